Context: an optimization exercise on an open-source flow, tuned for small area. The choices shown serve that exercise and are no tape-out recipe. At most, simulation tests tie the RTL to the original design; equivalence was not proved. Order is by start time. A run may have started before the one above it ended, and the first run may already hold edits. Some runs may be left out. An edit can pass the tests and still lose a function that they never use. For runs 1, 5 and 6, only the layout was checked, not whether the RTL still works. No activity file was given, so power comes from the tool's default toggle rates.

==> flow/run.sh <==
#!/bin/bash
# synth_recipe.tcl (not shown) runs the flow's synth.tcl, then flattens the netlist and writes it again
# the make line also repeats each setting of config.mk as NAME=value (left out here)
make -C /OpenROAD-flow-scripts/flow DESIGN_CONFIG=/design/flow/config.mk WORK_HOME=/design/flow/orfs CLKGATE_MAP_FILE= SYNTH_SCRIPT=/design/flow/synth_recipe.tcl finish
==> flow/config.mk <==
export PLATFORM = sky130hd
export DESIGN_NAME = display_font_rom
export DESIGN_NICKNAME = display_font_rom
export VERILOG_FILES = /design/flow/design.v
export SDC_FILE = /design/flow/constraint.sdc
export NUM_CORES = 4
export LEC_CHECK = 0
export CAP_MARGIN = 20
export CORE_MARGIN = 2
export CORE_UTILIZATION = 40
export SLEW_MARGIN = 20
==> flow/constraint.sdc <==
create_clock -name core_clock -period 10.0 [get_ports {clk}]
set_input_delay 2.0000 -clock core_clock [delete_from_list [all_inputs] [get_ports {clk}]]
set_output_delay 2.0000 -clock core_clock [all_outputs]
set_load 0.01 [all_outputs]
==> flow/design.v <==
module dfr_font_rom (
    input  wire [7:0] code,
    output reg  [7:0] glyph
);
    always @(*) begin
        case (code)
            8'h20: glyph = 8'h00; 8'h21: glyph = 8'h06; 8'h22: glyph = 8'h22; 8'h23: glyph = 8'h7E;
            8'h24: glyph = 8'h6D; 8'h25: glyph = 8'h52; 8'h26: glyph = 8'h46; 8'h27: glyph = 8'h20;
            8'h28: glyph = 8'h29; 8'h29: glyph = 8'h0B; 8'h2A: glyph = 8'h21; 8'h2B: glyph = 8'h70;
            8'h2C: glyph = 8'h10; 8'h2D: glyph = 8'h40; 8'h2E: glyph = 8'h80; 8'h2F: glyph = 8'h52;
            8'h30: glyph = 8'h3F; 8'h31: glyph = 8'h06; 8'h32: glyph = 8'h5B; 8'h33: glyph = 8'h4F;
            8'h34: glyph = 8'h66; 8'h35: glyph = 8'h6D; 8'h36: glyph = 8'h7D; 8'h37: glyph = 8'h07;
            8'h38: glyph = 8'h7F; 8'h39: glyph = 8'h6F; 8'h3A: glyph = 8'h09; 8'h3B: glyph = 8'h0D;
            8'h3C: glyph = 8'h61; 8'h3D: glyph = 8'h48; 8'h3E: glyph = 8'h43; 8'h3F: glyph = 8'h53;
            8'h40: glyph = 8'h5F; 8'h41: glyph = 8'h77; 8'h42: glyph = 8'h7C; 8'h43: glyph = 8'h39;
            8'h44: glyph = 8'h5E; 8'h45: glyph = 8'h79; 8'h46: glyph = 8'h71; 8'h47: glyph = 8'h3D;
            8'h48: glyph = 8'h76; 8'h49: glyph = 8'h30; 8'h4A: glyph = 8'h1E; 8'h4B: glyph = 8'h75;
            8'h4C: glyph = 8'h38; 8'h4D: glyph = 8'h15; 8'h4E: glyph = 8'h37; 8'h4F: glyph = 8'h3F;
            8'h50: glyph = 8'h73; 8'h51: glyph = 8'h6B; 8'h52: glyph = 8'h33; 8'h53: glyph = 8'h6D;
            8'h54: glyph = 8'h78; 8'h55: glyph = 8'h3E; 8'h56: glyph = 8'h3E; 8'h57: glyph = 8'h2A;
            8'h58: glyph = 8'h76; 8'h59: glyph = 8'h6E; 8'h5A: glyph = 8'h5B; 8'h5B: glyph = 8'h39;
            8'h5C: glyph = 8'h64; 8'h5D: glyph = 8'h0F; 8'h5E: glyph = 8'h23; 8'h5F: glyph = 8'h08;
            8'h60: glyph = 8'h02; 8'h61: glyph = 8'h5F; 8'h62: glyph = 8'h7C; 8'h63: glyph = 8'h58;
            8'h64: glyph = 8'h5E; 8'h65: glyph = 8'h7B; 8'h66: glyph = 8'h71; 8'h67: glyph = 8'h6F;
            8'h68: glyph = 8'h74; 8'h69: glyph = 8'h10; 8'h6A: glyph = 8'h0C; 8'h6B: glyph = 8'h75;
            8'h6C: glyph = 8'h30; 8'h6D: glyph = 8'h14; 8'h6E: glyph = 8'h54; 8'h6F: glyph = 8'h5C;
            8'h70: glyph = 8'h73; 8'h71: glyph = 8'h67; 8'h72: glyph = 8'h50; 8'h73: glyph = 8'h6D;
            8'h74: glyph = 8'h78; 8'h75: glyph = 8'h1C; 8'h76: glyph = 8'h1C; 8'h77: glyph = 8'h14;
            8'h78: glyph = 8'h76; 8'h79: glyph = 8'h6E; 8'h7A: glyph = 8'h5B; 8'h7B: glyph = 8'h46;
            8'h7C: glyph = 8'h30; 8'h7D: glyph = 8'h70; 8'h7E: glyph = 8'h01;
            default: glyph = 8'h00;
        endcase
    end
endmodule
module dfr_segment_encoder (
    input  wire [7:0]   code,
    input  wire [4:0]   nseg,
    input  wire [39:0]  segmap,      
    output reg  [19:0]  pins,
    output wire         dp_only
);
    localparam [7:0] DP_GLYPH = 8'h80;
    wire [7:0] glyph;
    dfr_font_rom u_rom (.code(code), .glyph(glyph));
    assign dp_only = (glyph == DP_GLYPH);
    integer i;
    always @(*) begin
        pins = 20'd0;
        for (i = 0; i < 8; i = i + 1)
            if (glyph[i] && (i < nseg))
                pins[segmap[5*i +: 5]] = 1'b1;
    end
endmodule
module display_font_rom (
    input  wire        clk,
    input  wire        rst,          
    input  wire        tick,         
    input  wire        in_valid,
    input  wire [31:0] in_data,
    output wire        in_ready,
    output reg         rsp_valid,
    output reg  [31:0] rsp_data,
    output reg         load,         
    output reg         din,          
    output reg         sclk          
);
    localparam TEXT_CAP         = 32;
    localparam BLINK_HALF_TICKS = 2;
    localparam SCROLL_TICKS     = 3;
    localparam [3:0] OP_SETUP    = 4'h1, OP_SET_TEXT = 4'h2, OP_ALIGN = 4'h3,
                     OP_EFFECT   = 4'h4, OP_SCROLL   = 4'h5, OP_DEMO  = 4'h6,
                     OP_PRINT    = 4'h7;
    localparam [3:0] ST_OK = 4'd0, ST_OUT_OF_RANGE = 4'd1, ST_BAD_MAP = 4'd2,
                     ST_IGNORED = 4'd3, ST_BAD_CMD = 4'd4;
    localparam [1:0] EFF_NONE = 2'd0, EFF_BLINK = 2'd1, EFF_SCROLL = 2'd2;
    localparam [2:0] S_IDLE = 3'd0, S_ADVANCE = 3'd1, S_REBUILD = 3'd2,
                     S_TX_LOW = 3'd3, S_TX_SHIFT = 3'd4, S_TX_HIGH = 3'd5;
    localparam [1:0] C_HDR = 2'd0, C_PAY = 2'd1, C_EXEC = 2'd2;
    reg        configured;
    reg  [4:0] nseg, ndig;
    reg  [4:0] segmap [0:19];
    reg  [4:0] posmap [0:19];
    reg  [7:0] text [0:TEXT_CAP-1];
    reg  [5:0] text_len;
    reg  [4:0] start_pos, max_pos;
    reg  [1:0] align;
    reg  [1:0] effect;
    reg  [7:0] cycle_num;
    reg  [5:0] visible_idx, visible_len;
    reg        content_changed;
    reg        demo_mode;
    reg  [7:0] demo_cycle_num;
    reg  [6:0] demo_idx;
    reg  [7:0] demo_cycles_left;
    reg        blink_on;
    reg  [1:0] eff_timer;
    reg  [7:0] cycles_left;
    reg  [23:0] frame [0:19];
    reg  [2:0]  fsm;
    reg  [4:0]  digit_idx, bit_idx;
    reg         shift_phase;
    reg  [23:0] shreg;
    reg         tick_pending;
    reg  [4:0]  rb_pos;
    reg  [6:0]  rb_k;
    reg  [1:0]  cstate;
    reg  [3:0]  c_op;
    reg  [7:0]  c_a, c_b;
    reg  [11:0] c_n;
    reg  [11:0] c_cnt;           
    reg         c_win_ok;        
    reg         c_map_ok;        
    reg  [19:0] c_used;          
    integer i;
    wire [5:0] win_w = {1'b0, max_pos} - {1'b0, start_pos} + 6'd1;
    wire [6:0] ss_next    = {1'b0, visible_idx} + 7'd1;
    wire       ss_wrap    = (ss_next + {1'b0, win_w}) > {1'b0, text_len};
    wire [5:0] ss_idx     = ss_wrap ? 6'd0 : ss_next[5:0];
    wire       ss_count   = ss_wrap && (cycle_num != 8'd0);
    wire       ss_done    = ss_count && (cycles_left == 8'd1);
    wire [7:0] ds_next    = {1'b0, demo_idx} + 8'd1;
    wire       ds_wrap    = (ds_next + {3'b0, ndig}) > 8'd95;
    wire [6:0] ds_idx     = ds_wrap ? 7'd0 : ds_next[6:0];
    wire       ds_count   = ds_wrap && (demo_cycle_num != 8'd0);
    wire       ds_done    = ds_count && (demo_cycles_left == 8'd1);
    wire busy_rebuild = (fsm == S_ADVANCE) || (fsm == S_REBUILD) ||
                        ((fsm == S_IDLE) && tick_pending);
    assign in_ready = (cstate == C_PAY) || ((cstate == C_HDR) && !busy_rebuild);
    wire        hdr_fire = in_valid && in_ready && (cstate == C_HDR);
    wire        pay_fire = in_valid && in_ready && (cstate == C_PAY);
    wire [3:0]  h_op = in_data[31:28];
    wire [7:0]  h_a  = in_data[27:20];
    wire [7:0]  h_b  = in_data[19:12];
    wire [11:0] h_n  = in_data[11:0];
    wire [7:0] h_hi   = (h_op == OP_PRINT) ? ({3'b0, ndig} - 8'd1) : h_b;
    wire       h_win  = configured && (h_a <= h_hi) && (h_hi < {3'b0, ndig}) &&
                        (h_hi <= TEXT_CAP);
    wire text_cmd_ok = c_win_ok && ((c_op == OP_SET_TEXT) ||
                                    ((c_op == OP_PRINT) && !demo_mode));
    wire [1:0]       al_sel = (c_a[1:0] == 2'd3) ? 2'd0 : c_a[1:0];
    wire signed [7:0] al_d  = $signed({2'b0, text_len}) - $signed({2'b0, win_w});
    wire [5:0]       al_right  = (al_d > 0) ? al_d[5:0] : 6'd0;
    wire [5:0]       al_center = (al_d > 0) ? al_d[6:1] : 6'd0;
    wire [5:0] n_stored = (c_n > TEXT_CAP) ? TEXT_CAP[5:0] : c_n[5:0];
    wire [8:0] setup_sum = {1'b0, c_a} + {1'b0, c_b};
    wire       setup_ok  = !configured && (c_n == {3'b0, setup_sum}) &&
                           (c_a != 8'd0) && (c_b != 8'd0) && (setup_sum <= 9'd20) &&
                           c_map_ok;
    wire [7:0] pb       = in_data[7:0];
    wire       pb_range = (pb <= 8'd19);
    wire       pb_dup   = pb_range && c_used[pb[4:0]];
    wire [6:0] k_start = demo_mode ? demo_idx : {1'b0, visible_idx};
    wire [6:0] demo_rem = 7'd95 - demo_idx;
    wire [6:0] k_end   = demo_mode ? (demo_idx + ((demo_rem < {2'b0, ndig}) ? demo_rem : {2'b0, ndig}))
                                   : ({1'b0, visible_idx} + {1'b0, visible_len});
    wire [4:0] win_lo  = demo_mode ? 5'd0 : start_pos;
    wire [4:0] win_hi  = demo_mode ? (ndig - 5'd1) : max_pos;
    wire       show    = demo_mode || !((effect == EFF_BLINK) && !blink_on);
    wire [6:0] k_cur   = (rb_pos == 5'd0) ? k_start : rb_k;
    wire [6:0] k_nxt   = k_cur + 7'd1;
    wire [7:0] c0      = demo_mode ? (8'h20 + {1'b0, k_cur}) : text[k_cur[4:0]];
    wire [7:0] c1      = demo_mode ? (8'h20 + {1'b0, k_nxt}) : text[k_nxt[4:0]];
    wire [19:0] pins0, pins1;
    wire        dp0, dp1;
    dfr_segment_encoder u_enc0 (
        .code(c0), .nseg(nseg),
        .segmap({segmap[7], segmap[6], segmap[5], segmap[4],
                 segmap[3], segmap[2], segmap[1], segmap[0]}),
        .pins(pins0), .dp_only(dp0));
    dfr_segment_encoder u_enc1 (
        .code(c1), .nseg(nseg),
        .segmap({segmap[7], segmap[6], segmap[5], segmap[4],
                 segmap[3], segmap[2], segmap[1], segmap[0]}),
        .pins(pins1), .dp_only(dp1));
    wire        in_win = (rb_pos >= win_lo) && (rb_pos <= win_hi) && (k_cur < k_end);
    wire        merge  = in_win && !dp0 && (k_nxt < k_end) && dp1;
    wire [19:0] segs   = pins0 | (merge ? pins1 : 20'd0);
    wire [23:0] sel    = 24'd1 << posmap[rb_pos];
    wire [23:0] rb_frame = sel | ((show && in_win) ? {4'd0, segs} : 24'd0);
    wire [6:0]  rb_k_next = in_win ? (merge ? k_cur + 7'd2 : k_cur + 7'd1) : k_cur;
    always @(posedge clk) begin
        if (rst) begin
            configured <= 1'b0;
            nseg <= 5'd0;
            ndig <= 5'd0;
            for (i = 0; i < 20; i = i + 1) begin
                segmap[i] <= 5'd0;
                posmap[i] <= 5'd0;
            end
            text_len <= 6'd0;
            start_pos <= 5'd0;
            max_pos <= 5'd0;
            align <= 2'd0;
            effect <= EFF_NONE;
            cycle_num <= 8'd0;
            visible_idx <= 6'd0;
            visible_len <= 6'd0;
            content_changed <= 1'b0;
            demo_mode <= 1'b0;
            demo_cycle_num <= 8'd0;
            demo_idx <= 7'd0;
            demo_cycles_left <= 8'd0;
            blink_on <= 1'b1;
            eff_timer <= 2'd0;
            cycles_left <= 8'd0;
            fsm <= S_IDLE;
            digit_idx <= 5'd0;
            bit_idx <= 5'd0;
            shift_phase <= 1'b0;
            shreg <= 24'd0;
            tick_pending <= 1'b0;
            rb_pos <= 5'd0;
            rb_k <= 7'd0;
            load <= 1'b1;
            din <= 1'b0;
            sclk <= 1'b0;
            cstate <= C_HDR;
            c_op <= 4'd0;
            c_a <= 8'd0;
            c_b <= 8'd0;
            c_n <= 12'd0;
            c_cnt <= 12'd0;
            c_win_ok <= 1'b0;
            c_map_ok <= 1'b0;
            c_used <= 20'd0;
            rsp_valid <= 1'b0;
            rsp_data <= 32'd0;
        end else begin
            rsp_valid <= 1'b0;
            if (tick)
                tick_pending <= 1'b1;
            case (cstate)
                C_HDR: if (hdr_fire) begin
                    c_op <= h_op;
                    c_a <= h_a;
                    c_b <= h_b;
                    c_n <= h_n;
                    c_cnt <= 12'd0;
                    c_win_ok <= h_win;
                    c_map_ok <= 1'b1;
                    c_used <= 20'd0;
                    cstate <= (h_n == 12'd0) ? C_EXEC : C_PAY;
                end
                C_PAY: if (pay_fire) begin
                    if (c_op == OP_SETUP && !configured) begin
                        if (!pb_range || pb_dup)
                            c_map_ok <= 1'b0;
                        if (pb_range)
                            c_used[pb[4:0]] <= 1'b1;
                        if (c_cnt < {4'd0, c_a}) begin
                            if (c_cnt < 12'd20)
                                segmap[c_cnt[4:0]] <= pb[4:0];
                        end else if (c_cnt - {4'd0, c_a} < 12'd20) begin
                            posmap[c_cnt[4:0] - c_a[4:0]] <= pb[4:0];
                        end
                    end
                    if (text_cmd_ok && c_cnt < TEXT_CAP)
                        text[c_cnt[4:0]] <= pb;
                    c_cnt <= c_cnt + 12'd1;
                    if (c_cnt + 12'd1 == c_n)
                        cstate <= C_EXEC;
                end
                C_EXEC: begin
                    cstate <= C_HDR;
                    rsp_valid <= 1'b1;
                    rsp_data <= {16'd0, ST_OK, 12'd0};
                    case (c_op)
                        OP_SETUP: begin
                            if (setup_ok) begin
                                nseg <= c_a[4:0];
                                ndig <= c_b[4:0];
                                configured <= 1'b1;
                                content_changed <= 1'b1;
                            end else begin
                                rsp_data <= {16'd0, ST_BAD_MAP, 12'd0};
                            end
                        end
                        OP_SET_TEXT, OP_PRINT: begin
                            if (c_op == OP_PRINT && demo_mode) begin
                                rsp_data <= {16'd0, ST_IGNORED, c_n};
                            end else if (!c_win_ok) begin
                                rsp_data <= {16'd0, ST_OUT_OF_RANGE, 12'd0};
                            end else begin
                                text_len <= n_stored;
                                start_pos <= c_a[4:0];
                                max_pos <= (c_op == OP_PRINT) ? (ndig - 5'd1) : c_b[4:0];
                                visible_idx <= 6'd0;
                                if (c_op == OP_PRINT)
                                    visible_len <= (n_stored < (ndig - c_a[4:0])) ?
                                                   n_stored : {1'b0, ndig - c_a[4:0]};
                                else
                                    visible_len <= (n_stored < (c_b[5:0] - c_a[5:0] + 6'd1)) ?
                                                   n_stored : (c_b[5:0] - c_a[5:0] + 6'd1);
                                content_changed <= 1'b1;
                                if (c_op == OP_PRINT)
                                    rsp_data <= {16'd0, ST_OK, 6'd0, n_stored};
                            end
                        end
                        OP_ALIGN: begin
                            align <= al_sel;
                            if (effect != EFF_SCROLL) begin
                                case (al_sel)
                                    2'd0:    visible_idx <= 6'd0;
                                    2'd2:    visible_idx <= al_right;
                                    default: visible_idx <= al_center;
                                endcase
                            end
                            content_changed <= 1'b1;
                        end
                        OP_EFFECT: begin
                            effect <= (c_a[1:0] == 2'd3) ? EFF_NONE : c_a[1:0];
                            cycle_num <= c_b;
                            cycles_left <= c_b;
                            blink_on <= 1'b1;
                            eff_timer <= 2'd0;
                            if (c_a[1:0] == EFF_SCROLL)
                                visible_idx <= 6'd0;
                            content_changed <= 1'b1;
                        end
                        OP_SCROLL: begin
                            if (effect == EFF_SCROLL) begin
                                visible_idx <= ss_idx;
                                content_changed <= 1'b1;
                                if (ss_count)
                                    cycles_left <= cycles_left - 8'd1;
                                if (ss_done)
                                    effect <= EFF_NONE;
                            end
                        end
                        OP_DEMO: begin
                            demo_mode <= (c_a[1:0] == 2'd1);
                            demo_cycle_num <= c_b;
                            demo_cycles_left <= c_b;
                            demo_idx <= 7'd0;
                            eff_timer <= 2'd0;
                            content_changed <= 1'b1;
                        end
                        default: begin
                            rsp_data <= {16'd0, ST_BAD_CMD, 12'd0};
                        end
                    endcase
                end
                default: cstate <= C_HDR;
            endcase
            case (fsm)
                S_IDLE: begin
                    if (tick_pending && cstate == C_HDR && !hdr_fire) begin
                        tick_pending <= tick;
                        if (configured)
                            fsm <= S_ADVANCE;
                    end
                end
                S_ADVANCE: begin
                    if (demo_mode) begin
                        if (eff_timer + 2'd1 >= SCROLL_TICKS) begin
                            eff_timer <= 2'd0;
                            demo_idx <= ds_idx;
                            content_changed <= 1'b1;
                            if (ds_count)
                                demo_cycles_left <= demo_cycles_left - 8'd1;
                            if (ds_done)
                                demo_mode <= 1'b0;
                        end else begin
                            eff_timer <= eff_timer + 2'd1;
                        end
                    end else if (effect == EFF_BLINK) begin
                        if (eff_timer + 2'd1 >= BLINK_HALF_TICKS) begin
                            eff_timer <= 2'd0;
                            blink_on <= !blink_on;
                            content_changed <= 1'b1;
                            if (!blink_on && cycle_num != 8'd0) begin
                                cycles_left <= cycles_left - 8'd1;
                                if (cycles_left == 8'd1)
                                    effect <= EFF_NONE;
                            end
                        end else begin
                            eff_timer <= eff_timer + 2'd1;
                        end
                    end else if (effect == EFF_SCROLL) begin
                        if (eff_timer + 2'd1 >= SCROLL_TICKS) begin
                            eff_timer <= 2'd0;
                            visible_idx <= ss_idx;
                            content_changed <= 1'b1;
                            if (ss_count)
                                cycles_left <= cycles_left - 8'd1;
                            if (ss_done)
                                effect <= EFF_NONE;
                        end else begin
                            eff_timer <= eff_timer + 2'd1;
                        end
                    end else begin
                        eff_timer <= 2'd0;
                    end
                    rb_pos <= 5'd0;
                    fsm <= S_REBUILD;
                end
                S_REBUILD: begin
                    if (!content_changed) begin
                        digit_idx <= 5'd0;
                        fsm <= S_TX_LOW;
                    end else begin
                        frame[rb_pos] <= rb_frame;
                        rb_k <= rb_k_next;
                        rb_pos <= rb_pos + 5'd1;
                        if (rb_pos == ndig - 5'd1) begin
                            content_changed <= 1'b0;
                            digit_idx <= 5'd0;
                            fsm <= S_TX_LOW;
                        end
                    end
                end
                S_TX_LOW: begin
                    load <= 1'b0;
                    shreg <= frame[digit_idx];
                    bit_idx <= 5'd23;
                    shift_phase <= 1'b0;
                    fsm <= S_TX_SHIFT;
                end
                S_TX_SHIFT: begin
                    if (!shift_phase) begin
                        din <= shreg[bit_idx];
                        sclk <= 1'b0;
                        shift_phase <= 1'b1;
                    end else begin
                        sclk <= 1'b1;
                        shift_phase <= 1'b0;
                        if (bit_idx == 5'd0)
                            fsm <= S_TX_HIGH;
                        else
                            bit_idx <= bit_idx - 5'd1;
                    end
                end
                S_TX_HIGH: begin
                    sclk <= 1'b0;
                    din <= 1'b0;
                    load <= 1'b1;
                    if (digit_idx == ndig - 5'd1) begin
                        fsm <= S_IDLE;
                    end else begin
                        digit_idx <= digit_idx + 5'd1;
                        fsm <= S_TX_LOW;
                    end
                end
                default: fsm <= S_IDLE;
            endcase
        end
    end
endmodule
==> results.txt, run 1 <==
Starting Density=0.4036; Post-CTS Setup Inserts=0; Seq cells post-synth=1,164; CP max-delay cell=nor4_1; syn avg cell area=11.74 um2; worst vdd ir=0.1660 mV; top cells by area, synth=edfxtp_1, mux4_2, dfxtp_1, ha_1, mux2i_1; fmax=112.5 MHz; final hold violations=0; CTS tree=done; Hold WC Path Type=reg2reg; I/O Pins=73; relative slew slack=0.1723; later-pin clock latency in the skew report=0.81 ns; endpoint class of the critical path=register; Clock Sinks=1,164; fin. max-slew vios=0; leading area contributor after synthesis=edfxtp_1; Post-synth EDFFs=936; final setup fails=0; htree depth=3; Cell Chain, Critical Path=inv_1 > ha_1 > nor4b_4 > mux2i_2 > clkinv_2 > buf_4 > buf_4 > nor3_1 > a31oi_1 > o211ai_1 > o31ai_2 > nor2_1 > inv_1 > ha_1 > mux2i_1 > a2111oi_0 > a31oi_1 > a31oi_4 > nor3_1 > nor4_1 > a31oi_1 > a211o_1; maxcap violations=0; hpwl dp=140,100 um; Seq/Total Area, Yosys=0.5171; via count=46,236; maximum number of pins on one net before global-route repair=97; RD Place Congestion=0.9614; CP top delay family=compound AO/OA/AOI/OAI gates; layout cell share with drive strength beyond 1=0.1422; Crit Path Class=reg2reg; # rows=145; pre-CTS setup slack=1.366 ns; unrepaired setup endpoints after global routing=no; ys async rst share=0; Area Overhead vs Synth=11.71%; Placed Instance Area=66,220 um2; CP max FO=42; clock root buffer master=clkbuf_16; Mapped Area=63,190 um2; register area=32,690 um2; Iter 0 DRT Violations=5,430; deepest clock path buffer count=3; post-layout min period=8.890 ns; Setup Total Neg Slack=0 ns; leakage power=23.56 nW; most common cell after layout, fill and taps aside=edfxtp_1; clock-pin slew on the worst setup and hold paths=0.06 ns; Fill cells=14,253; outcome=timing/DRC/antenna clean; Mapped Cells=5,382; DRC viols=0; Nets=5,678; Ys Warns=3; vias in the first global route=44,438; GRT Util Overall=0.2477; worst path bufs/invs=5; post-synth top area share=0.4448; Yosys cell types=120; startpoint types=register; post-route ant nets=0; remaining global-route overflow=0; Worst Slack Setup Final=1.110 ns; Core Area=156,600 um2; vias per cell=6.090; chip width=401.5 um; pwr/cell area=155.5 nW/um2; initial antenna violation count=5; Num CTS Buffers=120; cts hold-fix bufs=0; fin crit share=0.8890; post-route cell area=70,590 um2; Die ar.=161,200 um2; required time worst endpoint=10.34 ns; most common cell type on the critical path=a31oi_1; final wirelength=204,200 um; first-pass GRT wire length=299,700 um; final clock skew=0.1004 ns; Worst-Margin Slew=1.231 ns; CTS resizes=0; Critical Path Max Stage Delay=0.81 ns; Die Height=401.5 um; Port-buffer cells=55; most frequent cells in the layout=edfxtp_1, nand2_1, nor2_1, a21oi_1, mux4_2; area of the multi-input gates=28,790 um2; Pre-antenna DRT Iters=7; most used flip-flop cell after synthesis=edfxtp_1; DR WL/cell=26.90 um; critical path arrival=9.23 ns
worst reg2reg max path: cells and delay by family, from the launching register on:
kind | cells | cell delay (ns)
buf+inv | 5 | 1.73
flops | 1 | 0.35
fa+ha+maj | 2 | 0.66
compound gates | 8 | 3.17
mux | 2 | 0.35
simple gates | 5 | 2.20
kinds of logic after synthesis:
kind of cell,share of synthesized area
mux,0.1356
xor+xnor,0.01748
fa+ha+maj,0.04396
other cells,0.00005935
compound gates,0.1134
simple gates,0.1360
buf+inv,0.03645
flops,0.5171
where the power goes:
| group | switching, mW | internal [mW] | total (mW) |
|---|---|---|---|
| Clock | 2.01 | 2.82 | 4.83 |
| Combinational | 0.535 | 0.269 | 0.804 |
| Sequential | 0.0836 | 5.26 | 5.34 |
| Total | 2.63 | 8.35 | 11.0 |
state kept, by name (all words and copies together) (netlist names), 8 cells and up, named ones only:
register          count
c_a                   8
text                256
demo_cycles_left      8
c_b                   8
c_cnt                12
c_used               20
posmap              160
segmap               40
rsp_data             15
frame               480
shreg                24
demo_cycle_num        8
c_n                  12
cycles_left           8
cycle_num             8
layout make-up:
cell class,instances,area share
Tap cell,2058,0.03648
Clock buffer,153,0.04690
Sequential cell,1164,0.4631
Antenna cell,1,0.00003545
Timing Repair Buffer,195,0.02304
Inverter,163,0.008721
Clock inverter,76,0.01393
Multi-Input combinational cell,3782,0.4078
per-layer routing:
metal | up-vias | part of all wire | track usage | wire, um
met3 | 424 | 0.079 | 0.04123 | 16100
met2 | 2112 | 0.46 | 0.3958 | 94940
met5 | - | 0 | 0 | 0
met4 | 0 | 0.042 | 0.09566 | 8503
met1 | 23216 | 0.41 | 0.3374 | 84680
li1 | 20484 | - | - | -
cells in the mapped netlist, types with 32 or more instances:
cell type / n
edfxtp_1: 936
nand2_1: 528
nor2_1: 447
a21oi_1: 293
mux4_2: 263
mux2i_1: 235
dfxtp_1: 228
clkbuf_1: 226
ha_1: 206
nor3_1: 186
o21ai_0: 168
inv_1: 153
nand3_1: 120
and2_1: 99
and3_1: 83
xnor2_1: 79
a31oi_1: 58
nor2b_1: 53
a211oi_1: 48
a22oi_1: 47
nand2b_1: 47
buf_4: 46
xor2_1: 44
a21o_1: 37
nand4_1: 36
nor4_1: 36
buf_2: 33
or3_1: 33
o211ai_1: 32
o21a_1: 32
or2_2: 32
final timing paths:
kind,startpoint,end,slack (ns),depth (start not counted)
worst max-delay path,rb_pos[0]$_SDFFE_PP0P_,frame[2][7]$_DFFE_PP_,1.11,22
worst min-delay path,cycle_num[5]$_SDFFE_PP0P_,cycle_num[5]$_SDFFE_PP0P_,0.45,2
worst max register to register,rb_pos[0]$_SDFFE_PP0P_,frame[2][7]$_DFFE_PP_,1.11,22
worst min register to register,cycle_num[5]$_SDFFE_PP0P_,cycle_num[5]$_SDFFE_PP0P_,0.45,2
metrics by stage:
step	power [mW]	std cells	utilization	hold WS [ns]
floorplan	5.943	5458	-	0.4198
global placement	6.222	7359	0.4228	0.4336
detailed placement	6.234	7360	0.4229	0.4372
CTS	11.04	7589	0.4504	0.4526
global route	11.30	7591	0.4508	0.4674
finish	10.98	7592	0.4508	0.4515
==> inputs of run 2 (changes only) <==
==> flow/design.v (replaced) <==
module dfr_font_rom (
    input  wire [7:0] code,
    output reg  [7:0] glyph
);
    always @(*) begin
        case (code)
            8'h20: glyph = 8'h00; 8'h21: glyph = 8'h06; 8'h22: glyph = 8'h22; 8'h23: glyph = 8'h7E;
            8'h24: glyph = 8'h6D; 8'h25: glyph = 8'h52; 8'h26: glyph = 8'h46; 8'h27: glyph = 8'h20;
            8'h28: glyph = 8'h29; 8'h29: glyph = 8'h0B; 8'h2A: glyph = 8'h21; 8'h2B: glyph = 8'h70;
            8'h2C: glyph = 8'h10; 8'h2D: glyph = 8'h40; 8'h2E: glyph = 8'h80; 8'h2F: glyph = 8'h52;
            8'h30: glyph = 8'h3F; 8'h31: glyph = 8'h06; 8'h32: glyph = 8'h5B; 8'h33: glyph = 8'h4F;
            8'h34: glyph = 8'h66; 8'h35: glyph = 8'h6D; 8'h36: glyph = 8'h7D; 8'h37: glyph = 8'h07;
            8'h38: glyph = 8'h7F; 8'h39: glyph = 8'h6F; 8'h3A: glyph = 8'h09; 8'h3B: glyph = 8'h0D;
            8'h3C: glyph = 8'h61; 8'h3D: glyph = 8'h48; 8'h3E: glyph = 8'h43; 8'h3F: glyph = 8'h53;
            8'h40: glyph = 8'h5F; 8'h41: glyph = 8'h77; 8'h42: glyph = 8'h7C; 8'h43: glyph = 8'h39;
            8'h44: glyph = 8'h5E; 8'h45: glyph = 8'h79; 8'h46: glyph = 8'h71; 8'h47: glyph = 8'h3D;
            8'h48: glyph = 8'h76; 8'h49: glyph = 8'h30; 8'h4A: glyph = 8'h1E; 8'h4B: glyph = 8'h75;
            8'h4C: glyph = 8'h38; 8'h4D: glyph = 8'h15; 8'h4E: glyph = 8'h37; 8'h4F: glyph = 8'h3F;
            8'h50: glyph = 8'h73; 8'h51: glyph = 8'h6B; 8'h52: glyph = 8'h33; 8'h53: glyph = 8'h6D;
            8'h54: glyph = 8'h78; 8'h55: glyph = 8'h3E; 8'h56: glyph = 8'h3E; 8'h57: glyph = 8'h2A;
            8'h58: glyph = 8'h76; 8'h59: glyph = 8'h6E; 8'h5A: glyph = 8'h5B; 8'h5B: glyph = 8'h39;
            8'h5C: glyph = 8'h64; 8'h5D: glyph = 8'h0F; 8'h5E: glyph = 8'h23; 8'h5F: glyph = 8'h08;
            8'h60: glyph = 8'h02; 8'h61: glyph = 8'h5F; 8'h62: glyph = 8'h7C; 8'h63: glyph = 8'h58;
            8'h64: glyph = 8'h5E; 8'h65: glyph = 8'h7B; 8'h66: glyph = 8'h71; 8'h67: glyph = 8'h6F;
            8'h68: glyph = 8'h74; 8'h69: glyph = 8'h10; 8'h6A: glyph = 8'h0C; 8'h6B: glyph = 8'h75;
            8'h6C: glyph = 8'h30; 8'h6D: glyph = 8'h14; 8'h6E: glyph = 8'h54; 8'h6F: glyph = 8'h5C;
            8'h70: glyph = 8'h73; 8'h71: glyph = 8'h67; 8'h72: glyph = 8'h50; 8'h73: glyph = 8'h6D;
            8'h74: glyph = 8'h78; 8'h75: glyph = 8'h1C; 8'h76: glyph = 8'h1C; 8'h77: glyph = 8'h14;
            8'h78: glyph = 8'h76; 8'h79: glyph = 8'h6E; 8'h7A: glyph = 8'h5B; 8'h7B: glyph = 8'h46;
            8'h7C: glyph = 8'h30; 8'h7D: glyph = 8'h70; 8'h7E: glyph = 8'h01;
            default: glyph = 8'h00;
        endcase
    end
endmodule
module dfr_segment_encoder (
    input  wire [7:0] code,        
    output wire [6:0] packed_glyph
);
    localparam [6:0] DP_CODE = 7'h60;
    wire [7:0] glyph;
    dfr_font_rom u_rom (.code(code), .glyph(glyph));
    assign packed_glyph = glyph[7] ? DP_CODE : glyph[6:0];
endmodule
module dfr_glyph_unpack (
    input  wire [6:0] packed_glyph,
    output wire [7:0] glyph,
    output wire       dp_only
);
    localparam [6:0] DP_CODE = 7'h60;
    assign dp_only = (packed_glyph == DP_CODE);
    assign glyph   = dp_only ? 8'h80 : {1'b0, packed_glyph};
endmodule
module display_font_rom (
    input  wire        clk,
    input  wire        rst,          
    input  wire        tick,         
    input  wire        in_valid,
    input  wire [31:0] in_data,
    output wire        in_ready,
    output wire        rsp_valid,
    output wire [31:0] rsp_data,
    output reg         load,         
    output reg         din,          
    output reg         sclk          
);
    localparam [3:0] OP_SETUP    = 4'h1, OP_SET_TEXT = 4'h2, OP_ALIGN = 4'h3,
                     OP_EFFECT   = 4'h4, OP_SCROLL   = 4'h5, OP_DEMO  = 4'h6,
                     OP_PRINT    = 4'h7;
    localparam [2:0] ST_OK = 3'd0, ST_OUT_OF_RANGE = 3'd1, ST_BAD_MAP = 3'd2,
                     ST_IGNORED = 3'd3, ST_BAD_CMD = 3'd4;
    localparam [1:0] EFF_NONE = 2'd0, EFF_BLINK = 2'd1, EFF_SCROLL = 2'd2;
    localparam [2:0] S_IDLE = 3'd0, S_ADVANCE = 3'd1, S_INIT = 3'd2,
                     S_FETCH = 3'd3, S_BUILD = 3'd4, S_SHIFT = 3'd5;
    localparam [1:0] C_HDR = 2'd0, C_PAY = 2'd1, C_EXEC = 2'd2, C_RSP = 2'd3;
    reg  [4:0]   rt;                 
    reg  [4:0]   rp;                 
    reg  [223:0] tring;              
    reg  [99:0]  pring;              
    wire [4:0] rt_next = rt + 5'd1;
    wire [4:0] rp_next = (rp == 5'd19) ? 5'd0 : rp + 5'd1;
    reg        configured;
    reg  [4:0] nseg, ndig;
    reg  [5:0] text_len;
    reg  [4:0] start_pos;
    reg  [4:0] win_w;                
    reg  [4:0] visible_idx;
    reg  [1:0] effect;
    reg        counted;              
    reg  [7:0] cycles_left;
    reg        demo_mode;
    reg        demo_counted;
    reg  [6:0] demo_idx;
    reg  [7:0] demo_cycles_left;
    reg        blink_on;
    reg  [1:0] eff_timer;
    reg  [2:0]  fsm;
    reg         tick_pending;
    reg  [4:0]  pos;                 
    reg  [6:0]  k;                   
    reg  [4:0]  rem;                 
    reg  [4:0]  bc;                  
    reg  [7:0]  lit;                 
    reg  [19:0] fbits;               
    reg  [1:0]  cstate;
    reg  [11:0] c_n, c_cnt;
    reg  [2:0]  c_st;
    reg         c_setup;             
    reg         c_text;              
    reg         c_print;
    wire [5:0] vis_len = (text_len < {1'b0, win_w}) ? text_len : {1'b0, win_w};
    wire [6:0] ss_next  = {2'b0, visible_idx} + 7'd1;
    wire       ss_wrap  = (ss_next + {2'b0, win_w}) > {1'b0, text_len};
    wire [4:0] ss_idx   = ss_wrap ? 5'd0 : ss_next[4:0];
    wire       ss_count = ss_wrap && counted;
    wire       ss_done  = ss_count && (cycles_left == 8'd1);
    wire [7:0] ds_next  = {1'b0, demo_idx} + 8'd1;
    wire       ds_wrap  = (ds_next + {3'b0, ndig}) > 8'd95;
    wire [6:0] ds_idx   = ds_wrap ? 7'd0 : ds_next[6:0];
    wire       ds_count = ds_wrap && demo_counted;
    wire       ds_done  = ds_count && (demo_cycles_left == 8'd1);
    wire hdr_state = (cstate == C_HDR) || (cstate == C_RSP);
    wire need_t    = c_text && (c_cnt < 12'd32);
    wire need_p    = c_setup && (c_st == ST_OK);
    wire pay_rdy   = !(need_t && (rt_next != c_cnt[4:0])) &&
                     !(need_p && (rp_next != c_cnt[4:0]));
    assign in_ready = (cstate == C_PAY) ? pay_rdy
                                        : (hdr_state && (fsm == S_IDLE) && !tick_pending);
    wire        hdr_fire = in_valid && in_ready && hdr_state;
    wire        pay_fire = in_valid && in_ready && (cstate == C_PAY);
    wire [3:0]  h_op = in_data[31:28];
    wire [7:0]  h_a  = in_data[27:20];
    wire [7:0]  h_b  = in_data[19:12];
    wire [11:0] h_n  = in_data[11:0];
    wire [7:0]  pb   = in_data[7:0];
    wire [8:0] h_sum    = {1'b0, h_a} + {1'b0, h_b};
    wire       h_map_ok = (h_n == {3'b0, h_sum}) && (h_a != 8'd0) && (h_b != 8'd0) &&
                          (h_sum <= 9'd20);
    wire       h_print = (h_op == OP_PRINT);
    wire       h_textop = (h_op == OP_SET_TEXT) || h_print;
    wire [7:0] h_hi    = h_print ? ({3'b0, ndig} - 8'd1) : h_b;
    wire       h_win   = configured && (h_a <= h_hi) && (h_hi < {3'b0, ndig});
    wire       h_ign   = h_print && demo_mode;
    wire       h_text_ok = h_textop && h_win && !h_ign;
    wire [5:0] h_len   = (h_n > 12'd32) ? 6'd32 : h_n[5:0];
    wire [1:0]       al_sel = (h_a[1:0] == 2'd3) ? 2'd0 : h_a[1:0];
    wire signed [7:0] al_d  = $signed({2'b0, text_len}) - $signed({3'b0, win_w});
    wire [4:0]       al_right  = (al_d > 0) ? al_d[4:0] : 5'd0;
    wire [4:0]       al_center = (al_d > 0) ? al_d[5:1] : 5'd0;
    wire [11:0] rsp_cnt = (c_st == ST_IGNORED) ? c_n :
                          (c_print && c_st == ST_OK) ? ((c_n > 12'd32) ? 12'd32 : c_n) :
                          12'd0;
    assign rsp_valid = (cstate == C_RSP);
    assign rsp_data  = {16'd0, 1'b0, c_st, rsp_cnt};
    wire [7:0] rom_code = (fsm == S_IDLE) ? pb : (8'h20 + {1'b0, k});
    wire [6:0] rom_g;
    dfr_segment_encoder u_enc (.code(rom_code), .packed_glyph(rom_g));
    wire [6:0] tap0 = tring[6:0];        
    wire [6:0] tap1 = tring[223:217];    
    wire [6:0] cur_g = demo_mode ? rom_g : tap0;
    wire [7:0] cur_glyph;
    wire       dp0, dp1t;
    dfr_glyph_unpack u_un0 (.packed_glyph(cur_g), .glyph(cur_glyph), .dp_only(dp0));
    dfr_glyph_unpack u_un1 (.packed_glyph(tap1), .glyph(), .dp_only(dp1t));
    wire       dp1    = demo_mode ? (k == 7'd13) : dp1t;    
    wire [4:0] win_lo = demo_mode ? 5'd0 : start_pos;
    wire       in_win = (pos >= win_lo) && (rem != 5'd0);
    wire       merge  = in_win && !dp0 && (rem[4:1] != 4'd0) && dp1;
    wire       show   = demo_mode || !((effect == EFF_BLINK) && !blink_on);
    wire       fetch_wait = in_win && !demo_mode && (rt != k[4:0]);
    wire [4:0] pin    = pring[4:0];
    wire [4:0] selslot = nseg + pos;
    wire       seg_hit = (rp[4:3] == 2'b00) && (rp < nseg) && lit[rp[2:0]];
    wire       hit     = seg_hit || (rp == selslot);
    wire       f_set   = ((fsm == S_BUILD) && hit) || (pay_fire && c_setup);
    wire [4:0] f_idx   = (fsm == S_BUILD) ? pin : pb[4:0];
    wire       pb_dup  = fbits[pb[4:0]];
    integer i;
    always @(posedge clk) begin
        rt <= rt_next;
        rp <= rp_next;
        tring <= {tring[216:0],
                  (pay_fire && need_t) ? rom_g : tring[223:217]};
        pring <= {pring[94:0],
                  (pay_fire && need_p) ? pb[4:0] : pring[99:95]};
        if ((fsm == S_IDLE) && (cstate != C_PAY)) begin
            fbits <= 20'd0;
        end else if ((fsm == S_SHIFT) && sclk && (bc != 5'd23) && (bc >= 5'd3)) begin
            fbits <= {fbits[18:0], 1'b0};
        end else if (f_set) begin
            for (i = 0; i < 20; i = i + 1)
                if (f_idx == i)
                    fbits[i] <= 1'b1;
        end
        if (rst) begin
            rt <= 5'd0;
            rp <= 5'd0;
            configured <= 1'b0;
            nseg <= 5'd0;
            ndig <= 5'd0;
            text_len <= 6'd0;
            start_pos <= 5'd0;
            win_w <= 5'd1;
            visible_idx <= 5'd0;
            effect <= EFF_NONE;
            counted <= 1'b0;
            cycles_left <= 8'd0;
            demo_mode <= 1'b0;
            demo_counted <= 1'b0;
            demo_idx <= 7'd0;
            demo_cycles_left <= 8'd0;
            blink_on <= 1'b1;
            eff_timer <= 2'd0;
            fsm <= S_IDLE;
            tick_pending <= 1'b0;
            load <= 1'b1;
            din <= 1'b0;
            sclk <= 1'b0;
            cstate <= C_HDR;
        end else begin
            if (tick)
                tick_pending <= 1'b1;
            case (cstate)
                C_HDR, C_RSP: begin
                    cstate <= C_HDR;
                    if (hdr_fire) begin
                        c_n <= h_n;
                        c_cnt <= 12'd0;
                        c_setup <= 1'b0;
                        c_text <= 1'b0;
                        c_print <= h_print;
                        c_st <= ST_OK;
                        cstate <= (h_n == 12'd0) ? C_EXEC : C_PAY;
                        case (h_op)
                            OP_SETUP: begin
                                c_setup <= !configured;
                                if (configured || !h_map_ok)
                                    c_st <= ST_BAD_MAP;
                                if (!configured) begin
                                    nseg <= h_a[4:0];
                                    ndig <= h_b[4:0];
                                end
                            end
                            OP_SET_TEXT, OP_PRINT: begin
                                if (h_ign)
                                    c_st <= ST_IGNORED;
                                else if (!h_win)
                                    c_st <= ST_OUT_OF_RANGE;
                                if (h_text_ok) begin
                                    c_text <= 1'b1;
                                    text_len <= h_len;
                                    start_pos <= h_a[4:0];
                                    win_w <= h_hi[4:0] - h_a[4:0] + 5'd1;
                                    visible_idx <= 5'd0;
                                end
                            end
                            OP_ALIGN: begin
                                if (effect != EFF_SCROLL) begin
                                    case (al_sel)
                                        2'd0:    visible_idx <= 5'd0;
                                        2'd2:    visible_idx <= al_right;
                                        default: visible_idx <= al_center;
                                    endcase
                                end
                            end
                            OP_EFFECT: begin
                                effect <= (h_a[1:0] == 2'd3) ? EFF_NONE : h_a[1:0];
                                counted <= (h_b != 8'd0);
                                cycles_left <= h_b;
                                blink_on <= 1'b1;
                                eff_timer <= 2'd0;
                                if (h_a[1:0] == EFF_SCROLL)
                                    visible_idx <= 5'd0;
                            end
                            OP_SCROLL: begin
                                if (effect == EFF_SCROLL) begin
                                    visible_idx <= ss_idx;
                                    if (ss_count)
                                        cycles_left <= cycles_left - 8'd1;
                                    if (ss_done)
                                        effect <= EFF_NONE;
                                end
                            end
                            OP_DEMO: begin
                                demo_mode <= (h_a[1:0] == 2'd1);
                                demo_counted <= (h_b != 8'd0);
                                demo_cycles_left <= h_b;
                                demo_idx <= 7'd0;
                                eff_timer <= 2'd0;
                            end
                            default: c_st <= ST_BAD_CMD;
                        endcase
                    end
                end
                C_PAY: if (pay_fire) begin
                    if (c_setup && ((pb > 8'd19) || pb_dup))
                        c_st <= ST_BAD_MAP;
                    c_cnt <= c_cnt + 12'd1;
                    if (c_cnt + 12'd1 == c_n)
                        cstate <= C_EXEC;
                end
                default: begin   
                    if (c_setup && (c_st == ST_OK))
                        configured <= 1'b1;
                    cstate <= C_RSP;
                end
            endcase
            case (fsm)
                S_IDLE: begin
                    if (tick_pending && hdr_state && !hdr_fire) begin
                        tick_pending <= tick;
                        if (configured)
                            fsm <= S_ADVANCE;
                    end
                end
                S_ADVANCE: begin
                    if (demo_mode) begin
                        if (eff_timer == 2'd2) begin
                            eff_timer <= 2'd0;
                            demo_idx <= ds_idx;
                            if (ds_count)
                                demo_cycles_left <= demo_cycles_left - 8'd1;
                            if (ds_done)
                                demo_mode <= 1'b0;
                        end else begin
                            eff_timer <= eff_timer + 2'd1;
                        end
                    end else if (effect == EFF_BLINK) begin
                        if (eff_timer != 2'd0) begin
                            eff_timer <= 2'd0;
                            blink_on <= !blink_on;
                            if (!blink_on && counted) begin
                                cycles_left <= cycles_left - 8'd1;
                                if (cycles_left == 8'd1)
                                    effect <= EFF_NONE;
                            end
                        end else begin
                            eff_timer <= eff_timer + 2'd1;
                        end
                    end else if (effect == EFF_SCROLL) begin
                        if (eff_timer == 2'd2) begin
                            eff_timer <= 2'd0;
                            visible_idx <= ss_idx;
                            if (ss_count)
                                cycles_left <= cycles_left - 8'd1;
                            if (ss_done)
                                effect <= EFF_NONE;
                        end else begin
                            eff_timer <= eff_timer + 2'd1;
                        end
                    end else begin
                        eff_timer <= 2'd0;
                    end
                    fsm <= S_INIT;
                end
                S_INIT: begin
                    pos <= 5'd0;
                    k <= demo_mode ? demo_idx : {2'b0, visible_idx};
                    rem <= demo_mode ? ndig : vis_len[4:0];
                    fsm <= S_FETCH;
                end
                S_FETCH: begin
                    if (!fetch_wait) begin
                        lit <= (in_win && show) ? (cur_glyph | (merge ? 8'h80 : 8'h00)) : 8'h00;
                        if (in_win) begin
                            k <= k + (merge ? 7'd2 : 7'd1);
                            rem <= rem - (merge ? 5'd2 : 5'd1);
                        end
                        bc <= 5'd0;
                        fsm <= S_BUILD;
                    end
                end
                S_BUILD: begin
                    bc <= bc + 5'd1;
                    if (bc == 5'd19) begin
                        load <= 1'b0;
                        din <= 1'b0;
                        bc <= 5'd0;
                        fsm <= S_SHIFT;
                    end
                end
                S_SHIFT: begin
                    if (!sclk) begin
                        sclk <= 1'b1;
                    end else begin
                        sclk <= 1'b0;
                        if (bc == 5'd23) begin
                            load <= 1'b1;
                            if (pos == ndig - 5'd1) begin
                                fsm <= S_IDLE;
                            end else begin
                                pos <= pos + 5'd1;
                                fsm <= S_FETCH;
                            end
                        end else begin
                            bc <= bc + 5'd1;
                            din <= (bc >= 5'd3) ? fbits[19] : 1'b0;
                        end
                    end
                end
                default: fsm <= S_IDLE;
            endcase
        end
    end
endmodule
==> run 2 against run 1 <==
Net effect:
- register-to-register slack improved by 3.1 ns
- critical path depth is 3 lower
- die area is 66% lower
- power fell by 58%
- hold slack lost 0.15 ns
- wire length fell by 71%
- via count is 65% lower
- global-route usage is 4.0 points lower
- worst setup slack better by 2.1 ns
- synthesized cell count decreased by 61%
- largest cell class unchanged
- non-clock buffer count decreased by 114
- critical endpoint is now k[5]$_DFFE_PP_
- largest power group unchanged
- still clean on timing, DRC and antenna
==> results.txt, run 2 <==
Yosys cell types=109 (-9.2%); Placed Cells incl. Taps=2,765 (-62%); Seq/Total Area, Yosys=0.4848 (-0.03221); post-layout min period=6.822 ns (-2.068 ns); fmax=146.6 MHz (+30%); outcome=timing/DRC/antenna clean; fin crit share=0.6822 (-0.2068); Hold WC Path Type=reg2reg; leakage power=9.274 nW (-61%); most common cell in the netlist=dfxtp_1; Setup Total Neg Slack=0 ns (unchanged); Cell Count, Final, Fillers Out=2,858 (-62%); startpoint types=input port; pre-CTS setup slack=2.597 ns (+1.231 ns); endpoint class of the critical path=register; CTS resizes=0 (unchanged); Placed Instance Area=22,340 um2 (-66%); hpwl dp=41,160 um (-71%); Clock Sinks=486 (-58%); met3 Usage GRT=0.03289 (-0.008332); Layout Utilization=0.4583 (+0.007472); htree depth=2 (-1); max FFs per register=224 (-53%); required time worst endpoint=10.31 ns (-0.03 ns); most used flip-flop cell after synthesis=dfxtp_1; total power=4.655 mW (-58%); layout cell share with drive strength beyond 1=0.08571 (-0.05652); Post-CTS Setup Inserts=0 (unchanged); chip width=234.8 um (-42%); Gate power share=0.131 (+0.058); switch share=0.2662 (+0.02687); Port-buffer cells=55 (unchanged); # rows=84 (-42%); Hold WS=0.3003 ns (-0.1512 ns); Top reg by flops=tring; deepest clock path buffer count=3 (unchanged); top cells by area, synth=dfxtp_1, edfxtp_1, ha_1, mux2i_1, nor2_1; remaining global-route overflow=0 (unchanged); final wirelength=58,280 um (-71%); final hold violations=0 (unchanged); DRC viols=0 (unchanged); maximum number of pins on one net before global-route repair=46 (-53%); post-synth top area share=0.4003 (-0.04454); Pre-antenna DRT Iters=5 (-2); pwr/cell area=192.9 nW/um2 (+24%); clock root buffer master=clkbuf_16; CP max FO=22 (-48%); relative slew slack=0.2740 (+0.1017); clock share of power=0.419 (-0.021); Post-synth EDFFs=60 (-94%); worst vdd ir=0.2185 mV (+32%); Crit Path Class=in2reg; first-pass GRT wire length=91,720 um (-69%); Worst-Margin Slew=1.085 ns (-0.1463 ns); Fill cells=4,906 (-66%); sequential power share=0.450 (-0.037); cts hold-fix bufs=0 (unchanged); most common library cells after synthesis=dfxtp_1, nor2_1, nand2_1; final setup fails=0 (unchanged); Ys Warns=2 (-1); via count=16,216 (-65%); later-pin clock latency in the skew report=0.61 ns (-0.20 ns); maxcap violations=0 (unchanged); met1 usage in global routing=0.2926 (-0.04486); Seq cells post-synth=486 (-58%); met2 usage=0.3202 (-0.07552); most frequent cells in the layout=dfxtp_1, nor2_1, nand2_1, a21oi_1, ha_1; busiest grt layer=met2; I/O Pins=73 (unchanged); Starting Density=0.4046 (+0.001047); Worst Slack Setup Final=3.178 ns (+2.068 ns); CTS tree=done; syn avg cell area=10.12 um2 (-14%); initial antenna violation count=0 (-5); critical path arrival=7.13 ns (-2.10 ns); Area Overhead vs Synth=13.27%; fin. max-slew vios=0 (unchanged); Die ar.=55,130 um2 (-66%); Mapped Cells=2,106 (-61%); DR WL/cell=20.39 um (-24%); post-route ant nets=0 (unchanged); vias per cell=5.674 (-6.8%); vias in the first global route=15,803 (-64%); final clock skew=0.02765 ns (-0.07273 ns); Num CTS Buffers=51 (-57%); Nets=2,269 (-60%); Die Height=234.8 um (-42%); clock-pin slew on the worst setup and hold paths=0.06 ns (about the same); post-route cell area=24,130 um2 (-66%); register area=10,330 um2 (-68%); leading area contributor after synthesis=dfxtp_1; Iter 0 DRT Violations=1,304 (-76%); Core Area=52,660 um2 (-66%); GRT Util Overall=0.2074 (-0.04032); Mapped Area=21,310 um2 (-66%); unrepaired setup endpoints after global routing=no; most common cell after layout, fill and taps aside=dfxtp_1; P_sw=1.239 mW (-53%); area of the multi-input gates=10,080 um2 (-65%); RD Place Congestion=0.9096 (-5.4%); ys async rst share=0 (unchanged); antenna diode count=0 (-1); cell-internal power=3.416 mW (-59%)
## run 2: changes by cell type after synthesis, sizes merged, moves of 67 or more
cell,delta
o21ai,-108
clkbuf,-157
dfxtp,+198
mux4,-258
ha,-112
edfxtp,-876
and2,-70
a21oi,-187
nor3,-140
nand2,-404
nor2,-293
mux2i,-165
inv,-73
and3,-67
## run 2: worst paths after layout
kind                        endpoint  slack, ns                 from  cells past startpoint
setup / recovery      k[5]$_DFFE_PP_       3.18           in_data[0]                     19
hold / removal    tring[178]$_DFF_P_       0.30   tring[171]$_DFF_P_                      0
setup reg to reg      k[5]$_DFFE_PP_       4.18  fsm[0]$_SDFFE_PP0P_                     19
hold reg to reg   tring[178]$_DFF_P_       0.30   tring[171]$_DFF_P_                      0
## run 2: cell type report
| cell class | instances | area share |
|---|---|---|
| clock buffers | 72 | 0.06341 |
| clock inverters | 21 | 0.01068 |
| inverters | 89 | 0.01384 |
| multi-input cells | 1421 | 0.4177 |
| flip-flops and latches | 486 | 0.4280 |
| well taps | 688 | 0.03567 |
| repair buffers | 81 | 0.03069 |
## run 2: critical path, stage by stage
cell	delay, ns
clkdlybuf4s50_1	0.40
buf_4	0.26
mux2i_2	0.41
inv_1	0.18
ha_1	0.68
or3b_2	0.49
a211oi_1	0.24
a31oi_1	0.07
and4_1	0.20
nor3_1	0.61
a2111oi_4	0.16
nand3_2	0.16
nor2b_1	0.33
ha_1	0.30
a21oi_1	0.16
nor2b_1	0.08
and3_1	0.19
xnor2_1	0.12
o21ai_0	0.09
## run 2: cell families after synthesis
| family | after synthesis | synth area share |
|---|---|---|
| and+or+nand+nor | 640 | 0.1598 |
| DFF | 486 | 0.4848 |
| AOI/OAI and AO/OA | 469 | 0.1550 |
| buffers and inverters | 215 | 0.04551 |
| adders and majority gates | 103 | 0.06366 |
| xor gates and xnor gates | 98 | 0.04093 |
| muxes | 94 | 0.05003 |
| other | 1 | 0.0001760 |
## run 2: power by group through the flow
stage,clock [mW],combinational (mW),sequential [mW]
after floorplan,0,0.421,2.10
after global placement,0,0.592,2.14
after detailed placement,0,0.597,2.14
after CTS,2.00,0.601,2.09
after global routing,2.08,0.658,2.10
final,1.95,0.608,2.10
## run 2: per-layer routing
| metal | routed length, um | share of wire |
|---|---|---|
| met5 | 0 | 0 |
| met1 | 26860 | 0.46 |
| met3 | 3805 | 0.065 |
| met2 | 25660 | 0.44 |
| met4 | 1945 | 0.033 |
==> inputs of run 3 (changes only) <==
--- a/flow/config.mk
+++ b/flow/config.mk
@@ -5,6 +5,7 @@
 export SDC_FILE = /design/flow/constraint.sdc
 export NUM_CORES = 4
 export LEC_CHECK = 0
+export ABC_AREA = 1
 export CAP_MARGIN = 20
 export CORE_MARGIN = 2
 export CORE_UTILIZATION = 40
==> run 3 against run 2 <==
Net effect:
- still clean on timing, DRC and antenna
- cell count is 9.6% higher
- die area is 5.5% lower
- global-route usage is 1.2 points lower
- largest power group unchanged
==> results.txt, run 3 <==
Post-synth EDFFs=60 (unchanged); CP max-delay cell=clkdlybuf4s50_1; deepest clock path buffer count=3 (unchanged); required time worst endpoint=10.32 ns (about the same); most common cell after layout, fill and taps aside=nand2_1; Hold WC Path Type=reg2reg; DR WL/cell=16.52 um (-19%); final clock skew=0.02609 ns (-0.001556 ns); R2R Path Start=fsm[2]$_SDFFE_PP0P_; CTS tree=done; RD Place Congestion=0.9113 (+0.19%); Port-buffer cells=55 (unchanged); post-layout min period=6.600 ns (-0.2221 ns); Seq/Total Area, Yosys=0.5135 (+0.02865); cts hold-fix bufs=0 (unchanged); chip width=228.3 um (-2.8%); unrepaired setup endpoints after global routing=no; ys async rst share=0 (unchanged); relative slew slack=0.3294 (+0.05544); post-route cell area=23,080 um2 (-4.4%); Post-CTS Setup Inserts=0 (unchanged); Mapped Area=20,120 um2 (-5.6%); htree depth=2 (unchanged); Die ar.=52,100 um2 (-5.5%); final wirelength=51,730 um (-11%); I/O Pins=73 (unchanged); Core Area=49,860 um2 (-5.3%); outcome=timing/DRC/antenna clean; most frequent cells in the layout=nand2_1, dfxtp_1, inv_1, nor2_1, o21ai_0; # rows=82 (-2.4%); CTS resizes=0 (unchanged); startpoint types=input port; clock-pin slew on the worst setup and hold paths=0.06 ns (about the same); Layout Utilization=0.4628 (+0.004491); critical path arrival=6.92 ns (-0.21 ns); GRT Util Overall=0.1958 (-0.01161); first-pass GRT wire length=81,730 um (-11%); Num CTS Buffers=50 (-2.0%); most common cell in the netlist=nand2_1; Mapped Cells=2,361 (+12%); most used flip-flop cell after synthesis=dfxtp_1; Die Height=228.3 um (-2.8%); layout cell share with drive strength beyond 1=0.06100 (-0.02471); Crit Reg-Reg Endpoint=k[6]$_DFFE_PP_; most common cell type on the critical path=nand2_1; most common library cells after synthesis=nand2_1, dfxtp_1, inv_1; hpwl dp=37,610 um (-8.6%); Setup Total Neg Slack=0 ns (unchanged); Worst-Margin Slew=1.004 ns (-0.08099 ns); DRC viols=0 (unchanged); total power=5.597 mW (+20%); leading area contributor after synthesis=dfxtp_1; fin. max-slew vios=0 (unchanged); Area Overhead vs Synth=14.72%; max FFs per register=224 (unchanged); syn avg cell area=8.520 um2 (-16%); vias per cell=4.971 (-12%); via count=15,565 (-4.0%); Critical Path Max Stage Delay=0.71 ns (+0.03 ns); flop2flop setup slack=5.06 ns (+0.88 ns); Pre-antenna DRT Iters=6 (+1); endpoint class of the critical path=register; Clock Sinks=486 (unchanged); worst vdd ir=0.1264 mV (-42%); remaining global-route overflow=0 (unchanged); pwr/cell area=242.5 nW/um2 (+26%); maxcap violations=0 (unchanged); Ys Warns=2 (unchanged); clock root buffer master=clkbuf_16; Worst setup startpoint=in_data[0]; top cells by area, synth=dfxtp_1, edfxtp_1, nand2_1, ha_1, inv_1; final hold violations=0 (unchanged); vias in the first global route=15,052 (-4.8%); later-pin clock latency in the skew report=0.61 ns (about the same); leakage power=9.901 nW (+6.8%); Placed Instance Area=21,250 um2 (-4.9%); Worst setup endpoint=k[6]$_DFFE_PP_; CP max FO=15 (-32%); post-route ant nets=0 (unchanged); Seq cells post-synth=486 (unchanged); maximum number of pins on one net before global-route repair=47 (+2.2%); Starting Density=0.4034 (-0.001177); antenna diode count=0 (unchanged); fin crit share=0.6600 (-0.02221); Top reg by flops=tring; post-synth top area share=0.4239 (+0.02365); fmax=151.5 MHz (+3.4%); R2R depth=29 (+10); initial antenna violation count=0 (unchanged); Yosys cell types=58 (-47%); Crit Path Class=in2reg; Hold Path Stages=0 (unchanged); final setup fails=0 (unchanged); Nets=2,556 (+13%); Iter 0 DRT Violations=1,227 (-5.9%)
run 3: cell count changes in the layout (fill, tap and decap cells not counted), sizes merged, moves of 28 or more:
cell and delta:
o21ai +90, and2 -29, nor2 +66, nor2b -33
mux2i -71, inv +194, nand2 +329, nand3 +86
nand2b -29, xnor2 -35, a21oi +28
run 3: how the worst min path moves through the flow:
stage / slack, ns / end / startpoint
after global routing: 0.31 / tring[161]$_DFF_P_ / tring[154]$_DFF_P_
final: 0.31 / tring[41]$_DFF_P_ / tring[34]$_DFF_P_
after detailed placement: 0.31 / pring[28]$_DFF_P_ / pring[23]$_DFF_P_
after global placement: 0.31 / tring[57]$_DFF_P_ / tring[50]$_DFF_P_
after floorplan: 0.31 / pring[10]$_DFF_P_ / pring[5]$_DFF_P_
after CTS: 0.31 / tring[41]$_DFF_P_ / tring[34]$_DFF_P_
run 3: report_power, final:
part,internal [mW],switching (mW)
clock network,1.20,0.795
registers,2.05,0.0625
logic,0.444,1.04
run 3: cell type report:
class	instances	area [um2]
Clock buffer	71	1505
Clock inverter	23	320.3
Fill cell	4845	26790
Inverter	285	1070
Multi-Input combinational cell	1526	8363
Sequential cell	486	10330
Tap cell	672	840.8
Timing Repair Buffer	68	648.1
run 3: logic make-up after synthesis:
group	count (synthesis)	synth area share
buffers and inverters	365	0.07426
other	1	0.0001864
AOI/OAI and AO/OA	385	0.1070
xor gates and xnor gates	83	0.03682
adders and majority gates	103	0.06742
and+or+nand+nor	938	0.2008
DFF	486	0.5135
run 3: layer usage:
layer | GRT usage | wire length [um] | part of all wire | vias up
met1 | 0.2621 | 23510 | 0.45 | 7241
met3 | 0.03100 | 2788 | 0.054 | 91
met5 | 0 | 0 | 0 | -
li1 | - | - | - | 7804
met2 | 0.3208 | 23770 | 0.46 | 429
met4 | 0.06965 | 1659 | 0.032 | 0
run 3: stage by stage:
| stage | hold slack, ns | std cells | setup slack (ns) |
|---|---|---|---|
| floorplan | 0.3096 | 2377 | 4.566 |
| global placement | 0.3104 | 3037 | 2.883 |
| detailed placement | 0.3121 | 3037 | 2.807 |
| CTS | 0.3058 | 3131 | 3.427 |
| global route | 0.3147 | 3131 | 2.808 |
| finish | 0.3054 | 3131 | 3.400 |
run 3: worst max-delay path, delay by kind of cell:
family	cells	cell delay, ns
buffers and inverters	6	1.69
AND/OR/NAND/NOR	17	1.56
adder cells (fa/ha/maj)	3	1.00
AO/OA/AOI/OAI	2	0.50
XOR/XNOR	1	0.14
==> inputs of run 4 (changes only) <==
--- a/flow/config.mk
+++ b/flow/config.mk
@@ -9,4 +9,5 @@
 export CAP_MARGIN = 20
 export CORE_MARGIN = 2
 export CORE_UTILIZATION = 40
+export CTS_BUF_LIST = sky130_fd_sc_hd__clkbuf_4
 export SLEW_MARGIN = 20
==> run 4 against run 3 <==
Net effect:
- global-route usage increased by 0.23 points
- fmax rose by 3.7%
- via count up 3.5%
- register-to-register slack is essentially flat
- worst setup slack improved by 0.24 ns
- wire length is 0.86% higher
- sequential power about the same
- critical endpoint unchanged
- largest power group unchanged
- utilization fell by 0.43 points
==> results.txt, run 4 <==
CP max-delay cell=clkdlybuf4s50_1; fin. max-slew vios=0 (unchanged); Starting Density=0.4034 (unchanged); Seq/Total Area, Yosys=0.5135 (unchanged); Crit Reg-Reg Endpoint=k[6]$_DFFE_PP_; post-synthesis mux area share=0 (unchanged); maximum number of pins on one net before global-route repair=47 (unchanged); leading area contributor after synthesis=dfxtp_1; top cells by area, synth=dfxtp_1, edfxtp_1, nand2_1, ha_1, inv_1; Critical Path Max Stage Delay=0.72 ns (about the same); max layer used=met4; hpwl dp=37,610 um (unchanged); min-delay src=pring[33]$_DFF_P_; Crit Path Class=in2reg; most common cell type on the critical path=nand2_1; clock share of power=0.313 (-0.043); Fill cells=4,984 (+2.9%); Num CTS Buffers=121 (+140%); Iter 0 DRT Violations=1,062 (-13%); CP max FO=15 (unchanged); startpoint types=input port; outcome=timing/DRC/antenna clean; cts hold-fix bufs=0 (unchanged); CTS resizes=0 (unchanged); post-route cell area=22,860 um2 (-0.94%); Core Area=49,860 um2 (unchanged); Mapped Cells=2,361 (unchanged); critical path arrival=6.94 ns (+0.02 ns); pwr/cell area=229.8 nW/um2 (-5.3%); Setup Total Neg Slack=0 ns (unchanged); remaining global-route overflow=0 (unchanged); CTS tree=done; Post-synth EDFFs=60 (unchanged); flop2flop setup slack=5.05 ns (about the same); Post-CTS Setup Inserts=0 (unchanged); post-synth top area share=0.4239 (unchanged); clock-pin slew on the worst setup and hold paths=0.07 ns (about the same); Die Height=228.3 um (unchanged); Ys Warns=2 (unchanged); GRT Util Overall=0.1981 (+0.002317); clock root buffer master=clkbuf_4; # rows=82 (unchanged); final hold violations=0 (unchanged); Pre-antenna DRT Iters=6 (unchanged); Top reg by flops=tring; ys async rst share=0 (unchanged); Worst-Margin Slew=1.022 ns (+0.01824 ns); most used flip-flop cell after synthesis=dfxtp_1; later-pin clock latency in the skew report=0.91 ns (+0.30 ns); most common cell after layout, fill and taps aside=nand2_1; Hold Path Stages=0 (unchanged); deepest clock path buffer count=3 (unchanged); RD Place Congestion=0.9113 (unchanged); syn avg cell area=8.520 um2 (unchanged); via count=16,113 (+3.5%); Routed met2 length=24,120 um (+1.5%); Clock Sinks=486 (unchanged); fmax=157.2 MHz (+3.7%); final setup fails=0 (unchanged); met1 WL=23,470 um (-0.17%); relative slew slack=0.3172 (-0.01218); xor-xnor portion of the synthesized cell area=0.03682 (unchanged); DRC viols=0 (unchanged); main combinational cell family by area after synthesis=simple AND/OR/NAND/NOR gates; most common library cells after synthesis=nand2_1, dfxtp_1, inv_1; cell-internal power=3.356 mW (-9.2%); Area Overhead vs Synth=13.64%; final clock skew=0.08161 ns (+0.05552 ns); vias per cell=4.935 (-0.73%); simple-gate share of the synthesized area=0.2008 (unchanged); max FFs per register=224 (unchanged); worst vdd ir=0.09205 mV (-27%); unrepaired setup endpoints after global routing=no; Yosys cell types=58 (unchanged); Port-buffer cells=55 (unchanged); total power=5.252 mW (-6.2%); htree depth=3 (+1); most frequent cells in the layout=nand2_1, dfxtp_1, inv_1, nor2_1, clkbuf_4; Seq cells post-synth=486 (unchanged); Worst setup startpoint=in_data[0]; initial antenna violation count=2 (+2); fin crit share=0.6363 (-0.02369); routed wl met3=3058 um (+9.7%); layout cell share with drive strength beyond 1=0.1012 (+0.04020); Mapped Area=20,120 um2 (unchanged); endpoint class of the critical path=register; I/O Pins=73 (unchanged); Gate power share=0.284 (+0.018); final wirelength=52,180 um (+0.86%); first-pass GRT wire length=82,540 um (+0.99%); chip width=228.3 um (unchanged); most common cell in the netlist=nand2_1; sequential power share=0.403 (+0.025); post-layout min period=6.363 ns (-0.2369 ns); Nets=2,627 (+2.8%); R2R depth=29 (unchanged); switch share=0.3611 (+0.02141); maxcap violations=0 (unchanged); post-synthesis adder-cell area fraction=0.06742 (unchanged); Worst Hold End=pring[38]$_DFF_P_; required time worst endpoint=10.58 ns (+0.26 ns); DR WL/cell=15.98 um (-3.3%); Hold WC Path Type=reg2reg; Die ar.=52,100 um2 (unchanged); vias in the first global route=15,631 (+3.8%); P_sw=1.896 mW (-0.24%); leakage power=9.964 nW (+0.63%); R2R Path Start=fsm[2]$_SDFFE_PP0P_; Placed Instance Area=21,250 um2 (unchanged); post-route ant nets=0 (unchanged); fraction of the mapped netlist area in compound gates=0.1070 (unchanged)
run 4: cell counts after synthesis:
Identical to the previous run, type by type.
run 4: worst max-delay path by stage:
stage | end | slack (ns)
after global placement | k[6]$_DFFE_PP_ | 2.88
after floorplan | k[6]$_DFFE_PP_ | 4.57
after CTS | k[6]$_DFFE_PP_ | 3.75
final | k[6]$_DFFE_PP_ | 3.64
after detailed placement | k[6]$_DFFE_PP_ | 2.81
after global routing | k[6]$_DFFE_PP_ | 3.14
run 4: area by class of cell:
cell class	instances	area [um2]	area share
Sequential cell	486	10330	0.4519
Multi-Input combinational cell	1526	8363	0.3658
Clock buffer	186	1396	0.06108
Inverter	285	1070	0.04680
Tap cell	672	840.8	0.03678
Timing Repair Buffer	68	648.1	0.02835
Clock inverter	38	202.7	0.008866
Antenna cell	4	10.01	0.0004379
run 4: routing by layer:
layer,vias up,GRT usage
met5,-,0
li1,8027,-
met2,498,0.3204
met1,7502,0.2584
met3,86,0.04238
met4,0,0.07904
run 4: kinds of logic after synthesis:
group                    after synthesis
AO/OA/AOI/OAI                        385
XOR/XNOR                              83
adder cells (fa/ha/maj)              103
buffers and inverters                365
flip-flops                           486
other                                  1
AND/OR/NAND/NOR                      938
run 4: per-stage QoR:
step / setup WS (ns) / std cells / utilization / hold slack, ns
global placement: 2.883 / 3037 / 0.4261 / 0.3104
detailed placement: 2.807 / 3037 / 0.4261 / 0.3121
floorplan: 4.566 / 2377 / - / 0.3096
CTS: 3.748 / 3261 / 0.4582 / 0.2960
global route: 3.137 / 3265 / 0.4585 / 0.3210
finish: 3.637 / 3265 / 0.4585 / 0.2951
run 4: power groups by stage:
stage,registers (mW),clock network [mW],logic [mW]
after global placement,2.16,0,1.48
after floorplan,2.14,0,1.08
after global routing,2.12,1.82,1.67
after CTS,2.12,1.71,1.48
after detailed placement,2.16,0,1.47
final,2.12,1.65,1.49
run 4: critical path, delay by kind of cell:
family	cells	cell delay (ns)
AOI/OAI and AO/OA	2	0.48
xor gates and xnor gates	1	0.14
adders and majority gates	3	1.00
buffers and inverters	6	1.71
and+or+nand+nor	17	1.58
==> inputs of run 5 (changes only) <==
--- a/flow/design.v
+++ b/flow/design.v
@@ -1,54 +1,43 @@
 module dfr_font_rom (
-    input  wire [7:0] code,
+    input  wire [6:0] code,
     output reg  [7:0] glyph
 );
     always @(*) begin
         case (code)
-            8'h20: glyph = 8'h00; 8'h21: glyph = 8'h06; 8'h22: glyph = 8'h22; 8'h23: glyph = 8'h7E;
-            8'h24: glyph = 8'h6D; 8'h25: glyph = 8'h52; 8'h26: glyph = 8'h46; 8'h27: glyph = 8'h20;
-            8'h28: glyph = 8'h29; 8'h29: glyph = 8'h0B; 8'h2A: glyph = 8'h21; 8'h2B: glyph = 8'h70;
-            8'h2C: glyph = 8'h10; 8'h2D: glyph = 8'h40; 8'h2E: glyph = 8'h80; 8'h2F: glyph = 8'h52;
-            8'h30: glyph = 8'h3F; 8'h31: glyph = 8'h06; 8'h32: glyph = 8'h5B; 8'h33: glyph = 8'h4F;
-            8'h34: glyph = 8'h66; 8'h35: glyph = 8'h6D; 8'h36: glyph = 8'h7D; 8'h37: glyph = 8'h07;
-            8'h38: glyph = 8'h7F; 8'h39: glyph = 8'h6F; 8'h3A: glyph = 8'h09; 8'h3B: glyph = 8'h0D;
-            8'h3C: glyph = 8'h61; 8'h3D: glyph = 8'h48; 8'h3E: glyph = 8'h43; 8'h3F: glyph = 8'h53;
-            8'h40: glyph = 8'h5F; 8'h41: glyph = 8'h77; 8'h42: glyph = 8'h7C; 8'h43: glyph = 8'h39;
-            8'h44: glyph = 8'h5E; 8'h45: glyph = 8'h79; 8'h46: glyph = 8'h71; 8'h47: glyph = 8'h3D;
-            8'h48: glyph = 8'h76; 8'h49: glyph = 8'h30; 8'h4A: glyph = 8'h1E; 8'h4B: glyph = 8'h75;
-            8'h4C: glyph = 8'h38; 8'h4D: glyph = 8'h15; 8'h4E: glyph = 8'h37; 8'h4F: glyph = 8'h3F;
-            8'h50: glyph = 8'h73; 8'h51: glyph = 8'h6B; 8'h52: glyph = 8'h33; 8'h53: glyph = 8'h6D;
-            8'h54: glyph = 8'h78; 8'h55: glyph = 8'h3E; 8'h56: glyph = 8'h3E; 8'h57: glyph = 8'h2A;
-            8'h58: glyph = 8'h76; 8'h59: glyph = 8'h6E; 8'h5A: glyph = 8'h5B; 8'h5B: glyph = 8'h39;
-            8'h5C: glyph = 8'h64; 8'h5D: glyph = 8'h0F; 8'h5E: glyph = 8'h23; 8'h5F: glyph = 8'h08;
-            8'h60: glyph = 8'h02; 8'h61: glyph = 8'h5F; 8'h62: glyph = 8'h7C; 8'h63: glyph = 8'h58;
-            8'h64: glyph = 8'h5E; 8'h65: glyph = 8'h7B; 8'h66: glyph = 8'h71; 8'h67: glyph = 8'h6F;
-            8'h68: glyph = 8'h74; 8'h69: glyph = 8'h10; 8'h6A: glyph = 8'h0C; 8'h6B: glyph = 8'h75;
-            8'h6C: glyph = 8'h30; 8'h6D: glyph = 8'h14; 8'h6E: glyph = 8'h54; 8'h6F: glyph = 8'h5C;
-            8'h70: glyph = 8'h73; 8'h71: glyph = 8'h67; 8'h72: glyph = 8'h50; 8'h73: glyph = 8'h6D;
-            8'h74: glyph = 8'h78; 8'h75: glyph = 8'h1C; 8'h76: glyph = 8'h1C; 8'h77: glyph = 8'h14;
-            8'h78: glyph = 8'h76; 8'h79: glyph = 8'h6E; 8'h7A: glyph = 8'h5B; 8'h7B: glyph = 8'h46;
-            8'h7C: glyph = 8'h30; 8'h7D: glyph = 8'h70; 8'h7E: glyph = 8'h01;
+            7'h20: glyph = 8'h00; 7'h21: glyph = 8'h06; 7'h22: glyph = 8'h22; 7'h23: glyph = 8'h7E;
+            7'h24: glyph = 8'h6D; 7'h25: glyph = 8'h52; 7'h26: glyph = 8'h46; 7'h27: glyph = 8'h20;
+            7'h28: glyph = 8'h29; 7'h29: glyph = 8'h0B; 7'h2A: glyph = 8'h21; 7'h2B: glyph = 8'h70;
+            7'h2C: glyph = 8'h10; 7'h2D: glyph = 8'h40; 7'h2E: glyph = 8'h80; 7'h2F: glyph = 8'h52;
+            7'h30: glyph = 8'h3F; 7'h31: glyph = 8'h06; 7'h32: glyph = 8'h5B; 7'h33: glyph = 8'h4F;
+            7'h34: glyph = 8'h66; 7'h35: glyph = 8'h6D; 7'h36: glyph = 8'h7D; 7'h37: glyph = 8'h07;
+            7'h38: glyph = 8'h7F; 7'h39: glyph = 8'h6F; 7'h3A: glyph = 8'h09; 7'h3B: glyph = 8'h0D;
+            7'h3C: glyph = 8'h61; 7'h3D: glyph = 8'h48; 7'h3E: glyph = 8'h43; 7'h3F: glyph = 8'h53;
+            7'h40: glyph = 8'h5F; 7'h41: glyph = 8'h77; 7'h42: glyph = 8'h7C; 7'h43: glyph = 8'h39;
+            7'h44: glyph = 8'h5E; 7'h45: glyph = 8'h79; 7'h46: glyph = 8'h71; 7'h47: glyph = 8'h3D;
+            7'h48: glyph = 8'h76; 7'h49: glyph = 8'h30; 7'h4A: glyph = 8'h1E; 7'h4B: glyph = 8'h75;
+            7'h4C: glyph = 8'h38; 7'h4D: glyph = 8'h15; 7'h4E: glyph = 8'h37; 7'h4F: glyph = 8'h3F;
+            7'h50: glyph = 8'h73; 7'h51: glyph = 8'h6B; 7'h52: glyph = 8'h33; 7'h53: glyph = 8'h6D;
+            7'h54: glyph = 8'h78; 7'h55: glyph = 8'h3E; 7'h56: glyph = 8'h3E; 7'h57: glyph = 8'h2A;
+            7'h58: glyph = 8'h76; 7'h59: glyph = 8'h6E; 7'h5A: glyph = 8'h5B; 7'h5B: glyph = 8'h39;
+            7'h5C: glyph = 8'h64; 7'h5D: glyph = 8'h0F; 7'h5E: glyph = 8'h23; 7'h5F: glyph = 8'h08;
+            7'h60: glyph = 8'h02; 7'h61: glyph = 8'h5F; 7'h62: glyph = 8'h7C; 7'h63: glyph = 8'h58;
+            7'h64: glyph = 8'h5E; 7'h65: glyph = 8'h7B; 7'h66: glyph = 8'h71; 7'h67: glyph = 8'h6F;
+            7'h68: glyph = 8'h74; 7'h69: glyph = 8'h10; 7'h6A: glyph = 8'h0C; 7'h6B: glyph = 8'h75;
+            7'h6C: glyph = 8'h30; 7'h6D: glyph = 8'h14; 7'h6E: glyph = 8'h54; 7'h6F: glyph = 8'h5C;
+            7'h70: glyph = 8'h73; 7'h71: glyph = 8'h67; 7'h72: glyph = 8'h50; 7'h73: glyph = 8'h6D;
+            7'h74: glyph = 8'h78; 7'h75: glyph = 8'h1C; 7'h76: glyph = 8'h1C; 7'h77: glyph = 8'h14;
+            7'h78: glyph = 8'h76; 7'h79: glyph = 8'h6E; 7'h7A: glyph = 8'h5B; 7'h7B: glyph = 8'h46;
+            7'h7C: glyph = 8'h30; 7'h7D: glyph = 8'h70; 7'h7E: glyph = 8'h01;
             default: glyph = 8'h00;
         endcase
     end
 endmodule
 module dfr_segment_encoder (
-    input  wire [7:0] code,        
-    output wire [6:0] packed_glyph
-);
-    localparam [6:0] DP_CODE = 7'h60;
-    wire [7:0] glyph;
-    dfr_font_rom u_rom (.code(code), .glyph(glyph));
-    assign packed_glyph = glyph[7] ? DP_CODE : glyph[6:0];
-endmodule
-module dfr_glyph_unpack (
-    input  wire [6:0] packed_glyph,
-    output wire [7:0] glyph,
-    output wire       dp_only
+    input  wire [7:0] code,
+    output wire [6:0] stored
 );
-    localparam [6:0] DP_CODE = 7'h60;
-    assign dp_only = (packed_glyph == DP_CODE);
-    assign glyph   = dp_only ? 8'h80 : {1'b0, packed_glyph};
+    wire printable = !code[7] && (code[6:5] != 2'b00) && (code[6:0] != 7'h7F);
+    assign stored = printable ? code[6:0] : 7'h20;
 endmodule
 module display_font_rom (
     input  wire        clk,
@@ -70,14 +59,15 @@
                      ST_IGNORED = 3'd3, ST_BAD_CMD = 3'd4;
     localparam [1:0] EFF_NONE = 2'd0, EFF_BLINK = 2'd1, EFF_SCROLL = 2'd2;
     localparam [2:0] S_IDLE = 3'd0, S_ADVANCE = 3'd1, S_INIT = 3'd2,
-                     S_FETCH = 3'd3, S_BUILD = 3'd4, S_SHIFT = 3'd5;
+                     S_FETCH = 3'd3, S_ALIGN = 3'd4, S_SHIFT = 3'd5;
     localparam [1:0] C_HDR = 2'd0, C_PAY = 2'd1, C_EXEC = 2'd2, C_RSP = 2'd3;
     reg  [4:0]   rt;                 
-    reg  [4:0]   rp;                 
+    reg  [4:0]   rq;                 
     reg  [223:0] tring;              
-    reg  [99:0]  pring;              
+    reg  [104:0] pring;              
     wire [4:0] rt_next = rt + 5'd1;
-    wire [4:0] rp_next = (rp == 5'd19) ? 5'd0 : rp + 5'd1;
+    wire [4:0] rq_next = (rq >= 5'd11) ? rq - 5'd11 : rq + 5'd10;
+    localparam [4:0] PIN_NONE = 5'd31;
     reg        configured;
     reg  [4:0] nseg, ndig;
     reg  [5:0] text_len;
@@ -85,11 +75,9 @@
     reg  [4:0] win_w;                
     reg  [4:0] visible_idx;
     reg  [1:0] effect;
-    reg        counted;              
-    reg  [7:0] cycles_left;
+    reg  [7:0] cycles_left;          
     reg        demo_mode;
-    reg        demo_counted;
-    reg  [6:0] demo_idx;
+    reg  [6:0] demo_idx;             
     reg  [7:0] demo_cycles_left;
     reg        blink_on;
     reg  [1:0] eff_timer;
@@ -100,29 +88,31 @@
     reg  [4:0]  rem;                 
     reg  [4:0]  bc;                  
     reg  [7:0]  lit;                 
-    reg  [19:0] fbits;               
     reg  [1:0]  cstate;
     reg  [11:0] c_n, c_cnt;
     reg  [2:0]  c_st;
     reg         c_setup;             
     reg         c_text;              
     reg         c_print;
+    reg         c_clr;               
     wire [5:0] vis_len = (text_len < {1'b0, win_w}) ? text_len : {1'b0, win_w};
     wire [6:0] ss_next  = {2'b0, visible_idx} + 7'd1;
     wire       ss_wrap  = (ss_next + {2'b0, win_w}) > {1'b0, text_len};
     wire [4:0] ss_idx   = ss_wrap ? 5'd0 : ss_next[4:0];
-    wire       ss_count = ss_wrap && counted;
+    wire       ss_count = ss_wrap && (cycles_left != 8'd0);
     wire       ss_done  = ss_count && (cycles_left == 8'd1);
     wire [7:0] ds_next  = {1'b0, demo_idx} + 8'd1;
-    wire       ds_wrap  = (ds_next + {3'b0, ndig}) > 8'd95;
-    wire [6:0] ds_idx   = ds_wrap ? 7'd0 : ds_next[6:0];
-    wire       ds_count = ds_wrap && demo_counted;
+    wire       ds_wrap  = (ds_next + {3'b0, ndig}) > 8'h7F;
+    wire [6:0] ds_idx   = ds_wrap ? 7'h20 : ds_next[6:0];
+    wire       ds_count = ds_wrap && (demo_cycles_left != 8'd0);
     wire       ds_done  = ds_count && (demo_cycles_left == 8'd1);
     wire hdr_state = (cstate == C_HDR) || (cstate == C_RSP);
     wire need_t    = c_text && (c_cnt < 12'd32);
     wire need_p    = c_setup && (c_st == ST_OK);
-    wire pay_rdy   = !(need_t && (rt_next != c_cnt[4:0])) &&
-                     !(need_p && (rp_next != c_cnt[4:0]));
+    wire pin_ok    = (in_data[7:0] <= 8'd19);
+    wire pay_rdy   = !c_clr &&
+                     !(need_t && (rt_next != c_cnt[4:0])) &&
+                     !(need_p && pin_ok && (rq_next != in_data[4:0]));
     assign in_ready = (cstate == C_PAY) ? pay_rdy
                                         : (hdr_state && (fsm == S_IDLE) && !tick_pending);
     wire        hdr_fire = in_valid && in_ready && hdr_state;
@@ -137,8 +127,9 @@
                           (h_sum <= 9'd20);
     wire       h_print = (h_op == OP_PRINT);
     wire       h_textop = (h_op == OP_SET_TEXT) || h_print;
-    wire [7:0] h_hi    = h_print ? ({3'b0, ndig} - 8'd1) : h_b;
-    wire       h_win   = configured && (h_a <= h_hi) && (h_hi < {3'b0, ndig});
+    wire       h_win   = configured && (h_print ? (h_a < {3'b0, ndig})
+                                                : ((h_a <= h_b) && (h_b < {3'b0, ndig})));
+    wire [4:0] h_end   = h_print ? ndig : (h_b[4:0] + 5'd1);    
     wire       h_ign   = h_print && demo_mode;
     wire       h_text_ok = h_textop && h_win && !h_ign;
     wire [5:0] h_len   = (h_n > 12'd32) ? 6'd32 : h_n[5:0];
@@ -151,49 +142,37 @@
                           12'd0;
     assign rsp_valid = (cstate == C_RSP);
     assign rsp_data  = {16'd0, 1'b0, c_st, rsp_cnt};
-    wire [7:0] rom_code = (fsm == S_IDLE) ? pb : (8'h20 + {1'b0, k});
-    wire [6:0] rom_g;
-    dfr_segment_encoder u_enc (.code(rom_code), .packed_glyph(rom_g));
+    wire [6:0] pb_code;
+    dfr_segment_encoder u_enc (.code(pb), .stored(pb_code));
     wire [6:0] tap0 = tring[6:0];        
     wire [6:0] tap1 = tring[223:217];    
-    wire [6:0] cur_g = demo_mode ? rom_g : tap0;
+    wire [6:0] cur_code = demo_mode ? k : tap0;
     wire [7:0] cur_glyph;
-    wire       dp0, dp1t;
-    dfr_glyph_unpack u_un0 (.packed_glyph(cur_g), .glyph(cur_glyph), .dp_only(dp0));
-    dfr_glyph_unpack u_un1 (.packed_glyph(tap1), .glyph(), .dp_only(dp1t));
-    wire       dp1    = demo_mode ? (k == 7'd13) : dp1t;    
+    dfr_font_rom u_rom (.code(cur_code), .glyph(cur_glyph));
+    wire       dp0    = (cur_code == 7'h2E);                     
+    wire       dp1    = demo_mode ? (k == 7'h2D) : (tap1 == 7'h2E);    
     wire [4:0] win_lo = demo_mode ? 5'd0 : start_pos;
     wire       in_win = (pos >= win_lo) && (rem != 5'd0);
     wire       merge  = in_win && !dp0 && (rem[4:1] != 4'd0) && dp1;
     wire       show   = demo_mode || !((effect == EFF_BLINK) && !blink_on);
     wire       fetch_wait = in_win && !demo_mode && (rt != k[4:0]);
-    wire [4:0] pin    = pring[4:0];
+    wire [4:0] role    = pring[4:0];
     wire [4:0] selslot = nseg + pos;
-    wire       seg_hit = (rp[4:3] == 2'b00) && (rp < nseg) && lit[rp[2:0]];
-    wire       hit     = seg_hit || (rp == selslot);
-    wire       f_set   = ((fsm == S_BUILD) && hit) || (pay_fire && c_setup);
-    wire [4:0] f_idx   = (fsm == S_BUILD) ? pin : pb[4:0];
-    wire       pb_dup  = fbits[pb[4:0]];
-    integer i;
+    wire       seg_hit = (role[4:3] == 2'b00) && (role < nseg) && lit[role[2:0]];
+    wire       pin_bit = seg_hit || (role == selslot);
+    wire [4:0] tail    = pring[104:100];         
+    wire       pb_dup  = (tail != PIN_NONE);
     always @(posedge clk) begin
         rt <= rt_next;
-        rp <= rp_next;
+        rq <= rq_next;
         tring <= {tring[216:0],
-                  (pay_fire && need_t) ? rom_g : tring[223:217]};
-        pring <= {pring[94:0],
-                  (pay_fire && need_p) ? pb[4:0] : pring[99:95]};
-        if ((fsm == S_IDLE) && (cstate != C_PAY)) begin
-            fbits <= 20'd0;
-        end else if ((fsm == S_SHIFT) && sclk && (bc != 5'd23) && (bc >= 5'd3)) begin
-            fbits <= {fbits[18:0], 1'b0};
-        end else if (f_set) begin
-            for (i = 0; i < 20; i = i + 1)
-                if (f_idx == i)
-                    fbits[i] <= 1'b1;
-        end
+                  (pay_fire && need_t) ? pb_code : tring[223:217]};
+        pring <= {pring[99:0],
+                  c_clr ? PIN_NONE : (pay_fire && need_p) ? c_cnt[4:0] : tail};
         if (rst) begin
             rt <= 5'd0;
-            rp <= 5'd0;
+            rq <= 5'd0;
+            c_clr <= 1'b0;
             configured <= 1'b0;
             nseg <= 5'd0;
             ndig <= 5'd0;
@@ -202,11 +181,9 @@
             win_w <= 5'd1;
             visible_idx <= 5'd0;
             effect <= EFF_NONE;
-            counted <= 1'b0;
             cycles_left <= 8'd0;
             demo_mode <= 1'b0;
-            demo_counted <= 1'b0;
-            demo_idx <= 7'd0;
+            demo_idx <= 7'h20;
             demo_cycles_left <= 8'd0;
             blink_on <= 1'b1;
             eff_timer <= 2'd0;
@@ -233,6 +210,8 @@
                         case (h_op)
                             OP_SETUP: begin
                                 c_setup <= !configured;
+                                c_clr <= !configured && h_map_ok;
+                                bc <= 5'd0;
                                 if (configured || !h_map_ok)
                                     c_st <= ST_BAD_MAP;
                                 if (!configured) begin
@@ -249,7 +228,7 @@
                                     c_text <= 1'b1;
                                     text_len <= h_len;
                                     start_pos <= h_a[4:0];
-                                    win_w <= h_hi[4:0] - h_a[4:0] + 5'd1;
+                                    win_w <= h_end - h_a[4:0];
                                     visible_idx <= 5'd0;
                                 end
                             end
@@ -264,7 +243,6 @@
                             end
                             OP_EFFECT: begin
                                 effect <= (h_a[1:0] == 2'd3) ? EFF_NONE : h_a[1:0];
-                                counted <= (h_b != 8'd0);
                                 cycles_left <= h_b;
                                 blink_on <= 1'b1;
                                 eff_timer <= 2'd0;
@@ -282,17 +260,20 @@
                             end
                             OP_DEMO: begin
                                 demo_mode <= (h_a[1:0] == 2'd1);
-                                demo_counted <= (h_b != 8'd0);
                                 demo_cycles_left <= h_b;
-                                demo_idx <= 7'd0;
+                                demo_idx <= 7'h20;
                                 eff_timer <= 2'd0;
                             end
                             default: c_st <= ST_BAD_CMD;
                         endcase
                     end
                 end
-                C_PAY: if (pay_fire) begin
-                    if (c_setup && ((pb > 8'd19) || pb_dup))
+                C_PAY: if (c_clr) begin
+                    bc <= bc + 5'd1;
+                    if (bc == 5'd20)
+                        c_clr <= 1'b0;
+                end else if (pay_fire) begin
+                    if (c_setup && (!pin_ok || pb_dup))
                         c_st <= ST_BAD_MAP;
                     c_cnt <= c_cnt + 12'd1;
                     if (c_cnt + 12'd1 == c_n)
@@ -328,7 +309,7 @@
                         if (eff_timer != 2'd0) begin
                             eff_timer <= 2'd0;
                             blink_on <= !blink_on;
-                            if (!blink_on && counted) begin
+                            if (!blink_on && (cycles_left != 8'd0)) begin
                                 cycles_left <= cycles_left - 8'd1;
                                 if (cycles_left == 8'd1)
                                     effect <= EFF_NONE;
@@ -365,15 +346,13 @@
                             k <= k + (merge ? 7'd2 : 7'd1);
                             rem <= rem - (merge ? 5'd2 : 5'd1);
                         end
-                        bc <= 5'd0;
-                        fsm <= S_BUILD;
+                        fsm <= S_ALIGN;
                     end
                 end
-                S_BUILD: begin
-                    bc <= bc + 5'd1;
-                    if (bc == 5'd19) begin
+                S_ALIGN: begin
+                    if (rq == 5'd2) begin
                         load <= 1'b0;
-                        din <= 1'b0;
+                        din <= 1'b0;         
                         bc <= 5'd0;
                         fsm <= S_SHIFT;
                     end
@@ -393,7 +372,7 @@
                             end
                         end else begin
                             bc <= bc + 5'd1;
-                            din <= (bc >= 5'd3) ? fbits[19] : 1'b0;
+                            din <= (bc >= 5'd3) ? pin_bit : 1'b0;
                         end
                     end
                 end
--- a/flow/config.mk
+++ b/flow/config.mk
@@ -9,5 +9,7 @@
 export CAP_MARGIN = 20
 export CORE_MARGIN = 2
 export CORE_UTILIZATION = 40
-export CTS_BUF_LIST = sky130_fd_sc_hd__clkbuf_4
+export CTS_BUF_LIST = sky130_fd_sc_hd__clkbuf_8
+export CTS_CLUSTER_DIAMETER = 50
+export CTS_CLUSTER_SIZE = 20
 export SLEW_MARGIN = 20
==> run 5 against run 4 <==
Net effect:
- still clean
- combinational power shrank 49%
- via count fell by 7.5%
- wire length fell by 3.7%
- hold slack better by 0.013 ns
- sequential power grew 7%
- power shrank 20%
- die area is 4.9% lower
- area after synthesis decreased by 5.0%
- final area is 7.3% lower
- global-route usage is 0.31 points higher
- first-iteration DRC count rose by 15%
- register-to-register slack improved by 0.53 ns
==> results.txt, run 5 <==
outcome=timing/DRC/antenna clean; Clock Sinks=470 (-3.3%); Top reg by flops=tring; top cells by area, synth=dfxtp_1, edfxtp_1, ha_1, nand2_1, inv_1; clock-pin slew on the worst setup and hold paths=0.11 ns (+0.04 ns); leading area contributor after synthesis=dfxtp_1; maximum number of pins on one net before global-route repair=37 (-21%); cell-internal power=2.879 mW (-14%); most frequent cells in the layout=dfxtp_1, nand2_1, inv_1, nor2_1, a21oi_1; final hold violations=0 (unchanged); leakage power=9.009 nW (-9.6%); max FFs per register=224 (unchanged); CTS resizes=0 (unchanged); fraction of the mapped netlist area in compound gates=0.1153 (+0.008296); CP max-delay cell=clkdlybuf4s50_1; # rows=80 (-2.4%); Post-CTS Setup Inserts=0 (unchanged); CP max FO=6 (-9); post-route cell area=21,180 um2 (-7.3%); deepest clock path buffer count=3 (unchanged); remaining global-route overflow=0 (unchanged); fmax=167.7 MHz (+6.7%); post-route ant nets=0 (unchanged); Layout Utilization=0.4464 (-0.01203); post-synth top area share=0.4294 (+0.005470); CTS tree=done; cts hold-fix bufs=0 (unchanged); post-synthesis adder-cell area fraction=0.07711 (+0.009688); most common cell after layout, fill and taps aside=dfxtp_1; fin. max-slew vios=0 (unchanged); Yosys cell types=61 (+5.2%); final clock skew=0.05240 ns (-0.02921 ns); DRC viols=0 (unchanged); Pre-antenna DRT Iters=6 (unchanged); via count=14,904 (-7.5%); Seq/Total Area, Yosys=0.5237 (+0.01017); sequential power share=0.536 (+0.133); Starting Density=0.4029 (-0.0005683); fin crit share=0.5963 (-0.03992); Num CTS Buffers=43 (-64%); pwr/cell area=198.7 nW/um2 (-13%); RD Place Congestion=0.9160 (+0.52%); Placed Instance Area=20,280 um2 (-4.5%); Port-buffer cells=55 (unchanged); post-layout min period=5.963 ns (-0.3992 ns); ys async rst share=0 (unchanged); htree depth=2 (-1); main combinational cell family by area after synthesis=simple AND/OR/NAND/NOR gates; Hold WS=0.3084 ns (+0.01332 ns); Cell Count, Final, Fillers Out=2,876 (-12%); DR WL/cell=17.47 um (+9.3%); xor-xnor portion of the synthesized cell area=0.03554 (-0.001277); I/O Pins=73 (unchanged); layout cell share with drive strength beyond 1=0.04648 (-0.05472); critical path arrival=3.96 ns (-2.98 ns); Seq cells post-synth=470 (-3.3%); Critical Path Max Stage Delay=0.60 ns (-0.12 ns); Mapped Area=19,110 um2 (-5.0%); worst vdd ir=0.08123 mV (-12%); vias per cell=5.182 (+5.0%); maxcap violations=0 (unchanged); GRT Util Overall=0.2013 (+0.003126); vias in the first global route=14,134 (-9.6%); unrepaired setup endpoints after global routing=no; Iter 0 DRT Violations=1,218 (+15%); relative slew slack=0.3084 (-0.008837); Setup Total Neg Slack=0 ns (unchanged); Worst-Margin Slew=1.034 ns (+0.01131 ns); startpoint types=input port; clock share of power=0.283 (-0.030); most used flip-flop cell after synthesis=dfxtp_1; Ys Warns=2 (unchanged); P_sw=1.331 mW (-30%); simple-gate share of the synthesized area=0.1784 (-0.02240); Cell Chain, Critical Path=clkdlybuf4s50_1 > inv_1 > nand3_1 > nand2_1 > nor2_1 > nand3_1 > nand2_1 > nand2_2 > nand2_4 > clkdlybuf4s50_1; endpoint class of the critical path=output port; syn avg cell area=8.829 um2 (+3.6%); CP top delay family=buffers and inverters; required time worst endpoint=8.00 ns (-2.58 ns); Crit Path Class=in2out; Gate power share=0.180 (-0.104); Mapped Cells=2,165 (-8.3%); switch share=0.3162 (-0.04484); Placed Cells incl. Taps=2,803 (-7.7%); post-synthesis mux area share=0 (unchanged); worst path bufs/invs=3 (-3); later-pin clock latency in the skew report=0.66 ns (-0.25 ns); Nets=2,382 (-9.3%); Core Area=47,450 um2 (-4.8%); Post-synth EDFFs=60 (unchanged); chip width=222.6 um (-2.5%); Hold WC Path Type=reg2reg; initial antenna violation count=2 (unchanged); clock root buffer master=clkbuf_8; Die ar.=49,550 um2 (-4.9%); most common cell in the netlist=dfxtp_1; final setup fails=0 (unchanged); final wirelength=50,240 um (-3.7%); first-pass GRT wire length=78,400 um (-5.0%); hpwl dp=37,660 um (+0.12%); most common library cells after synthesis=dfxtp_1, nand2_1, inv_1; Die Height=222.6 um (-2.5%); Area Overhead vs Synth=10.81%
==> run 5: logic make-up (layout without fill, tap and decap cells) <==
logic type / count (synthesis) / after routing
adders and majority gates: 113 / 113
DFF: 470 / 470
buffers and inverters: 334 / 412
and+or+nand+nor: 781 / 781
xor gates and xnor gates: 76 / 76
AOI/OAI and AO/OA: 390 / 390
other: 1 / 19
==> run 5: final timing paths <==
kind	startpoint	end	slack (ns)	cells after the start
worst min register to register	tring[17]$_DFF_P_	tring[24]$_DFF_P_	0.31	0
worst max-delay path	in_data[2]	in_ready	4.04	10
worst max register to register	demo_mode$_SDFF_PP0_	k[4]$_DFFE_PP_	5.58	19
worst min-delay path	tring[17]$_DFF_P_	tring[24]$_DFF_P_	0.31	0
==> run 5: layout make-up <==
class	count	area, um2
clock inverter	26	276.5
tap	615	769.5
timing repair buffer	66	633.1
antenna	2	5.005
fill	4680	26260
multi-input combinational	1377	7836
sequential	470	10010
inverter	275	1032
clock buffer	45	619.3
==> run 5: power by group through the flow <==
stage	Combinational (mW)	Sequential (mW)	Clock, mW
detailed placement	0.749	2.30	0
finish	0.758	2.26	1.19
CTS	0.752	2.26	1.23
global route	0.847	2.28	1.30
global placement	0.740	2.30	0
floorplan	0.539	2.24	0
==> run 5: per-layer routing <==
| metal | GRT usage | part of all wire |
|---|---|---|
| met1 | 0.2786 | 0.46 |
| met2 | 0.3145 | 0.44 |
| met3 | 0.03200 | 0.062 |
| met4 | 0.07989 | 0.034 |
| met5 | 0 | 0 |
==> run 5: stage by stage <==
stage               setup slack, ns  power (mW)
floorplan                     5.318       2.783
global placement              4.080       3.041
detailed placement            4.048       3.048
CTS                           4.039       4.246
global route                  3.904       4.427
finish                        4.037       4.210
==> inputs of run 6 (changes only) <==
--- a/flow/config.mk
+++ b/flow/config.mk
@@ -9,7 +9,7 @@
 export CAP_MARGIN = 20
 export CORE_MARGIN = 2
 export CORE_UTILIZATION = 40
-export CTS_BUF_LIST = sky130_fd_sc_hd__clkbuf_8
-export CTS_CLUSTER_DIAMETER = 50
-export CTS_CLUSTER_SIZE = 20
+export CTS_BUF_LIST = sky130_fd_sc_hd__clkbuf_16
+export CTS_CLUSTER_DIAMETER = 60
+export CTS_CLUSTER_SIZE = 30
 export SLEW_MARGIN = 20
==> run 6 against run 5 <==
Net effect:
- first-iteration DRC count fell by 4.4%
- utilization increased by 0.71 points
- final area increased by 1.6%
- area after synthesis unchanged
- clock power up 24%
- non-clock buffer count did not move
- cell count down 0.35%
- largest cell class unchanged
- largest power group unchanged
- highest routed layer is now met5
==> results.txt, run 6 <==
Fill cells=4,638 (-0.90%); most common library cells after synthesis=dfxtp_1, nand2_1, inv_1; Worst Hold End=tring[131]$_DFF_P_; top cells by area, synth=dfxtp_1, edfxtp_1, ha_1, nand2_1, inv_1; Nets=2,375 (-0.29%); Worst-Margin Slew=1.053 ns (+0.01915 ns); Post-synth EDFFs=60 (unchanged); relative slew slack=0.2956 (-0.01281); most frequent cells in the layout=dfxtp_1, nand2_1, inv_1, nor2_1, a21oi_1; critical path arrival=3.99 ns (+0.03 ns); maximum number of pins on one net before global-route repair=37 (unchanged); most used flip-flop cell after synthesis=dfxtp_1; final hold violations=0 (unchanged); Iter 0 DRT Violations=1,165 (-4.4%); outcome=timing/DRC/antenna clean; layout cell share with drive strength beyond 1=0.04222 (-0.004259); Mapped Cells=2,165 (unchanged); Port-buffer cells=55 (unchanged); I/O Pins=73 (unchanged); # rows=80 (unchanged); Post-CTS Setup Inserts=0 (unchanged); max FFs per register=224 (unchanged); CTS tree=done; first-pass GRT wire length=78,110 um (-0.38%); Cell Count, Final, Fillers Out=2,866 (-0.35%); Hold WC Path Type=reg2reg; post-route ant nets=0 (unchanged); Seq cells post-synth=470 (unchanged); DR WL/cell=17.45 um (-0.11%); most common cell in the netlist=dfxtp_1; RD Place Congestion=0.9160 (unchanged); Top reg by flops=tring; post-synth top area share=0.4294 (unchanged); via count=14,853 (-0.34%); htree depth=2 (unchanged); clock root buffer master=clkbuf_16; Area Overhead vs Synth=12.58%; Mapped Area=19,110 um2 (unchanged); GRT Util Overall=0.2005 (-0.0007303); Placed Cells incl. Taps=2,803 (unchanged); Core Area=47,450 um2 (unchanged); CTS resizes=0 (unchanged); worst vdd ir=0.1094 mV (+35%); final wirelength=50,010 um (-0.46%); post-layout min period=5.988 ns (+0.02459 ns); Die Height=222.6 um (unchanged); pwr/cell area=209.1 nW/um2 (+5.2%); Setup Total Neg Slack=0 ns (unchanged); most common cell after layout, fill and taps aside=dfxtp_1; flop2flop setup slack=5.59 ns (about the same); startpoint types=input port; min-delay src=tring[124]$_DFF_P_; fin crit share=0.5988 (+0.002459); Hold Path Stages=0 (unchanged); hpwl dp=37,660 um (unchanged); endpoint class of the critical path=output port; Layout Utilization=0.4536 (+0.007120); remaining global-route overflow=0 (unchanged); Yosys cell types=61 (unchanged); Crit Reg-Reg Endpoint=k[4]$_DFFE_PP_; Num CTS Buffers=36 (-16%); Clock Sinks=470 (unchanged); required time worst endpoint=8.00 ns (about the same); CP max FO=7 (+1); maxcap violations=0 (unchanged); fmax=167.0 MHz (-0.41%); fin. max-slew vios=0 (unchanged); R2R Path Start=demo_mode$_SDFF_PP0_; DRC viols=0 (unchanged); unrepaired setup endpoints after global routing=no; final setup fails=0 (unchanged); Seq/Total Area, Yosys=0.5237 (unchanged); later-pin clock latency in the skew report=0.58 ns (-0.08 ns); Hold WS=0.2866 ns (-0.02180 ns); syn avg cell area=8.829 um2 (unchanged); Die ar.=49,550 um2 (unchanged); vias in the first global route=14,078 (-0.40%); R2R depth=19 (unchanged); Crit Path Class=in2out; ys async rst share=0 (unchanged); Ys Warns=2 (unchanged); deepest clock path buffer count=3 (unchanged); final clock skew=0.05728 ns (+0.004888 ns); clock-pin slew on the worst setup and hold paths=0.09 ns (-0.02 ns); Pre-antenna DRT Iters=6 (unchanged); cts hold-fix bufs=0 (unchanged); initial antenna violation count=2 (unchanged); vias per cell=5.182 (about the same); chip width=222.6 um (unchanged); leading area contributor after synthesis=dfxtp_1; leakage power=9.150 nW (+1.6%); Starting Density=0.4029 (unchanged)
run 6: cell counts after synthesis:
Identical to the previous run, type by type.
run 6: metrics by stage:
stage               area (um2)  worst slack (ns)  power (mW)
floorplan                19170             5.318       2.783
global placement         20280             4.080       3.041
detailed placement       20280             4.048       3.048
CTS                      21520             4.029       4.544
global route             21520             3.904       4.723
finish                   21520             4.012       4.501
run 6: worst max-delay path, cell delays in order:
cell	delay, ns
clkdlybuf4s50_1	0.63
inv_1	0.14
nand4_1	0.12
nand2_1	0.06
nor2_1	0.10
nand3_1	0.09
nand2_1	0.08
nand2_2	0.09
nand2_4	0.13
clkdlybuf4s50_1	0.55
run 6: how the worst max path moves through the flow:
stage                from        to  slack, ns  cells after the start
2_1_floorplan  in_data[6]  in_ready       5.32                      8
3_3_place_gp   in_data[0]  in_ready       4.08                     11
3_5_place_dp   in_data[0]  in_ready       4.05                     11
4_1_cts        in_data[4]  in_ready       4.03                     10
5_1_grt        in_data[5]  in_ready       3.90                      8
6_report       in_data[4]  in_ready       4.01                     10
run 6: area by class of cell:
class | count | area [um2] | area share
flip-flops and latches | 470 | 10010 | 0.4651
diodes | 1 | 2.502 | 0.0001163
repair buffers | 66 | 633.1 | 0.02942
multi-input cells | 1377 | 7836 | 0.3641
clock buffers | 36 | 900.9 | 0.04186
inverters | 275 | 1032 | 0.04797
well taps | 615 | 769.5 | 0.03576
clock inverters | 26 | 335.3 | 0.01558
run 6: logic make-up (layout without fill, tap and decap cells):
logic type | Yosys count | in the layout | synth area share
flops | 470 | 470 | 0.5237
fa+ha+maj | 113 | 113 | 0.07711
buf+inv | 334 | 403 | 0.06978
xor+xnor | 76 | 76 | 0.03554
simple gates | 781 | 781 | 0.1784
other cells | 1 | 18 | 0.0001962
compound gates | 390 | 390 | 0.1153
run 6: report_power, final:
| group | internal [mW] | total (mW) | leakage [nW] | switching [mW] |
|---|---|---|---|---|
| logic | 0.258 | 0.758 | 4.65 | 0.500 |
| registers | 2.14 | 2.26 | 3.90 | 0.124 |
| clock network | 0.721 | 1.48 | 0.592 | 0.762 |
| total | 3.11 | 4.50 | 9.15 | 1.39 |
run 6: metal layers:
metal  track usage  wire length, um  up-vias
met5             0               13        -
met3       0.03359             3088       94
met2        0.3122            22130      444
met1        0.2766            23080     7046
met4       0.08184             1692        2
li1              -                -     7267
==> inputs of run 7 (changes only) <==
--- a/flow/design.v
+++ b/flow/design.v
@@ -84,10 +84,8 @@
     reg  [2:0]  fsm;
     reg         tick_pending;
     reg  [4:0]  pos;                 
-    reg  [6:0]  k;                   
     reg  [4:0]  rem;                 
     reg  [4:0]  bc;                  
-    reg  [7:0]  lit;                 
     reg  [1:0]  cstate;
     reg  [11:0] c_n, c_cnt;
     reg  [2:0]  c_st;
@@ -95,10 +93,12 @@
     reg         c_text;              
     reg         c_print;
     reg         c_clr;               
+    wire [7:0]  lit = c_n[7:0];              
+    wire [6:0]  k   = c_cnt[6:0];            
     wire [5:0] vis_len = (text_len < {1'b0, win_w}) ? text_len : {1'b0, win_w};
-    wire [6:0] ss_next  = {2'b0, visible_idx} + 7'd1;
-    wire       ss_wrap  = (ss_next + {2'b0, win_w}) > {1'b0, text_len};
-    wire [4:0] ss_idx   = ss_wrap ? 5'd0 : ss_next[4:0];
+    wire [6:0] len_less = {1'b0, text_len} - {2'b0, win_w};
+    wire       ss_wrap  = len_less[6] || ({2'b0, visible_idx} >= len_less);
+    wire [4:0] ss_idx   = ss_wrap ? 5'd0 : visible_idx + 5'd1;
     wire       ss_count = ss_wrap && (cycles_left != 8'd0);
     wire       ss_done  = ss_count && (cycles_left == 8'd1);
     wire [7:0] ds_next  = {1'b0, demo_idx} + 8'd1;
@@ -122,9 +122,10 @@
     wire [7:0]  h_b  = in_data[19:12];
     wire [11:0] h_n  = in_data[11:0];
     wire [7:0]  pb   = in_data[7:0];
-    wire [8:0] h_sum    = {1'b0, h_a} + {1'b0, h_b};
-    wire       h_map_ok = (h_n == {3'b0, h_sum}) && (h_a != 8'd0) && (h_b != 8'd0) &&
-                          (h_sum <= 9'd20);
+    wire [5:0] h_sum    = {1'b0, h_a[4:0]} + {1'b0, h_b[4:0]};
+    wire       h_map_ok = (h_a[7:5] == 3'd0) && (h_b[7:5] == 3'd0) &&
+                          (h_n[11:6] == 6'd0) && (h_n[5:0] == h_sum) && (h_n[5:0] <= 6'd20) &&
+                          (h_a[4:0] != 5'd0) && (h_b[4:0] != 5'd0);
     wire       h_print = (h_op == OP_PRINT);
     wire       h_textop = (h_op == OP_SET_TEXT) || h_print;
     wire       h_win   = configured && (h_print ? (h_a < {3'b0, ndig})
@@ -134,9 +135,8 @@
     wire       h_text_ok = h_textop && h_win && !h_ign;
     wire [5:0] h_len   = (h_n > 12'd32) ? 6'd32 : h_n[5:0];
     wire [1:0]       al_sel = (h_a[1:0] == 2'd3) ? 2'd0 : h_a[1:0];
-    wire signed [7:0] al_d  = $signed({2'b0, text_len}) - $signed({3'b0, win_w});
-    wire [4:0]       al_right  = (al_d > 0) ? al_d[4:0] : 5'd0;
-    wire [4:0]       al_center = (al_d > 0) ? al_d[5:1] : 5'd0;
+    wire [4:0]       al_right  = len_less[6] ? 5'd0 : len_less[4:0];
+    wire [4:0]       al_center = len_less[6] ? 5'd0 : len_less[5:1];
     wire [11:0] rsp_cnt = (c_st == ST_IGNORED) ? c_n :
                           (c_print && c_st == ST_OK) ? ((c_n > 12'd32) ? 12'd32 : c_n) :
                           12'd0;
@@ -335,15 +335,15 @@
                 end
                 S_INIT: begin
                     pos <= 5'd0;
-                    k <= demo_mode ? demo_idx : {2'b0, visible_idx};
+                    c_cnt[6:0] <= demo_mode ? demo_idx : {2'b0, visible_idx};   
                     rem <= demo_mode ? ndig : vis_len[4:0];
                     fsm <= S_FETCH;
                 end
                 S_FETCH: begin
                     if (!fetch_wait) begin
-                        lit <= (in_win && show) ? (cur_glyph | (merge ? 8'h80 : 8'h00)) : 8'h00;
+                        c_n[7:0] <= (in_win && show) ? (cur_glyph | (merge ? 8'h80 : 8'h00)) : 8'h00;   
                         if (in_win) begin
-                            k <= k + (merge ? 7'd2 : 7'd1);
+                            c_cnt[6:0] <= k + (merge ? 7'd2 : 7'd1);
                             rem <= rem - (merge ? 5'd2 : 5'd1);
                         end
                         fsm <= S_ALIGN;
@@ -361,7 +361,8 @@
                     if (!sclk) begin
                         sclk <= 1'b1;
                     end else begin
-                        sclk <= 1'b0;
+                        din <= 1'b0;
+            sclk <= 1'b0;
                         if (bc == 5'd23) begin
                             load <= 1'b1;
                             if (pos == ndig - 5'd1) begin
==> run 7 against run 6 <==
Net effect:
- still clean on timing, DRC and antenna
- sequential power hardly changed
- utilization is 0.87 points higher
- global-route usage is 0.54 points higher
- count of clock-buffer cells in the layout stayed put
- worst setup slack worse by 0.19 ns
- sequential share of layout area is 1.1 points lower
- fmax is 3.1% lower
- hold slack better by 0.029 ns
- clock skew is 0.00080 ns higher
- final area is 2.1% lower
- combinational power is 12% higher
- critical path type unchanged
- critical endpoint unchanged
- highest routed layer unchanged
==> results.txt, run 7 <==
leading area contributor after synthesis=dfxtp_1; met2 usage=0.3080 (-0.004206); worst vdd ir=0.1438 mV (+31%); maxcap violations=0 (unchanged); clock-pin slew on the worst setup and hold paths=0.09 ns (about the same); Mapped Area=18,550 um2 (-3.0%); relative slew slack=0.3505 (+0.05488); Fill cells=4,359 (-6.0%); Critical Path Max Stage Delay=0.77 ns (+0.14 ns); Starting Density=0.4070 (+0.004142); ys async rst share=0 (unchanged); leakage power=9.012 nW (-1.5%); chip width=219.4 um (-1.5%); post-layout min period=6.182 ns (+0.1941 ns); Clock Sinks=455 (-3.2%); initial antenna violation count=4 (+2); DR WL/cell=17.41 um (-0.23%); remaining global-route overflow=0 (unchanged); GRT Util Overall=0.2059 (+0.005392); max FFs per register=224 (unchanged); xor-xnor portion of the synthesized cell area=0.03211 (-0.003438); CTS resizes=0 (unchanged); outcome=timing/DRC/antenna clean; Pre-antenna DRT Iters=6 (unchanged); maximum number of pins on one net before global-route repair=67 (+81%); most common library cells after synthesis=dfxtp_1, nand2_1, inv_1; post-route cell area=21,070 um2 (-2.1%); post-synthesis mux area share=0 (unchanged); Port-buffer cells=55 (unchanged); final setup fails=0 (unchanged); Placed Instance Area=19,650 um2 (-3.1%); busiest grt layer=met2; Ys Warns=2 (unchanged); Die ar.=48,110 um2 (-2.9%); R2R Path Start=c_cnt[2]$_DFFE_PN_; # rows=78 (-2.5%); Nets=2,349 (-1.1%); deepest clock path buffer count=3 (unchanged); cts hold-fix bufs=0 (unchanged); startpoint types=input port; cell-internal power=3.160 mW (+1.5%); Yosys cell types=57 (-6.6%); Core Area=45,580 um2 (-3.9%); switch share=0.3248 (+0.01690); CP max-delay cell=clkdlybuf4s50_1; later-pin clock latency in the skew report=0.59 ns (about the same); Gate power share=0.181 (+0.013); most common cell after layout, fill and taps aside=dfxtp_1; Iter 0 DRT Violations=1,220 (+4.7%); Num CTS Buffers=36 (unchanged); Mapped Cells=2,157 (-0.37%); met3 Usage GRT=0.04338 (+0.009793); I/O Pins=73 (unchanged); layout cell share with drive strength beyond 1=0.05049 (+0.008269); unrepaired setup endpoints after global routing=no; critical path arrival=4.18 ns (+0.19 ns); htree depth=2 (unchanged); main combinational cell family by area after synthesis=simple AND/OR/NAND/NOR gates; Worst-Margin Slew=0.9707 ns (-0.08201 ns); Cell Count, Final, Fillers Out=2,839 (-0.94%); Area Overhead vs Synth=13.57%; Placed Cells incl. Taps=2,774 (-1.0%); simple-gate share of the synthesized area=0.1775 (-0.0009142); CTS tree=done; Hold Path Stages=0 (unchanged); clock root buffer master=clkbuf_16; Worst Hold End=tring[61]$_DFF_P_; final clock skew=0.05808 ns (+0.0007966 ns); pwr/cell area=222.2 nW/um2 (+6.2%); required time worst endpoint=8.00 ns (about the same); met1 usage in global routing=0.2807 (+0.004115); Cell Chain, Critical Path=clkdlybuf4s50_1 > inv_1 > nand4_1 > nand2_1 > nor2_1 > nand3_1 > nand2_1 > nand2_2 > nand2_4 > clkdlybuf4s50_1; min-delay src=tring[54]$_DFF_P_; Die Height=219.4 um (-1.5%); Crit Reg-Reg Endpoint=c_cnt[6]$_DFFE_PN_; post-route ant nets=0 (unchanged); P_sw=1.520 mW (+9.7%); most common cell in the netlist=dfxtp_1; Setup Total Neg Slack=0 ns (unchanged); final wirelength=49,420 um (-1.2%); final hold violations=0 (unchanged); DRC viols=0 (unchanged); most frequent cells in the layout=dfxtp_1, nand2_1, inv_1, nor2_1, o21ai_0; Post-synth EDFFs=45 (-25%); fraction of the mapped netlist area in compound gates=0.1330 (+0.01767); sequential power share=0.478 (-0.024); fmax=161.8 MHz (-3.1%); clock share of power=0.341 (+0.012); fin. max-slew vios=0 (unchanged); CP max FO=9 (+2); via count=14,695 (-1.1%); endpoint class of the critical path=output port; vias per cell=5.176 (-0.12%); fin crit share=0.6182 (+0.01941); post-synthesis adder-cell area fraction=0.07055 (-0.006558); first-pass GRT wire length=76,640 um (-1.9%); hpwl dp=36,430 um (-3.3%); most used flip-flop cell after synthesis=dfxtp_1; flop2flop setup slack=5.04 ns (-0.55 ns); R2R depth=16 (-3); Seq/Total Area, Yosys=0.5153 (-0.008352); vias in the first global route=13,892 (-1.3%); Seq cells post-synth=455 (-3.2%); syn avg cell area=8.600 um2 (-2.6%); Hold WC Path Type=reg2reg; top cells by area, synth=dfxtp_1, nand2_1, edfxtp_1, ha_1, inv_1; RD Place Congestion=0.9292 (+1.4%); post-synth top area share=0.4425 (+0.01306); Crit Path Class=in2out; Top reg by flops=tring; Post-CTS Setup Inserts=0 (unchanged)
run 7: final cells by class:
cell class | count | area, um2 | share of cell area
diodes | 1 | 2.502 | 0.0001188
flip-flops and latches | 455 | 9559 | 0.4537
inverters | 262 | 983.4 | 0.04668
clock inverters | 28 | 510.5 | 0.02423
multi-input cells | 1391 | 7727 | 0.3668
clock buffers | 36 | 900.9 | 0.04276
well taps | 600 | 750.7 | 0.03563
repair buffers | 66 | 633.1 | 0.03005
run 7: kinds of logic after synthesis:
logic type               after synthesis
other                                  1
adder cells (fa/ha/maj)              101
buffers and inverters                327
AO/OA/AOI/OAI                        431
XOR/XNOR                              68
flip-flops                           455
AND/OR/NAND/NOR                      774
run 7: power groups by stage:
stage                     Clock [mW]  Combinational [mW]  Sequential (mW)
final                           1.60               0.846             2.24
after detailed placement           0               0.829             2.28
after global placement             0               0.827             2.27
after CTS                       1.64               0.836             2.24
after floorplan                    0               0.601             2.22
after global routing            1.71               0.946             2.27
run 7: critical path: cells and delay by family:
family | cells | cell delay, ns
and+or+nand+nor | 7 | 0.68
buffers and inverters | 3 | 1.51
run 7: worst max-delay path by stage:
stage               startpoint        to  slack [ns]
floorplan           in_data[4]  in_ready        5.26
global placement    in_data[4]  in_ready        3.86
detailed placement  in_data[4]  in_ready        3.84
CTS                 in_data[4]  in_ready        3.81
global route        in_data[4]  in_ready        3.70
finish              in_data[4]  in_ready        3.82
run 7: metrics by stage:
stage / hold WS, ns / utilization / total power, mW / setup WS, ns
after floorplan: 0.3096 / - / 2.819 / 5.256
after global placement: 0.3097 / 0.4312 / 3.102 / 3.863
after detailed placement: 0.3121 / 0.4312 / 3.108 / 3.842
after CTS: 0.3152 / 0.4622 / 4.716 / 3.808
after global routing: 0.3134 / 0.4622 / 4.924 / 3.696
final: 0.3152 / 0.4623 / 4.681 / 3.818
run 7: routing by layer:
layer | vias up | wire length (um)
met5 | - | 26
met4 | 4 | 2408
met3 | 140 | 3740
met2 | 526 | 20830
met1 | 6859 | 22420
li1 | 7166 | -
==> inputs of run 8 (changes only) <==
--- a/flow/config.mk
+++ b/flow/config.mk
@@ -9,7 +9,7 @@
 export CAP_MARGIN = 20
 export CORE_MARGIN = 2
 export CORE_UTILIZATION = 40
-export CTS_BUF_LIST = sky130_fd_sc_hd__clkbuf_16
-export CTS_CLUSTER_DIAMETER = 60
-export CTS_CLUSTER_SIZE = 30
+export CTS_BUF_LIST = sky130_fd_sc_hd__clkbuf_16 sky130_fd_sc_hd__clkbuf_8
+export CTS_CLUSTER_DIAMETER = 45
+export CTS_CLUSTER_SIZE = 24
 export SLEW_MARGIN = 20
==> run 8 against run 7 <==
Net effect:
- power rose by 5.0%
- worst setup slack improved by 0.0090 ns
- first-iteration DRC count increased by 0.90%
- critical path depth did not move
- cell count increased by 0.63%
- count of clock-buffer cells in the layout up 13
- global-route usage increased by 0.17 points
- synthesized cell count is the same
- hold slack better by 0.0041 ns
- critical path type unchanged
- highest routed layer unchanged
==> results.txt, run 8 <==
outcome=timing/DRC/antenna clean; Port-buffer cells=55 (unchanged); cts hold-fix bufs=0 (unchanged); DRC viols=0 (unchanged); total power=4.917 mW (+5.0%); layout cell share with drive strength beyond 1=0.05895 (+0.008462); critical path arrival=4.17 ns (about the same); GRT Util Overall=0.2076 (+0.001697); remaining global-route overflow=0 (unchanged); RD Place Congestion=0.9292 (unchanged); deepest clock path buffer count=3 (unchanged); Post-synth EDFFs=45 (unchanged); Setup Total Neg Slack=0 ns (unchanged); leading area contributor after synthesis=dfxtp_1; Nets=2,358 (+0.38%); unrepaired setup endpoints after global routing=no; # rows=78 (unchanged); Die Height=219.4 um (unchanged); post-synth top area share=0.4425 (unchanged); most common cell in the netlist=dfxtp_1; vias in the first global route=13,948 (+0.40%); cell-internal power=3.396 mW (+7.5%); final clock skew=0.02388 ns (-0.03421 ns); Num CTS Buffers=45 (+25%); post-layout min period=6.173 ns (-0.009040 ns); CP max FO=9 (unchanged); Hold WC Path Type=reg2reg; Ys Warns=2 (unchanged); Core Area=45,580 um2 (unchanged); Seq/Total Area, Yosys=0.5153 (unchanged); most common library cells after synthesis=dfxtp_1, nand2_1, inv_1; Die ar.=48,110 um2 (unchanged); Starting Density=0.4070 (unchanged); final hold violations=0 (unchanged); vias per cell=5.159 (-0.34%); R2R depth=16 (unchanged); pwr/cell area=230.6 nW/um2 (+3.8%); I/O Pins=73 (unchanged); fin. max-slew vios=0 (unchanged); endpoint class of the critical path=output port; Worst-Margin Slew=0.9774 ns (+0.006653 ns); Area Overhead vs Synth=14.95%; first-pass GRT wire length=77,450 um (+1.1%); fmax=162.0 MHz (+0.15%); leakage power=9.150 nW (+1.5%); Gate power share=0.171 (-0.010); htree depth=2 (unchanged); most used flip-flop cell after synthesis=dfxtp_1; required time worst endpoint=8.00 ns (about the same); fin crit share=0.6173 (-0.0009040); syn avg cell area=8.600 um2 (unchanged); Top reg by flops=tring; DR WL/cell=17.36 um (-0.25%); post-route ant nets=0 (unchanged); maxcap violations=0 (unchanged); final setup fails=0 (unchanged); most common cell after layout, fill and taps aside=dfxtp_1; worst vdd ir=0.1956 mV (+36%); Clock Sinks=455 (unchanged); CTS tree=done; switch share=0.3093 (-0.01551); ys async rst share=0 (unchanged); max FFs per register=224 (unchanged); Mapped Area=18,550 um2 (unchanged); clock share of power=0.374 (+0.033); hpwl dp=36,430 um (unchanged); final wirelength=49,610 um (+0.38%); Yosys cell types=57 (unchanged); maximum number of pins on one net before global-route repair=67 (unchanged); Iter 0 DRT Violations=1,231 (+0.90%); Crit Path Class=in2out; initial antenna violation count=4 (unchanged); Seq cells post-synth=455 (unchanged); most frequent cells in the layout=dfxtp_1, nand2_1, inv_1, nor2_1, o21ai_0; CTS resizes=0 (unchanged); Mapped Cells=2,157 (unchanged); Pre-antenna DRT Iters=6 (unchanged); startpoint types=input port; chip width=219.4 um (unchanged); later-pin clock latency in the skew report=0.59 ns (about the same); Post-CTS Setup Inserts=0 (unchanged); Fill cells=4,331 (-0.64%); sequential power share=0.455 (-0.023); Hold Path Stages=0 (unchanged); clock-pin slew on the worst setup and hold paths=0.08 ns (about the same); relative slew slack=0.3460 (-0.004452); clock root buffer master=clkbuf_16; via count=14,738 (+0.29%); P_sw=1.521 mW (about the same); top cells by area, synth=dfxtp_1, nand2_1, edfxtp_1, ha_1, inv_1
==> run 8: worst max-delay path, stage by stage <==
cell and delay (ns):
clkdlybuf4s50_1 0.76, inv_1 0.14, nand4_1 0.12, nand2_1 0.06, nor2_1 0.10, nand3_1 0.09
nand2_1 0.13, nand2_2 0.09, nand2_4 0.10, clkdlybuf4s50_1 0.59
==> run 8: layer usage <==
metal / vias to the layer above / GRT usage / wire (um)
li1: 7206 / - / -
met1: 6892 / 0.2848 / 22490
met2: 524 / 0.3154 / 21250
met3: 110 / 0.03839 / 3666
met4: 6 / 0.09775 / 2161
met5: - / 0 / 34
==> run 8: area by class of cell <==
| class | count | area [um2] | area share |
|---|---|---|---|
| Tap cell | 600 | 750.7 | 0.03521 |
| Clock inverter | 33 | 464.2 | 0.02177 |
| Antenna cell | 1 | 2.502 | 0.0001174 |
| Timing Repair Buffer | 66 | 633.1 | 0.02969 |
| Clock buffer | 49 | 1204 | 0.05645 |
| Multi-Input combinational cell | 1391 | 7727 | 0.3624 |
| Inverter | 262 | 983.4 | 0.04612 |
| Sequential cell | 455 | 9559 | 0.4483 |
==> run 8: metrics by stage <==
| stage | hold WS, ns | setup WS [ns] | instances | cell area [um2] | util |
|---|---|---|---|---|---|
| CTS | 0.3171 | 3.827 | 2856 | 21320 | 0.4678 |
| global route | 0.3197 | 3.716 | 2856 | 21320 | 0.4678 |
| global placement | 0.3097 | 3.863 | 2774 | 19650 | 0.4312 |
| detailed placement | 0.3121 | 3.842 | 2774 | 19650 | 0.4312 |
| finish | 0.3193 | 3.827 | 2857 | 21320 | 0.4679 |
| floorplan | 0.3096 | 5.256 | 2173 | 18610 | - |
==> run 8: logic make-up (layout without fill, tap and decap cells) <==
logic type      Yosys count  in the layout  share of synthesized area
xor+xnor                 68             68                    0.03211
buf+inv                 327            410                    0.07136
fa+ha+maj               101            101                    0.07055
compound gates          431            431                     0.1330
flops                   455            455                     0.5153
simple gates            774            774                     0.1775
other cells               1             18                  0.0002022
==> run 8: worst paths after layout <==
kind	startpoint	endpoint	slack, ns
max	in_data[4]	in_ready	3.83
min	tring[121]$_DFF_P_	tring[128]$_DFF_P_	0.32
max reg2reg	c_cnt[2]$_DFFE_PN_	c_cnt[6]$_DFFE_PN_	4.98
min reg2reg	tring[121]$_DFF_P_	tring[128]$_DFF_P_	0.32
==> run 8: power groups by stage <==
stage               logic [mW]  registers, mW  clock network, mW
floorplan                0.601           2.22                  0
global placement         0.827           2.27                  0
detailed placement       0.829           2.28                  0
CTS                      0.835           2.24               1.88
global route             0.945           2.27               1.95
finish                   0.842           2.24               1.84
==> inputs of run 9 (changes only) <==
--- a/flow/design.v
+++ b/flow/design.v
@@ -1,36 +1,370 @@
-module dfr_font_rom (
-    input  wire [6:0] code,
-    output reg  [7:0] glyph
-);
-    always @(*) begin
-        case (code)
-            7'h20: glyph = 8'h00; 7'h21: glyph = 8'h06; 7'h22: glyph = 8'h22; 7'h23: glyph = 8'h7E;
-            7'h24: glyph = 8'h6D; 7'h25: glyph = 8'h52; 7'h26: glyph = 8'h46; 7'h27: glyph = 8'h20;
-            7'h28: glyph = 8'h29; 7'h29: glyph = 8'h0B; 7'h2A: glyph = 8'h21; 7'h2B: glyph = 8'h70;
-            7'h2C: glyph = 8'h10; 7'h2D: glyph = 8'h40; 7'h2E: glyph = 8'h80; 7'h2F: glyph = 8'h52;
-            7'h30: glyph = 8'h3F; 7'h31: glyph = 8'h06; 7'h32: glyph = 8'h5B; 7'h33: glyph = 8'h4F;
-            7'h34: glyph = 8'h66; 7'h35: glyph = 8'h6D; 7'h36: glyph = 8'h7D; 7'h37: glyph = 8'h07;
-            7'h38: glyph = 8'h7F; 7'h39: glyph = 8'h6F; 7'h3A: glyph = 8'h09; 7'h3B: glyph = 8'h0D;
-            7'h3C: glyph = 8'h61; 7'h3D: glyph = 8'h48; 7'h3E: glyph = 8'h43; 7'h3F: glyph = 8'h53;
-            7'h40: glyph = 8'h5F; 7'h41: glyph = 8'h77; 7'h42: glyph = 8'h7C; 7'h43: glyph = 8'h39;
-            7'h44: glyph = 8'h5E; 7'h45: glyph = 8'h79; 7'h46: glyph = 8'h71; 7'h47: glyph = 8'h3D;
-            7'h48: glyph = 8'h76; 7'h49: glyph = 8'h30; 7'h4A: glyph = 8'h1E; 7'h4B: glyph = 8'h75;
-            7'h4C: glyph = 8'h38; 7'h4D: glyph = 8'h15; 7'h4E: glyph = 8'h37; 7'h4F: glyph = 8'h3F;
-            7'h50: glyph = 8'h73; 7'h51: glyph = 8'h6B; 7'h52: glyph = 8'h33; 7'h53: glyph = 8'h6D;
-            7'h54: glyph = 8'h78; 7'h55: glyph = 8'h3E; 7'h56: glyph = 8'h3E; 7'h57: glyph = 8'h2A;
-            7'h58: glyph = 8'h76; 7'h59: glyph = 8'h6E; 7'h5A: glyph = 8'h5B; 7'h5B: glyph = 8'h39;
-            7'h5C: glyph = 8'h64; 7'h5D: glyph = 8'h0F; 7'h5E: glyph = 8'h23; 7'h5F: glyph = 8'h08;
-            7'h60: glyph = 8'h02; 7'h61: glyph = 8'h5F; 7'h62: glyph = 8'h7C; 7'h63: glyph = 8'h58;
-            7'h64: glyph = 8'h5E; 7'h65: glyph = 8'h7B; 7'h66: glyph = 8'h71; 7'h67: glyph = 8'h6F;
-            7'h68: glyph = 8'h74; 7'h69: glyph = 8'h10; 7'h6A: glyph = 8'h0C; 7'h6B: glyph = 8'h75;
-            7'h6C: glyph = 8'h30; 7'h6D: glyph = 8'h14; 7'h6E: glyph = 8'h54; 7'h6F: glyph = 8'h5C;
-            7'h70: glyph = 8'h73; 7'h71: glyph = 8'h67; 7'h72: glyph = 8'h50; 7'h73: glyph = 8'h6D;
-            7'h74: glyph = 8'h78; 7'h75: glyph = 8'h1C; 7'h76: glyph = 8'h1C; 7'h77: glyph = 8'h14;
-            7'h78: glyph = 8'h76; 7'h79: glyph = 8'h6E; 7'h7A: glyph = 8'h5B; 7'h7B: glyph = 8'h46;
-            7'h7C: glyph = 8'h30; 7'h7D: glyph = 8'h70; 7'h7E: glyph = 8'h01;
-            default: glyph = 8'h00;
-        endcase
-    end
+module dfr_font_rom (code, glyph);
+  input [6:0] code;
+  wire [6:0] code;
+  output [7:0] glyph;
+  wire [7:0] glyph;
+  wire _000_;
+  wire _001_;
+  wire _002_;
+  wire _003_;
+  wire _004_;
+  wire _005_;
+  wire _006_;
+  wire _007_;
+  wire _008_;
+  wire _009_;
+  wire _010_;
+  wire _011_;
+  wire _012_;
+  wire _013_;
+  wire _014_;
+  wire _015_;
+  wire _016_;
+  wire _017_;
+  wire _018_;
+  wire _019_;
+  wire _020_;
+  wire _021_;
+  wire _022_;
+  wire _023_;
+  wire _024_;
+  wire _025_;
+  wire _026_;
+  wire _027_;
+  wire _028_;
+  wire _029_;
+  wire _030_;
+  wire _031_;
+  wire _032_;
+  wire _033_;
+  wire _034_;
+  wire _035_;
+  wire _036_;
+  wire _037_;
+  wire _038_;
+  wire _039_;
+  wire _040_;
+  wire _041_;
+  wire _042_;
+  wire _043_;
+  wire _044_;
+  wire _045_;
+  wire _046_;
+  wire _047_;
+  wire _048_;
+  wire _049_;
+  wire _050_;
+  wire _051_;
+  wire _052_;
+  wire _053_;
+  wire _054_;
+  wire _055_;
+  wire _056_;
+  wire _057_;
+  wire _058_;
+  wire _059_;
+  wire _060_;
+  wire _061_;
+  wire _062_;
+  wire _063_;
+  wire _064_;
+  wire _065_;
+  wire _066_;
+  wire _067_;
+  wire _068_;
+  wire _069_;
+  wire _070_;
+  wire _071_;
+  wire _072_;
+  wire _073_;
+  wire _074_;
+  wire _075_;
+  wire _076_;
+  wire _077_;
+  wire _078_;
+  wire _079_;
+  wire _080_;
+  wire _081_;
+  wire _082_;
+  wire _083_;
+  wire _084_;
+  wire _085_;
+  wire _086_;
+  wire _087_;
+  wire _088_;
+  wire _089_;
+  wire _090_;
+  wire _091_;
+  wire _092_;
+  wire _093_;
+  wire _094_;
+  wire _095_;
+  wire _096_;
+  wire _097_;
+  wire _098_;
+  wire _099_;
+  wire _100_;
+  wire _101_;
+  wire _102_;
+  wire _103_;
+  wire _104_;
+  wire _105_;
+  wire _106_;
+  wire _107_;
+  wire _108_;
+  wire _109_;
+  wire _110_;
+  wire _111_;
+  wire _112_;
+  wire _113_;
+  wire _114_;
+  wire _115_;
+  wire _116_;
+  wire _117_;
+  wire _118_;
+  wire _119_;
+  wire _120_;
+  wire _121_;
+  wire _122_;
+  wire _123_;
+  wire _124_;
+  wire _125_;
+  wire _126_;
+  wire _127_;
+  wire _128_;
+  wire _129_;
+  wire _130_;
+  wire _131_;
+  wire _132_;
+  wire _133_;
+  wire _134_;
+  wire _135_;
+  wire _136_;
+  wire _137_;
+  wire _138_;
+  wire _139_;
+  wire _140_;
+  wire _141_;
+  wire _142_;
+  wire _143_;
+  wire _144_;
+  wire _145_;
+  wire _146_;
+  wire _147_;
+  wire _148_;
+  wire _149_;
+  wire _150_;
+  wire _151_;
+  wire _152_;
+  wire _153_;
+  wire _154_;
+  wire _155_;
+  wire _156_;
+  wire _157_;
+  wire _158_;
+  wire _159_;
+  wire _160_;
+  wire _161_;
+  wire _162_;
+  wire _163_;
+  wire _164_;
+  wire _165_;
+  wire _166_;
+  wire _167_;
+  wire _168_;
+  wire _169_;
+  wire _170_;
+  wire _171_;
+  wire _172_;
+  wire _173_;
+  wire _174_;
+  wire _175_;
+  wire _176_;
+  assign _010_ = 4'h8 >> { _165_, code[4] };
+  assign _011_ = 4'h4 >> { _156_, _133_ };
+  assign _012_ = 4'h1 >> { _011_, _010_ };
+  assign _013_ = 4'h8 >> { _012_, glyph[0] };
+  assign _014_ = 4'h8 >> { _158_, code[3] };
+  assign _015_ = 4'h4 >> { _014_, glyph[0] };
+  assign _016_ = 4'h8 >> { _102_, code[0] };
+  assign _017_ = 4'h1 >> { code[0], code[3] };
+  assign _018_ = 4'h4 >> { _017_, _135_ };
+  assign _019_ = 4'h2 >> { _018_, code[5] };
+  assign _020_ = 4'h1 >> { _019_, _016_ };
+  assign _021_ = 4'h8 >> { _020_, _120_ };
+  assign _022_ = 4'h2 >> { _021_, code[6] };
+  assign _023_ = 4'h4 >> { _022_, _015_ };
+  assign _024_ = 4'h4 >> { _023_, _013_ };
+  assign glyph[5] = 4'h1 >> { _024_, _163_ };
+  assign _025_ = 4'h1 >> { _010_, _122_ };
+  assign _026_ = 4'h4 >> { _025_, _134_ };
+  assign _027_ = 4'h2 >> { _026_, _123_ };
+  assign _028_ = 4'h8 >> { _131_, _117_ };
+  assign _029_ = 4'h4 >> { _124_, code[2] };
+  assign _030_ = 4'h1 >> { _029_, _133_ };
+  assign _031_ = 4'h1 >> { _030_, code[6] };
+  assign _032_ = 4'h4 >> { _109_, code[1] };
+  assign _033_ = 4'h4 >> { _032_, _031_ };
+  assign _034_ = 4'h1 >> { _033_, _028_ };
+  assign _035_ = 4'h4 >> { _034_, _027_ };
+  assign _036_ = 4'h1 >> { _128_, _121_ };
+  assign _037_ = 4'h1 >> { _036_, code[2] };
+  assign _038_ = 4'h1 >> { _111_, _068_ };
+  assign _039_ = 4'h2 >> { _038_, code[2] };
+  assign _040_ = 4'h8 >> { _039_, _131_ };
+  assign _041_ = 4'h1 >> { _040_, _037_ };
+  assign _042_ = 4'h2 >> { _041_, code[5] };
+  assign _043_ = 4'h2 >> { _042_, _101_ };
+  assign _044_ = 4'h8 >> { _155_, code[1] };
+  assign _045_ = 4'h1 >> { _142_, _105_ };
+  assign _046_ = 4'h1 >> { _045_, _044_ };
+  assign _047_ = 4'h2 >> { _046_, _043_ };
+  assign _048_ = 4'h8 >> { _039_, code[3] };
+  assign _049_ = 4'h4 >> { _048_, _043_ };
+  assign _050_ = 4'h1 >> { _049_, _047_ };
+  assign glyph[4] = 4'h7 >> { _050_, _035_ };
+  assign _051_ = 4'h8 >> { _017_, code[2] };
+  assign _052_ = 4'h4 >> { _051_, _134_ };
+  assign _053_ = 4'h2 >> { _156_, _145_ };
+  assign _054_ = 4'h2 >> { _053_, _101_ };
+  assign _055_ = 4'h4 >> { _054_, _052_ };
+  assign _056_ = 4'h1 >> { code[3], code[4] };
+  assign _058_ = 4'h4 >> { _056_, _167_ };
+  assign _059_ = 4'h8 >> { _058_, _055_ };
+  assign _060_ = 4'h2 >> { _043_, _174_ };
+  assign _061_ = 4'h1 >> { _026_, code[6] };
+  assign _062_ = 4'h1 >> { _039_, _121_ };
+  assign _063_ = 4'h1 >> { _062_, code[5] };
+  assign _064_ = 4'h1 >> { _044_, _176_ };
+  assign _065_ = 4'h1 >> { _064_, code[0] };
+  assign _066_ = 4'h1 >> { _065_, _032_ };
+  assign _067_ = 4'h4 >> { _066_, _040_ };
+  assign _069_ = 4'h4 >> { _067_, _063_ };
+  assign _070_ = 4'h2 >> { _069_, code[6] };
+  assign _071_ = 4'h8 >> { _111_, _088_ };
+  assign _072_ = 4'h1 >> { _071_, _070_ };
+  assign _073_ = 4'h4 >> { _072_, _061_ };
+  assign _074_ = 4'h4 >> { _073_, _060_ };
+  assign glyph[3] = 4'hb >> { _074_, _059_ };
+  assign _075_ = 4'h1 >> { _172_, _145_ };
+  assign _076_ = 4'h8 >> { _075_, _029_ };
+  assign _077_ = 4'h2 >> { _076_, _055_ };
+  assign _079_ = 4'h1 >> { _077_, _031_ };
+  assign _080_ = 4'h8 >> { _137_, code[5] };
+  assign _081_ = 4'h1 >> { _080_, _135_ };
+  assign _082_ = 4'h1 >> { _081_, _012_ };
+  assign glyph[2] = 4'h1 >> { _082_, _079_ };
+  assign _083_ = 4'h4 >> { _059_, _130_ };
+  assign _084_ = 4'h4 >> code[5:4];
+  assign _085_ = 4'h1 >> { _084_, _145_ };
+  assign _086_ = 4'h2 >> { _085_, code[3] };
+  assign _087_ = 4'h1 >> { _165_, code[5] };
+  assign _089_ = 4'h4 >> { _087_, _118_ };
+  assign _090_ = 4'h8 >> { _089_, _025_ };
+  assign _091_ = 4'h4 >> { _143_, code[3] };
+  assign _092_ = 4'h1 >> { _091_, _080_ };
+  assign _093_ = 4'h4 >> { _092_, _090_ };
+  assign _094_ = 4'h4 >> { _093_, _086_ };
+  assign _095_ = 4'h1 >> { _094_, _083_ };
+  assign _096_ = 4'h2 >> { _095_, code[6] };
+  assign _097_ = 4'h4 >> { _130_, code[6] };
+  assign glyph[1] = 4'he >> { _097_, _096_ };
+  assign glyph[7] = 4'h8 >> { _163_, _128_ };
+  assign _057_ = 4'h1 >> code[1:0];
+  assign _068_ = 4'h4 >> { _057_, code[4] };
+  assign _078_ = 4'h8 >> { code[2], code[3] };
+  assign _088_ = 4'h1 >> { code[2], code[3] };
+  assign _098_ = 4'h8 >> { _088_, code[5] };
+  assign _099_ = 4'h1 >> { _098_, _078_ };
+  assign _100_ = 4'h2 >> { _099_, _068_ };
+  assign _101_ = 4'h2 >> { _100_, code[6] };
+  assign _102_ = 4'h8 >> { code[3], code[4] };
+  assign _103_ = 4'h1 >> { _102_, code[1] };
+  assign _104_ = 4'h8 >> { code[1], code[3] };
+  assign _105_ = 4'h8 >> { _104_, code[4] };
+  assign _106_ = 4'h1 >> { _105_, _103_ };
+  assign _107_ = 4'h1 >> { _106_, code[2] };
+  assign _108_ = 4'h1 >> { code[0], code[4] };
+  assign _109_ = 4'h4 >> { code[2], code[3] };
+  assign _110_ = 4'h2 >> { _109_, _108_ };
+  assign _111_ = 4'h8 >> code[1:0];
+  assign _112_ = 4'h8 >> { _111_, _109_ };
+  assign _113_ = 4'h1 >> { _112_, _110_ };
+  assign _114_ = 4'h4 >> { _113_, _107_ };
+  assign _115_ = 4'h4 >> { _114_, _101_ };
+  assign _116_ = 4'h2 >> { code[1], code[2] };
+  assign _117_ = 4'h4 >> { code[1], code[2] };
+  assign _118_ = 4'h1 >> { _117_, _116_ };
+  assign _119_ = 4'h2 >> { _118_, code[3] };
+  assign _120_ = 4'h1 >> { _119_, _068_ };
+  assign _121_ = 4'h8 >> { code[0], code[4] };
+  assign _122_ = 4'h8 >> { _121_, _116_ };
+  assign _123_ = 4'h2 >> { _122_, _120_ };
+  assign _124_ = 4'h1 >> { _108_, code[3] };
+  assign _125_ = 4'h2 >> { _121_, code[1] };
+  assign _126_ = 4'h8 >> { _125_, _124_ };
+  assign _127_ = 4'h8 >> { _126_, code[2] };
+  assign _128_ = 4'h8 >> { _108_, _104_ };
+  assign _129_ = 4'h1 >> { _128_, _127_ };
+  assign _130_ = 4'h8 >> { _129_, _123_ };
+  assign _131_ = 4'h4 >> { code[0], code[4] };
+  assign _132_ = 4'h1 >> { _131_, _078_ };
+  assign _133_ = 4'h4 >> { _132_, _110_ };
+  assign _134_ = 4'h4 >> { _133_, _130_ };
+  assign _135_ = 4'h8 >> { code[1], code[4] };
+  assign _136_ = 4'h1 >> { _135_, _134_ };
+  assign _137_ = 4'h8 >> { code[2], code[4] };
+  assign _138_ = 4'h4 >> { _137_, _136_ };
+  assign _139_ = 4'h4 >> { _078_, _057_ };
+  assign _140_ = 4'h1 >> { _139_, _126_ };
+  assign _141_ = 4'h1 >> { _140_, code[5] };
+  assign _142_ = 4'h2 >> code[5:4];
+  assign _143_ = 4'h2 >> { _142_, code[1] };
+  assign _144_ = 4'h1 >> { _131_, _111_ };
+  assign _145_ = 4'h1 >> { _144_, _143_ };
+  assign _146_ = 4'h8 >> { _145_, code[3] };
+  assign _147_ = 4'h8 >> { _078_, code[5] };
+  assign _148_ = 4'h1 >> { _147_, _128_ };
+  assign _149_ = 4'h1 >> { _148_, _139_ };
+  assign _150_ = 4'h1 >> { _149_, _146_ };
+  assign _151_ = 4'h8 >> { _150_, _101_ };
+  assign _152_ = 4'h4 >> { _151_, _141_ };
+  assign _153_ = 4'h4 >> { _152_, _138_ };
+  assign glyph[6] = 4'he >> { _153_, _115_ };
+  assign _154_ = 4'h2 >> { code[0], code[4] };
+  assign _155_ = 4'h2 >> { code[2], code[3] };
+  assign _156_ = 4'h1 >> { _155_, _109_ };
+  assign _157_ = 4'h4 >> { _156_, _154_ };
+  assign _158_ = 4'h1 >> { _131_, code[1] };
+  assign _159_ = 4'h4 >> { _158_, _157_ };
+  assign _160_ = 4'h4 >> { _117_, code[4] };
+  assign _161_ = 4'h1 >> { _160_, code[6] };
+  assign _162_ = 4'h4 >> { _161_, _127_ };
+  assign _163_ = 4'h4 >> { _162_, _159_ };
+  assign _164_ = 4'h2 >> { _121_, _098_ };
+  assign _165_ = 4'h1 >> { code[0], code[2] };
+  assign _166_ = 4'h4 >> { _165_, code[4] };
+  assign _167_ = 4'h2 >> { code[5], code[0] };
+  assign _168_ = 4'h8 >> { _167_, _137_ };
+  assign _169_ = 4'h1 >> { _168_, _166_ };
+  assign _170_ = 4'h4 >> { _169_, _164_ };
+  assign _171_ = 4'h2 >> { _170_, code[1] };
+  assign _172_ = 4'h8 >> { _121_, code[5] };
+  assign _173_ = 4'h8 >> { _172_, _155_ };
+  assign _174_ = 4'h4 >> { _155_, code[1] };
+  assign _175_ = 4'h4 >> { _116_, code[0] };
+  assign _176_ = 4'h8 >> { _109_, code[4] };
+  assign _000_ = 4'h1 >> { _176_, _175_ };
+  assign _001_ = 4'h4 >> { _000_, _174_ };
+  assign _002_ = 4'h4 >> { _001_, _173_ };
+  assign _003_ = 4'h4 >> { _002_, _171_ };
+  assign _004_ = 4'h2 >> { _003_, _101_ };
+  assign _005_ = 4'h1 >> { _111_, _109_ };
+  assign _006_ = 4'h4 >> { _005_, _157_ };
+  assign _007_ = 4'h2 >> { _147_, _101_ };
+  assign _008_ = 4'h1 >> { _007_, _006_ };
+  assign _009_ = 4'h8 >> { _008_, _136_ };
+  assign glyph[0] = 4'h1 >> { _009_, _004_ };
 endmodule
 module dfr_segment_encoder (
     input  wire [7:0] code,
--- a/flow/config.mk
+++ b/flow/config.mk
@@ -8,8 +8,9 @@
 export ABC_AREA = 1
 export CAP_MARGIN = 20
 export CORE_MARGIN = 2
-export CORE_UTILIZATION = 40
-export CTS_BUF_LIST = sky130_fd_sc_hd__clkbuf_16 sky130_fd_sc_hd__clkbuf_8
+export CORE_UTILIZATION = 60
+export CTS_BUF_LIST = sky130_fd_sc_hd__clkbuf_8
 export CTS_CLUSTER_DIAMETER = 45
-export CTS_CLUSTER_SIZE = 24
+export CTS_CLUSTER_SIZE = 18
+export PLACE_DENSITY = 0.7
 export SLEW_MARGIN = 20
==> run 9 against run 8 <==
Net effect:
- via count shrank 3.5%
- sequential share of layout area rose by 2.8 points
- still clean on timing, DRC and antenna
- critical path type unchanged
- clock skew increased by 0.0023 ns
==> results.txt, run 9 <==
max FFs per register=224 (unchanged); flop2flop setup slack=5.50 ns (+0.52 ns); Mapped Area=18,250 um2 (-1.6%); most common cell in the netlist=dfxtp_1; I/O Pins=73 (unchanged); Hold WC Path Type=reg2reg; endpoint class of the critical path=output port; top cells by area, synth=dfxtp_1, nand2_1, edfxtp_1, ha_1, inv_1; clock-pin slew on the worst setup and hold paths=0.10 ns (+0.02 ns); htree depth=2 (unchanged); layout cell share with drive strength beyond 1=0.05591 (-0.003045); later-pin clock latency in the skew report=0.61 ns (+0.02 ns); Port-buffer cells=55 (unchanged); register area=9559 um2 (unchanged); Clock Sinks=455 (unchanged); Core Area=29,800 um2 (-35%); area of the multi-input gates=7501 um2 (-2.9%); DRC viols=0 (unchanged); fin. max-slew vios=0 (unchanged); final clock skew=0.02614 ns (+0.002261 ns); via count=14,224 (-3.5%); vias in the first global route=13,544 (-2.9%); Cell Count, Final, Fillers Out=2,591 (-9.3%); Seq/Total Area, Yosys=0.5237 (+0.008371); leading area contributor after synthesis=dfxtp_1; Crit Reg-Reg Endpoint=c_cnt[4]$_DFFE_PN_; worst vdd ir=0.1761 mV (-10%); min-delay src=tring[29]$_DFF_P_; most common cell after layout, fill and taps aside=dfxtp_1; R2R depth=21 (+5); deepest clock path buffer count=3 (unchanged); RD Place Congestion=0.9505 (+2.3%); fin crit share=0.6174 (about the same); most used flip-flop cell after synthesis=dfxtp_1; final setup fails=0 (unchanged); CTS resizes=0 (unchanged); R2R Path Start=demo_mode$_SDFF_PP0_; initial antenna violation count=2 (-2); Post-synth EDFFs=45 (unchanged); most common library cells after synthesis=dfxtp_1, nand2_1, inv_1; unrepaired setup endpoints after global routing=no; # rows=63 (-19%); first-pass GRT wire length=70,900 um (-8.4%); Worst Hold End=tring[36]$_DFF_P_; routed wl met3=2893 um (-21%); chip width=178.4 um (-19%); Iter 0 DRT Violations=1,368 (+11%); Post-CTS Setup Inserts=0 (unchanged); post-synth top area share=0.4497 (+0.007188); vias per cell=5.490 (+6.4%); required time worst endpoint=8.00 ns (about the same); GRT Util Overall=0.2852 (+0.07758); Yosys cell types=54 (-5.3%); Die Height=178.4 um (-19%); Starting Density=0.6126 (+0.2056); startpoint types=input port; relative slew slack=0.3015 (-0.04449); fmax=162.0 MHz (about the same); leakage power=8.658 nW (-5.4%); final wirelength=44,910 um (-9.5%); Nets=2,305 (-2.2%); CTS tree=done; remaining global-route overflow=0 (unchanged); Layout Utilization=0.6730 (+0.2051); Seq cells post-synth=455 (unchanged); Die ar.=31,830 um2 (-34%); outcome=timing/DRC/antenna clean; pwr/cell area=227.2 nW/um2 (-1.4%); Routed met2 length=20,230 um (-4.8%); hpwl dp=33,220 um (-8.8%); syn avg cell area=8.676 um2 (+0.88%); Num CTS Buffers=44 (-2.2%); Hold Path Stages=0 (unchanged); Crit Path Class=in2out; total power=4.556 mW (-7.3%); critical path arrival=4.17 ns (about the same); max layer used=met4; Ys Warns=1 (-1); CP max FO=7 (-2); Placed Cells incl. Taps=2,517 (-9.3%); Top reg by flops=tring; Worst-Margin Slew=1.038 ns (+0.06078 ns); Area Overhead vs Synth=9.850%; DR WL/cell=17.33 um (-0.18%); post-route ant nets=0 (unchanged); cts hold-fix bufs=0 (unchanged); Pre-antenna DRT Iters=6 (unchanged); maximum number of pins on one net before global-route repair=68 (+1.5%); maxcap violations=0 (unchanged); final hold violations=0 (unchanged); Setup Total Neg Slack=0 ns (unchanged); clock root buffer master=clkbuf_8; most frequent cells in the layout=dfxtp_1, nand2_1, inv_1, nor2_1, a21oi_1; post-layout min period=6.174 ns (+0.0008100 ns); Mapped Cells=2,104 (-2.5%); met1 WL=20,150 um (-10%); ys async rst share=0 (unchanged); Fill cells=2,461 (-43%)
[run 9: cell types whose count changed after synthesis, sizes merged, moves of 6 or more]
cell    before  now
o22ai       10    4
xor2        42   58
o21ai      179  134
nand3      106  118
nor2       198  183
clkbuf      33   27
nand4       23   32
o31ai       14    8
inv        255  248
nand2      395  413
nor3        27   33
[run 9: worst max-delay path by stage]
stage / start / to / slack, ns
3_5_place_dp: in_data[4] / in_ready / 3.83
3_3_place_gp: in_data[4] / in_ready / 3.85
2_1_floorplan: in_data[3] / in_ready / 5.41
6_report: in_data[4] / in_ready / 3.83
5_1_grt: in_data[4] / in_ready / 3.79
4_1_cts: in_data[4] / in_ready / 3.83
[run 9: logic make-up after synthesis]
kind of cell | after synthesis | share of synthesized area
and+or+nand+nor | 805 | 0.1893
xor gates and xnor gates | 86 | 0.04126
DFF | 455 | 0.5237
other | 1 | 0.0002054
AOI/OAI and AO/OA | 351 | 0.1086
buffers and inverters | 310 | 0.06868
adders and majority gates | 96 | 0.06827
[run 9: layout make-up]
| class | count | area share |
|---|---|---|
| antenna | 1 | 0.0001248 |
| sequential | 455 | 0.4767 |
| clock buffer | 45 | 0.03089 |
| clock inverter | 28 | 0.01604 |
| tap | 390 | 0.02434 |
| inverter | 255 | 0.04774 |
| timing repair buffer | 62 | 0.03008 |
| multi-input combinational | 1355 | 0.3741 |
[run 9: critical path, stage by stage]
cell	delay, ns
clkdlybuf4s50_1	0.76
inv_1	0.14
xor2_1	0.18
nor2_1	0.09
nand3_1	0.13
nand2_1	0.13
nand2_2	0.07
nand2_4	0.11
clkdlybuf4s50_1	0.55
[run 9: metal layers]
metal,track usage,vias up
li1,-,6994
met1,0.3862,6554
met2,0.4591,556
met3,0.04582,120
met4,0.1091,0
met5,0,-
[run 9: report_power, final]
part | total (mW) | internal (mW) | switching, mW
registers | 2.29 | 2.11 | 0.175
clock network | 1.21 | 0.518 | 0.688
logic | 1.06 | 0.367 | 0.698
[run 9: through the flow]
step	worst slack, ns	instance area (um2)	hold WS [ns]
global placement	3.851	19110	0.3098
global route	3.786	20050	0.3165
finish	3.826	20050	0.3191
detailed placement	3.827	19110	0.3121
floorplan	5.409	18310	0.3096
CTS	3.825	20050	0.3169
--- run 10: outline of the changes from run 9 ---
flow/design.v: 718 -> 4002 lines; modules unchanged: 0
  display_font_rom: edited, 343 -> 4002 lines, shown in part
  removed: dfr_font_rom, dfr_segment_encoder
==> module display_font_rom as of run 10, first 111 of 4002 lines <==
module display_font_rom(clk, rst, tick, in_valid, in_data, in_ready, rsp_valid, rsp_data, load, din, sclk);
  input clk;
  wire clk;
  input rst;
  wire rst;
  input tick;
  wire tick;
  input in_valid;
  wire in_valid;
  input [31:0] in_data;
  wire [31:0] in_data;
  output in_ready;
  wire in_ready;
  output rsp_valid;
  wire rsp_valid;
  output [31:0] rsp_data;
  wire [31:0] rsp_data;
  output load;
  reg load;
  output din;
  reg din;
  output sclk;
  reg sclk;
  wire [223:0] _0000_;
  wire _0001_;
  wire _0002_;
  wire _0003_;
  wire _0004_;
  wire _0005_;
  wire _0006_;
  wire _0007_;
  wire _0008_;
  wire _0009_;
  wire _0010_;
  wire _0011_;
  wire _0012_;
  wire _0013_;
  wire _0014_;
  wire _0015_;
  wire _0016_;
  wire _0017_;
  wire _0018_;
  wire _0019_;
  wire _0020_;
  wire _0021_;
  wire _0022_;
  wire _0023_;
  wire _0024_;
  wire _0025_;
  wire _0026_;
  wire _0027_;
  wire _0028_;
  wire _0029_;
  wire _0030_;
  wire _0031_;
  wire _0032_;
  wire _0033_;
  wire _0034_;
  wire _0035_;
  wire _0036_;
  wire _0037_;
  wire _0038_;
  wire _0039_;
  wire _0040_;
  wire _0041_;
  wire _0042_;
  wire _0043_;
  wire _0044_;
  wire _0045_;
  wire _0046_;
  wire _0047_;
  wire _0048_;
  wire _0049_;
  wire _0050_;
  wire _0051_;
  wire _0052_;
  wire _0053_;
  wire _0054_;
  wire _0055_;
  wire _0056_;
  wire _0057_;
  wire _0058_;
  wire _0059_;
  wire _0060_;
  wire _0061_;
  wire _0062_;
  wire _0063_;
  wire _0064_;
  wire _0065_;
  wire _0066_;
  wire _0067_;
  wire _0068_;
  wire _0069_;
  wire _0070_;
  wire _0071_;
  wire _0072_;
  wire _0073_;
  wire _0074_;
  wire _0075_;
  wire _0076_;
  wire _0077_;
  wire _0078_;
  wire _0079_;
  wire _0080_;
  wire _0081_;
  wire _0082_;
  wire _0083_;
  wire _0084_;
  wire _0085_;
  wire _0086_;
  wire _0087_;
==> run 10 against run 9 <==
Net effect:
- sequential cell count shrank 10
- highest routed layer is now met5
- count of clock-buffer cells in the layout is 3 higher
- sequential share of layout area up 4.9 points
- global-route usage fell by 1.6 points
- die area shrank 12%
- sequential power shrank 4%
- clock skew increased by 0.011 ns
- synthesized cell count shrank 20%
- hold slack about the same
- register-to-register slack improved by 0.63 ns
- via count is 17% lower
==> results.txt, run 10 <==
DR WL/cell=17.82 um (+2.8%); maximum number of pins on one net before global-route repair=44 (-35%); cts hold-fix bufs=0 (unchanged); GRT Util Overall=0.2689 (-0.01625); final wirelength=37,790 um (-16%); final setup fails=0 (unchanged); Area Overhead vs Synth=10.56%; post-synth top area share=0.5151 (+0.06542); Starting Density=0.6115 (-0.001109); most used flip-flop cell after synthesis=dfxtp_1; syn avg cell area=9.440 um2 (+8.8%); Mapped Area=15,940 um2 (-13%); most common cell in the netlist=dfxtp_1; maxcap violations=0 (unchanged); CP max FO=6 (-1); Seq/Total Area, Yosys=0.5810 (+0.05735); Post-CTS Setup Inserts=0 (unchanged); DRC viols=0 (unchanged); Worst-Margin Slew=0.7330 ns (-0.3052 ns); fin crit share=0.6243 (+0.006923); worst vdd ir=0.2235 mV (+27%); most common library cells after synthesis=dfxtp_1, nand2_1, inv_1; Seq cells post-synth=445 (-2.2%); hpwl dp=27,470 um (-17%); pwr/cell area=229.2 nW/um2 (+0.88%); max FFs per register=224 (unchanged); Setup Total Neg Slack=0 ns (unchanged); outcome=timing/DRC/antenna clean; ys async rst share=0 (unchanged); CTS resizes=0 (unchanged); Nets=1,873 (-19%); layout cell share with drive strength beyond 1=0.06106 (+0.005155); deepest clock path buffer count=3 (unchanged); fmax=160.2 MHz (-1.1%); # rows=59 (-6.3%); endpoint class of the critical path=output port; RD Place Congestion=0.9706 (+2.1%); initial antenna violation count=2 (unchanged); critical path arrival=4.24 ns (+0.07 ns); pre-CTS setup slack=3.783 ns (-0.04441 ns); unrepaired setup endpoints after global routing=no; Post-synth EDFFs=35 (-22%); Die ar.=27,880 um2 (-12%); most common cell after layout, fill and taps aside=dfxtp_1; top cells by area, synth=dfxtp_1, edfxtp_1, ha_1, nand2_1, inv_1; Core Area=26,060 um2 (-13%); cell-internal power=2.778 mW (-7.3%); chip width=167.0 um (-6.4%); Crit Path Class=in2out; Iter 0 DRT Violations=1,180 (-14%); required time worst endpoint=8.00 ns (about the same); leakage power=7.417 nW (-14%); I/O Pins=73 (unchanged); antenna diode count=0 (-1); Mapped Cells=1,688 (-20%); switch share=0.3120 (-0.03047); Clock Sinks=445 (-2.2%); clock root buffer master=clkbuf_8; sequential power share=0.541 (+0.039); final clock skew=0.03680 ns (+0.01066 ns); total power=4.039 mW (-11%); first-pass GRT wire length=59,310 um (-16%); CTS tree=done; P_sw=1.260 mW (-19%); vias in the first global route=10,879 (-20%); clock-pin slew on the worst setup and hold paths=0.10 ns (about the same); post-layout min period=6.243 ns (+0.06923 ns); leading area contributor after synthesis=dfxtp_1; fin. max-slew vios=0 (unchanged); startpoint types=input port; most frequent cells in the layout=dfxtp_1, nand2_1, inv_1, nor2_1, o21ai_0; final hold violations=0 (unchanged); Ys Warns=1 (unchanged); htree depth=2 (unchanged); Worst Slack Setup Final=3.757 ns (-0.06923 ns); Hold Path Stages=0 (unchanged); Die Height=167.0 um (-6.4%); R2R depth=20 (-4.8%); Hold WS=0.3193 ns (+0.0001520 ns); clock share of power=0.279 (+0.014); Hold WC Path Type=reg2reg; Yosys cell types=64 (+19%); Gate power share=0.180 (-0.054); post-route ant nets=0 (unchanged); Num CTS Buffers=43 (-2.3%); later-pin clock latency in the skew report=0.60 ns (about the same); Pre-antenna DRT Iters=5 (-1); Top reg by flops=tring; via count=11,841 (-17%); vias per cell=5.585 (+1.7%); relative slew slack=0.5062 (+0.2047); remaining global-route overflow=0 (unchanged); Port-buffer cells=55 (unchanged)
run 10: cell types whose count changed after synthesis, moves of 9 or more:
cell / delta
o22ai_1: +17
nor3_1: -9
edfxtp_1: -10
xnor2_1: -22
a21oi_1: -27
nand4_1: -13
nor2_1: -47
nand2_1: -178
nand3_1: -43
o221ai_1: +18
inv_1: -22
ha_1: -17
o211ai_1: -9
xor2_1: -47
run 10: kinds of logic (layout without fill, tap and decap cells):
family / Yosys count / in the layout / synth area share
AND/OR/NAND/NOR: 512 / 512 / 0.1407
flip-flops: 445 / 445 / 0.5810
AO/OA/AOI/OAI: 358 / 358 / 0.1336
buffers and inverters: 276 / 357 / 0.07019
adder cells (fa/ha/maj): 79 / 79 / 0.06486
XOR/XNOR: 17 / 17 / 0.009343
other: 1 / 17 / 0.0002353
run 10: worst paths after layout:
kind	startpoint	endpoint	slack, ns
worst min register to register	tring[37]$_DFF_P_	tring[44]$_DFF_P_	0.32
worst min-delay path	tring[37]$_DFF_P_	tring[44]$_DFF_P_	0.32
worst max register to register	demo_mode$_SDFF_PP0_	c_n[5]$_SDFFCE_PN1N_	6.13
worst max-delay path	in_data[1]	in_ready	3.76
run 10: through the flow:
| step | utilization | instances | area [um2] |
|---|---|---|---|
| global route | 0.6761 | 2120 | 17620 |
| CTS | 0.6761 | 2120 | 17620 |
| detailed placement | 0.6418 | 2048 | 16720 |
| global placement | 0.6418 | 2048 | 16720 |
| finish | 0.6761 | 2120 | 17620 |
| floorplan | - | 1704 | 16000 |
run 10: layer usage:
metal	up-vias	part of all wire	routed length (um)	global-route usage
li1	5744	-	-	-
met1	5457	0.45	17160	0.3902
met2	521	0.42	15740	0.3967
met3	115	0.088	3344	0.05822
met4	4	0.040	1520	0.09820
met5	-	0.00056	21	0
run 10: power groups by stage:
| stage | Combinational, mW | Sequential, mW | Clock [mW] |
|---|---|---|---|
| final | 0.725 | 2.19 | 1.13 |
| after global routing | 0.809 | 2.21 | 1.23 |
| after CTS | 0.712 | 2.18 | 1.16 |
| after detailed placement | 0.708 | 2.22 | 0 |
| after global placement | 0.699 | 2.22 | 0 |
| after floorplan | 0.508 | 2.16 | 0 |
run 10: area by class of cell:
cell class | instances | area (um2)
sequential | 445 | 9259
fill | 2078 | 8441
multi-input combinational | 983 | 5618
inverter | 227 | 854.6
clock buffer | 48 | 660.6
timing repair buffer | 58 | 573.1
tap | 335 | 419.2
clock inverter | 24 | 234.0
run 10: critical path, cell delays in order:
cell,delay (ns)
clkdlybuf4s50_1,0.73
inv_1,0.20
nand2_1,0.11
nand2_1,0.05
nor2_1,0.10
nand2_1,0.06
nor2_1,0.08
nand2_1,0.11
nand2_1,0.09
nand2_2,0.08
nand2_4,0.10
clkdlybuf4s50_1,0.54
==> inputs of run 11 (changes only) <==
==> flow/flow/run.sh (new file) <==
#!/bin/bash
set -euo pipefail
export BUFFER_PORTS_ARGS="-buffer_cell sky130_fd_sc_hd__buf_1"
bash standard.sh > standard.log 2>&1
==> flow/standard.sh (new file) <==
#!/bin/bash
# synth_recipe.tcl (not shown) runs the flow's synth.tcl, then flattens the netlist and writes it again
# the make line also repeats each setting of config.mk as NAME=value (left out here)
make -C /OpenROAD-flow-scripts/flow DESIGN_CONFIG=/design/flow/config.mk WORK_HOME=/design/flow/orfs CLKGATE_MAP_FILE= SYNTH_SCRIPT=/design/flow/synth_recipe.tcl "${@:-finish}"
removed: flow/run.sh
==> run 11 against run 10 <==
Net effect:
- utilization decreased by 1.2 points
- hold slack improved by 0.0047 ns
- largest cell class unchanged
- critical path depth unchanged
- wire length increased by 0.55%
- cell count decreased by 0.14%
- combinational power decreased by 3.4%
- sequential power about the same
- area after synthesis unchanged
- still clean
- global-route usage about the same
- count of clock-buffer cells in the layout decreased by 2
==> results.txt, run 11 <==
register area=9259 um2 (unchanged); DRC viols=0 (unchanged); Die Height=167.0 um (unchanged); Num CTS Buffers=42 (-2.3%); fin. max-slew vios=0 (unchanged); Seq cells post-synth=445 (unchanged); CP top delay family=buffers and inverters; Ys Warns=1 (unchanged); # rows=59 (unchanged); Seq/Total Area, Yosys=0.5810 (unchanged); deepest clock path buffer count=3 (unchanged); leading area contributor after synthesis=dfxtp_1; Area Overhead vs Synth=8.645%; area of the multi-input gates=5618 um2 (unchanged); most frequent cells in the layout=dfxtp_1, nand2_1, inv_1, nor2_1, o21ai_0; remaining global-route overflow=0 (unchanged); required time worst endpoint=8.00 ns (about the same); final wirelength=37,990 um (+0.55%); post-route cell area=17,310 um2 (-1.7%); top cells by area, synth=dfxtp_1, edfxtp_1, ha_1, nand2_1, inv_1; startpoint types=input port; relative slew slack=0.4233 (-0.08289); max FFs per register=224 (unchanged); pwr/cell area=235.7 nW/um2 (+2.8%); final clock skew=0.03759 ns (+0.0007926 ns); Placed Instance Area=16,380 um2 (-2.1%); CTS resizes=0 (unchanged); Port-buffer cells=55 (unchanged); total power=4.080 mW (+1.0%); most common cell type on the critical path=nand2_1; Layout Utilization=0.6644 (-0.01172); worst path bufs/invs=3 (unchanged); Yosys cell types=64 (unchanged); vias per cell=5.533 (-0.93%); I/O Pins=73 (unchanged); most used flip-flop cell after synthesis=dfxtp_1; fmax=177.9 MHz (+11%); endpoint class of the critical path=output port; vias in the first global route=11,019 (+1.3%); Core Area=26,060 um2 (unchanged); fin crit share=0.5621 (-0.06223); Top reg by flops=tring; Starting Density=0.6115 (unchanged); syn avg cell area=9.440 um2 (unchanged); ys async rst share=0 (unchanged); most common cell after layout, fill and taps aside=dfxtp_1; Clock Sinks=445 (unchanged); Mapped Area=15,940 um2 (unchanged); Pre-antenna DRT Iters=6 (+1); flop2flop setup slack=6.07 ns (-0.06 ns); most common library cells after synthesis=dfxtp_1, nand2_1, inv_1; antenna diode count=0 (unchanged); maxcap violations=0 (unchanged); post-layout min period=5.621 ns (-0.6223 ns); unrepaired setup endpoints after global routing=no; Nets=1,872 (-0.053%); Setup Total Neg Slack=0 ns (unchanged); CTS tree=done; outcome=timing/DRC/antenna clean; clock-pin slew on the worst setup and hold paths=0.10 ns (about the same); layout cell share with drive strength beyond 1=0.06004 (-0.001020); RD Place Congestion=0.9783 (+0.79%); post-synth top area share=0.5151 (unchanged); Post-synth EDFFs=35 (unchanged); Cell Chain, Critical Path=buf_1 > inv_1 > nand2_1 > nand2_1 > nor2_1 > nand2_1 > nor2_1 > nand2_1 > nand2_1 > nand2_2 > nand2_4 > buf_1; Iter 0 DRT Violations=1,055 (-11%); CP max FO=6 (unchanged); Mapped Cells=1,688 (unchanged); Worst-Margin Slew=0.8571 ns (+0.1242 ns); initial antenna violation count=0 (-2); Crit Path Class=in2out; final hold violations=0 (unchanged); first-pass GRT wire length=59,350 um (about the same); post-route ant nets=0 (unchanged); cts hold-fix bufs=0 (unchanged); worst vdd ir=0.2148 mV (-3.9%); DR WL/cell=17.95 um (+0.69%); Hold WC Path Type=reg2reg; Critical Path Max Stage Delay=0.40 ns (-0.33 ns); clock root buffer master=clkbuf_8; via count=11,714 (-1.1%); htree depth=2 (unchanged); chip width=167.0 um (unchanged); Fill cells=2,099 (+1.0%); later-pin clock latency in the skew report=0.59 ns (about the same); hpwl dp=27,700 um (+0.83%); Hold WS=0.3239 ns (+0.004666 ns); most common cell in the netlist=dfxtp_1; Post-CTS Setup Inserts=0 (unchanged); GRT Util Overall=0.2693 (+0.0003926); leakage power=7.292 nW (-1.7%); CP max-delay cell=buf_1; critical path arrival=3.62 ns (-0.62 ns); final setup fails=0 (unchanged); Die ar.=27,880 um2 (unchanged); maximum number of pins on one net before global-route repair=41 (-6.8%)
==> run 11: kinds of logic after synthesis <==
group	share of synthesized area
other	0.0002353
AND/OR/NAND/NOR	0.1407
adder cells (fa/ha/maj)	0.06486
AO/OA/AOI/OAI	0.1336
XOR/XNOR	0.009343
buffers and inverters	0.07019
flip-flops	0.5810
==> run 11: layer usage <==
layer | share of wire | global-route usage | up-vias | routed length (um)
li1 | - | - | 5727 | -
met1 | 0.45 | 0.3830 | 5405 | 17040
met2 | 0.42 | 0.3947 | 495 | 15930
met3 | 0.092 | 0.06488 | 87 | 3485
met4 | 0.041 | 0.1121 | 0 | 1542
met5 | 0 | 0 | - | 0
==> run 11: final timing paths <==
kind	start	to	cells past startpoint
max	in_data[1]	in_ready	12
min	tring[18]$_DFF_P_	tring[25]$_DFF_P_	0
max reg2reg	demo_mode$_SDFF_PP0_	c_n[4]$_SDFFCE_PN1N_	20
min reg2reg	tring[18]$_DFF_P_	tring[25]$_DFF_P_	0
==> run 11: cell type report <==
type	instances	share of cell area
Sequential cell	445	0.5348
Multi-Input combinational cell	983	0.3245
Inverter	227	0.04936
Clock buffer	46	0.03657
Tap cell	335	0.02421
Clock inverter	23	0.01734
Timing Repair Buffer	58	0.01323
==> run 11: stage by stage <==
stage | setup WS [ns] | instances
2_1_floorplan | 5.382 | 1704
3_3_place_gp | 4.489 | 2048
3_5_place_dp | 4.414 | 2048
4_1_cts | 4.409 | 2117
5_1_grt | 4.288 | 2117
6_report | 4.379 | 2117
==> run 11: power breakdown <==
group | internal [mW] | total [mW] | switching [mW]
clock network | 0.560 | 1.20 | 0.636
logic | 0.231 | 0.700 | 0.470
registers | 2.04 | 2.18 | 0.140
total | 2.83 | 4.08 | 1.25
==> run 11: worst reg2reg max path: cells and delay by family (launching register included) <==
family | cells | cell delay (ns)
AO/OA/AOI/OAI | 7 | 1.03
adder cells (fa/ha/maj) | 1 | 0.33
buffers and inverters | 2 | 0.69
flip-flops | 1 | 0.30
AND/OR/NAND/NOR | 10 | 1.32
--- run 12: outline of the changes from run 11 ---
flow/design.v: 4002 -> 3845 lines; modules unchanged: 0
  display_font_rom: edited, 4002 -> 3845 lines, shown in part
==> module display_font_rom, changes in run 12, first 104 of 3568 lines <==
@@ -18,7 +18,7 @@
   output load;
   reg load;
   output din;
-  reg din;
+  wire din;
   output sclk;
   reg sclk;
   wire [223:0] _0000_;
@@ -1376,91 +1376,21 @@
   wire _1352_;
   wire _1353_;
   wire _1354_;
-  wire _1355_;
-  wire _1356_;
-  wire _1357_;
-  wire _1358_;
-  wire _1359_;
-  wire _1360_;
-  wire _1361_;
-  wire _1362_;
-  wire _1363_;
-  wire _1364_;
-  wire _1365_;
-  wire _1366_;
-  wire _1367_;
-  wire _1368_;
-  wire _1369_;
-  wire _1370_;
-  wire _1371_;
-  wire _1372_;
-  wire _1373_;
-  wire _1374_;
-  wire _1375_;
-  wire _1376_;
-  wire _1377_;
-  wire _1378_;
-  wire _1379_;
-  wire _1380_;
-  wire _1381_;
-  wire _1382_;
-  wire _1383_;
-  wire _1384_;
-  wire _1385_;
-  wire _1386_;
-  wire _1387_;
-  wire _1388_;
-  wire _1389_;
-  wire _1390_;
-  wire _1391_;
-  wire _1392_;
-  wire _1393_;
-  wire _1394_;
-  wire _1395_;
-  wire _1396_;
-  wire _1397_;
-  wire _1398_;
-  wire _1399_;
-  wire _1400_;
-  wire _1401_;
-  wire _1402_;
-  wire _1403_;
-  wire _1404_;
-  wire _1405_;
-  wire _1406_;
-  wire _1407_;
-  wire _1408_;
-  wire _1409_;
-  wire _1410_;
-  wire _1411_;
-  wire _1412_;
-  wire _1413_;
-  wire _1414_;
-  wire _1415_;
-  wire _1416_;
-  wire _1417_;
-  wire _1418_;
-  wire _1419_;
-  wire _1420_;
-  wire [4:0] _1421_;
-  wire [1:0] _1422_;
-  wire [0:0] _1423_;
-  wire [6:0] _1424_;
-  wire [4:0] _1425_;
-  wire [2:0] _1426_;
-  wire [3:0] _1427_;
-  wire [1:0] _1428_;
-  wire [4:0] _1429_;
-  wire [2:0] _1430_;
-  reg [4:0] bc;
+  wire [4:0] _1355_;
+  wire [6:0] _1356_;
+  wire [4:0] _1357_;
+  wire [2:0] _1358_;
+  wire [1:0] _1359_;
+  wire [3:0] _1360_;
+  wire [1:0] _1361_;
+  wire [0:0] _1362_;
+  wire [2:0] _1363_;
   reg blink_on;
   reg c_clr;
   reg [11:0] c_cnt;
+  reg [2:0] c_mode;
   reg [11:0] c_n;
==> run 12 against run 11 <==
Net effect:
- via count down 1.1%
- utilization up 0.32 points
- still clean on timing, DRC and antenna
- largest power group unchanged
- critical path depth up 3
- hold slack worse by 0.0046 ns
- sequential share of layout area up 0.25 points
- largest cell class unchanged
==> results.txt, run 12 <==
CP max FO=6 (unchanged); Core Area=25,250 um2 (-3.1%); Mapped Area=15,500 um2 (-2.7%); worst vdd ir=0.2381 mV (+11%); Seq/Total Area, Yosys=0.5845 (+0.003454); most frequent cells in the layout=dfxtp_1, nand2_1, inv_1, nor2_1, o21ai_0; max FFs per register=224 (unchanged); DR WL/cell=18.01 um (+0.38%); Cell Chain, Critical Path=inv_1 > ha_1 > nor2_1 > nor2_1 > inv_1 > ha_1 > nor2_1 > o31ai_1 > ha_1 > inv_1 > o22ai_1 > a2111oi_0 > o211ai_1 > a21oi_1 > buf_1; Area Overhead vs Synth=8.776%; maxcap violations=0 (unchanged); Mapped Cells=1,635 (-3.1%); CP max-delay cell=a2111oi_0; final setup fails=0 (unchanged); initial antenna violation count=2 (+2); leakage power=7.135 nW (-2.1%); Num CTS Buffers=40 (-4.8%); pwr/cell area=228.7 nW/um2 (-3.0%); vias in the first global route=10,653 (-3.3%); later-pin clock latency in the skew report=0.58 ns (about the same); final clock skew=0.02509 ns (-0.01250 ns); clock-pin slew on the worst setup and hold paths=0.10 ns (about the same); R2R Path Start=c_cnt[9]$_SDFFCE_PN1N_; Die Height=164.7 um (-1.3%); GRT Util Overall=0.2753 (+0.005954); flop2flop setup slack=5.75 ns (-0.32 ns); DRC viols=0 (unchanged); most common cell after layout, fill and taps aside=dfxtp_1; CTS tree=done; Critical Path Max Stage Delay=0.45 ns (+0.05 ns); critical path arrival=3.59 ns (-0.03 ns); min-delay src=tring[77]$_DFF_P_; worst path bufs/invs=4 (+1); Crit Path Class=reg2out; fmax=178.8 MHz (+0.47%); relative slew slack=0.3411 (-0.08221); via count=11,590 (-1.1%); Seq cells post-synth=438 (-1.6%); endpoint class of the critical path=output port; layout cell share with drive strength beyond 1=0.08578 (+0.02574); top cells by area, synth=dfxtp_1, edfxtp_1, nand2_1, inv_1, ha_1; Yosys cell types=71 (+11%); most used flip-flop cell after synthesis=dfxtp_1; Fill cells=2,043 (-2.7%); startpoint types=register; first-pass GRT wire length=57,340 um (-3.4%); post-synth top area share=0.5283 (+0.01322); Die ar.=27,130 um2 (-2.7%); fin. max-slew vios=0 (unchanged); Worst-Margin Slew=0.9873 ns (+0.1302 ns); outcome=timing/DRC/antenna clean; RD Place Congestion=0.9725 (-0.59%); leading area contributor after synthesis=dfxtp_1; Starting Density=0.6137 (+0.002190); Setup Total Neg Slack=0 ns (unchanged); Placed Cells incl. Taps=2,001 (-2.3%); I/O Pins=73 (unchanged); Post-synth EDFFs=29 (-17%); maximum number of pins on one net before global-route repair=78 (+90%); post-layout min period=5.594 ns (-0.02651 ns); Worst Slack Setup Final=4.406 ns (+0.02651 ns); Worst Hold End=tring[84]$_DFF_P_; Cell Count, Final, Fillers Out=2,068 (-2.3%); ys async rst share=0 (unchanged); Ys Warns=1 (unchanged); Crit Reg-Reg Endpoint=c_n[10]$_SDFFCE_PP0N_; syn avg cell area=9.479 um2 (+0.41%); Top reg by flops=tring; vias per cell=5.604 (+1.3%); Hold WC Path Type=reg2reg; htree depth=2 (unchanged); fin crit share=0.5594 (-0.002651); Nets=1,810 (-3.3%); most common cell in the netlist=dfxtp_1; Port-buffer cells=55 (unchanged); Hold Path Stages=0 (unchanged); remaining global-route overflow=0 (unchanged); deepest clock path buffer count=3 (unchanged); most common library cells after synthesis=dfxtp_1, nand2_1, inv_1; final wirelength=37,260 um (-1.9%); Iter 0 DRT Violations=1,301 (+23%); pre-CTS setup slack=4.338 ns (-0.07647 ns); chip width=164.7 um (-1.3%); Pre-antenna DRT Iters=5 (-1); CP top delay family=compound AO/OA/AOI/OAI gates; hpwl dp=27,320 um (-1.4%); Clock Sinks=438 (-1.6%); Post-CTS Setup Inserts=0 (unchanged); clock root buffer master=clkbuf_8; CTS resizes=0 (unchanged); # rows=58 (-1.7%); required time worst endpoint=8.00 ns (about the same); unrepaired setup endpoints after global routing=no; cts hold-fix bufs=0 (unchanged); final hold violations=0 (unchanged); post-route ant nets=0 (unchanged); R2R depth=23 (+15%)
## run 12: cell count changes after synthesis, moves of 7 or more
cell,delta
a21oi_1,-21
a31oi_1,+7
clkbuf_1,-13
ha_1,-17
inv_1,-30
inv_2,+12
nand3_1,-8
nor2_1,+25
o21ai_0,-23
o21ai_1,+9
o221ai_1,-7
## run 12: how the worst max path moves through the flow
| stage | from | to | slack (ns) | cells past startpoint |
|---|---|---|---|---|
| after floorplan | in_data[6] | c_n[10]$_SDFFCE_PP0N_ | 5.00 | 24 |
| after global placement | in_data[6] | c_n[10]$_SDFFCE_PP0N_ | 4.46 | 25 |
| after detailed placement | in_data[6] | c_n[10]$_SDFFCE_PP0N_ | 4.34 | 25 |
| final | pring[100]$_DFF_P_ | din | 4.41 | 15 |
| after global routing | pring[101]$_DFF_P_ | din | 4.16 | 15 |
| after CTS | pring[100]$_DFF_P_ | din | 4.39 | 15 |
## run 12: cell families (layout without fill, tap and decap cells)
group | Yosys count | in the layout | synth area share
AND/OR/NAND/NOR | 545 | 545 | 0.1597
flip-flops | 438 | 438 | 0.5845
AO/OA/AOI/OAI | 332 | 332 | 0.1319
other | 1 | 18 | 0.0002420
XOR/XNOR | 10 | 10 | 0.005651
multiplexers | 1 | 1 | 0.0006459
buffers and inverters | 247 | 333 | 0.06571
adder cells (fa/ha/maj) | 61 | 61 | 0.05167
## run 12: per-stage QoR
step / hold slack, ns / power (mW) / util / cell area, um2
2_1_floorplan: 0.3096 / 2.519 / - / 15560
3_3_place_gp: 0.3098 / 2.747 / 0.6327 / 15980
3_5_place_dp: 0.3121 / 2.758 / 0.6327 / 15980
4_1_cts: 0.3218 / 3.864 / 0.6674 / 16850
5_1_grt: 0.3241 / 4.032 / 0.6675 / 16860
6_report: 0.3194 / 3.855 / 0.6676 / 16860
## run 12: area by class of cell
class                      count  area, um2  share of cell area
antenna                        1      2.502           0.0001484
clock buffer                  44      605.6             0.03592
clock inverter                22      270.3             0.01603
inverter                     207      780.7             0.04631
multi-input combinational    966       5484              0.3253
sequential                   438       9059              0.5373
tap                          330      412.9             0.02449
timing repair buffer          60      244.0             0.01447
## run 12: layer usage
layer | global-route usage | vias to the layer above | wire length, um
li1 | - | 5592 | -
met1 | 0.3891 | 5359 | 16470
met2 | 0.4156 | 534 | 15920
met3 | 0.05676 | 103 | 3456
met4 | 0.1075 | 2 | 1396
met5 | 0 | - | 13
## run 12: power by group
part / internal [mW] / switching, mW / leakage (nW)
Sequential: 1.90 / 0.109 / 3.59
Combinational: 0.225 / 0.507 / 3.10
Clock: 0.474 / 0.638 / 0.440
==> inputs of run 13 (changes only) <==
==> flow/flow/run.sh (replaced) <==
#!/bin/bash
set -euo pipefail
export BUFFER_PORTS_ARGS="-buffer_cell sky130_fd_sc_hd__buf_1"
export CTS_ARGS="-sink_clustering_enable -repair_clock_nets -sink_clustering_size 18 -sink_clustering_max_diameter 45 -buf_list sky130_fd_sc_hd__clkbuf_8 -dont_use_dummy_load"
bash standard.sh > standard.log 2>&1
==> run 13 against run 12 <==
Net effect:
- clock skew grew 0.042 ns
- sequential cell count is the same
- critical path depth is the same
- clock power shrank 21%
- sequential share of layout area grew 1.1 points
- critical path type unchanged
==> results.txt, run 13 <==
critical path arrival=3.59 ns (about the same); max FFs per register=224 (unchanged); Die Height=164.7 um (unchanged); clock root buffer master=clkbuf_8; worst vdd ir=0.1728 mV (-27%); vias in the first global route=10,570 (-0.78%); Cell Chain, Critical Path=inv_1 > ha_1 > nor2_1 > nor2_1 > inv_1 > ha_1 > nor2_1 > o31ai_1 > ha_1 > inv_1 > o22ai_1 > a2111oi_0 > o211ai_1 > a21oi_1 > buf_1; required time worst endpoint=8.00 ns (about the same); cts hold-fix bufs=0 (unchanged); Seq/Total Area, Yosys=0.5845 (unchanged); remaining global-route overflow=0 (unchanged); Mapped Area=15,500 um2 (unchanged); Critical Path Max Stage Delay=0.45 ns (about the same); Setup Total Neg Slack=0 ns (unchanged); final clock skew=0.06678 ns (+0.04169 ns); later-pin clock latency in the skew report=0.57 ns (about the same); Ys Warns=1 (unchanged); Core Area=25,250 um2 (unchanged); syn avg cell area=9.479 um2 (unchanged); Crit Path Class=reg2out; via count=11,542 (-0.41%); Placed Cells incl. Taps=2,001 (unchanged); Clock Sinks=438 (unchanged); most common library cells after synthesis=dfxtp_1, nand2_1, inv_1; pwr/cell area=218.8 nW/um2 (-4.3%); Pre-antenna DRT Iters=6 (+1); fin. max-slew vios=0 (unchanged); fmax=178.9 MHz (about the same); top cells by area, synth=dfxtp_1, edfxtp_1, nand2_1, inv_1, ha_1; Layout Utilization=0.6547 (-0.01288); Yosys cell types=71 (unchanged); final hold violations=0 (unchanged); most common cell in the netlist=dfxtp_1; Nets=1,810 (unchanged); Post-synth EDFFs=29 (unchanged); Post-CTS Setup Inserts=0 (unchanged); met1 usage in global routing=0.3911 (+0.001945); Hold WC Path Type=reg2reg; Placed Instance Area=15,980 um2 (unchanged); Worst-Margin Slew=0.9807 ns (-0.006616 ns); Cell Count, Final, Fillers Out=2,042 (-1.3%); post-synthesis mux area share=0.0006458 (unchanged); busiest grt layer=met2; cell-internal power=2.485 mW (-4.4%); I/O Pins=73 (unchanged); unrepaired setup endpoints after global routing=no; sequential power share=0.556 (+0.034); hpwl dp=27,320 um (unchanged); leading area contributor after synthesis=dfxtp_1; Starting Density=0.6137 (unchanged); startpoint types=register; main combinational cell family by area after synthesis=simple AND/OR/NAND/NOR gates; met3 Usage GRT=0.05274 (-0.004018); Area Overhead vs Synth=6.677%; most used flip-flop cell after synthesis=dfxtp_1; DRC viols=0 (unchanged); post-route cell area=16,530 um2 (-1.9%); most frequent cells in the layout=dfxtp_1, nand2_1, inv_1, nor2_1, o21ai_0; post-synth top area share=0.5283 (unchanged); maxcap violations=0 (unchanged); outcome=timing/DRC/antenna clean; initial antenna violation count=2 (unchanged); first-pass GRT wire length=57,050 um (-0.51%); final setup fails=0 (unchanged); GRT Util Overall=0.2740 (-0.001300); post-layout min period=5.591 ns (-0.003490 ns); final wirelength=37,200 um (-0.16%); clock-pin slew on the worst setup and hold paths=0.09 ns (about the same); fraction of the mapped netlist area in compound gates=0.1319 (unchanged); Die ar.=27,130 um2 (unchanged); met2 usage=0.4116 (-0.003994); worst path bufs/invs=4 (unchanged); leakage power=6.982 nW (-2.1%); deepest clock path buffer count=3 (unchanged); CP max FO=6 (unchanged); Num CTS Buffers=40 (unchanged); chip width=164.7 um (unchanged); layout cell share with drive strength beyond 1=0.07247 (-0.01331); endpoint class of the critical path=output port; post-route ant nets=0 (unchanged); Port-buffer cells=55 (unchanged); vias per cell=5.652 (+0.85%); fin crit share=0.5591 (about the same); CP max-delay cell=a2111oi_0; Mapped Cells=1,635 (unchanged); CTS resizes=0 (unchanged); post-synthesis adder-cell area fraction=0.05167 (unchanged); # rows=58 (unchanged); switch share=0.3128 (-0.01253); most common cell after layout, fill and taps aside=dfxtp_1; P_sw=1.131 mW (-9.8%); clock share of power=0.242 (-0.046); RD Place Congestion=0.9725 (unchanged); simple-gate share of the synthesized area=0.1597 (unchanged); CTS tree=done; CP top delay family=compound AO/OA/AOI/OAI gates; Seq cells post-synth=438 (unchanged); htree depth=2 (unchanged); Gate power share=0.202 (+0.012); xor-xnor portion of the synthesized cell area=0.005651 (unchanged); maximum number of pins on one net before global-route repair=78 (unchanged); Iter 0 DRT Violations=1,313 (+0.92%); relative slew slack=0.3455 (+0.004415); DR WL/cell=18.21 um (+1.1%); Top reg by flops=tring; ys async rst share=0 (unchanged)
run 13: cell count changes in the layout (fill, tap and decap cells not counted), sizes merged:
cell / delta
clkbuf: -4
clkinvlp: -2
bufinv: -1
inv: -10
clkinv: -9
run 13: power by group through the flow:
| stage | Combinational (mW) | Clock [mW] | Sequential, mW |
|---|---|---|---|
| 2_1_floorplan | 0.521 | 0 | 2.00 |
| 3_3_place_gp | 0.703 | 0 | 2.04 |
| 3_5_place_dp | 0.712 | 0 | 2.05 |
| 4_1_cts | 0.714 | 0.900 | 2.01 |
| 5_1_grt | 0.808 | 0.957 | 2.03 |
| 6_report | 0.731 | 0.874 | 2.01 |
run 13: cell type report:
type	count	area (um2)
multi-input cells	966	5484
fillers	2083	8721
repair buffers	60	244.0
diodes	1	2.502
inverters	207	780.7
clock buffers	40	550.5
flip-flops and latches	438	9059
well taps	330	412.9
run 13: metal layers:
layer / part of all wire / vias up
li1: - / 5562
met1: 0.44 / 5365
met2: 0.43 / 518
met3: 0.090 / 95
met4: 0.037 / 2
met5: 0.00035 / -
run 13: per-stage QoR:
stage          worst slack [ns]  hold WS [ns]  power, mW
6_report                  4.409        0.2817      3.617
5_1_grt                   4.165        0.2852      3.791
4_1_cts                   4.400        0.2804      3.622
3_5_place_dp              4.338        0.3121      2.758
3_3_place_gp              4.463        0.3098      2.747
2_1_floorplan             4.998        0.3096      2.519
run 13: path summary, 6_finish.rpt:
kind                          startpoint  cells after the start  slack [ns]               endpoint
setup / recovery      pring[100]$_DFF_P_                     15        4.41                    din
hold / removal        tring[206]$_DFF_P_                      0        0.28     tring[213]$_DFF_P_
setup reg to reg  c_cnt[9]$_SDFFCE_PN1N_                     23        5.70  c_n[10]$_SDFFCE_PP0N_
hold reg to reg       tring[206]$_DFF_P_                      0        0.28     tring[213]$_DFF_P_
run 13: cell families after synthesis:
logic type	after synthesis
DFF	438
adders and majority gates	61
xor gates and xnor gates	10
buffers and inverters	247
and+or+nand+nor	545
AOI/OAI and AO/OA	332
muxes	1
other	1
==> inputs of run 14 (changes only) <==
==> flow/flow/run.sh (replaced) <==
#!/bin/bash
set -euo pipefail
export BUFFER_PORTS_ARGS="-buffer_cell sky130_fd_sc_hd__buf_1"
export CTS_ARGS="-sink_clustering_enable -repair_clock_nets -sink_clustering_size 24 -sink_clustering_max_diameter 55 -buf_list sky130_fd_sc_hd__clkbuf_8 -dont_use_dummy_load"
bash standard.sh > standard.log 2>&1
==> run 14 against run 13 <==
Net effect:
- still clean
- combinational power about the same
- power is 2.7% lower
- clock skew grew 0.024 ns
- synthesized cell count did not move
- cell count fell by 0.49%
- count of clock-buffer cells in the layout down 9
- via count decreased by 0.79%
- final area fell by 0.76%
- critical endpoint unchanged
==> results.txt, run 14 <==
Worst setup startpoint=pring[101]$_DFF_P_; max FFs per register=224 (unchanged); antenna diode count=0 (-1); CP max FO=7 (+1); Port-buffer cells=55 (unchanged); fmax=178.0 MHz (-0.46%); Layout Utilization=0.6497 (-0.005004); final wirelength=37,100 um (-0.26%); most frequent cells in the layout=dfxtp_1, nand2_1, inv_1, nor2_1, o21ai_0; Setup Total Neg Slack=0 ns (unchanged); Die Height=164.7 um (unchanged); relative slew slack=0.3452 (about the same); Crit Reg-Reg Endpoint=c_n[10]$_SDFFCE_PP0N_; Placed Cells incl. Taps=2,001 (unchanged); Worst-Margin Slew=0.9811 ns (+0.0004221 ns); clock-pin slew on the worst setup and hold paths=0.12 ns (+0.03 ns); hpwl dp=27,320 um (unchanged); later-pin clock latency in the skew report=0.65 ns (+0.08 ns); Seq/Total Area, Yosys=0.5845 (unchanged); leakage power=6.918 nW (-0.93%); unrepaired setup endpoints after global routing=no; ys async rst share=0 (unchanged); final setup fails=0 (unchanged); post-route cell area=16,410 um2 (-0.76%); Iter 0 DRT Violations=1,188 (-9.5%); fin. max-slew vios=0 (unchanged); Yosys cell types=71 (unchanged); initial antenna violation count=1 (-1); total power=3.518 mW (-2.7%); worst vdd ir=0.1961 mV (+13%); Post-synth EDFFs=29 (unchanged); register area=9059 um2 (unchanged); Mapped Area=15,500 um2 (unchanged); syn avg cell area=9.479 um2 (unchanged); Core Area=25,250 um2 (unchanged); most common library cells after synthesis=dfxtp_1, nand2_1, inv_1; Pre-antenna DRT Iters=5 (-1); critical path arrival=3.62 ns (+0.03 ns); Cell Chain, Critical Path=inv_1 > ha_1 > nor2_1 > nor2_1 > inv_1 > ha_1 > nor2_1 > o31ai_1 > ha_1 > inv_1 > o22ai_1 > a2111oi_0 > o211ai_1 > a21oi_1 > buf_1; maxcap violations=0 (unchanged); post-synth top area share=0.5283 (unchanged); Hold Path Stages=0 (unchanged); Worst Hold End=tring[78]$_DFF_P_; GRT Util Overall=0.2724 (-0.001600); Fill cells=2,093 (+0.48%); R2R Path Start=c_cnt[9]$_SDFFCE_PN1N_; endpoint class of the critical path=output port; post-layout min period=5.617 ns (+0.02583 ns); I/O Pins=73 (unchanged); final hold violations=0 (unchanged); clock root buffer master=clkbuf_8; Seq cells post-synth=438 (unchanged); Cell Count, Final, Fillers Out=2,032 (-0.49%); most common cell in the netlist=dfxtp_1; vias per cell=5.635 (-0.30%); top cells by area, synth=dfxtp_1, edfxtp_1, nand2_1, inv_1, ha_1; min-delay src=tring[71]$_DFF_P_; CTS resizes=0 (unchanged); htree depth=1 (-1); R2R depth=23 (unchanged); via count=11,451 (-0.79%); Hold WS=0.2560 ns (-0.02568 ns); Num CTS Buffers=31 (-23%); vias in the first global route=10,502 (-0.64%); DR WL/cell=18.26 um (+0.24%); pre-CTS setup slack=4.338 ns (unchanged); leading area contributor after synthesis=dfxtp_1; Ys Warns=1 (unchanged); Worst Slack Setup Final=4.383 ns (-0.02583 ns); Clock Sinks=438 (unchanged); Hold WC Path Type=reg2reg; RD Place Congestion=0.9725 (unchanged); first-pass GRT wire length=56,900 um (-0.27%); Critical Path Max Stage Delay=0.52 ns (+0.07 ns); required time worst endpoint=8.00 ns (about the same); Starting Density=0.6137 (unchanged); outcome=timing/DRC/antenna clean; flop2flop setup slack=5.66 ns (-0.04 ns); Placed Instance Area=15,980 um2 (unchanged); deepest clock path buffer count=3 (unchanged); final clock skew=0.09101 ns (+0.02423 ns); Nets=1,801 (-0.50%); CP max-delay cell=dfxtp_1; Post-CTS Setup Inserts=0 (unchanged); pwr/cell area=214.4 nW/um2 (-2.0%); Mapped Cells=1,635 (unchanged); chip width=164.7 um (unchanged); post-route ant nets=0 (unchanged); area of the multi-input gates=5484 um2 (unchanged); cts hold-fix bufs=0 (unchanged); fin crit share=0.5617 (+0.002583); DRC viols=0 (unchanged); most common cell after layout, fill and taps aside=dfxtp_1; remaining global-route overflow=0 (unchanged); Top reg by flops=tring; maximum number of pins on one net before global-route repair=78 (unchanged); startpoint types=register; Area Overhead vs Synth=5.861%; CTS tree=done; Die ar.=27,130 um2 (unchanged); layout cell share with drive strength beyond 1=0.06757 (-0.004905); Crit Path Class=reg2out; most used flip-flop cell after synthesis=dfxtp_1; # rows=58 (unchanged)
-- run 14: worst max-delay path by stage --
| stage | end | slack (ns) | depth (start not counted) |
|---|---|---|---|
| floorplan | c_n[10]$_SDFFCE_PP0N_ | 5.00 | 24 |
| global placement | c_n[10]$_SDFFCE_PP0N_ | 4.46 | 25 |
| detailed placement | c_n[10]$_SDFFCE_PP0N_ | 4.34 | 25 |
| CTS | din | 4.35 | 15 |
| global route | din | 4.12 | 15 |
| finish | din | 4.38 | 15 |
-- run 14: power breakdown --
group / internal (mW) / switching, mW / leakage, nW
logic: 0.225 / 0.505 / 3.10
registers: 1.90 / 0.109 / 3.59
clock network: 0.276 / 0.500 / 0.223
total: 2.40 / 1.11 / 6.92
-- run 14: cell families (layout without fill, tap and decap cells) --
| group | Yosys count | in the layout | synth area share |
|---|---|---|---|
| adder cells (fa/ha/maj) | 61 | 61 | 0.05167 |
| multiplexers | 1 | 1 | 0.0006459 |
| AND/OR/NAND/NOR | 545 | 545 | 0.1597 |
| other | 1 | 17 | 0.0002420 |
| XOR/XNOR | 10 | 10 | 0.005651 |
| flip-flops | 438 | 438 | 0.5845 |
| AO/OA/AOI/OAI | 332 | 332 | 0.1319 |
| buffers and inverters | 247 | 298 | 0.06571 |
-- run 14: cell type report --
cell class,instances,share of cell area
clock buffer,31,0.02600
inverter,207,0.04759
multi-input combinational,966,0.3342
sequential,438,0.5521
tap,330,0.02517
timing repair buffer,60,0.01487
-- run 14: per-layer routing --
metal / vias to the layer above / wire length [um] / GRT usage
li1: 5555 / - / -
met4: 0 / 1391 / 0.1036
met3: 94 / 3277 / 0.05349
met1: 5277 / 16510 / 0.3859
met5: - / 0 / 0
met2: 525 / 15920 / 0.4135
-- run 14: worst max-delay path: cells and delay by family, from the launching register on --
kind / cells / cell delay, ns
buf+inv: 4 / 0.41
compound gates: 5 / 1.21
simple gates: 3 / 0.20
flops: 1 / 0.52
fa+ha+maj: 3 / 0.65
==> run 15: too many edits to list; what changed since run 14 <==
flow/design.v: 3845 -> 3861 lines; modules unchanged: 0
  display_font_rom: edited, 3845 -> 3861 lines, shown in part
==> module display_font_rom, changes in run 15, first 58 of 3209 lines <==
@@ -1376,15 +1376,23 @@
   wire _1352_;
   wire _1353_;
   wire _1354_;
-  wire [4:0] _1355_;
-  wire [6:0] _1356_;
-  wire [4:0] _1357_;
-  wire [2:0] _1358_;
-  wire [1:0] _1359_;
-  wire [3:0] _1360_;
-  wire [1:0] _1361_;
-  wire [0:0] _1362_;
-  wire [2:0] _1363_;
+  wire _1355_;
+  wire _1356_;
+  wire _1357_;
+  wire _1358_;
+  wire _1359_;
+  wire _1360_;
+  wire _1361_;
+  wire _1362_;
+  wire [4:0] _1363_;
+  wire [6:0] _1364_;
+  wire [4:0] _1365_;
+  wire [2:0] _1366_;
+  wire [1:0] _1367_;
+  wire [3:0] _1368_;
+  wire [1:0] _1369_;
+  wire [0:0] _1370_;
+  wire [2:0] _1371_;
   reg blink_on;
   reg c_clr;
   reg [11:0] c_cnt;
@@ -1431,737 +1439,805 @@
   wire [7:0] \u_enc.code ;
   reg [4:0] visible_idx;
   reg [4:0] win_w;
-  assign _1071_ = 4'h2 >> { _0757_, c_n[9] };
-  assign _1072_ = 4'h8 >> { _0757_, in_data[9] };
-  assign _1073_ = 4'h1 >> { _1072_, _1071_ };
-  assign _1074_ = 4'h4 >> { _1073_, _0762_ };
-  assign _1075_ = 4'h1 >> { _1074_, _1070_ };
-  assign _1076_ = 4'h8 >> { _1073_, _1070_ };
-  assign _1360_[1] = 4'h1 >> { _1076_, _1075_ };
-  assign _1077_ = 4'h8 >> { c_cnt[1], c_cnt[4] };
-  assign _1078_ = 4'h8 >> { _1077_, c_cnt[6] };
-  assign _1079_ = 4'h8 >> { _1078_, _0861_ };
-  assign _1080_ = 4'h8 >> { _1079_, _0756_ };
-  assign _1081_ = 4'h1 >> { _1080_, _0850_ };
-  assign _1082_ = 4'h1 >> { _1081_, _0899_ };
-  assign _1083_ = 4'h8 >> { _1082_, c_cnt[7] };
-  assign _1084_ = 4'h4 >> { _0850_, c_cnt[8] };
-  assign _1085_ = 4'h4 >> { _1084_, _1083_ };
-  assign _1086_ = 4'h8 >> { c_cnt[9], c_cnt[10] };
-  assign _1087_ = 4'h1 >> { _1086_, _0724_ };
-  assign _1088_ = 4'h8 >> { _1087_, _1085_ };
-  assign _1089_ = 4'h2 >> { _0850_, c_cnt[8] };
-  assign _1090_ = 4'h8 >> { _1089_, _1083_ };
==> flow/flow/run.sh (replaced) <==
#!/bin/bash
set -euo pipefail
export BUFFER_PORTS_ARGS="-buffer_cell sky130_fd_sc_hd__buf_1"
export CTS_ARGS="-sink_clustering_enable -repair_clock_nets -sink_clustering_size 21 -sink_clustering_max_diameter 50 -buf_list sky130_fd_sc_hd__clkbuf_8 -dont_use_dummy_load"
bash standard.sh > standard.log 2>&1
--- a/flow/config.mk
+++ b/flow/config.mk
@@ -10,7 +10,7 @@
 export CORE_MARGIN = 2
 export CORE_UTILIZATION = 60
 export CTS_BUF_LIST = sky130_fd_sc_hd__clkbuf_8
-export CTS_CLUSTER_DIAMETER = 45
-export CTS_CLUSTER_SIZE = 18
+export CTS_CLUSTER_DIAMETER = 50
+export CTS_CLUSTER_SIZE = 21
 export PLACE_DENSITY = 0.7
 export SLEW_MARGIN = 20
==> run 15 against run 14 <==
Net effect:
- register-to-register slack improved by 0.59 ns
- combinational power decreased by 23%
- clock power is 3.6% higher
- wire length is 2.4% lower
==> results.txt, run 15 <==
R2R depth=15 (-35%); final wirelength=36,220 um (-2.4%); Die ar.=26,900 um2 (-0.85%); clock share of power=0.229 (+0.008); Post-synth EDFFs=29 (unchanged); CTS resizes=0 (unchanged); Port-buffer cells=55 (unchanged); critical path arrival=3.25 ns (-0.37 ns); outcome=timing/DRC/antenna clean; most frequent cells in the layout=dfxtp_1, nand2_1, inv_1, nor2_1, o21ai_0; antenna diode count=0 (unchanged); Worst-Margin Slew=0.8416 ns (-0.1395 ns); Setup Total Neg Slack=0 ns (unchanged); hpwl dp=26,710 um (-2.2%); most common cell after layout, fill and taps aside=dfxtp_1; RD Place Congestion=0.9553 (-1.8%); top cells by area, synth=dfxtp_1, nand2_1, edfxtp_1, ha_1, inv_1; Clock Sinks=438 (unchanged); Crit Reg-Reg Endpoint=cycles_left[1]$_SDFF_PP0_; Seq/Total Area, Yosys=0.5896 (+0.005141); Top reg by flops=tring; fin. max-slew vios=0 (unchanged); fmax=190.5 MHz (+7.0%); Ys Warns=1 (unchanged); main combinational cell family by area after synthesis=simple AND/OR/NAND/NOR gates; cell-internal power=2.497 mW (+3.9%); xor-xnor portion of the synthesized cell area=0.008551 (+0.002900); Mapped Cells=1,620 (-0.92%); most common cell in the netlist=dfxtp_1; most common library cells after synthesis=dfxtp_1, nand2_1, inv_1; Hold Path Stages=0 (unchanged); pre-CTS setup slack=4.803 ns (+0.4650 ns); Yosys cell types=59 (-17%); chip width=164.0 um (-0.42%); simple-gate share of the synthesized area=0.1455 (-0.01423); # rows=58 (unchanged); remaining global-route overflow=0 (unchanged); Die Height=164.0 um (-0.42%); required time worst endpoint=8.00 ns (about the same); Worst setup startpoint=in_data[3]; Hold WC Path Type=reg2reg; Worst setup endpoint=in_ready; deepest clock path buffer count=3 (unchanged); clock-pin slew on the worst setup and hold paths=0.11 ns (about the same); Core Area=25,180 um2 (-0.29%); ys async rst share=0 (unchanged); final clock skew=0.08593 ns (-0.005082 ns); DRC viols=0 (unchanged); worst vdd ir=0.1881 mV (-4.1%); relative slew slack=0.4389 (+0.09368); Mapped Area=15,360 um2 (-0.87%); initial antenna violation count=0 (-1); DR WL/cell=17.98 um (-1.5%); vias per cell=5.605 (-0.54%); post-synth top area share=0.5329 (+0.004647); post-synthesis adder-cell area fraction=0.05961 (+0.007947); leading area contributor after synthesis=dfxtp_1; unrepaired setup endpoints after global routing=no; cts hold-fix bufs=0 (unchanged); Hold WS=0.2804 ns (+0.02441 ns); Num CTS Buffers=34 (+9.7%); maximum number of pins on one net before global-route repair=71 (-9.0%); Nets=1,791 (-0.56%); R2R Path Start=text_len[0]$_SDFFE_PP0P_; first-pass GRT wire length=55,650 um (-2.2%); startpoint types=input port; fin crit share=0.5248 (-0.03682); P_sw=1.010 mW (-9.3%); final setup fails=0 (unchanged); post-layout min period=5.248 ns (-0.3682 ns); maxcap violations=0 (unchanged); vias in the first global route=10,262 (-2.3%); Post-CTS Setup Inserts=0 (unchanged); Iter 0 DRT Violations=1,015 (-15%); Crit Path Class=in2out; flop2flop setup slack=6.25 ns (+0.59 ns); sequential power share=0.610 (+0.038); Worst Slack Setup Final=4.752 ns (+0.3682 ns); post-synthesis mux area share=0.001303 (+0.0006572); Starting Density=0.6101 (-0.003598); max FFs per register=224 (unchanged); post-route ant nets=0 (unchanged); later-pin clock latency in the skew report=0.56 ns (-0.09 ns); Gate power share=0.161 (-0.046); CP max FO=7 (unchanged); via count=11,288 (-1.4%); Layout Utilization=0.6469 (-0.002749); Seq cells post-synth=438 (unchanged); final hold violations=0 (unchanged); htree depth=2 (+1); I/O Pins=73 (unchanged); GRT Util Overall=0.2687 (-0.003651); clock root buffer master=clkbuf_8; pwr/cell area=215.3 nW/um2 (+0.40%); leakage power=6.807 nW (-1.6%); fraction of the mapped netlist area in compound gates=0.1279 (-0.003970); endpoint class of the critical path=output port; most used flip-flop cell after synthesis=dfxtp_1; syn avg cell area=9.484 um2 (about the same); switch share=0.2881 (-0.02855); Area Overhead vs Synth=6.035%; CTS tree=done; layout cell share with drive strength beyond 1=0.04691 (-0.02066); Pre-antenna DRT Iters=9 (+4)
-- run 15: cells by family (layout without fill, tap and decap cells) --
family,after synthesis,after routing
and+or+nand+nor,520,520
DFF,438,438
AOI/OAI and AO/OA,324,324
buffers and inverters,251,299
adders and majority gates,69,69
xor gates and xnor gates,15,15
muxes,2,2
other,1,17
-- run 15: final cells by class --
class / instances / area (um2)
fillers: 2082 / 8891
flip-flops and latches: 438 / 9059
clock buffers: 34 / 467.9
multi-input cells: 947 / 5334
inverters: 205 / 772.0
well taps: 330 / 412.9
repair buffers: 60 / 245.2
-- run 15: stage by stage --
stage | power, mW | std cells | instance area, um2
after CTS | 3.518 | 2014 | 16290
after floorplan | 2.523 | 1636 | 15420
after global routing | 3.677 | 2014 | 16290
final | 3.507 | 2014 | 16290
after detailed placement | 2.728 | 1980 | 15820
after global placement | 2.720 | 1980 | 15820
-- run 15: critical path, stage by stage --
cell and delay, ns:
buf_1 0.40, nor2_1 0.13, o21ai_1 0.19, nor2_1 0.08
nand2_1 0.08, nand3_2 0.09, nand2_2 0.11, buf_1 0.17
-- run 15: power by group through the flow --
stage / Sequential [mW] / Combinational (mW) / Clock, mW
after CTS: 2.14 / 0.554 / 0.823
after floorplan: 2.11 / 0.413 / 0
after global routing: 2.16 / 0.629 / 0.883
after detailed placement: 2.18 / 0.553 / 0
final: 2.14 / 0.564 / 0.804
after global placement: 2.17 / 0.548 / 0
-- run 15: worst min path at each step --
| stage | to | start |
|---|---|---|
| floorplan | pring[100]$_DFF_P_ | pring[95]$_DFF_P_ |
| global placement | tring[115]$_DFF_P_ | tring[108]$_DFF_P_ |
| detailed placement | pring[34]$_DFF_P_ | pring[29]$_DFF_P_ |
| CTS | tring[15]$_DFF_P_ | tring[8]$_DFF_P_ |
| global route | tring[15]$_DFF_P_ | tring[8]$_DFF_P_ |
| finish | tring[15]$_DFF_P_ | tring[8]$_DFF_P_ |
-- run 15: per-layer routing --
metal | wire, um | vias to the layer above | share of wire | track usage
li1 | - | 5480 | - | -
met1 | 16480 | 5213 | 0.46 | 0.3858
met2 | 15780 | 519 | 0.44 | 0.4184
met3 | 2852 | 76 | 0.079 | 0.04091
met4 | 1105 | 0 | 0.031 | 0.08652
met5 | 0 | - | 0 | 0
==> inputs of run 16 (changes only) <==
==> flow/flow/run.sh (replaced) <==
#!/bin/bash
set -euo pipefail
export BUFFER_PORTS_ARGS="-buffer_cell sky130_fd_sc_hd__buf_1"
export CTS_ARGS="-sink_clustering_enable -repair_clock_nets -sink_clustering_size 10 -sink_clustering_max_diameter 35 -buf_list sky130_fd_sc_hd__clkbuf_4 -dont_use_dummy_load"
bash standard.sh > standard.log 2>&1
==> run 16 against run 15 <==
Net effect:
- synthesized cell count did not move
- clock skew rose by 0.033 ns
- power fell by 0.69%
- non-clock buffer count did not move
- via count rose by 1.2%
- cell count rose by 1.3%
- worst setup slack improved by 0.0024 ns
- critical endpoint unchanged
- largest cell class unchanged
- highest routed layer unchanged
==> results.txt, run 16 <==
first-pass GRT wire length=56,320 um (+1.2%); remaining global-route overflow=0 (unchanged); Yosys cell types=59 (unchanged); flop2flop setup slack=6.15 ns (-0.10 ns); Ys Warns=1 (unchanged); final wirelength=36,700 um (+1.3%); Mapped Area=15,360 um2 (unchanged); most common library cells after synthesis=dfxtp_1, nand2_1, inv_1; vias per cell=5.598 (-0.13%); met1 WL=16,490 um (about the same); CP max FO=5 (-2); layout cell share with drive strength beyond 1=0.06085 (+0.01394); Top reg by flops=tring; Worst setup startpoint=in_data[0]; fin. max-slew vios=0 (unchanged); post-synth top area share=0.5329 (unchanged); CTS resizes=0 (unchanged); routed wl met3=3075 um (+7.8%); fmax=190.6 MHz (about the same); post-layout min period=5.246 ns (-0.002410 ns); I/O Pins=73 (unchanged); R2R Path Start=text_len[0]$_SDFFE_PP0P_; Layout Utilization=0.6460 (-0.0008940); final clock skew=0.1189 ns (+0.03297 ns); fin crit share=0.5246 (about the same); ys async rst share=0 (unchanged); Area Overhead vs Synth=5.888%; leading area contributor after synthesis=dfxtp_1; max layer used=met4; Hold WC Path Type=reg2reg; CTS tree=done; Post-synth EDFFs=29 (unchanged); critical path arrival=3.25 ns (about the same); Starting Density=0.6101 (unchanged); Post-CTS Setup Inserts=0 (unchanged); register area=9059 um2 (unchanged); Placed Cells incl. Taps=1,980 (unchanged); Gate power share=0.162 (about the same); most common cell after layout, fill and taps aside=dfxtp_1; GRT Util Overall=0.2720 (+0.003228); # rows=58 (unchanged); unrepaired setup endpoints after global routing=no; final hold violations=0 (unchanged); maxcap violations=0 (unchanged); max FFs per register=224 (unchanged); DRC viols=0 (unchanged); htree depth=2 (unchanged); endpoint class of the critical path=output port; most common cell in the netlist=dfxtp_1; vias in the first global route=10,535 (+2.7%); Port-buffer cells=55 (unchanged); Seq/Total Area, Yosys=0.5896 (unchanged); cell-internal power=2.459 mW (-1.5%); Cell Count, Final, Fillers Out=2,040 (+1.3%); DR WL/cell=17.99 um (about the same); area of the multi-input gates=5334 um2 (unchanged); sequential power share=0.614 (+0.004); Worst-Margin Slew=0.8340 ns (-0.007672 ns); syn avg cell area=9.484 um2 (unchanged); R2R depth=15 (unchanged); maximum number of pins on one net before global-route repair=71 (unchanged); Worst setup endpoint=in_ready; final setup fails=0 (unchanged); Die Height=164.0 um (unchanged); RD Place Congestion=0.9553 (unchanged); Clock Sinks=438 (unchanged); relative slew slack=0.4440 (+0.005114); switch share=0.2940 (+0.005956); Mapped Cells=1,620 (unchanged); Crit Reg-Reg Endpoint=cycles_left[2]$_SDFF_PP0_; most frequent cells in the layout=dfxtp_1, nand2_1, inv_1, nor2_1, o21ai_0; required time worst endpoint=8.00 ns (about the same); Routed met2 length=15,990 um (+1.3%); P_sw=1.024 mW (+1.4%); Fill cells=2,120 (+1.8%); min-delay src=pring[79]$_DFF_P_; deepest clock path buffer count=3 (unchanged); Crit Path Class=in2out; Die ar.=26,900 um2 (unchanged); hpwl dp=26,710 um (unchanged); worst vdd ir=0.1465 mV (-22%); clock-pin slew on the worst setup and hold paths=0.09 ns (-0.02 ns); clock share of power=0.224 (-0.005); cts hold-fix bufs=0 (unchanged); later-pin clock latency in the skew report=0.75 ns (+0.19 ns); Iter 0 DRT Violations=1,009 (-0.59%); post-route ant nets=0 (unchanged); pwr/cell area=214.1 nW/um2 (-0.56%); top cells by area, synth=dfxtp_1, nand2_1, edfxtp_1, ha_1, inv_1; startpoint types=input port; outcome=timing/DRC/antenna clean; initial antenna violation count=1 (+1); Seq cells post-synth=438 (unchanged); Setup Total Neg Slack=0 ns (unchanged); chip width=164.0 um (unchanged); leakage power=6.834 nW (+0.40%); Nets=1,816 (+1.4%); Core Area=25,180 um2 (unchanged); Num CTS Buffers=59 (+74%); most used flip-flop cell after synthesis=dfxtp_1; via count=11,419 (+1.2%); Pre-antenna DRT Iters=7 (-2); clock root buffer master=clkbuf_4
## run 16: cell type report
| cell class | instances | area share |
|---|---|---|
| Clock buffer | 59 | 0.02723 |
| Timing Repair Buffer | 60 | 0.01507 |
| Multi-Input combinational cell | 947 | 0.3279 |
| Antenna cell | 1 | 0.0001538 |
| Inverter | 205 | 0.04745 |
| Sequential cell | 438 | 0.5568 |
| Tap cell | 330 | 0.02538 |
## run 16: kinds of logic (layout without fill, tap and decap cells)
logic type / after synthesis / count (layout) / synth area share
adders and majority gates: 69 / 69 / 0.05961
buffers and inverters: 251 / 324 / 0.06727
AOI/OAI and AO/OA: 324 / 324 / 0.1279
other: 1 / 18 / 0.0002441
muxes: 2 / 2 / 0.001303
xor gates and xnor gates: 15 / 15 / 0.008551
DFF: 438 / 438 / 0.5896
and+or+nand+nor: 520 / 520 / 0.1455
## run 16: per-stage QoR
step	hold slack, ns	total power [mW]	setup WS [ns]	cell area, um2
global placement	0.3096	2.720	4.813	15820
detailed placement	0.3121	2.728	4.803	15820
global route	0.2675	3.662	4.544	16270
floorplan	0.3096	2.523	5.352	15420
CTS	0.2715	3.498	4.790	16260
finish	0.2788	3.482	4.754	16270
## run 16: metal layers
metal | vias to the layer above | global-route usage
li1 | 5538 | -
met1 | 5266 | 0.3849
met2 | 529 | 0.4274
met3 | 86 | 0.04621
met4 | 0 | 0.08533
met5 | - | 0
## run 16: critical path: stages
cell	delay, ns
buf_1	0.30
inv_1	0.16
nand2_1	0.09
nand2_1	0.05
nor2_1	0.09
nand3_1	0.10
nand2_1	0.08
nand3_2	0.09
nand2_2	0.12
buf_1	0.17
## run 16: worst min path at each step
| stage | endpoint | slack (ns) | cells past startpoint |
|---|---|---|---|
| 6_report | pring[84]$_DFF_P_ | 0.28 | 0 |
| 5_1_grt | pring[84]$_DFF_P_ | 0.27 | 0 |
| 4_1_cts | pring[84]$_DFF_P_ | 0.27 | 0 |
| 3_5_place_dp | pring[34]$_DFF_P_ | 0.31 | 0 |
| 3_3_place_gp | tring[115]$_DFF_P_ | 0.31 | 0 |
| 2_1_floorplan | pring[100]$_DFF_P_ | 0.31 | 0 |
## run 16: power groups by stage
stage	registers, mW	logic, mW	clock network [mW]
3_3_place_gp	2.17	0.548	0
2_1_floorplan	2.11	0.413	0
5_1_grt	2.16	0.629	0.869
4_1_cts	2.14	0.555	0.804
3_5_place_dp	2.18	0.553	0
6_report	2.14	0.563	0.781
==> inputs of run 17 (changes only) <==
==> flow/flow/run.sh (replaced) <==
#!/bin/bash
set -euo pipefail
export BUFFER_PORTS_ARGS="-buffer_cell sky130_fd_sc_hd__buf_1"
export CTS_ARGS="-sink_clustering_enable -repair_clock_nets -sink_clustering_size 6 -sink_clustering_max_diameter 25 -buf_list sky130_fd_sc_hd__clkbuf_2 -dont_use_dummy_load"
bash standard.sh > standard.log 2>&1
==> run 17 against run 16 <==
Net effect:
- sequential power hardly changed
- register-to-register slack improved by 0.03 ns
- utilization increased by 0.19 points
- worst setup slack got worse by 0.13 ns
- synthesized cell count is the same
- final area is 0.29% higher
- via count increased by 1.4%
- clock skew up 0.074 ns
- combinational power is essentially flat
- critical path type is now reg2out
- largest power group unchanged
- highest routed layer unchanged
==> results.txt, run 17 <==
post-layout min period=5.373 ns (+0.1270 ns); Num CTS Buffers=98 (+66%); most frequent cells in the layout=dfxtp_1, nand2_1, inv_1, nor2_1, o21ai_0; critical path arrival=3.37 ns (+0.12 ns); Iter 0 DRT Violations=1,059 (+5.0%); total power=3.505 mW (+0.66%); clock root buffer master=clkbuf_2; Seq/Total Area, Yosys=0.5896 (unchanged); layout cell share with drive strength beyond 1=0.08181 (+0.02095); I/O Pins=73 (unchanged); ys async rst share=0 (unchanged); Mapped Cells=1,620 (unchanged); fin crit share=0.5373 (+0.01270); Mapped Area=15,360 um2 (unchanged); deepest clock path buffer count=3 (unchanged); endpoint class of the critical path=output port; DR WL/cell=17.70 um (-1.6%); first-pass GRT wire length=56,780 um (+0.82%); outcome=timing/DRC/antenna clean; required time worst endpoint=8.00 ns (about the same); # rows=58 (unchanged); CTS resizes=0 (unchanged); Worst Slack Setup Final=4.627 ns (-0.1270 ns); Top reg by flops=tring; most common library cells after synthesis=dfxtp_1, nand2_1, inv_1; Hold WC Path Type=reg2reg; leakage power=6.970 nW (+2.0%); cts hold-fix bufs=0 (unchanged); maxcap violations=0 (unchanged); RD Place Congestion=0.9553 (unchanged); pwr/cell area=214.9 nW/um2 (+0.37%); top cells by area, synth=dfxtp_1, nand2_1, edfxtp_1, ha_1, inv_1; simple-gate share of the synthesized area=0.1455 (unchanged); startpoint types=register; max FFs per register=224 (unchanged); final clock skew=0.1930 ns (+0.07406 ns); maximum number of pins on one net before global-route repair=71 (unchanged); leading area contributor after synthesis=dfxtp_1; post-synthesis adder-cell area fraction=0.05961 (unchanged); Setup Total Neg Slack=0 ns (unchanged); Layout Utilization=0.6479 (+0.001888); worst vdd ir=0.1777 mV (+21%); vias in the first global route=10,829 (+2.8%); final wirelength=36,790 um (+0.26%); vias per cell=5.570 (-0.49%); final hold violations=0 (unchanged); fin. max-slew vios=0 (unchanged); Die Height=164.0 um (unchanged); CP max FO=6 (+1); Worst-Margin Slew=0.8164 ns (-0.01757 ns); Area Overhead vs Synth=6.197%; Post-synth EDFFs=29 (unchanged); chip width=164.0 um (unchanged); post-synthesis mux area share=0.001303 (unchanged); Clock Sinks=438 (unchanged); DRC viols=0 (unchanged); CTS tree=done; Fill cells=2,139 (+0.90%); most used flip-flop cell after synthesis=dfxtp_1; GRT Util Overall=0.2751 (+0.003090); htree depth=3 (+1); post-synth top area share=0.5329 (unchanged); Core Area=25,180 um2 (unchanged); Ys Warns=1 (unchanged); unrepaired setup endpoints after global routing=no; pre-CTS setup slack=4.803 ns (unchanged); main combinational cell family by area after synthesis=simple AND/OR/NAND/NOR gates; fraction of the mapped netlist area in compound gates=0.1279 (unchanged); relative slew slack=0.4557 (+0.01172); via count=11,580 (+1.4%); Crit Path Class=reg2out; syn avg cell area=9.484 um2 (unchanged); hpwl dp=26,710 um (unchanged); Pre-antenna DRT Iters=6 (-1); Starting Density=0.6101 (unchanged); Post-CTS Setup Inserts=0 (unchanged); Port-buffer cells=55 (unchanged); Nets=1,855 (+2.1%); post-route ant nets=0 (unchanged); fmax=186.1 MHz (-2.4%); Die ar.=26,900 um2 (unchanged); Yosys cell types=59 (unchanged); clock-pin slew on the worst setup and hold paths=0.10 ns (about the same); remaining global-route overflow=0 (unchanged); most common cell after layout, fill and taps aside=dfxtp_1; most common cell in the netlist=dfxtp_1; xor-xnor portion of the synthesized cell area=0.008551 (unchanged); initial antenna violation count=1 (unchanged); final setup fails=0 (unchanged); later-pin clock latency in the skew report=0.95 ns (+0.20 ns); Seq cells post-synth=438 (unchanged)
==> run 17: where the power goes <==
group          internal, mW  switching, mW
logic                 0.185          0.378
clock network         0.253          0.550
registers              2.00          0.133
==> run 17: kinds of logic after synthesis <==
kind of cell / Yosys count
other cells: 1
fa+ha+maj: 69
compound gates: 324
buf+inv: 251
flops: 438
xor+xnor: 15
simple gates: 520
mux: 2
==> run 17: final timing paths <==
check / slack, ns / from / depth (start not counted) / end
setup / recovery: 4.63 / pring[100]$_DFF_P_ / 10 / din
hold / removal: 0.16 / tring[19]$_DFF_P_ / 0 / tring[26]$_DFF_P_
setup reg to reg: 6.18 / text_len[0]$_SDFFE_PP0P_ / 15 / cycles_left[2]$_SDFF_PP0_
hold reg to reg: 0.16 / tring[19]$_DFF_P_ / 0 / tring[26]$_DFF_P_
==> run 17: worst max-delay path, cell delays in order, from the launching register on <==
cell	delay, ns
dfxtp_1	0.58
inv_1	0.19
ha_1	0.23
nor2_1	0.11
nor2_1	0.06
ha_1	0.30
nand2_1	0.05
a311oi_1	0.26
nand3_1	0.10
a21oi_1	0.35
buf_1	0.19
==> run 17: through the flow <==
| stage | cell area (um2) | instances | hold WS [ns] |
|---|---|---|---|
| floorplan | 15420 | 1636 | 0.3096 |
| global placement | 15820 | 1980 | 0.3096 |
| detailed placement | 15820 | 1980 | 0.3121 |
| CTS | 16310 | 2078 | 0.1366 |
| global route | 16320 | 2079 | 0.1560 |
| finish | 16320 | 2079 | 0.1623 |
==> run 17: area by class of cell <==
cell class	count	area [um2]	area share
clock buffer	98	490.5	0.03006
multi-input combinational	947	5334	0.3269
sequential	438	9059	0.5552
antenna	1	2.502	0.0001534
timing repair buffer	60	245.2	0.01503
tap	330	412.9	0.02531
inverter	205	772.0	0.04732
==> run 17: per-layer routing <==
layer | track usage | part of all wire | wire (um) | vias to the layer above
li1 | - | - | - | 5618
met2 | 0.4282 | 0.44 | 16250 | 506
met3 | 0.05530 | 0.078 | 2880 | 73
met5 | 0 | 0 | 0 | -
met1 | 0.3801 | 0.45 | 16620 | 5383
met4 | 0.1037 | 0.028 | 1042 | 0
==> inputs of run 18 (changes only) <==
==> flow/flow/run.sh (replaced) <==
#!/bin/bash
set -euo pipefail
export BUFFER_PORTS_ARGS="-buffer_cell sky130_fd_sc_hd__buf_1"
export CTS_ARGS="-sink_clustering_enable -repair_clock_nets -sink_clustering_size 10 -sink_clustering_max_diameter 35 -buf_list sky130_fd_sc_hd__clkbuf_4 -dont_use_dummy_load"
bash standard.sh > standard.log 2>&1
--- a/flow/config.mk
+++ b/flow/config.mk
@@ -9,8 +9,8 @@
 export CAP_MARGIN = 20
 export CORE_MARGIN = 2
 export CORE_UTILIZATION = 60
-export CTS_BUF_LIST = sky130_fd_sc_hd__clkbuf_8
-export CTS_CLUSTER_DIAMETER = 50
-export CTS_CLUSTER_SIZE = 21
+export CTS_BUF_LIST = sky130_fd_sc_hd__clkbuf_4
+export CTS_CLUSTER_DIAMETER = 35
+export CTS_CLUSTER_SIZE = 10
 export PLACE_DENSITY = 0.7
 export SLEW_MARGIN = 20
==> run 18 against run 17 <==
Net effect:
- still clean
- final area decreased by 0.29%
- hold slack improved by 0.12 ns
- worst setup slack improved by 0.13 ns
- cell count decreased by 1.9%
- combinational power about the same
- sequential share of layout area increased by 0.16 points
- critical path type is now in2out
- highest routed layer unchanged
==> results.txt, run 18 <==
outcome=timing/DRC/antenna clean; ys async rst share=0 (unchanged); fin. max-slew vios=0 (unchanged); RD Place Congestion=0.9553 (unchanged); min-delay src=pring[79]$_DFF_P_; switch share=0.2940 (-0.008959); DRC viols=0 (unchanged); vias per cell=5.598 (+0.49%); most common cell in the netlist=dfxtp_1; layout cell share with drive strength beyond 1=0.06085 (-0.02095); Worst-Margin Slew=0.8340 ns (+0.01757 ns); R2R depth=15 (unchanged); Nets=1,816 (-2.1%); Crit Path Class=in2out; remaining global-route overflow=0 (unchanged); I/O Pins=73 (unchanged); worst path bufs/invs=3 (+1); critical path arrival=3.25 ns (-0.12 ns); Mapped Cells=1,620 (unchanged); fmax=190.6 MHz (+2.4%); top cells by area, synth=dfxtp_1, nand2_1, edfxtp_1, ha_1, inv_1; Top reg by flops=tring; Iter 0 DRT Violations=1,009 (-4.7%); endpoint class of the critical path=output port; final setup fails=0 (unchanged); cell-internal power=2.459 mW (+0.62%); unrepaired setup endpoints after global routing=no; Num CTS Buffers=59 (-40%); DR WL/cell=17.99 um (+1.7%); vias in the first global route=10,535 (-2.7%); syn avg cell area=9.484 um2 (unchanged); Setup Total Neg Slack=0 ns (unchanged); maximum number of pins on one net before global-route repair=71 (unchanged); Worst Hold End=pring[84]$_DFF_P_; initial antenna violation count=1 (unchanged); most common cell type on the critical path=nand2_1; Seq cells post-synth=438 (unchanged); Ys Warns=1 (unchanged); Hold Path Stages=0 (unchanged); clock-pin slew on the worst setup and hold paths=0.09 ns (about the same); post-synth top area share=0.5329 (unchanged); pre-CTS setup slack=4.803 ns (unchanged); area of the multi-input gates=5334 um2 (unchanged); Gate power share=0.162 (about the same); hpwl dp=26,710 um (unchanged); most common cell after layout, fill and taps aside=dfxtp_1; final clock skew=0.1189 ns (-0.07406 ns); Yosys cell types=59 (unchanged); Hold WS=0.2788 ns (+0.1165 ns); Crit Reg-Reg Endpoint=cycles_left[2]$_SDFF_PP0_; maxcap violations=0 (unchanged); most frequent cells in the layout=dfxtp_1, nand2_1, inv_1, nor2_1, o21ai_0; leakage power=6.834 nW (-1.9%); clock share of power=0.224 (-0.005); Pre-antenna DRT Iters=7 (+1); Core Area=25,180 um2 (unchanged); fin crit share=0.5246 (-0.01270); flop2flop setup slack=6.15 ns (-0.03 ns); CP max-delay cell=buf_1; leading area contributor after synthesis=dfxtp_1; Seq/Total Area, Yosys=0.5896 (unchanged); Critical Path Max Stage Delay=0.30 ns (-0.28 ns); Fill cells=2,120 (-0.89%); GRT Util Overall=0.2720 (-0.003090); Area Overhead vs Synth=5.888%; clock root buffer master=clkbuf_4; final wirelength=36,700 um (-0.26%); CTS resizes=0 (unchanged); sequential power share=0.614 (+0.004); Starting Density=0.6101 (unchanged); most used flip-flop cell after synthesis=dfxtp_1; most common library cells after synthesis=dfxtp_1, nand2_1, inv_1; max FFs per register=224 (unchanged); via count=11,419 (-1.4%); CTS tree=done; # rows=58 (unchanged); Port-buffer cells=55 (unchanged); pwr/cell area=214.1 nW/um2 (-0.37%); deepest clock path buffer count=3 (unchanged); Die ar.=26,900 um2 (unchanged); Hold WC Path Type=reg2reg; Worst Slack Setup Final=4.754 ns (+0.1270 ns); Post-synth EDFFs=29 (unchanged); required time worst endpoint=8.00 ns (about the same); htree depth=2 (-1); relative slew slack=0.4440 (-0.01172); CP max FO=5 (-1); worst vdd ir=0.1465 mV (-18%); later-pin clock latency in the skew report=0.75 ns (-0.20 ns); post-layout min period=5.246 ns (-0.1270 ns); P_sw=1.024 mW (-3.6%); Mapped Area=15,360 um2 (unchanged); Clock Sinks=438 (unchanged); register area=9059 um2 (unchanged); Cell Chain, Critical Path=buf_1 > inv_1 > nand2_1 > nand2_1 > nor2_1 > nand3_1 > nand2_1 > nand3_2 > nand2_2 > buf_1; chip width=164.0 um (unchanged); R2R Path Start=text_len[0]$_SDFFE_PP0P_; CP top delay family=buffers and inverters; final hold violations=0 (unchanged); critical path depth=10 (unchanged); Die Height=164.0 um (unchanged); post-route ant nets=0 (unchanged); first-pass GRT wire length=56,320 um (-0.82%); cts hold-fix bufs=0 (unchanged); Post-CTS Setup Inserts=0 (unchanged); startpoint types=input port
[run 18: cell types whose count changed in the layout (fill, tap and decap cells not counted), sizes merged]
cell	delta
clkbuf	-39
[run 18: worst max-delay path by stage]
stage | start | endpoint | slack [ns]
floorplan | in_data[3] | in_ready | 5.35
global placement | in_data[3] | in_ready | 4.81
detailed placement | in_data[3] | in_ready | 4.80
CTS | pring[100]$_DFF_P_ | din | 4.79
global route | pring[100]$_DFF_P_ | din | 4.54
finish | in_data[0] | in_ready | 4.75
[run 18: metal layers]
metal | routed length [um] | global-route usage
met5 | 0 | 0
met3 | 3075 | 0.04621
met2 | 15990 | 0.4274
met4 | 1136 | 0.08533
met1 | 16490 | 0.3849
[run 18: area by class of cell]
type | instances | area share
Antenna cell | 1 | 0.0001538
Tap cell | 330 | 0.02538
Timing Repair Buffer | 60 | 0.01507
Multi-Input combinational cell | 947 | 0.3279
Clock buffer | 59 | 0.02723
Inverter | 205 | 0.04745
Sequential cell | 438 | 0.5568
[run 18: worst reg2reg max path: cells and delay by family, from the launching register on]
kind                     cells  cell delay (ns)
AND/OR/NAND/NOR              2             0.31
adder cells (fa/ha/maj)      5             1.77
AO/OA/AOI/OAI                5             0.84
buffers and inverters        3             0.27
flip-flops                   1             0.46
[run 18: cells by family after synthesis]
| family | count (synthesis) | synth area share |
|---|---|---|
| XOR/XNOR | 15 | 0.008551 |
| multiplexers | 2 | 0.001303 |
| buffers and inverters | 251 | 0.06727 |
| other | 1 | 0.0002441 |
| AO/OA/AOI/OAI | 324 | 0.1279 |
| AND/OR/NAND/NOR | 520 | 0.1455 |
| flip-flops | 438 | 0.5896 |
| adder cells (fa/ha/maj) | 69 | 0.05961 |
[run 18: metrics by stage]
| step | cell area [um2] | instances | power, mW | utilization |
|---|---|---|---|---|
| after floorplan | 15420 | 1636 | 2.523 | - |
| after global placement | 15820 | 1980 | 2.720 | 0.6282 |
| after detailed placement | 15820 | 1980 | 2.728 | 0.6282 |
| after CTS | 16260 | 2039 | 3.498 | 0.6458 |
| after global routing | 16270 | 2040 | 3.662 | 0.6460 |
| final | 16270 | 2040 | 3.482 | 0.6460 |
[run 18: power groups by stage]
stage / combinational, mW / sequential [mW] / clock [mW]
floorplan: 0.413 / 2.11 / 0
global placement: 0.548 / 2.17 / 0
detailed placement: 0.553 / 2.18 / 0
CTS: 0.555 / 2.14 / 0.804
global route: 0.629 / 2.16 / 0.869
finish: 0.563 / 2.14 / 0.781
==> run 19: too many edits to list; what changed since run 18 <==
flow/design.v: 3861 -> 3897 lines; modules unchanged: 0
  display_font_rom: edited, 3861 -> 3897 lines, shown in part
==> module display_font_rom, changes in run 19, first 68 of 3359 lines <==
@@ -1384,15 +1384,31 @@
   wire _1360_;
   wire _1361_;
   wire _1362_;
-  wire [4:0] _1363_;
-  wire [6:0] _1364_;
-  wire [4:0] _1365_;
-  wire [2:0] _1366_;
-  wire [1:0] _1367_;
-  wire [3:0] _1368_;
-  wire [1:0] _1369_;
-  wire [0:0] _1370_;
-  wire [2:0] _1371_;
+  wire _1363_;
+  wire _1364_;
+  wire _1365_;
+  wire _1366_;
+  wire _1367_;
+  wire _1368_;
+  wire _1369_;
+  wire _1370_;
+  wire _1371_;
+  wire _1372_;
+  wire _1373_;
+  wire _1374_;
+  wire _1375_;
+  wire _1376_;
+  wire _1377_;
+  wire _1378_;
+  wire [4:0] _1379_;
+  wire [6:0] _1380_;
+  wire [4:0] _1381_;
+  wire [2:0] _1382_;
+  wire [1:0] _1383_;
+  wire [3:0] _1384_;
+  wire [1:0] _1385_;
+  wire [0:0] _1386_;
+  wire [2:0] _1387_;
   reg blink_on;
   reg c_clr;
   reg [11:0] c_cnt;
@@ -1417,6 +1433,7 @@
   wire [7:0] lit;
   reg [4:0] ndig;
   reg [4:0] nseg;
+  reg pass_end;
   wire [7:0] pb;
   reg ph;
   wire [4:0] pos;
@@ -1439,1452 +1456,1468 @@
   wire [7:0] \u_enc.code ;
   reg [4:0] visible_idx;
   reg [4:0] win_w;
-  assign _1053_ = 4'h2 >> { _1051_, visible_idx[3] };
-  assign _1054_ = 4'h1 >> { _1029_, _1028_ };
-  assign _1055_ = 4'h2 >> { _1054_, _1034_ };
-  assign _1056_ = 4'h4 >> { _1054_, _1034_ };
-  assign _1057_ = 4'h1 >> { _1056_, _1055_ };
-  assign _1058_ = 4'h4 >> { _1057_, visible_idx[2] };
-  assign _1059_ = 4'h2 >> { _1057_, visible_idx[2] };
-  assign _1060_ = 4'h1 >> { _1031_, _1030_ };
-  assign _1061_ = 4'h2 >> { _1060_, _1032_ };
-  assign _1062_ = 4'h4 >> { _1060_, _1032_ };
-  assign _1063_ = 4'h1 >> { _1062_, _1061_ };
-  assign _1064_ = 4'h4 >> { _1063_, visible_idx[1] };
-  assign _1065_ = 4'h2 >> { _1063_, visible_idx[1] };
-  assign _1066_ = 4'h4 >> { text_len[0], win_w[0] };
-  assign _1067_ = 4'h1 >> { _1066_, _1032_ };
==> run 19 against run 18 <==
Net effect:
- critical path depth unchanged
- sequential cell count up 1
- power down 6.0%
- area after synthesis is 1.6% higher
- sequential share of layout area decreased by 0.74 points
- hold slack gained 0.029 ns
- largest power group unchanged
- highest routed layer unchanged
==> results.txt, run 19 <==
outcome=timing/DRC/antenna clean; syn avg cell area=9.423 um2 (-0.64%); maxcap violations=0 (unchanged); most common library cells after synthesis=dfxtp_1, nand2_1, inv_1; Cell Count, Final, Fillers Out=2,082 (+2.1%); post-synth top area share=0.5260 (-0.006964); CP max FO=7 (+2); final wirelength=37,010 um (+0.85%); Worst-Margin Slew=0.9844 ns (+0.1505 ns); register area=9079 um2 (+0.22%); unrepaired setup endpoints after global routing=no; via count=11,640 (+1.9%); final clock skew=0.07661 ns (-0.04229 ns); CTS tree=done; most common cell after layout, fill and taps aside=dfxtp_1; Top reg by flops=tring; pwr/cell area=198.1 nW/um2 (-7.5%); most common cell in the netlist=dfxtp_1; chip width=165.3 um (+0.76%); Crit Reg-Reg Endpoint=c_n[11]$_SDFFCE_PN0N_; GRT Util Overall=0.2727 (+0.0006890); maximum number of pins on one net before global-route repair=74 (+4.2%); Worst setup endpoint=in_ready; cts hold-fix bufs=0 (unchanged); Post-CTS Setup Inserts=0 (unchanged); fmax=191.9 MHz (+0.69%); required time worst endpoint=8.00 ns (about the same); Iter 0 DRT Violations=1,109 (+9.9%); Placed Instance Area=16,060 um2 (+1.5%); later-pin clock latency in the skew report=0.74 ns (about the same); post-route cell area=16,520 um2 (+1.6%); Worst Slack Setup Final=4.790 ns (+0.03608 ns); DR WL/cell=17.78 um (-1.2%); layout cell share with drive strength beyond 1=0.06991 (+0.009060); Fill cells=2,206 (+4.1%); Post-synth EDFFs=29 (unchanged); fin crit share=0.5210 (-0.003608); Clock Sinks=439 (+0.23%); leading area contributor after synthesis=dfxtp_1; R2R depth=24 (+9); Ys Warns=1 (unchanged); pre-CTS setup slack=4.579 ns (-0.2239 ns); fin. max-slew vios=0 (unchanged); I/O Pins=73 (unchanged); max FFs per register=224 (unchanged); Seq/Total Area, Yosys=0.5818 (-0.007841); Starting Density=0.6057 (-0.004405); Seq cells post-synth=439 (+0.23%); total power=3.273 mW (-6.0%); clock-pin slew on the worst setup and hold paths=0.10 ns (about the same); top cells by area, synth=dfxtp_1, edfxtp_1, nand2_1, ha_1, inv_1; critical path arrival=3.21 ns (-0.04 ns); Die Height=165.3 um (+0.76%); Port-buffer cells=55 (unchanged); final setup fails=0 (unchanged); worst vdd ir=0.1592 mV (+8.6%); CTS resizes=0 (unchanged); Pre-antenna DRT Iters=8 (+1); relative slew slack=0.3437 (-0.1003); Mapped Area=15,600 um2 (+1.6%); first-pass GRT wire length=56,930 um (+1.1%); Area Overhead vs Synth=5.893% (about the same); RD Place Congestion=0.9756 (+2.1%); remaining global-route overflow=0 (unchanged); vias in the first global route=10,640 (+1.0%); DRC viols=0 (unchanged); R2R Path Start=cstate[1]$_SDFFE_PP0P_; post-layout min period=5.210 ns (-0.03608 ns); Nets=1,853 (+2.0%); Die ar.=27,310 um2 (+1.5%); flop2flop setup slack=6.04 ns (-0.11 ns); leakage power=6.995 nW (+2.4%); # rows=59 (+1.7%); Yosys cell types=66 (+12%); clock root buffer master=clkbuf_4; endpoint class of the critical path=output port; Hold WC Path Type=reg2reg; ys async rst share=0 (unchanged); Worst setup startpoint=in_data[4]; final hold violations=0 (unchanged); Crit Path Class=in2out; post-route ant nets=0 (unchanged); htree depth=2 (unchanged); most used flip-flop cell after synthesis=dfxtp_1; most frequent cells in the layout=dfxtp_1, nand2_1, inv_1, nor2_1, o21ai_0; hpwl dp=27,420 um (+2.7%); startpoint types=input port; Mapped Cells=1,656 (+2.2%); Num CTS Buffers=61 (+3.4%); Placed Cells incl. Taps=2,019 (+2.0%); vias per cell=5.591 (-0.12%); initial antenna violation count=1 (unchanged); Setup Total Neg Slack=0 ns (unchanged); Core Area=25,760 um2 (+2.3%); deepest clock path buffer count=3 (unchanged); area of the multi-input gates=5498 um2 (+3.1%)
[run 19: cell count changes in the layout (fill, tap and decap cells not counted), moves of 7 or more]
| cell | previous run | this run |
|---|---|---|
| nand3_1 | 66 | 47 |
| nor2_2 | 4 | 11 |
| inv_1 | 188 | 204 |
| nand2_1 | 236 | 223 |
| nor3_1 | 19 | 32 |
| a21oi_1 | 89 | 101 |
[run 19: how the worst min path moves through the flow]
stage	cells past startpoint	end	from	slack [ns]
finish	0	tring[143]$_DFF_P_	tring[136]$_DFF_P_	0.31
global route	0	pring[38]$_DFF_P_	pring[33]$_DFF_P_	0.29
CTS	0	pring[38]$_DFF_P_	pring[33]$_DFF_P_	0.30
detailed placement	0	tring[121]$_DFF_P_	tring[114]$_DFF_P_	0.31
global placement	0	tring[154]$_DFF_P_	tring[147]$_DFF_P_	0.31
floorplan	0	pring[100]$_DFF_P_	pring[95]$_DFF_P_	0.31
[run 19: power by group]
| part | internal (mW) | total, mW | switching, mW |
|---|---|---|---|
| clock | 0.277 | 0.795 | 0.518 |
| sequential | 1.86 | 1.95 | 0.0820 |
| combinational | 0.173 | 0.532 | 0.360 |
[run 19: final cells by class]
type / count / share of cell area
clock buffers: 61 / 0.02771
well taps: 335 / 0.02537
multi-input cells: 965 / 0.3327
repair buffers: 59 / 0.01431
inverters: 221 / 0.05020
flip-flops and latches: 439 / 0.5494
diodes: 2 / 0.0003029
[run 19: cells by family (layout without fill, tap and decap cells)]
family                   count (synthesis)  in the layout  synth area share
XOR/XNOR                                11             11          0.006174
flip-flops                             439            439            0.5818
adder cells (fa/ha/maj)                 70             70           0.05853
buffers and inverters                  268            341           0.06992
AO/OA/AOI/OAI                          343            343            0.1313
AND/OR/NAND/NOR                        524            524            0.1520
other                                    1             19         0.0002403
[run 19: critical path, stage by stage]
cell     delay (ns)
buf_1          0.29
inv_2          0.14
nand2_1        0.09
nand3_1        0.07
nor2_1         0.08
nand2_1        0.07
nand2_1        0.07
nand3_2        0.09
nand2_4        0.09
buf_1          0.21
[run 19: through the flow]
| stage | hold WS, ns | util |
|---|---|---|
| finish | 0.3076 | 0.6414 |
| global route | 0.2877 | 0.6414 |
| CTS | 0.2987 | 0.6411 |
| detailed placement | 0.3121 | 0.6233 |
| global placement | 0.3097 | 0.6233 |
| floorplan | 0.3096 | - |
[run 19: metal layers]
| layer | routed length (um) | GRT usage | vias up |
|---|---|---|---|
| met5 | 0 | 0 | - |
| met1 | 16330 | 0.3826 | 5363 |
| met4 | 1031 | 0.09328 | 0 |
| met3 | 3847 | 0.08017 | 85 |
| met2 | 15800 | 0.4030 | 540 |
| li1 | - | - | 5652 |
==> run 20: too many edits to list; what changed since run 19 <==
flow/design.v: 3897 -> 3842 lines; modules unchanged: 0
  display_font_rom: edited, 3897 -> 3842 lines, shown in part
==> module display_font_rom, changes in run 20, first 80 of 3274 lines <==
@@ -1375,40 +1375,15 @@
   wire _1351_;
   wire _1352_;
   wire _1353_;
-  wire _1354_;
-  wire _1355_;
-  wire _1356_;
-  wire _1357_;
-  wire _1358_;
-  wire _1359_;
-  wire _1360_;
-  wire _1361_;
-  wire _1362_;
-  wire _1363_;
-  wire _1364_;
-  wire _1365_;
-  wire _1366_;
-  wire _1367_;
-  wire _1368_;
-  wire _1369_;
-  wire _1370_;
-  wire _1371_;
-  wire _1372_;
-  wire _1373_;
-  wire _1374_;
-  wire _1375_;
-  wire _1376_;
-  wire _1377_;
-  wire _1378_;
-  wire [4:0] _1379_;
-  wire [6:0] _1380_;
-  wire [4:0] _1381_;
-  wire [2:0] _1382_;
-  wire [1:0] _1383_;
-  wire [3:0] _1384_;
-  wire [1:0] _1385_;
-  wire [0:0] _1386_;
-  wire [2:0] _1387_;
+  wire [4:0] _1354_;
+  wire [6:0] _1355_;
+  wire [4:0] _1356_;
+  wire [2:0] _1357_;
+  wire [1:0] _1358_;
+  wire [3:0] _1359_;
+  wire [1:0] _1360_;
+  wire [0:0] _1361_;
+  wire [2:0] _1362_;
   reg blink_on;
   reg c_clr;
   reg [11:0] c_cnt;
@@ -1438,7 +1413,7 @@
   reg ph;
   wire [4:0] pos;
   reg pos_hi;
-  reg [104:0] pring;
+  reg [99:0] pring;
   wire [4:0] rem;
   wire [4:0] role;
   reg [4:0] rq;
@@ -1446,6 +1421,7 @@
   wire [11:0] rsp_cnt;
   reg [4:0] rt;
   wire [4:0] rt_next;
+  reg sclk_wait;
   reg [4:0] start_pos;
   wire [4:0] tail;
   wire [6:0] tap0;
@@ -1456,1486 +1432,1465 @@
   wire [7:0] \u_enc.code ;
   reg [4:0] visible_idx;
   reg [4:0] win_w;
-  assign _1039_ = 4'h1 >> { _1038_, _1031_ };
-  assign _1040_ = 4'h4 >> { _1039_, _1030_ };
-  assign _1041_ = 4'h1 >> { _0862_, _0845_ };
-  assign _1042_ = 4'h2 >> { _1041_, _0861_ };
-  assign _1043_ = 4'h2 >> { _1042_, _1036_ };
-  assign _1044_ = 4'h1 >> { _1043_, _0864_ };
-  assign _1045_ = 4'h4 >> { _1044_, _1040_ };
-  assign _1046_ = 4'h8 >> { _1045_, _1009_ };
-  assign _1047_ = 4'h8 >> { visible_idx[0], visible_idx[1] };
==> run 20 against run 19 <==
Net effect:
- sequential power about the same
- clock power decreased by 1%
- sequential share of layout area increased by 0.067 points
- clock skew increased by 0.056 ns
- critical endpoint unchanged
- wire length decreased by 0.12%
- power increased by 3.0%
- count of clock-buffer cells in the layout unchanged
- critical path type unchanged
- final area decreased by 0.89%
- sequential cell count decreased by 4
- area after synthesis decreased by 0.83%
- worst setup slack got worse by 0.27 ns
- register-to-register slack improved by 0.15 ns
==> results.txt, run 20 <==
most common cell after layout, fill and taps aside=dfxtp_1; CP top delay family=simple AND/OR/NAND/NOR gates; post-layout min period=5.479 ns (+0.2691 ns); final setup fails=0 (unchanged); Pre-antenna DRT Iters=5 (-3); Clock Sinks=435 (-0.91%); worst vdd ir=0.1495 mV (-6.1%); maxcap violations=0 (unchanged); vias per cell=5.610 (+0.35%); Post-CTS Setup Inserts=0 (unchanged); cts hold-fix bufs=0 (unchanged); # rows=58 (-1.7%); RD Place Congestion=0.9676 (-0.82%); hpwl dp=27,000 um (-1.5%); Critical Path Max Stage Delay=0.61 ns (+0.32 ns); total power=3.371 mW (+3.0%); most frequent cells in the layout=dfxtp_1, nand2_1, inv_1, nor2_1, o21ai_0; fin crit share=0.5479 (+0.02690); CP max FO=4 (-3); later-pin clock latency in the skew report=0.73 ns (about the same); Cell Count, Final, Fillers Out=2,071 (-0.53%); Seq/Total Area, Yosys=0.5821 (about the same); Gate power share=0.185 (+0.022); most used flip-flop cell after synthesis=dfxtp_1; Placed Cells incl. Taps=2,009 (-0.50%); Placed Instance Area=15,920 um2 (-0.89%); Seq cells post-synth=435 (-0.91%); final clock skew=0.1323 ns (+0.05568 ns); critical path arrival=3.48 ns (+0.27 ns); GRT Util Overall=0.2760 (+0.003347); final wirelength=36,970 um (-0.12%); pwr/cell area=205.8 nW/um2 (+3.9%); required time worst endpoint=8.00 ns (about the same); I/O Pins=73 (unchanged); htree depth=2 (unchanged); ys async rst share=0 (unchanged); most common library cells after synthesis=dfxtp_1, nand2_1, inv_1; Post-synth EDFFs=30 (+3.4%); sequential power share=0.582 (-0.012); Cell Chain, Critical Path=buf_1 > nor3_1 > nand2_1 > nor2_1 > nand2_1 > nand3_2 > nand2_4 > buf_1; Hold WC Path Type=reg2reg; CTS tree=done; final hold violations=0 (unchanged); leakage power=7.063 nW (+0.97%); CP max-delay cell=nor3_1; clock-pin slew on the worst setup and hold paths=0.09 ns (about the same); top cells by area, synth=dfxtp_1, nand2_1, edfxtp_1, inv_1, ha_1; Num CTS Buffers=61 (unchanged); Worst-Margin Slew=0.8394 ns (-0.1451 ns); post-route ant nets=0 (unchanged); initial antenna violation count=1 (unchanged); Top reg by flops=tring; most common cell in the netlist=dfxtp_1; max FFs per register=224 (unchanged); relative slew slack=0.4398 (+0.09612); Core Area=25,250 um2 (-2.0%); Starting Density=0.6128 (+0.007111); maximum number of pins on one net before global-route repair=67 (-9.5%); post-synth top area share=0.5239 (-0.002088); chip width=164.6 um (-0.40%); Crit Path Class=in2out; Port-buffer cells=55 (unchanged); Hold WS=0.2395 ns (-0.06808 ns); P_sw=1.031 mW (+7.4%); worst path bufs/invs=2 (-1); Die Height=164.6 um (-0.40%); Die ar.=27,090 um2 (-0.80%); Yosys cell types=64 (-3.0%); cell-internal power=2.340 mW (+1.2%); Iter 0 DRT Violations=994 (-10%); fin. max-slew vios=0 (unchanged); leading area contributor after synthesis=dfxtp_1; CTS resizes=0 (unchanged); Mapped Cells=1,651 (-0.30%); endpoint class of the critical path=output port; Mapped Area=15,480 um2 (-0.83%); DR WL/cell=17.85 um (+0.41%); Setup Total Neg Slack=0 ns (unchanged); deepest clock path buffer count=3 (unchanged); clock share of power=0.233 (-0.010); first-pass GRT wire length=57,940 um (+1.8%); DRC viols=0 (unchanged); layout cell share with drive strength beyond 1=0.07069 (+0.0007756); switch share=0.3058 (+0.01266); outcome=timing/DRC/antenna clean; fmax=182.5 MHz (-4.9%); startpoint types=input port; remaining global-route overflow=0 (unchanged); via count=11,619 (-0.18%); vias in the first global route=11,100 (+4.3%); clock root buffer master=clkbuf_4; Area Overhead vs Synth=5.821% (about the same); Ys Warns=1 (unchanged); post-route cell area=16,380 um2 (-0.89%); Nets=1,846 (-0.38%); syn avg cell area=9.374 um2 (-0.53%); unrepaired setup endpoints after global routing=no
==> run 20: cell count changes in the layout (fill, tap and decap cells not counted), sizes merged, moves of 4 or more <==
| cell | previous run | this run |
|---|---|---|
| a211oi | 10 | 6 |
| a21oi | 102 | 94 |
| dfxtp | 410 | 405 |
| inv | 220 | 229 |
| nand2 | 230 | 250 |
| nand3 | 50 | 73 |
| nand4 | 29 | 16 |
| nor2 | 165 | 145 |
| nor3 | 33 | 29 |
| o21a | 5 | 1 |
| o221ai | 13 | 17 |
| o22ai | 25 | 29 |
==> run 20: cells by family after synthesis <==
kind of cell | synth area share
simple gates | 0.1536
mux | 0.0006468
fa+ha+maj | 0.05740
other cells | 0.0002423
flops | 0.5821
compound gates | 0.1246
buf+inv | 0.07349
xor+xnor | 0.007923
==> run 20: final timing paths <==
| check | start | endpoint | slack, ns | cells after the start |
|---|---|---|---|---|
| min reg2reg | pring[2]$_SDFF_PP1_ | pring[7]$_DFF_P_ | 0.24 | 0 |
| max | in_data[5] | in_ready | 4.52 | 8 |
| max reg2reg | c_cnt[0]$_SDFFCE_PN1N_ | c_n[10]$_SDFFCE_PP1N_ | 6.19 | 22 |
| min | pring[2]$_SDFF_PP1_ | pring[7]$_DFF_P_ | 0.24 | 0 |
==> run 20: power groups by stage <==
stage | Sequential [mW] | Clock, mW | Combinational, mW
2_1_floorplan | 1.95 | 0 | 0.446
3_3_place_gp | 2.00 | 0 | 0.599
3_5_place_dp | 2.00 | 0 | 0.610
4_1_cts | 1.96 | 0.815 | 0.613
5_1_grt | 1.97 | 0.877 | 0.689
6_report | 1.96 | 0.784 | 0.625
==> run 20: layout make-up <==
| class | instances | area, um2 |
|---|---|---|
| timing repair buffer | 59 | 236.5 |
| antenna | 1 | 2.502 |
| fill | 2136 | 8877 |
| tap | 330 | 412.9 |
| sequential | 435 | 9009 |
| inverter | 230 | 865.8 |
| multi-input combinational | 955 | 5393 |
| clock buffer | 61 | 457.9 |
==> run 20: per-stage QoR <==
step / util / setup slack [ns]
after floorplan: - / 5.291
after global placement: 0.6302 / 4.639
after detailed placement: 0.6303 / 4.606
after CTS: 0.6484 / 4.528
after global routing: 0.6485 / 4.263
final: 0.6485 / 4.521
==> run 20: per-layer routing <==
metal  wire length, um  global-route usage  up-vias
li1                  -                   -     5612
met2             16640              0.4405      490
met5                 0                   0        -
met4              1565              0.1285        0
met3              2835             0.05048      106
met1             15930              0.3659     5411

==> separate check: timing with driven ports <==
Ports are ideal in the flow. The routed layouts listed here were re-timed in OpenROAD.
Step 1: set_driving_cell puts a clkbuf_16 on clk and a buf_2 on each other input, an assumption about the parent block.
Step 2 also shifts input and output timing later by t, the mid clock arrival at the registers, as if the neighbouring blocks saw the same clock.
a / b / c = ideal / step 1 / step 2; a / b = the first two.
run | shift t [ns] | slack for setup (ns) | worst hold slack (ns) | worst setup path after step 2 | latest minus earliest clock arrival (ns)
run 1 | 0.843 | 1.110 / 1.110 / 1.110 | 0.452 / 0.452 / 0.452 | register to register | 0.101 / 0.100
run 2 | 0.654 | 3.178 / 3.214 / 2.560 | 0.300 / 0.300 / 0.300 | input to register | 0.035 / 0.034
run 3 | 0.645 | 3.400 / 3.421 / 2.775 | 0.305 / 0.305 / 0.305 | input to register | 0.029 / 0.029
run 4 | 0.915 | 3.637 / 3.652 / 2.737 | 0.295 / 0.295 / 0.295 | input to register | 0.082 / 0.082
run 5 | 0.687 | 4.037 / 3.963 / 3.963 | 0.308 / 0.308 / 0.308 | input to output | 0.055 / 0.054
run 6 | 0.613 | 4.012 / 3.961 / 3.961 | 0.287 / 0.287 / 0.287 | input to output | 0.060 / 0.060
run 7 | 0.619 | 3.818 / 3.750 / 3.750 | 0.315 / 0.315 / 0.315 | input to output | 0.058 / 0.058
run 8 | 0.633 | 3.827 / 3.765 / 3.765 | 0.319 / 0.319 / 0.319 | input to output | 0.025 / 0.024
run 9 | 0.645 | 3.826 / 3.803 / 3.803 | 0.319 / 0.319 / 0.319 | input to output | 0.031 / 0.031
run 10 | 0.627 | 3.757 / 3.730 / 3.730 | 0.319 / 0.319 / 0.319 | input to output | 0.038 / 0.037
run 11 | 0.623 | 4.379 / 4.348 / 4.348 | 0.324 / 0.324 / 0.324 | input to output | 0.038 / 0.037
run 12 | 0.615 | 4.406 / 4.354 / 4.236 | 0.319 / 0.319 / 0.319 | input to register | 0.026 / 0.026
run 13 | 0.587 | 4.409 / 4.361 / 4.209 | 0.282 / 0.282 / 0.282 | input to register | 0.073 / 0.072
run 14 | 0.661 | 4.383 / 4.330 / 4.160 | 0.256 / 0.256 / 0.256 | input to register | 0.093 / 0.093
run 15 | 0.564 | 4.752 / 4.729 / 4.729 | 0.280 / 0.280 / 0.280 | input to output | 0.087 / 0.088
run 16 | 0.736 | 4.754 / 4.731 / 4.731 | 0.279 / 0.279 / 0.279 | input to output | 0.118 / 0.119
run 17 | 0.887 | 4.627 / 4.584 / 4.723 | 0.162 / 0.162 / 0.162 | input to output | 0.208 / 0.208
run 18 | 0.736 | 4.754 / 4.731 / 4.731 | 0.279 / 0.279 / 0.279 | input to output | 0.118 / 0.119
run 19 | 0.744 | 4.790 / 4.762 / 4.512 | 0.308 / 0.308 / 0.308 | input to register | 0.077 / 0.077
run 20 | 0.701 | 4.521 / 4.501 / 4.501 | 0.239 / 0.239 / 0.239 | input to output | 0.133 / 0.132
After both steps every run listed still meets setup and hold. For run 4, which loses most, drivers alone change the setup slack by +0.015 ns; drivers and shift together by -0.900 ns.
